Source: an optimization exercise on an open RTL-to-GDS flow (aim: small area, a short achievable clock period and few clock cycles). Production flows keep margins and buffers that such runs may drop. Function was checked by simulation only, so behaviour that the tests miss may differ from the original. Order is by start time. A run may have started before the one above it ended, and the first run may already hold edits. Not every run is shown, and edits may drop behaviour that the tests do not exercise. Power figures rest on the tool's default switching activity, not on a simulated workload.

`design/flow/run.sh`:
```
#!/bin/bash
# synth_recipe.tcl (not shown) runs the flow's synth.tcl, then flattens the netlist and writes it again
# the make line also repeats each setting of config.mk as NAME=value (left out here)
make -C /OpenROAD-flow-scripts/flow DESIGN_CONFIG=/design/flow/config.mk WORK_HOME=/design/flow/orfs CLKGATE_MAP_FILE= SYNTH_SCRIPT=/design/flow/synth_recipe.tcl finish
```
`design/flow/constraint.sdc`:
```
create_clock -name core_clock -period 8.0 [get_ports {clk}]
set_input_delay 1.6000 -clock core_clock [delete_from_list [all_inputs] [get_ports {clk}]]
set_output_delay 1.6000 -clock core_clock [all_outputs]
set_load 0.01 [all_outputs]
```
`design/flow/config.mk`:
```
export PLATFORM = sky130hd
export DESIGN_NAME = mlc_core
export DESIGN_NICKNAME = mlc_core
export VERILOG_FILES = /design/flow/design.v
export SDC_FILE = /design/flow/constraint.sdc
export NUM_CORES = 4
export LEC_CHECK = 0
export CAP_MARGIN = 20
export CORE_MARGIN = 2
export CORE_UTILIZATION = 40
export PLACE_DENSITY = 0.6
export SLEW_MARGIN = 20
```
`design/flow/design.v`:
```
`timescale 1ns/1ps
module mlc_core (
    input             clk,
    input             rst,
    input             req,
    input             we,
    input      [1:0]  space,
    input      [7:0]  addr,
    input      [31:0] wdata,
    output reg [31:0] rdata,
    output            busy
);
    localparam FCAP = 32;
    localparam ECAP = 64;
    localparam SP_REG = 2'd0;
    localparam SP_FB  = 2'd1;
    localparam SP_EB  = 2'd2;
    localparam OP_NOP = 8'h00;
    localparam OP_CRC = 8'h01;
    localparam OP_MKF = 8'h02;
    localparam OP_CHK = 8'h03;
    localparam OP_ENC = 8'h04;
    localparam OP_DEC = 8'h05;
    localparam RES_OK        = 4'd0;
    localparam RES_MISMATCH  = 4'd1;
    localparam RES_UNDERSIZE = 4'd2;
    localparam RES_CAP       = 4'd7;
    localparam RES_ILL       = 4'd8;
    reg [7:0]  fbuf [0:FCAP-1];
    reg [7:0]  ebuf [0:ECAP-1];
    reg [5:0]  flen;
    reg [6:0]  elen;
    reg [15:0] crc;
    reg [3:0]  res;
    reg        herr;
    reg        busy_r;
    reg [2:0]  op;         
    reg [5:0]  idx;        
    reg [2:0]  bitn;       
    reg [5:0]  nbytes;     
    reg [15:0] acc;        
    assign busy = busy_r;
    function [7:0] nib;
        input [3:0] n;
        begin
            nib = {n[3], ~n[3], n[2], ~n[2], n[1], ~n[1], n[0], ~n[0]};
        end
    endfunction
    function [15:0] crc_bit;
        input [15:0] c;
        input        b;
        begin
            crc_bit = {c[14:0], 1'b0} ^ ((c[15] ^ b) ? 16'h1021 : 16'h0000);
        end
    endfunction
    wire        wr      = req & we;
    wire        rd      = req & ~we;
    wire [7:0]  cmd_op  = wdata[31:24];
    wire        cmd_arg0 = (wdata[23:0] == 24'd0);
    wire [7:0]  fb_cur  = fbuf[idx[4:0]];
    wire        fb_bit  = fb_cur[3'd7 - bitn];
    wire [15:0] acc_nx  = crc_bit(acc, fb_bit);
    wire [7:0]  eb_hi   = ebuf[{idx[4:0], 1'b0}];
    wire [7:0]  eb_lo   = ebuf[{idx[4:0], 1'b1}];
    wire [15:0] eb_w    = {eb_hi, eb_lo};
    wire [7:0]  dec_hi  = {eb_w[15], eb_w[13], eb_w[11], eb_w[9], eb_w[7], eb_w[5], eb_w[3], eb_w[1]};
    wire [7:0]  dec_lo  = {eb_w[14], eb_w[12], eb_w[10], eb_w[8], eb_w[6], eb_w[4], eb_w[2], eb_w[0]};
    wire [7:0]  dec_b   = ((dec_hi ^ dec_lo) == 8'hFF) ? dec_hi : 8'hFF;
    wire [15:0] trailer = {fbuf[flen[4:0] - 5'd2], fbuf[flen[4:0] - 5'd1]};
    always @(posedge clk) begin
        if (rst) begin
            flen   <= 6'd0;
            elen   <= 7'd0;
            crc    <= 16'hFFFF;
            res    <= RES_OK;
            herr   <= 1'b0;
            busy_r <= 1'b0;
            op     <= 3'd0;
            idx    <= 6'd0;
            bitn   <= 3'd0;
            nbytes <= 6'd0;
            acc    <= 16'hFFFF;
            rdata  <= 32'd0;
        end else begin
            if (rd) begin
                rdata <= 32'd0;
                case (space)
                    SP_REG: begin
                        case (addr)
                            8'd1: rdata <= {23'd0, herr, res, 3'd0, busy_r};
                            8'd2: rdata <= {26'd0, flen};
                            8'd3: rdata <= {25'd0, elen};
                            8'd4: rdata <= {16'd0, crc};
                            8'd6: rdata <= ECAP;
                            default: rdata <= 32'd0;
                        endcase
                    end
                    SP_FB: begin
                        if (addr < FCAP) rdata <= {24'd0, fbuf[addr[4:0]]};
                        else if (!busy_r) herr <= 1'b1;
                    end
                    SP_EB: begin
                        if (addr < ECAP) rdata <= {24'd0, ebuf[addr[5:0]]};
                        else if (!busy_r) herr <= 1'b1;
                    end
                    default: ;
                endcase
            end
            if (busy_r) begin
                if (wr && !(space == SP_REG && addr >= 8'd7) && space != 2'd3)
                    herr <= 1'b1;
                case (op)
                    OP_CRC[2:0], OP_MKF[2:0], OP_CHK[2:0]: begin
                        if (idx == nbytes) begin
                            crc    <= acc;
                            busy_r <= 1'b0;
                            if (op == OP_MKF[2:0]) begin
                                fbuf[flen[4:0]]        <= acc[15:8];
                                fbuf[flen[4:0] + 5'd1] <= acc[7:0];
                                flen <= flen + 6'd2;
                                res  <= RES_OK;
                            end else if (op == OP_CHK[2:0]) begin
                                res <= (acc == trailer) ? RES_OK : RES_MISMATCH;
                            end else begin
                                res <= RES_OK;
                            end
                        end else begin
                            acc  <= acc_nx;
                            bitn <= bitn + 3'd1;
                            if (bitn == 3'd7)
                                idx <= idx + 6'd1;
                        end
                    end
                    OP_ENC[2:0]: begin
                        if (idx == nbytes) begin
                            elen   <= {nbytes, 1'b0};
                            res    <= RES_OK;
                            busy_r <= 1'b0;
                        end else begin
                            ebuf[{idx[4:0], 1'b0}] <= nib(fb_cur[7:4]);
                            ebuf[{idx[4:0], 1'b1}] <= nib(fb_cur[3:0]);
                            idx <= idx + 6'd1;
                        end
                    end
                    OP_DEC[2:0]: begin
                        if (idx == nbytes) begin
                            flen   <= nbytes;
                            res    <= RES_OK;
                            busy_r <= 1'b0;
                        end else begin
                            fbuf[idx[4:0]] <= dec_b;
                            idx <= idx + 6'd1;
                        end
                    end
                    default: begin
                        res    <= RES_OK;
                        busy_r <= 1'b0;
                    end
                endcase
            end else if (wr) begin
                case (space)
                    SP_REG: begin
                        case (addr)
                            8'd0: begin
                                idx  <= 6'd0;
                                bitn <= 3'd0;
                                acc  <= 16'hFFFF;
                                if (!cmd_arg0 || cmd_op > OP_DEC) begin
                                    res <= RES_ILL;
                                end else if (cmd_op == OP_MKF && flen > FCAP - 2) begin
                                    res <= RES_CAP;
                                end else if (cmd_op == OP_CHK && flen < 6'd2) begin
                                    res <= RES_UNDERSIZE;
                                end else begin
                                    op     <= cmd_op[2:0];
                                    busy_r <= 1'b1;
                                    case (cmd_op)
                                        OP_CHK:  nbytes <= flen - 6'd2;
                                        OP_DEC:  nbytes <= elen[6:1];
                                        default: nbytes <= flen;
                                    endcase
                                end
                            end
                            8'd2: begin
                                if (wdata <= FCAP) flen <= wdata[5:0];
                                else herr <= 1'b1;
                            end
                            8'd3: begin
                                if (wdata <= ECAP) elen <= wdata[6:0];
                                else herr <= 1'b1;
                            end
                            8'd1, 8'd4, 8'd5, 8'd6: herr <= 1'b1;
                            default: ;
                        endcase
                    end
                    SP_FB: begin
                        if (addr < FCAP) fbuf[addr[4:0]] <= wdata[7:0];
                        else herr <= 1'b1;
                    end
                    SP_EB: begin
                        if (addr < ECAP) ebuf[addr[5:0]] <= wdata[7:0];
                        else herr <= 1'b1;
                    end
                    default: ;
                endcase
            end
        end
    end
endmodule
```
==> results of run 1 <==
[through the flow]
stage | util | total power [mW] | hold slack (ns) | setup WS (ns)
after floorplan | - | 5.19 | 0.441 | 2.94
after global placement | 0.420 | 5.37 | 0.440 | 2.22
after detailed placement | 0.420 | 5.37 | 0.453 | 2.07
after CTS | 0.443 | 9.89 | 0.462 | 2.77
after global routing | 0.443 | 10.1 | 0.489 | 2.58
final | 0.443 | 9.90 | 0.461 | 2.58
[worst max-delay path, delay by kind of cell, from the launching register on]
family | cells | cell delay, ns
compound gates | 2 | 0.73
xor+xnor | 1 | 0.27
buf+inv | 2 | 1.00
flops | 1 | 0.80
mux | 4 | 1.92
simple gates | 1 | 0.24
[cell type report]
cell class / instances / area [sq um] / share of cell area
Sequential cell: 858 / 24900 / 0.414
Inverter: 21 / 78.8 / 0.00131
Clock buffer: 114 / 2490 / 0.0414
Timing Repair Buffer: 158 / 1380 / 0.0230
Antenna cell: 8 / 20.0 / 0.000333
Clock inverter: 59 / 682 / 0.0113
Multi-Input combinational cell: 3130 / 28400 / 0.472
Tap cell: 1781 / 2230 / 0.0370
[layout by cell type (no fill, tap or decap), types with 9 or more instances in the layout]
| cell | count |
|---|---|
| a211oi_1 | 11 |
| a21o_1 | 127 |
| a21oi_1 | 111 |
| a21oi_4 | 9 |
| a221oi_1 | 31 |
| a22o_1 | 10 |
| a22oi_1 | 38 |
| a31oi_1 | 9 |
| and2_1 | 10 |
| buf_4 | 96 |
| bufinv_16 | 13 |
| clkbuf_1 | 16 |
| clkbuf_16 | 96 |
| clkdlybuf4s50_1 | 48 |
| clkinv_1 | 12 |
| clkinv_2 | 16 |
| conb_1 | 16 |
| dfxtp_1 | 83 |
| edfxtp_1 | 768 |
| ha_1 | 20 |
| inv_1 | 19 |
| mux2_2 | 291 |
| mux2i_1 | 157 |
| mux4_2 | 558 |
| nand2_1 | 555 |
| nand2b_1 | 21 |
| nand3_1 | 62 |
| nand4_1 | 20 |
| nor2_1 | 635 |
| nor2b_1 | 18 |
| nor3_1 | 33 |
| nor4_1 | 9 |
| o211ai_1 | 16 |
| o21a_1 | 81 |
| o21ai_0 | 77 |
| o22ai_1 | 31 |
| or3_1 | 17 |
| xnor2_1 | 23 |
| xor2_1 | 29 |
[routing by layer]
metal | vias up | global-route usage | part of all wire
met5 | - | 0 | 0.00049
met4 | 18 | 0.180 | 0.070
met2 | 3582 | 0.472 | 0.44
met3 | 708 | 0.0975 | 0.14
met1 | 21500 | 0.403 | 0.35
li1 | 16700 | - | -
[worst max-delay path by stage]
stage | to | slack [ns] | cells past startpoint
after global routing | fbuf[23][0]$_DFFE_PP_ | 2.58 | 10
after detailed placement | fbuf[22][6]$_DFFE_PP_ | 2.07 | 8
final | fbuf[17][2]$_DFFE_PP_ | 2.58 | 10
after floorplan | res[0]$_SDFFE_PP0P_ | 2.94 | 18
after global placement | fbuf[22][7]$_DFFE_PP_ | 2.22 | 8
after CTS | fbuf[20][2]$_DFFE_PP_ | 2.77 | 11
[kinds of logic after synthesis]
| logic type | Yosys count | share of synthesized area |
|---|---|---|
| buffers and inverters | 412 | 0.0325 |
| other | 1 | 0.0000685 |
| flip-flops | 858 | 0.454 |
| XOR/XNOR | 55 | 0.00879 |
| AO/OA/AOI/OAI | 597 | 0.0735 |
| multiplexers | 1007 | 0.318 |
| adder cells (fa/ha/maj) | 21 | 0.00480 |
| AND/OR/NAND/NOR | 1434 | 0.108 |
[where the power goes]
group          internal, mW  switching, mW
Combinational         0.177          0.313
Sequential             4.81        0.00189
Clock                  2.65           1.96
Total                  7.63           2.28
==> summary.md, run 1 <==
| Metric | Value |
|---|---|
| Overall Global Routing Usage | 0.315 |
| Status | timing/DRC/antenna clean |
| Top-area cell type share of the netlist area | 0.421 |
| Leakage power | 19.0 nW |
| Avg Synthesized Cell Area | 12.5 sq um |
| DRC | 0 |
| Hold Path Depth | 2 |
| Die Height | 374 microns |
| Area Growth Syn to Fin | 9.83% |
| Worst vdd ir | 0.145 mV |
| Area after DPL | 57000 sq um |
| Worst Setup End Kind | flip-flop |
| Hold Vio Cnt, Final | 0 |
| Vias in the first global route | 39500 |
| Max-Cap Viols | 0 |
| Pin count of the biggest net entering global routing | 105 |
| Clk_skew | 0.0343 ns |
| Fin cells | 6129 |
| GP Congestion | 1.07 |
| Flops & latches, synth | 858 |
| Pre-antenna DRT Iters | 6 |
| Post-CTS Setup Bufs | 0 |
| Max FO, Critical Path | 44 |
| Setup_tns | 0 ns |
| H-Tree Depth | 3 |
| Max reg flops | 512 |
| Ports | 79 |
| Worst Hold Endpoint | rdata[15]$_SDFFE_PP0P_ |
| Full die area | 140000 sq um |
| Main synth FF type | edfxtp_1 |
| Worst path max stage delay | 0.80 ns |
| Area contributors post-synth | edfxtp_1, mux4_2, mux2_2 |
| Mapped Cells | 4385 |
| Crit share post-route | 0.677 |
| Fillers | 12300 |
| Area leader, netlist | edfxtp_1 |
| R2r setup slk | 2.58 ns |
| Final ANT Viol Nets | 0 |
| Clock Tree Root | clkbuf_16 |
| Clock-pin slew on the worst setup and hold paths | 0.07 ns |
| CTS resizes | 0 |
| Starting Density | 0.404 |
| Sequential-to-total area share from yosys stat | 0.454 |
| Unique masters post-synth | 66 |
| FMAX | 185 MHz |
| Final setup violation count | 0 |
| Ys async rst share | 0 |
| Most common cell in the netlist | edfxtp_1 |
| Max Transition Viols Final | 0 |
| Row count | 135 |
| CTS Buffer Depth | 3 |
| Drt wl/cell | 36.6 microns |
| First-pass GRT wire length | 313 mm |
| Share of cells above drive strength 1 | 0.265 |
| Reg2reg path depth | 10 |
| Fin area | 60200 sq um |
| Crit Path Category | reg2reg |
| HPWL Detailed | 155 mm |
| DR vias | 42600 |
| CTS Buf Count | 94 |
| Worst-margin pin slew | 1.29 ns |
| RSZ-0062 raised after global routing | no |
| Port Buffers | 62 |
| Core area | 136000 sq um |
| Hold Crit Start | rdata[15]$_SDFFE_PP0P_ |
| Fin crit period | 5.42 ns |
| Pwr Density | 165 nW/um^2 |
| Initial antenna violation count | 16 |
| Sinks on the clock net | 858 |
| Die X | 374 microns |
| Initial DRC count | 7013 |
| Post-synthesis cell area | 54800 sq um |
| Worst slew margin | 0.142 |
| Total grt overflow | 0 |
| # nets final | 4330 |
| Ys Warns | 1 |
| Worst Path Arrival | 5.89 ns |
| Critical-path top delay cell | dfxtp_4 |
| EDFF count, synth | 768 |
| TritonCTS clock tree | done |
| Startpoint types | flip-flop |
| Hold Buf Count CTS | 0 |
| Critical Path RT | 8.47 ns |
| Clk Latency, worst-skew pair | 0.73 ns |
| DP Cell Count | 5948 |
| Post-synth top cells | edfxtp_1, nor2_1, mux4_2, nand2_1, mux2_2 |
| R2r endpoint | fbuf[17][2]$_DFFE_PP_ |
| Vias/cell | 6.95 |
| Drt total wl | 225 mm |
| HP Class | reg2reg |
| Worst-path cell chain | buf_4 -> mux4_2 -> mux4_2 -> mux2i_1 -> xor2_1 -> nand4_1 -> a21oi_4 -> a21oi_2 -> buf_4 -> mux2_2 |
Testbench counts, summed over its fixed seeds: cycles 39,550.
==> run 2, diff against run 1 <==
==> design/flow/design.v (replaced) <==
`timescale 1ns/1ps
module mlc_core (
    input             clk,
    input             rst,
    input             req,
    input             we,
    input      [1:0]  space,
    input      [7:0]  addr,
    input      [31:0] wdata,
    output reg [31:0] rdata,
    output            busy
);
    localparam FCAP = 32;
    localparam ECAP = 64;
    localparam RES_OK        = 4'd0;
    localparam RES_MISMATCH  = 4'd1;
    localparam RES_UNDERSIZE = 4'd2;
    localparam RES_CAP       = 4'd7;
    localparam RES_ILL       = 4'd8;
    reg [7:0]  fbuf [0:FCAP-1];
    reg [7:0]  ebuf [0:ECAP-1];
    reg [5:0]  flen;
    reg [6:0]  elen;
    reg [15:0] crc;
    reg [3:0]  res;
    reg        herr;
    reg        busy_r;
    reg [1:0]  eop;        
    reg        pmode;
    reg [6:0]  pk;
    reg [15:0] c0, c1, c2;
    reg [7:0]  ehold;
    assign busy = busy_r;
    function [7:0] nib;
        input [3:0] n;
        begin
            nib = {n[3], ~n[3], n[2], ~n[2], n[1], ~n[1], n[0], ~n[0]};
        end
    endfunction
    function [7:0] dec;
        input [15:0] w;
        reg [7:0] h, l;
        begin
            h = {w[15], w[13], w[11], w[9], w[7], w[5], w[3], w[1]};
            l = {w[14], w[12], w[10], w[8], w[6], w[4], w[2], w[0]};
            dec = ((h ^ l) == 8'hFF) ? h : 8'hFF;
        end
    endfunction
    function [15:0] step;
        input [15:0] c;
        input [7:0]  b;
        integer i;
        reg [15:0] r;
        begin
            r = c ^ {b, 8'h00};
            for (i = 0; i < 8; i = i + 1)
                r = r[15] ? ({r[14:0], 1'b0} ^ 16'h1021) : {r[14:0], 1'b0};
            step = r;
        end
    endfunction
    wire        wr_ok   = req & we & ~busy_r;
    wire        rd      = req & ~we;
    wire        sp_reg  = (space == 2'd0);
    wire        sp_fb   = (space == 2'd1);
    wire        sp_eb   = (space == 2'd2);
    wire        a_hi0   = (addr[7:6] == 2'd0);
    wire        fb_in   = a_hi0 & ~addr[5];
    wire        eb_in   = a_hi0;
    wire        fb_hw   = wr_ok & sp_fb & fb_in;
    wire        eb_hw   = wr_ok & sp_eb & eb_in;
    wire        issue   = wr_ok & sp_reg & (addr == 8'd0);
    wire [7:0]  opc     = wdata[31:24];
    wire        legal   = (wdata[23:0] == 24'd0) & (opc <= 8'd5);
    wire        is_crc  = issue & legal & (opc == 8'd1);
    wire        is_mkf  = issue & legal & (opc == 8'd2) & (flen <= 6'd30);
    wire        is_chk  = issue & legal & (opc == 8'd3) & (flen >= 6'd2);
    wire        is_enc  = issue & legal & (opc == 8'd4);
    wire        is_dec  = issue & legal & (opc == 8'd5);
    wire        is_fam  = is_crc | is_mkf | is_chk;
    wire        hit     = ~pmode & (pk == {1'b0, flen});
    wire        eng_go  = busy_r & ~hit;                  
    wire        done    = (is_fam & hit) | (busy_r & hit);
    wire [1:0]  dop     = busy_r ? eop : opc[1:0];
    wire        start   = is_fam & ~hit;
    wire [4:0]  fidx    = busy_r ? pk[4:0] : addr[4:0];
    wire [7:0]  fb_rd   = fbuf[fidx];
    wire        a_eq_k  = ({1'b0, addr[6:0]} == {1'b0, pk});
    wire        a_eq_k1 = ({1'b0, addr[6:0]} + 8'd1 == {1'b0, pk});
    wire        a_lt_k  = ({1'b0, addr[6:0]} < {1'b0, pk});
    wire        a_zero  = (addr[6:0] == 7'd0);
    wire [7:0]  edec    = dec({ehold, wdata[7:0]});
    reg  [1:0]  bsel;      
    reg  [7:0]  sbyte;
    always @(*) begin
        bsel  = 2'd0;
        sbyte = wdata[7:0];
        if (busy_r) begin
            sbyte = fb_rd;
        end else if (eb_hw) begin
            sbyte = edec;
            if (!a_eq_k) bsel = 2'd1;
        end else begin
            if (pmode || !a_eq_k) bsel = a_zero ? 2'd2 : 2'd1;
        end
    end
    wire [15:0] sbase = (bsel == 2'd0) ? c0 : (bsel == 2'd1) ? c1 : 16'hFFFF;
    wire [15:0] snext = step(sbase, sbyte);
    wire [5:0]  ndec    = elen[6:1];
    integer j;
    always @(posedge clk) begin
        if (!rst) begin
            if (fb_hw) fbuf[addr[4:0]] <= wdata[7:0];
            if (eb_hw) ebuf[addr[5:0]] <= wdata[7:0];
            if (is_enc)
                for (j = 0; j < FCAP; j = j + 1)
                    if (j < flen) begin
                        ebuf[2*j]   <= nib(fbuf[j][7:4]);
                        ebuf[2*j+1] <= nib(fbuf[j][3:0]);
                    end
            if (is_dec)
                for (j = 0; j < FCAP; j = j + 1)
                    if (j < ndec) fbuf[j] <= dec({ebuf[2*j], ebuf[2*j+1]});
            if (done && dop == 2'd2) begin
                fbuf[flen[4:0]]        <= c0[15:8];
                fbuf[flen[4:0] + 5'd1] <= c0[7:0];
            end
        end
    end
    always @(posedge clk) begin
        if (rst) begin
            flen   <= 6'd0;
            elen   <= 7'd0;
            crc    <= 16'hFFFF;
            res    <= RES_OK;
            herr   <= 1'b0;
            busy_r <= 1'b0;
            eop    <= 2'd0;
            rdata  <= 32'd0;
            pmode  <= 1'b0;
            pk     <= 7'd0;
            c0     <= 16'hFFFF;
            c1     <= 16'hFFFF;
            c2     <= 16'hFFFF;
            ehold  <= 8'd0;
        end else begin
            if (rd) begin
                rdata <= 32'd0;
                case (space)
                    2'd0: begin
                        case (addr)
                            8'd1: rdata <= {23'd0, herr, res, 3'd0, busy_r};
                            8'd2: rdata <= {26'd0, flen};
                            8'd3: rdata <= {25'd0, elen};
                            8'd4: rdata <= {16'd0, crc};
                            8'd6: rdata <= ECAP;
                            default: rdata <= 32'd0;
                        endcase
                    end
                    2'd1: begin
                        if (fb_in) rdata <= {24'd0, fb_rd};
                        else if (!busy_r) herr <= 1'b1;
                    end
                    2'd2: begin
                        if (eb_in) rdata <= {24'd0, ebuf[addr[5:0]]};
                        else if (!busy_r) herr <= 1'b1;
                    end
                    default: ;
                endcase
            end
            if (req & we & busy_r) begin
                if (!(sp_reg && addr >= 8'd7) && space != 2'd3)
                    herr <= 1'b1;
            end
            if (wr_ok & sp_reg) begin
                case (addr)
                    8'd0: begin
                        if (!legal) res <= RES_ILL;
                        else if (opc == 8'd2 && flen > 6'd30) res <= RES_CAP;
                        else if (opc == 8'd3 && flen < 6'd2) res <= RES_UNDERSIZE;
                        else if (!start) res <= RES_OK;
                    end
                    8'd2: begin
                        if (wdata <= FCAP) flen <= wdata[5:0];
                        else herr <= 1'b1;
                    end
                    8'd3: begin
                        if (wdata <= ECAP) elen <= wdata[6:0];
                        else herr <= 1'b1;
                    end
                    8'd1, 8'd4, 8'd5, 8'd6: herr <= 1'b1;
                    default: ;
                endcase
            end
            if ((wr_ok & sp_fb & ~fb_in) | (wr_ok & sp_eb & ~eb_in))
                herr <= 1'b1;
            if (is_enc) elen <= {flen, 1'b0};
            if (is_dec) flen <= ndec;
            if (start) begin
                busy_r <= 1'b1;
                eop    <= opc[1:0];
            end
            if (done) begin
                busy_r <= 1'b0;
                case (dop)
                    2'd3: begin
                        crc <= c2;
                        res <= (c0 == 16'h0000) ? RES_OK : RES_MISMATCH;
                    end
                    2'd2: begin
                        crc  <= c0;
                        flen <= flen + 6'd2;
                        res  <= RES_OK;
                    end
                    default: begin
                        crc <= c0;
                        res <= RES_OK;
                    end
                endcase
            end
            if (busy_r) begin
                if (!hit) begin
                    pk <= pk + 7'd1;
                    c0 <= snext; c1 <= c0; c2 <= c1;
                end
            end else if (start) begin
                if (pmode || pk > {1'b0, flen}) begin
                    pmode <= 1'b0;
                    pk    <= 7'd0;
                    c0    <= 16'hFFFF;
                end
            end else if (is_dec) begin
                if (pmode) begin
                    pmode <= 1'b0;
                    if (pk[6:1] <= ndec) begin
                        pk <= {1'b0, pk[6:1]};
                    end else begin
                        pk <= 7'd0;
                        c0 <= 16'hFFFF;
                    end
                end else if (ndec != 6'd0) begin
                    pk <= 7'd0;
                    c0 <= 16'hFFFF;
                end
            end else if (is_enc) begin
                if (pmode && flen != 6'd0) begin
                    pk <= 7'd0;
                    c0 <= 16'hFFFF;
                end
            end else if (fb_hw) begin
                if (!pmode && a_eq_k) begin
                    pk <= pk + 7'd1;
                    c0 <= snext; c1 <= c0; c2 <= c1;
                end else if (a_zero) begin
                    pmode <= 1'b0;
                    pk <= 7'd1;
                    c0 <= snext; c1 <= 16'hFFFF;
                end else if (!pmode && a_eq_k1) begin
                    c0 <= snext;
                end else if (!pmode && a_lt_k) begin
                    pk <= 7'd0;
                    c0 <= 16'hFFFF;
                end
            end else if (eb_hw) begin
                if (pmode && a_eq_k) begin
                    pk <= pk + 7'd1;
                    if (addr[0]) begin
                        c0 <= snext; c1 <= c0; c2 <= c1;
                    end else begin
                        ehold <= wdata[7:0];
                    end
                end else if (a_zero) begin
                    pmode <= 1'b1;
                    pk    <= 7'd1;
                    c0    <= 16'hFFFF;
                    ehold <= wdata[7:0];
                end else if (pmode && a_eq_k1) begin
                    if (addr[0]) c0 <= snext;
                    else ehold <= wdata[7:0];
                end else if (pmode && a_lt_k) begin
                    pk <= 7'd0;
                    c0 <= 16'hFFFF;
                end
            end
        end
    end
endmodule
==> run 2 against run 1 <==
Compared with the run above:
- still clean on timing, DRC and antenna
- non-clock buffer count rose by 139
- combinational power rose by 82%
- cell area fell by 4.7%
- critical path depth rose by 3
- global-route usage rose by 11 points
- flip-flop and latch count rose by 27
- via count rose by 18%
- synthesized cell count rose by 26%
- largest cell class is now sequential cells
==> summary.md, run 2 <==
| Metric | Value |
|---|---|
| Power Internal | 7.99 mW |
| Fin cells | 7272 |
| Most common cell in the netlist | nand2_1 |
| Startpoint types | input port |
| Max-Cap Viols | 0 |
| HP Class | reg2reg |
| Core area | 126000 sq um |
| Post-Route Utilization | 0.456 |
| Max FO, Critical Path | 19 |
| Sw Pwr | 2.73 mW |
| Worst Hold Endpoint | crc[9]$_SDFFE_PP1N_ |
| DP Cell Count | 7067 |
| Worst Path Arrival | 6.74 ns |
| Post-synthesis cell area | 50700 sq um |
| Port Buffers | 62 |
| Clock-pin slew on the worst setup and hold paths | 0.06 ns |
| Ys async rst share | 0 |
| Status | timing/DRC/antenna clean |
| Starting Density | 0.403 |
| HPWL Detailed | 202 mm |
| Post-CTS Setup Bufs | 0 |
| Area Growth Syn to Fin | 13.0% |
| # nets final | 5606 |
| Worst path max stage delay | 0.78 ns |
| Fin area | 57300 sq um |
| Worst-path cell chain | clkdlybuf4s50_1 -> buf_4 -> or3_1 -> buf_4 -> nor4_2 -> nand4_1 -> nor3_1 -> o21ai_2 -> or3_1 -> buf_4 -> mux2i_1 -> nand2b_1 -> o21bai_1 |
| Flops & latches, synth | 885 |
| Pre-antenna DRT Iters | 7 |
| Mapped Cells | 5520 |
| Area leader, netlist | edfxtp_1 |
| Clk Latency, worst-skew pair | 0.78 ns |
| Final setup violation count | 0 |
| Drt wl/cell | 38.7 microns |
| Initial DRC count | 9323 |
| First-pass GRT wire length | 380 mm |
| Sw frac | 0.255 |
| Ports | 79 |
| Sinks on the clock net | 885 |
| Crit path buf inv count | 4 |
| Post-synth top cells | nand2_1, edfxtp_1, nor2_1, a21oi_1, clkbuf_1 |
| Worst slew margin | 0.138 |
| Critical-path top delay cell | o21bai_1 |
| Crit path from | addr[3] |
| FMAX | 157 MHz |
| Max Transition Viols Final | 0 |
| Worst vdd ir | 0.178 mV |
| Full die area | 130000 sq um |
| Hold Crit Start | crc[9]$_SDFFE_PP1N_ |
| Crit share post-route | 0.795 |
| Reg2reg path depth | 12 |
| Share of cells above drive strength 1 | 0.0948 |
| Pre-CTS WS | 1.03 ns |
| Vias in the first global route | 45400 |
| Drt total wl | 281 mm |
| Area after DPL | 53900 sq um |
| R2r setup slk | 1.93 ns |
| Main synth FF type | edfxtp_1 |
| CTS Buf Count | 101 |
| Fin crit period | 6.36 ns |
| EDFF count, synth | 768 |
| GP Congestion | 1.10 |
| Hold Buf Count CTS | 0 |
| Initial antenna violation count | 20 |
| Crit Path Category | in2reg |
| Clock share of power | 0.450 |
| Area contributors post-synth | edfxtp_1, nand2_1, nor2_1 |
| Worst Setup End Kind | flip-flop |
| Logic pwr share | 0.083 |
| Die X | 360 microns |
| Vias/cell | 6.90 |
| Total grt overflow | 0 |
| Die Height | 360 microns |
| Worst-margin pin slew | 1.28 ns |
| Most frequent CP cell | buf_4 |
| Setup_tns | 0 ns |
| CTS resizes | 0 |
| Clk_skew | 0.0463 ns |
| Commonest non-fill, non-tap cell in the layout | nand2_1 |
| Hold Path Depth | 1 |
| Top-area cell type share of the netlist area | 0.455 |
| Row count | 130 |
| Pin count of the biggest net entering global routing | 88 |
| Sequential-to-total area share from yosys stat | 0.501 |
| RSZ-0062 raised after global routing | no |
| CP delay by family, top | simple AND/OR/NAND/NOR gates |
| Setup slack after layout | 1.64 ns |
| Most frequent cells in the layout | nand2_1, edfxtp_1, nor2_1, a21oi_1, o22ai_1 |
| Reg2reg start | flen[2]$_SDFF_PP0_ |
| DRC | 0 |
| Critical Path RT | 8.38 ns |
| Unique masters post-synth | 84 |
| Ys Warns | 1 |
| R2r endpoint | fbuf[8][5]$_DFFE_PP_ |
| Hold Vio Cnt, Final | 0 |
| Clock Tree Root | clkbuf_16 |
| Overall Global Routing Usage | 0.421 |
| H-Tree Depth | 3 |
| Pwr Density | 187 nW/um^2 |
| CTS Buffer Depth | 3 |
| Final ANT Viol Nets | 0 |
| Avg Synthesized Cell Area | 9.19 sq um |
| TritonCTS clock tree | done |
| Max reg flops | 512 |
| Flop pwr share | 0.467 |
| DR vias | 50200 |
| Leakage power | 19.2 nW |
[run 2: cell count changes in the layout (fill, tap and decap cells not counted), moves of 71 or more]
cell	previous run	this run
nand2_1	555	955
mux2_2	291	21
o21a_1	81	10
a22oi_1	38	171
xnor2_1	23	214
a21oi_1	111	494
o22ai_1	31	280
mux4_2	558	7
o21ai_0	77	201
buf_4	96	227
a21o_1	127	5
[run 2: how the worst max path moves through the flow]
| stage | endpoint | slack [ns] | depth (start not counted) |
|---|---|---|---|
| finish | fbuf[8][5]$_DFFE_PP_ | 1.64 | 13 |
| detailed placement | fbuf[10][1]$_DFFE_PP_ | 1.03 | 13 |
| CTS | fbuf[10][5]$_DFFE_PP_ | 1.85 | 13 |
| global placement | fbuf[10][1]$_DFFE_PP_ | 1.13 | 13 |
| global route | fbuf[8][6]$_DFFE_PP_ | 1.62 | 13 |
| floorplan | fbuf[13][0]$_DFFE_PP_ | 1.94 | 16 |
[run 2: final cells by class]
type	instances	area (sq um)
Clock inverter	66	613
Multi-Input combinational cell	4188	23900
Timing Repair Buffer	297	2410
Antenna cell	13	32.5
Inverter	50	188
Tap cell	1650	2060
Fill cell	12100	68400
Clock buffer	123	2720
Sequential cell	885	25400
[run 2: metal layers]
layer | vias up | GRT usage | part of all wire
met5 | - | 0.00481 | 0.00056
met4 | 12 | 0.308 | 0.089
met3 | 1119 | 0.143 | 0.15
met2 | 4632 | 0.588 | 0.40
met1 | 24100 | 0.540 | 0.36
li1 | 20300 | - | -
[run 2: cells by family after synthesis]
logic type | share of synthesized area
AND/OR/NAND/NOR | 0.185
AO/OA/AOI/OAI | 0.190
flip-flops | 0.501
buffers and inverters | 0.0358
XOR/XNOR | 0.0509
multiplexers | 0.0281
adder cells (fa/ha/maj) | 0.00913
other | 0.0000739
[run 2: stage by stage]
stage	hold slack, ns	total power [mW]
final	0.461	10.7
after global routing	0.476	10.9
after CTS	0.464	10.7
after detailed placement	0.454	5.94
after global placement	0.446	5.93
after floorplan	0.432	5.53
[run 2: power groups by stage]
stage | Clock [mW] | Sequential, mW | Combinational, mW
CTS | 4.82 | 5.01 | 0.831
finish | 4.82 | 5.01 | 0.890
global route | 5.00 | 5.01 | 0.897
global placement | 0 | 5.11 | 0.822
detailed placement | 0 | 5.11 | 0.828
floorplan | 0 | 5.11 | 0.425
[run 2: worst reg2reg max path: cells and delay by family (launching register included)]
family	cells	cell delay, ns
AOI/OAI and AO/OA	3	1.49
buffers and inverters	3	1.47
and+or+nand+nor	4	1.04
muxes	1	0.80
DFF	1	0.45
adders and majority gates	1	0.45
Testbench counts for the RTL of run 2, summed over its fixed seeds: cycles 11,433.
==> run 3, diff against run 2 <==
--- a/design/flow/design.v
+++ b/design/flow/design.v
@@ -17,8 +17,10 @@
     localparam RES_UNDERSIZE = 4'd2;
     localparam RES_CAP       = 4'd7;
     localparam RES_ILL       = 4'd8;
-    reg [7:0]  fbuf [0:FCAP-1];
-    reg [7:0]  ebuf [0:ECAP-1];
+    reg [7:0]  fst [0:FCAP-1];    
+    reg [7:0]  est [0:ECAP-1];    
+    reg [31:0] sm;                
+    reg [31:0] sd;                
     reg [5:0]  flen;
     reg [6:0]  elen;
     reg [15:0] crc;
@@ -26,15 +28,16 @@
     reg        herr;
     reg        busy_r;
     reg [1:0]  eop;        
+    reg [4:0]  ei;         
     reg        pmode;
     reg [6:0]  pk;
     reg [15:0] c0, c1, c2;
     reg [7:0]  ehold;
     assign busy = busy_r;
-    function [7:0] nib;
+    function [7:0] nib2;
         input [3:0] n;
         begin
-            nib = {n[3], ~n[3], n[2], ~n[2], n[1], ~n[1], n[0], ~n[0]};
+            nib2 = {n[3], ~n[3], n[2], ~n[2], n[1], ~n[1], n[0], ~n[0]};
         end
     endfunction
     function [7:0] dec;
@@ -77,13 +80,85 @@
     wire        is_enc  = issue & legal & (opc == 8'd4);
     wire        is_dec  = issue & legal & (opc == 8'd5);
     wire        is_fam  = is_crc | is_mkf | is_chk;
+    wire [5:0]  ndec    = elen[6:1];
+    wire [5:0]  flen1   = flen + 6'd1;
+    wire [31:0] fmask, nmask;
+    genvar g;
+    generate
+        for (g = 0; g < FCAP; g = g + 1) begin : gmask
+            assign fmask[g] = (g < flen);
+            assign nmask[g] = (g < ndec);
+        end
+    endgenerate
     wire        hit     = ~pmode & (pk == {1'b0, flen});
-    wire        eng_go  = busy_r & ~hit;                  
-    wire        done    = (is_fam & hit) | (busy_r & hit);
+    wire        mconf   = sm[flen[4:0]] | sm[flen1[4:0]];     
+    wire        dconf   = |(sd & fmask);                      
+    wire        fam_b   = busy_r & (eop != 2'd0);
+    wire        enc_b   = busy_r & (eop == 2'd0);
+    wire        eng_ext = fam_b & ~hit;
+    wire        eng_mat = fam_b & hit & (eop == 2'd2) & mconf;
+    wire        done    = (is_fam & hit & ~(is_mkf & mconf)) | (fam_b & hit & ~((eop == 2'd2) & mconf));
     wire [1:0]  dop     = busy_r ? eop : opc[1:0];
-    wire        start   = is_fam & ~hit;
-    wire [4:0]  fidx    = busy_r ? pk[4:0] : addr[4:0];
-    wire [7:0]  fb_rd   = fbuf[fidx];
+    wire        mkf_done = done & (dop == 2'd2);
+    wire        start   = is_fam & ~(hit & ~(is_mkf & mconf));
+    wire        enc_now = (is_enc & ~dconf) | (enc_b & ~dconf);
+    wire        enc_start = is_enc & dconf;
+    wire        enc_mat = enc_b & dconf & sd[ei] & fmask[ei];
+    reg  [4:0]  x;
+    always @(*) begin
+        if (!busy_r)         x = sp_fb ? addr[4:0] : addr[5:1];
+        else if (eop == 2'd0) x = ei;
+        else if (!hit)       x = pk[4:0];
+        else if (sm[flen[4:0]]) x = flen[4:0];
+        else                 x = flen1[4:0];
+    end
+    wire [7:0]  f_rd    = fst[x];
+    wire [15:0] p_rd    = {est[{x, 1'b0}], est[{x, 1'b1}]};
+    wire        m_x     = sm[x];
+    wire        d_x     = sd[x];
+    wire [7:0]  p_dec   = dec(p_rd);
+    wire [7:0]  v_f     = d_x ? p_dec : f_rd;                  
+    wire [7:0]  v_e0    = m_x ? nib2(f_rd[7:4]) : p_rd[15:8];   
+    wire [7:0]  v_e1    = m_x ? nib2(f_rd[3:0]) : p_rd[7:0];    
+    wire        mat_e   = ((fb_hw | eb_hw) & m_x) | eng_mat;
+    wire        mat_f   = (eb_hw & d_x) | enc_mat;
+    wire [7:0]  fbus    = fb_hw ? wdata[7:0] : p_dec;
+    wire [7:0]  fbus_ev = mkf_done ? (flen[0] ? c0[7:0] : c0[15:8]) : fbus;
+    wire [7:0]  fbus_od = mkf_done ? (flen[0] ? c0[15:8] : c0[7:0]) : fbus;
+    wire [7:0]  ebus_ev = (eb_hw & ~addr[0]) ? wdata[7:0] : nib2(f_rd[7:4]);
+    wire [7:0]  ebus_od = (eb_hw &  addr[0]) ? wdata[7:0] : nib2(f_rd[3:0]);
+    generate
+        for (g = 0; g < FCAP; g = g + 1) begin : gslot
+            wire xs   = (x == g);
+            wire f_we = (xs & (fb_hw | mat_f)) |
+                        (mkf_done & ((flen[4:0] == g) | (flen1[4:0] == g)));
+            wire e0_we = (xs & mat_e) | (eb_hw & (addr[5:0] == 2*g));
+            wire e1_we = (xs & mat_e) | (eb_hw & (addr[5:0] == 2*g+1));
+            always @(posedge clk) begin
+                if (!rst) begin
+                    if (f_we)  fst[g]     <= (g % 2 == 0) ? fbus_ev : fbus_od;
+                    if (e0_we) est[2*g]   <= ebus_ev;
+                    if (e1_we) est[2*g+1] <= ebus_od;
+                end
+            end
+            always @(posedge clk) begin
+                if (rst) begin
+                    sm[g] <= 1'b0;
+                    sd[g] <= 1'b0;
+                end else begin
+                    if (enc_now & fmask[g])
+                        sm[g] <= 1'b1;
+                    else if (xs & mat_e)
+                        sm[g] <= 1'b0;
+                    if (is_dec & nmask[g] & ~sm[g])
+                        sd[g] <= 1'b1;
+                    else if ((xs & (fb_hw | mat_f)) |
+                             (mkf_done & ((flen[4:0] == g) | (flen1[4:0] == g))))
+                        sd[g] <= 1'b0;
+                end
+            end
+        end
+    endgenerate
     wire        a_eq_k  = ({1'b0, addr[6:0]} == {1'b0, pk});
     wire        a_eq_k1 = ({1'b0, addr[6:0]} + 8'd1 == {1'b0, pk});
     wire        a_lt_k  = ({1'b0, addr[6:0]} < {1'b0, pk});
@@ -95,7 +170,7 @@
         bsel  = 2'd0;
         sbyte = wdata[7:0];
         if (busy_r) begin
-            sbyte = fb_rd;
+            sbyte = v_f;
         end else if (eb_hw) begin
             sbyte = edec;
             if (!a_eq_k) bsel = 2'd1;
@@ -105,27 +180,6 @@
     end
     wire [15:0] sbase = (bsel == 2'd0) ? c0 : (bsel == 2'd1) ? c1 : 16'hFFFF;
     wire [15:0] snext = step(sbase, sbyte);
-    wire [5:0]  ndec    = elen[6:1];
-    integer j;
-    always @(posedge clk) begin
-        if (!rst) begin
-            if (fb_hw) fbuf[addr[4:0]] <= wdata[7:0];
-            if (eb_hw) ebuf[addr[5:0]] <= wdata[7:0];
-            if (is_enc)
-                for (j = 0; j < FCAP; j = j + 1)
-                    if (j < flen) begin
-                        ebuf[2*j]   <= nib(fbuf[j][7:4]);
-                        ebuf[2*j+1] <= nib(fbuf[j][3:0]);
-                    end
-            if (is_dec)
-                for (j = 0; j < FCAP; j = j + 1)
-                    if (j < ndec) fbuf[j] <= dec({ebuf[2*j], ebuf[2*j+1]});
-            if (done && dop == 2'd2) begin
-                fbuf[flen[4:0]]        <= c0[15:8];
-                fbuf[flen[4:0] + 5'd1] <= c0[7:0];
-            end
-        end
-    end
     always @(posedge clk) begin
         if (rst) begin
             flen   <= 6'd0;
@@ -135,6 +189,7 @@
             herr   <= 1'b0;
             busy_r <= 1'b0;
             eop    <= 2'd0;
+            ei     <= 5'd0;
             rdata  <= 32'd0;
             pmode  <= 1'b0;
             pk     <= 7'd0;
@@ -157,11 +212,11 @@
                         endcase
                     end
                     2'd1: begin
-                        if (fb_in) rdata <= {24'd0, fb_rd};
+                        if (fb_in) rdata <= {24'd0, v_f};
                         else if (!busy_r) herr <= 1'b1;
                     end
                     2'd2: begin
-                        if (eb_in) rdata <= {24'd0, ebuf[addr[5:0]]};
+                        if (eb_in) rdata <= {24'd0, addr[0] ? v_e1 : v_e0};
                         else if (!busy_r) herr <= 1'b1;
                     end
                     default: ;
@@ -177,7 +232,7 @@
                         if (!legal) res <= RES_ILL;
                         else if (opc == 8'd2 && flen > 6'd30) res <= RES_CAP;
                         else if (opc == 8'd3 && flen < 6'd2) res <= RES_UNDERSIZE;
-                        else if (!start) res <= RES_OK;
+                        else if (!start && !enc_start) res <= RES_OK;
                     end
                     8'd2: begin
                         if (wdata <= FCAP) flen <= wdata[5:0];
@@ -193,8 +248,18 @@
             end
             if ((wr_ok & sp_fb & ~fb_in) | (wr_ok & sp_eb & ~eb_in))
                 herr <= 1'b1;
-            if (is_enc) elen <= {flen, 1'b0};
             if (is_dec) flen <= ndec;
+            if (enc_start) begin
+                busy_r <= 1'b1;
+                eop    <= 2'd0;
+                ei     <= 5'd0;
+            end
+            if (enc_b) ei <= ei + 5'd1;
+            if (enc_now) begin
+                elen   <= {flen, 1'b0};
+                res    <= RES_OK;
+                busy_r <= 1'b0;
+            end
             if (start) begin
                 busy_r <= 1'b1;
                 eop    <= opc[1:0];
@@ -218,7 +283,7 @@
                 endcase
             end
             if (busy_r) begin
-                if (!hit) begin
+                if (eng_ext) begin
                     pk <= pk + 7'd1;
                     c0 <= snext; c1 <= c0; c2 <= c1;
                 end
==> run 3 against run 2 <==
Compared with the run above:
- die area shrank 11%
- still clean on timing, DRC and antenna
- via count shrank 21%
- sequential power grew 7.4%
- flip-flop and latch count grew 69
- combinational power grew 44%
- clock skew shrank 0.012 ns
- routed wire length shrank 24%
==> summary.md, run 3 <==
| Metric | Value |
|---|---|
| Vias/cell | 6.66 |
| Post-synthesis cell area | 45100 sq um |
| Hold Buf Count CTS | 0 |
| DRC | 0 |
| TritonCTS clock tree | done |
| Die Height | 340 microns |
| EDFF count, synth | 768 |
| Avg Synthesized Cell Area | 11.4 sq um |
| Full die area | 115000 sq um |
| Initial antenna violation count | 7 |
| Startpoint types | input port |
| Sinks on the clock net | 954 |
| Clock-pin slew on the worst setup and hold paths | 0.06 ns |
| Worst Path Arrival | 8.33 ns |
| Core area | 112000 sq um |
| Max reg flops | 512 |
| Starting Density | 0.402 |
| RSZ-0062 raised after global routing | no |
| Ports | 79 |
| Hold Vio Cnt, Final | 0 |
| Setup_tns | 0 ns |
| Fillers | 10100 |
| Overall Global Routing Usage | 0.364 |
| Max Transition Viols Final | 0 |
| Footprint of the multi-input gates | 17300 sq um |
| Worst Hold Endpoint | rdata[13]$_SDFFE_PP0P_ |
| Clock Tree Root | clkbuf_16 |
| Final setup violation count | 0 |
| Area Growth Syn to Fin | 21.5% |
| Fin crit period | 7.74 ns |
| Sw Pwr | 2.92 mW |
| Most common cell in the netlist | edfxtp_1 |
| Flop pwr share | 0.469 |
| Max-Cap Viols | 0 |
| Area contributors post-synth | edfxtp_1, dfxtp_1, nand2_1 |
| Initial DRC count | 7160 |
| Drt wl/cell | 36.3 microns |
| HPWL Detailed | 158 mm |
| Pre-CTS WS | -0.642 ns |
| Unique masters post-synth | 90 |
| Row count | 123 |
| Pre-antenna DRT Iters | 6 |
| Met2 wire length | 89.7 mm |
| Leakage power | 19.0 nW |
| Share of cells above drive strength 1 | 0.188 |
| Register Area | 26800 sq um |
| Ys Warns | 3 |
| First-pass GRT wire length | 295 mm |
| Worst slew margin | 0.275 |
| CTS Buffer Depth | 3 |
| Drt total wl | 215 mm |
| Reg2reg path depth | 25 |
| # nets final | 4430 |
| Crit share post-route | 0.967 |
| DR vias | 39500 |
| H-Tree Depth | 3 |
| Power Internal | 8.54 mW |
| Port Buffers | 62 |
| Mapped Cells | 3939 |
| Worst vdd ir | 0.198 mV |
| Hold Path Depth | 2 |
| Setup slack after layout | 0.261 ns |
| Worst hold slack | 0.458 ns |
| FMAX | 129 MHz |
| Logic pwr share | 0.112 |
| Critical Path RT | 8.59 ns |
| Pin count of the biggest net entering global routing | 145 |
| R2r endpoint | c0[15]$_SDFFE_PP1P_ |
| Max FO, Critical Path | 9 |
| Sequential-to-total area share from yosys stat | 0.594 |
| Post-synth top cells | edfxtp_1, nand2_1, nor2_1, a21oi_1, clkbuf_1 |
| Flops & latches, synth | 954 |
| Top-area cell type share of the netlist area | 0.512 |
| CTS Buf Count | 101 |
| Pwr Density | 209 nW/um^2 |
| Clk_skew | 0.0343 ns |
| Vias in the first global route | 36600 |
| Crit Path Category | in2reg |
| Total grt overflow | 0 |
| Post-Route Utilization | 0.488 |
| Met1 WL | 84.2 mm |
| Ys async rst share | 0 |
| Met3 wire len | 27.6 mm |
| R2r setup slk | 0.67 ns |
| Clock share of power | 0.419 |
| Top Metal Used | met5 |
| Status | timing/DRC/antenna clean |
| Die X | 340 microns |
| Hold Crit Start | rdata[13]$_SDFFE_PP0P_ |
| GP Congestion | 1.08 |
| Final ANT Viol Nets | 0 |
| Sw frac | 0.255 |
| Area leader, netlist | edfxtp_1 |
| Main synth FF type | edfxtp_1 |
| Reg2reg start | flen[0]$_SDFFE_PP0N_ |
| Most frequent cells in the layout | edfxtp_1, buf_4, nand2_1, nor2_1, a21oi_1 |
| Commonest non-fill, non-tap cell in the layout | edfxtp_1 |
| Crit path from | space[1] |
| Worst-margin pin slew | 1.08 ns |
| Clk Latency, worst-skew pair | 0.72 ns |
| Worst Setup End Kind | flip-flop |
| HP Class | reg2reg |
[run 3: final cells by class]
class,count,share of cell area
Antenna cell,7,0.000320
Clock buffer,119,0.0478
Clock inverter,67,0.0132
Inverter,43,0.00295
Multi-Input combinational cell,2668,0.315
Sequential cell,954,0.489
Tap cell,1500,0.0343
Timing Repair Buffer,571,0.0968
[run 3: what timing repair did]
| action | 4_1_cts | 5_1_grt |
|---|---|---|
| setup buffers | 0 | 0 |
| setup endpoints to repair | 0 | 259 |
| gates resized for setup | 0 | 4 |
[run 3: kinds of logic after synthesis]
logic type / Yosys count / synth area share
buffers and inverters: 332 / 0.0308
other: 1 / 0.0000832
flip-flops: 954 / 0.594
adder cells (fa/ha/maj): 45 / 0.0125
multiplexers: 213 / 0.0569
AND/OR/NAND/NOR: 1280 / 0.134
AO/OA/AOI/OAI: 1063 / 0.162
XOR/XNOR: 51 / 0.0101
[run 3: worst max path at each step]
stage	slack [ns]	cells after the start	end
6_report	0.26	26	c0[15]$_SDFFE_PP1P_
5_1_grt	0.03	27	fst[24][0]$_DFFE_PP_
4_1_cts	0.02	26	c0[15]$_SDFFE_PP1P_
3_5_place_dp	-0.64	26	c0[8]$_SDFFE_PP1P_
3_3_place_gp	-0.67	25	fst[8][0]$_DFFE_PP_
2_1_floorplan	0.76	23	est[31][0]$_DFFE_PP_
[run 3: per-stage QoR]
stage	std cells	total power [mW]	instance area [sq um]
after floorplan	3954	5.99	45100
after global placement	5736	6.70	51300
after detailed placement	5736	6.70	51400
after CTS	5922	11.4	54700
after global routing	5922	11.7	54700
final	5929	11.5	54700
[run 3: critical path: stages]
cell             delay [ns]
clkdlybuf4s50_1        0.42
inv_1                  0.09
ha_2                   0.39
mux2i_1                0.22
o2bb2ai_1              0.10
buf_4                  0.17
a221o_1                0.34
nand2_1                0.15
mux2_2                 0.43
buf_4                  0.23
nor2_1                 0.10
a32o_1                 0.30
a211oi_1               0.42
o2111ai_1              0.27
o32ai_2                0.65
xor2_1                 0.23
nand3_1                0.42
buf_4                  0.32
buf_4                  0.15
nor4b_1                0.44
buf_4                  0.20
a211oi_1               0.08
xnor2_1                0.14
buf_4                  0.16
xnor2_1                0.12
o22a_1                 0.15
[run 3: power groups by stage]
stage | Clock, mW | Combinational (mW) | Sequential [mW]
5_1_grt | 5.02 | 1.29 | 5.38
6_report | 4.80 | 1.28 | 5.38
3_3_place_gp | 0 | 1.21 | 5.48
2_1_floorplan | 0 | 0.504 | 5.49
4_1_cts | 4.82 | 1.22 | 5.38
3_5_place_dp | 0 | 1.21 | 5.48
[run 3: metal layers]
layer	track usage	vias up
li1	-	16000
met1	0.505	19600
met2	0.521	3165
met3	0.0955	644
met4	0.192	6
met5	0	-
Testbench counts for the RTL of run 3, summed over its fixed seeds: cycles 11,503.
==> run 4, diff against run 3 <==
==> design/flow/design.v (replaced) <==
`timescale 1ns/1ps
module mlc_core (
    input             clk,
    input             rst,
    input             req,
    input             we,
    input      [1:0]  space,
    input      [7:0]  addr,
    input      [31:0] wdata,
    output reg [31:0] rdata,
    output            busy
);
    localparam FCAP = 32;
    localparam ECAP = 64;
    localparam RES_OK        = 4'd0;
    localparam RES_MISMATCH  = 4'd1;
    localparam RES_UNDERSIZE = 4'd2;
    localparam RES_CAP       = 4'd7;
    localparam RES_ILL       = 4'd8;
    reg [7:0]  fbuf [0:FCAP-1];
    reg [7:0]  ebuf [0:ECAP-1];
    reg [5:0]  flen;
    reg [6:0]  elen;
    reg [15:0] crc;
    reg [3:0]  res;
    reg        herr;
    reg        busy_r;
    reg [1:0]  eop;        
    reg        pmode;
    reg [6:0]  pk;
    reg [15:0] c0, c1, c2;
    reg [7:0]  ehold;
    reg        pv;         
    reg [1:0]  pt;         
    reg [7:0]  pb;         
    reg        pd;         
    assign busy = busy_r;
    function [7:0] nib;
        input [3:0] n;
        begin
            nib = {n[3], ~n[3], n[2], ~n[2], n[1], ~n[1], n[0], ~n[0]};
        end
    endfunction
    function [7:0] dec;
        input [15:0] w;
        reg [7:0] h, l;
        begin
            h = {w[15], w[13], w[11], w[9], w[7], w[5], w[3], w[1]};
            l = {w[14], w[12], w[10], w[8], w[6], w[4], w[2], w[0]};
            dec = ((h ^ l) == 8'hFF) ? h : 8'hFF;
        end
    endfunction
    function [15:0] step;
        input [15:0] c;
        input [7:0]  b;
        integer i;
        reg [15:0] r;
        begin
            r = c ^ {b, 8'h00};
            for (i = 0; i < 8; i = i + 1)
                r = r[15] ? ({r[14:0], 1'b0} ^ 16'h1021) : {r[14:0], 1'b0};
            step = r;
        end
    endfunction
    wire        wr_ok   = req & we & ~busy_r;
    wire        rd      = req & ~we;
    wire        sp_reg  = (space == 2'd0);
    wire        sp_fb   = (space == 2'd1);
    wire        sp_eb   = (space == 2'd2);
    wire        a_hi0   = (addr[7:6] == 2'd0);
    wire        fb_in   = a_hi0 & ~addr[5];
    wire        eb_in   = a_hi0;
    wire        fb_hw   = wr_ok & sp_fb & fb_in;
    wire        eb_hw   = wr_ok & sp_eb & eb_in;
    wire        issue   = wr_ok & sp_reg & (addr == 8'd0);
    wire [7:0]  opc     = wdata[31:24];
    wire        legal   = (wdata[23:0] == 24'd0) & (opc <= 8'd5);
    wire        is_crc  = issue & legal & (opc == 8'd1);
    wire        is_mkf  = issue & legal & (opc == 8'd2) & (flen <= 6'd30);
    wire        is_chk  = issue & legal & (opc == 8'd3) & (flen >= 6'd2);
    wire        is_enc  = issue & legal & (opc == 8'd4);
    wire        is_dec  = issue & legal & (opc == 8'd5);
    wire        is_fam  = is_crc | is_mkf | is_chk;
    wire        pk_at   = ~pmode & (pk == {1'b0, flen});
    wire        hit     = pk_at & ~pv;
    wire        eng_ext = busy_r & ~pk_at;                
    wire        done    = (is_fam & hit) | (busy_r & hit);
    wire [1:0]  dop     = busy_r ? eop : opc[1:0];
    wire        start   = is_fam & ~hit;
    wire [4:0]  fidx    = busy_r ? pk[4:0] : addr[4:0];
    wire [255:0] fb_flat;
    wire [511:0] eb_flat;
    wire [7:0]  fb_rd;
    wire [31:0] rnext;
    mlc_rdpath u_rd (
        .fb_flat(fb_flat), .eb_flat(eb_flat), .space(space), .addr(addr),
        .fidx(fidx), .herr(herr), .res(res), .busy_r(busy_r), .flen(flen),
        .elen(elen), .crc(crc), .rnext(rnext), .fb_rd(fb_rd)
    );
    wire        a_eq_k  = ({1'b0, addr[6:0]} == {1'b0, pk});
    wire        a_eq_k1 = ({1'b0, addr[6:0]} + 8'd1 == {1'b0, pk});
    wire        a_lt_k  = ({1'b0, addr[6:0]} < {1'b0, pk});
    wire        a_zero  = (addr[6:0] == 7'd0);
    wire [15:0] sbase   = (pt == 2'd0) ? c0 : (pt == 2'd1) ? c1 : 16'hFFFF;
    wire [15:0] snext   = step(sbase, pd ? dec({ehold, pb}) : pb);
    wire [5:0]  ndec    = elen[6:1];
    wire [5:0]  flen1   = flen + 6'd1;
    wire        mkf_done = done & (dop == 2'd2);
    wire        fbus_h  = sp_fb & ~busy_r;
    wire [7:0]  fbus_ev = fbus_h ? wdata[7:0] : (flen[0] ? c0[7:0] : c0[15:8]);
    wire [7:0]  fbus_od = fbus_h ? wdata[7:0] : (flen[0] ? c0[15:8] : c0[7:0]);
    genvar g;
    generate
        for (g = 0; g < FCAP; g = g + 1) begin : gf
            wire hw  = fb_hw & (addr[4:0] == g);
            wire mk  = mkf_done & ((flen[4:0] == g) | (flen1[4:0] == g));
            wire dw  = is_dec & (g < ndec);
            wire       ww  = hw | mk;
            wire       kp  = ~(dw | ww);
            wire [7:0] dv  = dec({ebuf[2*g], ebuf[2*g+1]});
            wire [7:0] wv  = (g % 2 == 0) ? fbus_ev : fbus_od;
            always @(posedge clk)
                fbuf[g] <= ({8{dw}} & dv) | ({8{ww}} & wv) | ({8{kp}} & fbuf[g]);
            assign fb_flat[8*g +: 8] = fbuf[g];
        end
        for (g = 0; g < ECAP; g = g + 1) begin : ge
            wire hw  = eb_hw & (addr[5:0] == g);
            wire ew  = is_enc & ((g / 2) < flen);
            wire       kp  = ~(ew | hw);
            wire [7:0] ev  = (g % 2 == 0) ? nib(fbuf[g/2][7:4]) : nib(fbuf[g/2][3:0]);
            always @(posedge clk)
                ebuf[g] <= ({8{ew}} & ev) | ({8{hw}} & wdata[7:0]) | ({8{kp}} & ebuf[g]);
            assign eb_flat[8*g +: 8] = ebuf[g];
        end
    endgenerate
    always @(posedge clk)
        rdata <= rnext;
    always @(posedge clk) begin
        if (rst) begin
            flen   <= 6'd0;
            elen   <= 7'd0;
            crc    <= 16'hFFFF;
            res    <= RES_OK;
            herr   <= 1'b0;
            busy_r <= 1'b0;
            eop    <= 2'd0;
            pmode  <= 1'b0;
            pk     <= 7'd0;
            c0     <= 16'hFFFF;
            c1     <= 16'hFFFF;
            c2     <= 16'hFFFF;
            ehold  <= 8'd0;
            pv     <= 1'b0;
            pt     <= 2'd0;
            pb     <= 8'd0;
            pd     <= 1'b0;
        end else begin
            if (rd) begin
                if (((space == 2'd1) & ~fb_in) | ((space == 2'd2) & ~eb_in))
                    if (!busy_r) herr <= 1'b1;
            end
            if (req & we & busy_r) begin
                if (!(sp_reg && addr >= 8'd7) && space != 2'd3)
                    herr <= 1'b1;
            end
            if (wr_ok & sp_reg) begin
                case (addr)
                    8'd0: begin
                        if (!legal) res <= RES_ILL;
                        else if (opc == 8'd2 && flen > 6'd30) res <= RES_CAP;
                        else if (opc == 8'd3 && flen < 6'd2) res <= RES_UNDERSIZE;
                        else if (!start) res <= RES_OK;
                    end
                    8'd2: begin
                        if (wdata <= FCAP) flen <= wdata[5:0];
                        else herr <= 1'b1;
                    end
                    8'd3: begin
                        if (wdata <= ECAP) elen <= wdata[6:0];
                        else herr <= 1'b1;
                    end
                    8'd1, 8'd4, 8'd5, 8'd6: herr <= 1'b1;
                    default: ;
                endcase
            end
            if ((wr_ok & sp_fb & ~fb_in) | (wr_ok & sp_eb & ~eb_in))
                herr <= 1'b1;
            if (is_enc) elen <= {flen, 1'b0};
            if (is_dec) flen <= ndec;
            if (start) begin
                busy_r <= 1'b1;
                eop    <= opc[1:0];
            end
            if (done) begin
                busy_r <= 1'b0;
                case (dop)
                    2'd3: begin
                        crc <= c2;
                        res <= (c0 == 16'h0000) ? RES_OK : RES_MISMATCH;
                    end
                    2'd2: begin
                        crc  <= c0;
                        flen <= flen + 6'd2;
                        res  <= RES_OK;
                    end
                    default: begin
                        crc <= c0;
                        res <= RES_OK;
                    end
                endcase
            end
            pv <= 1'b0;
            if (pv) begin
                c0 <= snext;
                if (pt == 2'd0) begin c1 <= c0; c2 <= c1; end
                if (pt == 2'd2) c1 <= 16'hFFFF;
            end
            if (busy_r) begin
                if (eng_ext) begin
                    pk <= pk + 7'd1;
                    pv <= 1'b1; pt <= 2'd0; pb <= fb_rd; pd <= 1'b0;
                end
            end else if (start) begin
                if (pmode || pk > {1'b0, flen}) begin
                    pmode <= 1'b0;
                    pk    <= 7'd0;
                    c0    <= 16'hFFFF;
                end
            end else if (is_dec) begin
                if (pmode) begin
                    pmode <= 1'b0;
                    if (pk[6:1] <= ndec) begin
                        pk <= {1'b0, pk[6:1]};
                    end else begin
                        pk <= 7'd0;
                        c0 <= 16'hFFFF;
                    end
                end else if (ndec != 6'd0) begin
                    pk <= 7'd0;
                    c0 <= 16'hFFFF;
                end
            end else if (is_enc) begin
                if (pmode && flen != 6'd0) begin
                    pk <= 7'd0;
                    c0 <= 16'hFFFF;
                end
            end else if (fb_hw) begin
                if (!pmode && a_eq_k) begin
                    pk <= pk + 7'd1;
                    pv <= 1'b1; pt <= 2'd0; pb <= wdata[7:0]; pd <= 1'b0;
                end else if (a_zero) begin
                    pmode <= 1'b0;
                    pk <= 7'd1;
                    pv <= 1'b1; pt <= 2'd2; pb <= wdata[7:0]; pd <= 1'b0;
                end else if (!pmode && a_eq_k1) begin
                    pv <= 1'b1; pt <= 2'd1; pb <= wdata[7:0]; pd <= 1'b0;
                end else if (!pmode && a_lt_k) begin
                    pk <= 7'd0;
                    c0 <= 16'hFFFF;
                end
            end else if (eb_hw) begin
                if (pmode && a_eq_k) begin
                    pk <= pk + 7'd1;
                    if (addr[0]) begin
                        pv <= 1'b1; pt <= 2'd0; pb <= wdata[7:0]; pd <= 1'b1;
                    end else begin
                        ehold <= wdata[7:0];
                    end
                end else if (a_zero) begin
                    pmode <= 1'b1;
                    pk    <= 7'd1;
                    c0    <= 16'hFFFF;
                    ehold <= wdata[7:0];
                end else if (pmode && a_eq_k1) begin
                    if (addr[0]) begin
                        pv <= 1'b1; pt <= 2'd1; pb <= wdata[7:0]; pd <= 1'b1;
                    end else begin
                        ehold <= wdata[7:0];
                    end
                end else if (pmode && a_lt_k) begin
                    pk <= 7'd0;
                    c0 <= 16'hFFFF;
                end
            end
        end
    end
endmodule
module mlc_rdpath (
    input  [255:0] fb_flat,
    input  [511:0] eb_flat,
    input  [1:0]   space,
    input  [7:0]   addr,
    input  [4:0]   fidx,
    input          herr,
    input  [3:0]   res,
    input          busy_r,
    input  [5:0]   flen,
    input  [6:0]   elen,
    input  [15:0]  crc,
    output reg [31:0] rnext,
    output [7:0]   fb_rd
);
    assign fb_rd = fb_flat[8*fidx +: 8];
    wire [7:0] eb_rd = eb_flat[8*addr[5:0] +: 8];
    always @(*) begin
        rnext = 32'd0;
        case (space)
            2'd0: begin
                case (addr)
                    8'd1: rnext = {23'd0, herr, res, 3'd0, busy_r};
                    8'd2: rnext = {26'd0, flen};
                    8'd3: rnext = {25'd0, elen};
                    8'd4: rnext = {16'd0, crc};
                    8'd6: rnext = 32'd64;
                    default: rnext = 32'd0;
                endcase
            end
            2'd1: if (addr[7:5] == 3'd0) rnext = {24'd0, fb_rd};
            2'd2: if (addr[7:6] == 2'd0) rnext = {24'd0, eb_rd};
            default: ;
        endcase
    end
endmodule
--- a/design/flow/config.mk
+++ b/design/flow/config.mk
@@ -9,4 +9,8 @@
 export CORE_MARGIN = 2
 export CORE_UTILIZATION = 40
 export PLACE_DENSITY = 0.6
+export SETUP_SLACK_MARGIN = 4.5
 export SLEW_MARGIN = 20
+export SYNTH_HIERARCHICAL = 1
+export SYNTH_MINIMUM_KEEP_SIZE = 0
+export TNS_END_PERCENT = 5
==> run 4 against run 3 <==
Compared with the run above:
- global-route usage is 2.5 points higher
- clock skew shrank 0.0010 ns
- non-clock buffer count down 254
- utilization decreased by 1.2 points
- count of clock-buffer cells in the layout grew 26
- first-iteration DRC count grew 14%
- sequential power decreased by 13%
- sequential share of layout area is 17 points lower
- critical path depth down 19
==> summary.md, run 4 <==
| Metric | Value |
|---|---|
| Reg2reg start | flen[1]$_SDFF_PP0_ |
| Max FO, Critical Path | 28 |
| Fillers | 11700 |
| Crit path buf inv count | 3 |
| Drt wl/cell | 33.1 microns |
| Sw frac | 0.257 |
| TritonCTS clock tree | done |
| Clock Tree Root | clkbuf_16 |
| Hold Crit Start | crc[13]$_SDFFE_PP1N_ |
| Ys Warns | 10 |
| Core area | 122000 sq um |
| Commonest non-fill, non-tap cell in the layout | nand2_1 |
| Share of cells above drive strength 1 | 0.149 |
| Final setup violation count | 0 |
| Pin count of the biggest net entering global routing | 87 |
| Critical Path RT | 8.63 ns |
| Max Transition Viols Final | 0 |
| Clock share of power | 0.480 |
| Area leader, netlist | dfxtp_1 |
| Worst-margin pin slew | 1.30 ns |
| Flop pwr share | 0.450 |
| Final ANT Viol Nets | 0 |
| Avg Synthesized Cell Area | 8.39 sq um |
| First-pass GRT wire length | 353 mm |
| Clk_skew | 0.0332 ns |
| CTS Buf Count | 102 |
| Power Internal | 7.70 mW |
| Worst-path cell chain | clkdlybuf4s15_2 -> buf_6 -> inv_1 -> nand2_1 -> o21ai_1 -> nand4b_1 -> nand4_1 |
| Mapped Cells | 5846 |
| Top-area cell type share of the netlist area | 0.372 |
| Sequential-to-total area share from yosys stat | 0.372 |
| Setup slack after layout | 3.83 ns |
| GP Congestion | 1.11 |
| Die X | 354 microns |
| Pre-antenna DRT Iters | 8 |
| Setup_tns | 0 ns |
| Startpoint types | input port |
| Post-synth top cells | nand2_1, dfxtp_1, nor2_1, a22oi_1, o211ai_1 |
| Pwr Density | 179 nW/um^2 |
| Worst path max stage delay | 0.62 ns |
| Row count | 128 |
| HP Class | reg2reg |
| DRC | 0 |
| Area contributors post-synth | dfxtp_1, nand2_1, mux4_2 |
| Vias/cell | 6.64 |
| Pre-CTS WS | 2.10 ns |
| Crit share post-route | 0.522 |
| Worst Path Arrival | 4.80 ns |
| # nets final | 6034 |
| EDFF count, synth | 0 |
| Hold Vio Cnt, Final | 0 |
| DP Cell Count | 7369 |
| Total grt overflow | 0 |
| Drt total wl | 254 mm |
| Leakage power | 23.0 nW |
| Ys async rst share | 0 |
| Main synth FF type | dfxtp_1 |
| H-Tree Depth | 3 |
| Worst Setup End Kind | flip-flop |
| Starting Density | 0.403 |
| Worst slew margin | 0.135 |
| Crit Path Category | in2reg |
| Critical-path top delay cell | inv_1 |
| Initial DRC count | 8141 |
| Fin cells | 7665 |
| Die Height | 354 microns |
| FMAX | 240 MHz |
| HPWL Detailed | 173 mm |
| Max-Cap Viols | 0 |
| Initial antenna violation count | 29 |
| Sw Pwr | 2.67 mW |
| Area after DPL | 51700 sq um |
| Port Buffers | 78 |
| Overall Global Routing Usage | 0.389 |
| Sinks on the clock net | 913 |
| Vias in the first global route | 46100 |
| CTS Buffer Depth | 3 |
| RSZ-0062 raised after global routing | yes |
| Logic pwr share | 0.070 |
| Max reg flops | 512 |
| Unique masters post-synth | 89 |
| Area Growth Syn to Fin | 18.1% |
| Most common cell in the netlist | nand2_1 |
| Worst vdd ir | 0.215 mV |
| Status | timing/DRC/antenna clean |
| Ports | 79 |
| DR vias | 50900 |
| Fin crit period | 4.17 ns |
| CP delay by family, top | simple AND/OR/NAND/NOR gates |
| Full die area | 125000 sq um |
| Flops & latches, synth | 913 |
| Clock-pin slew on the worst setup and hold paths | 0.06 ns |
| Post-synthesis cell area | 49100 sq um |
| Crit path from | addr[3] |
| Clk Latency, worst-skew pair | 0.78 ns |
| Fin area | 58000 sq um |
| Most frequent cells in the layout | nand2_1, dfxtp_1, nor2_1, a22oi_1, o211ai_1 |
## run 4: cell types whose count changed after synthesis, moves of 59 or more
cell | previous run | this run
a21oi_1 | 285 | 104
o22ai_1 | 82 | 168
o211ai_1 | 20 | 313
nand2_1 | 431 | 1417
mux4_2 | 29 | 155
a22oi_1 | 201 | 329
xor2_1 | 17 | 76
dfxtp_1 | 186 | 913
xnor2_1 | 33 | 229
edfxtp_1 | 768 | 0
a21o_1 | 7 | 171
nor2_1 | 317 | 532
## run 4: logic make-up (layout without fill, tap and decap cells)
family / Yosys count / after routing / share of synthesized area
compound gates: 1449 / 1449 / 0.212
xor+xnor: 305 / 305 / 0.0544
fa+ha+maj: 29 / 29 / 0.00739
mux: 339 / 340 / 0.112
flops: 913 / 913 / 0.372
buf+inv: 363 / 537 / 0.0314
simple gates: 2447 / 2449 / 0.211
other cells: 1 / 18 / 0.0000764
## run 4: per-stage QoR
step,utilization,power (mW),hold WS [ns]
after floorplan,-,5.07,0.427
after global placement,0.425,5.39,0.435
after detailed placement,0.425,5.39,0.443
after CTS,0.468,10.3,0.457
after global routing,0.476,10.6,0.478
final,0.476,10.4,0.455
## run 4: layout make-up
type                            instances  area [sq um]  area share
Multi-Input combinational cell       4588         30900       0.532
Sequential cell                       913         18300       0.315
Timing Repair Buffer                  317          3140      0.0542
Clock buffer                          145          3010      0.0519
Tap cell                             1625          2030      0.0351
Clock inverter                         38           465     0.00803
Inverter                               37           166     0.00287
Antenna cell                            2          5.00   0.0000863
## run 4: final timing paths
kind | end | slack, ns | cells past startpoint
setup / recovery | rdata[7]$_DFF_P_ | 3.83 | 7
hold / removal | rdata[13]$_DFF_P_ | 0.46 | 1
setup reg to reg | ebuf[1][4]$_DFF_P_ | 3.98 | 8
hold reg to reg | rdata[13]$_DFF_P_ | 0.46 | 1
## run 4: repair_timing
action / 4_1_cts / 5_1_grt
resized for setup: 267 / 156
hold buffers: 0 / 0
pin swaps: 30 / 45
gates cloned: 11 / 1
endpoints found under the setup margin: 866 / 855
setup buffers: 55 / 44
## run 4: worst reg2reg max path: stages, from the launching register on
cell	delay [ns]
dfxtp_1	0.31
buf_4	0.29
nor2_1	0.93
nand2_1	0.79
nor2_2	0.73
nor2_1	0.13
nor2_1	0.50
nand2_1	0.13
o211ai_1	0.13
## run 4: power groups by stage
stage	sequential (mW)	clock [mW]	combinational [mW]
final	4.67	4.98	0.721
after global routing	4.67	5.19	0.710
after CTS	4.67	4.99	0.664
after detailed placement	4.77	0	0.623
after global placement	4.77	0	0.620
after floorplan	4.73	0	0.332
## run 4: per-module statistics from Yosys (local to each module, per instance)
module,copies in the design,cells inside,cell area (sq um)
mlc_rdpath,1,643,6880
mlc_core,1,5203,42200
## run 4: metal layers
| metal | track usage | part of all wire | wire length [microns] |
|---|---|---|---|
| met1 | 0.500 | 0.38 | 95300 |
| met4 | 0.277 | 0.088 | 22300 |
| met3 | 0.133 | 0.14 | 35000 |
| met2 | 0.543 | 0.40 | 101000 |
| met5 | 0 | 0.00083 | 211 |
Testbench counts for the RTL of run 4, summed over its fixed seeds: cycles 11,433.
==> run 5, diff against run 4 <==
--- a/design/flow/config.mk
+++ b/design/flow/config.mk
@@ -9,8 +9,8 @@
 export CORE_MARGIN = 2
 export CORE_UTILIZATION = 40
 export PLACE_DENSITY = 0.6
-export SETUP_SLACK_MARGIN = 4.5
+export SETUP_SLACK_MARGIN = 4.2
 export SLEW_MARGIN = 20
 export SYNTH_HIERARCHICAL = 1
 export SYNTH_MINIMUM_KEEP_SIZE = 0
-export TNS_END_PERCENT = 5
+export TNS_END_PERCENT = 100
==> run 5 against run 4 <==
Compared with the run above:
- largest cell class unchanged
- worst setup slack improved by 0.065 ns
- clock power rose by 3%
- cell area up 1.9%
- largest power group unchanged
- sequential share of layout area fell by 0.59 points
- register-to-register slack better by 0.22 ns
- critical path type unchanged
==> summary.md, run 5 <==
| Metric | Value |
|---|---|
| R2r setup slk | 4.20 ns |
| Power Internal | 7.77 mW |
| Crit Path Category | in2reg |
| Vias/cell | 6.61 |
| Critical-path top delay cell | buf_4 |
| Clk_skew | 0.0535 ns |
| CTS Buffer Depth | 3 |
| Hold Path Depth | 1 |
| Hold Crit Start | crc[11]$_SDFFE_PP1N_ |
| Commonest non-fill, non-tap cell in the layout | nand2_1 |
| Area contributors post-synth | dfxtp_1, nand2_1, mux4_2 |
| Worst path max stage delay | 0.68 ns |
| Most common cell in the netlist | nand2_1 |
| Row count | 128 |
| CP delay by family, top | compound AO/OA/AOI/OAI gates |
| GP Congestion | 1.09 |
| Worst slew margin | 0.0860 |
| Initial antenna violation count | 21 |
| Worst Path Arrival | 4.65 ns |
| Flops & latches, synth | 913 |
| Die X | 354 microns |
| Post-synth top cells | nand2_1, dfxtp_1, nor2_1, a22oi_1, o211ai_1 |
| RSZ-0062 raised after global routing | yes |
| Reg2reg start | flen[1]$_SDFF_PP0_ |
| Flop pwr share | 0.444 |
| R2r endpoint | fbuf[13][3]$_DFF_P_ |
| Area leader, netlist | dfxtp_1 |
| CTS Buf Count | 104 |
| Worst hold slack | 0.453 ns |
| Final setup violation count | 0 |
| Status | timing/DRC/antenna clean |
| Ys Warns | 10 |
| Full die area | 125000 sq um |
| Die Height | 354 microns |
| Startpoint types | input port |
| Fillers | 11700 |
| HP Class | reg2reg |
| Clock-pin slew on the worst setup and hold paths | 0.06 ns |
| Max Transition Viols Final | 0 |
| Top-area cell type share of the netlist area | 0.372 |
| Total grt overflow | 0 |
| Clock Tree Root | clkbuf_16 |
| Sequential-to-total area share from yosys stat | 0.372 |
| Fin crit period | 4.11 ns |
| Crit share post-route | 0.514 |
| Ys async rst share | 0 |
| Post-synthesis cell area | 49100 sq um |
| Worst Hold Endpoint | crc[11]$_SDFFE_PP1N_ |
| Avg Synthesized Cell Area | 8.39 sq um |
| Clk Latency, worst-skew pair | 0.78 ns |
| Drt total wl | 262 mm |
| Drt wl/cell | 33.8 microns |
| Share of cells above drive strength 1 | 0.165 |
| # nets final | 6081 |
| Final ANT Viol Nets | 0 |
| Unique masters post-synth | 89 |
| Pwr Density | 178 nW/um^2 |
| Starting Density | 0.403 |
| TritonCTS clock tree | done |
| H-Tree Depth | 3 |
| DR vias | 51100 |
| Crit path buf inv count | 2 |
| Logic pwr share | 0.070 |
| Critical Path RT | 8.54 ns |
| Sinks on the clock net | 913 |
| Mapped Cells | 5846 |
| Most frequent cells in the layout | nand2_1, dfxtp_1, nor2_1, a22oi_1, o211ai_1 |
| Core area | 122000 sq um |
| Initial DRC count | 7460 |
| Worst Setup End Kind | flip-flop |
| Area Growth Syn to Fin | 20.4% |
| Most frequent CP cell | a22oi_1 |
| Setup_tns | 0 ns |
| Pre-antenna DRT Iters | 6 |
| FMAX | 243 MHz |
| Max-Cap Viols | 0 |
| EDFF count, synth | 0 |
| DRC | 0 |
| Worst-margin pin slew | 1.37 ns |
| Hold Vio Cnt, Final | 0 |
| Sw Pwr | 2.75 mW |
| Max FO, Critical Path | 44 |
| Main synth FF type | dfxtp_1 |
| Worst vdd ir | 0.167 mV |
| Worst-path cell chain | buf_2 -> buf_4 -> mux4_2 -> a22oi_1 -> nand2_1 -> a22oi_1 -> nand3_1 |
| Overall Global Routing Usage | 0.402 |
| Reg2reg path depth | 11 |
| Clock share of power | 0.485 |
| Ports | 79 |
| Pin count of the biggest net entering global routing | 80 |
| First-pass GRT wire length | 362 mm |
| Port Buffers | 78 |
| Sw frac | 0.261 |
| Vias in the first global route | 46200 |
| HPWL Detailed | 183 mm |
| Max reg flops | 512 |
| Leakage power | 23.4 nW |
-- run 5: cell counts after synthesis --
Identical to the previous run, type by type.
-- run 5: per-module statistics from Yosys (local to each module, per instance) --
module	flops+latches	copies in the design
mlc_core	913	1
mlc_rdpath	0	1
-- run 5: power by group through the flow --
| stage | combinational, mW | sequential (mW) | clock [mW] |
|---|---|---|---|
| detailed placement | 0.631 | 4.77 | 0 |
| CTS | 0.676 | 4.67 | 5.13 |
| finish | 0.738 | 4.68 | 5.11 |
| floorplan | 0.343 | 4.73 | 0 |
| global route | 0.728 | 4.68 | 5.30 |
| global placement | 0.628 | 4.77 | 0 |
-- run 5: worst register-to-register path, stage by stage (launching register included) --
cell and delay, ns:
dfxtp_2 0.51, buf_4 0.42, nand2_2 0.38, nor2_1 0.28, ha_2 0.39, inv_1 0.17, mux2i_4 0.44, buf_4 0.35
nand3_1 0.11, o22ai_1 0.20, a21oi_2 0.14, a21o_1 0.25
-- run 5: how the worst max path moves through the flow --
stage / start / end / slack, ns / cells past startpoint
floorplan: addr[5] / fbuf[17][0]$_DFF_P_ / 3.55 / 11
global placement: addr[6] / fbuf[17][4]$_DFF_P_ / 1.92 / 9
detailed placement: addr[6] / fbuf[17][2]$_DFF_P_ / 1.87 / 9
CTS: flen[1]$_SDFF_PP0_ / fbuf[1][7]$_DFF_P_ / 4.10 / 10
global route: addr[0] / fbuf[9][5]$_DFF_P_ / 4.08 / 14
finish: addr[4] / rdata[2]$_DFF_P_ / 3.89 / 7
-- run 5: kinds of logic after synthesis --
kind of cell,count (synthesis),share of synthesized area
AND/OR/NAND/NOR,2447,0.211
AO/OA/AOI/OAI,1449,0.212
flip-flops,913,0.372
buffers and inverters,363,0.0314
multiplexers,339,0.112
XOR/XNOR,305,0.0544
adder cells (fa/ha/maj),29,0.00739
other,1,0.0000764
-- run 5: repair_timing --
item,CTS,global route
hold endpoints to repair,0,0
setup buffers,60,92
pin swaps,30,76
gates cloned,12,2
hold buffers,0,0
resized for setup,217,177
endpoints found under the setup margin,856,734
-- run 5: layout make-up --
| type | instances | area [sq um] | share of cell area |
|---|---|---|---|
| antenna | 15 | 37.5 | 0.000636 |
| clock buffer | 154 | 3080 | 0.0522 |
| clock inverter | 39 | 488 | 0.00826 |
| inverter | 37 | 175 | 0.00297 |
| multi-input combinational | 4590 | 31400 | 0.531 |
| sequential | 913 | 18300 | 0.310 |
| tap | 1625 | 2030 | 0.0344 |
| timing repair buffer | 360 | 3590 | 0.0608 |
-- run 5: per-layer routing --
metal	GRT usage	part of all wire
met5	0	0.00089
met4	0.250	0.077
met3	0.146	0.13
met2	0.563	0.40
met1	0.521	0.39
-- run 5: stage by stage --
step	setup WS [ns]	instance area [sq um]	std cells	utilization	total power [mW]
after floorplan	3.55	50100	5861	-	5.08
after global placement	1.92	52100	7355	0.428	5.40
after detailed placement	1.87	52200	7359	0.429	5.40
after CTS	4.10	57400	7624	0.472	10.5
after global routing	4.08	59000	7719	0.485	10.7
final	3.89	59100	7733	0.485	10.5
==> run 6, diff against run 5 <==
==> design/flow/config.mk (replaced) <==
export PLATFORM = sky130hd
export DESIGN_NAME = mlc_core
export DESIGN_NICKNAME = mlc_core
export VERILOG_FILES = /design/flow/design.v
export SDC_FILE = /design/flow/constraint.sdc
export NUM_CORES = 4
export LEC_CHECK = 0
export CAP_MARGIN = 20
export CORE_MARGIN = 2
export CORE_UTILIZATION = 55
export PLACE_DENSITY = 0.7
export SETUP_SLACK_MARGIN = 4.4
export SLEW_MARGIN = 20
export SYNTH_HIERARCHICAL = 1
export SYNTH_MINIMUM_KEEP_SIZE = 0
export TNS_END_PERCENT = 30
==> run 6 against run 5 <==
Compared with the run above:
- still clean
- critical endpoint is now c0[10]$_SDFF_PP1_
- combinational power increased by 7.3%
- synthesized area stayed put
- worst setup slack got worse by 0.044 ns
==> summary.md, run 6 <==
| Metric | Value |
|---|---|
| Pre-antenna DRT Iters | 10 |
| Row count | 109 |
| Fin area | 60000 sq um |
| Mapped Cells | 5846 |
| Clock-pin slew on the worst setup and hold paths | 0.06 ns |
| Max FO, Critical Path | 16 |
| Vias in the first global route | 46500 |
| # nets final | 6142 |
| Crit Path Category | reg2reg |
| Critical-path top delay cell | nor2_1 |
| Max-Cap Viols | 0 |
| Most common cell in the netlist | nand2_1 |
| Worst path max stage delay | 0.65 ns |
| Top-area cell type share of the netlist area | 0.372 |
| Largest family of logic cells by synthesized area | compound AO/OA/AOI/OAI gates |
| Worst-margin pin slew | 1.37 ns |
| Critical Path RT | 8.61 ns |
| H-Tree Depth | 3 |
| Die Height | 303 microns |
| Initial antenna violation count | 25 |
| Final ANT Viol Nets | 0 |
| Most frequent cells in the layout | nand2_1, dfxtp_1, nor2_1, a22oi_1, o211ai_1 |
| Sequential-to-total area share from yosys stat | 0.372 |
| Adder-cell share of the synthesized area | 0.00739 |
| Ys Warns | 10 |
| Drt total wl | 253 mm |
| Unique masters post-synth | 89 |
| Core area | 88400 sq um |
| DR vias | 52700 |
| Drt wl/cell | 34.6 microns |
| Die X | 303 microns |
| Final setup violation count | 0 |
| Leakage power | 24.1 nW |
| GP Congestion | 1.16 |
| Flops & latches, synth | 913 |
| Starting Density | 0.555 |
| Pwr Density | 173 nW/um^2 |
| Worst Path Arrival | 4.77 ns |
| Clk Latency, worst-skew pair | 0.75 ns |
| Vias/cell | 7.19 |
| Max reg flops | 512 |
| Overall Global Routing Usage | 0.530 |
| Post-synthesis cell area | 49100 sq um |
| Worst vdd ir | 0.243 mV |
| Port Buffers | 78 |
| Sinks on the clock net | 913 |
| Clk_skew | 0.0315 ns |
| Avg Synthesized Cell Area | 8.39 sq um |
| RSZ-0062 raised after global routing | yes |
| Worst slew margin | 0.0846 |
| Status | timing/DRC/antenna clean |
| Hold Vio Cnt, Final | 0 |
| Hold Buf Count CTS | 0 |
| Worst-path cell chain | buf_4 -> inv_1 -> nand2_1 -> nor2_1 -> nand3_1 -> nand2_2 -> o21ai_0 -> a21oi_1 -> buf_4 -> nand2_1 |
| Fillers | 7299 |
| Setup_tns | 0 ns |
| Share of cells above drive strength 1 | 0.191 |
| HPWL Detailed | 171 mm |
| Crit path buf inv count | 3 |
| Startpoint types | flip-flop |
| Total grt overflow | 0 |
| Clock Tree Root | clkbuf_16 |
| Footprint of the multi-input gates | 32000 sq um |
| Post-synth top cells | nand2_1, dfxtp_1, nor2_1, a22oi_1, o211ai_1 |
| Register Area | 18300 sq um |
| Area Growth Syn to Fin | 22.3% |
| Full die area | 91600 sq um |
| Worst Setup End Kind | flip-flop |
| Initial DRC count | 8641 |
| Pin count of the biggest net entering global routing | 106 |
| Crit share post-route | 0.519 |
| Xor/xnor share of the synthesized area | 0.0544 |
| Ys async rst share | 0 |
| HP Class | reg2reg |
| Area contributors post-synth | dfxtp_1, nand2_1, mux4_2 |
| Max Transition Viols Final | 0 |
| Area after DPL | 51300 sq um |
| TritonCTS clock tree | done |
| Post-synthesis simple-gate area fraction | 0.211 |
| FMAX | 241 MHz |
| Main synth FF type | dfxtp_1 |
| EDFF count, synth | 0 |
| CP delay by family, top | simple AND/OR/NAND/NOR gates |
| Commonest non-fill, non-tap cell in the layout | nand2_1 |
| Ports | 79 |
| Mux cell area share after synthesis | 0.112 |
| First-pass GRT wire length | 346 mm |
| CTS Buf Count | 100 |
| DRC | 0 |
| CTS Buffer Depth | 3 |
| Fin crit period | 4.15 ns |
| Area leader, netlist | dfxtp_1 |
| Compound-Gate Fraction of Synth Area | 0.212 |
run 6: cell count changes in the layout (fill, tap and decap cells not counted), sizes merged, moves of 3 or more:
cell,change
dlymetal6s2s,+9
buf,+59
clkinv,-4
clkbuf,-9
clkdlybuf4s50,-9
clkdlybuf4s15,+3
run 6: worst register-to-register path, cell delays in order (launching register included):
cell and delay, ns:
dfxtp_1 0.30, buf_4 0.21, inv_1 0.44, nand2_1 0.32, nor2_1 0.65, nand3_1 0.59
nand2_2 0.64, o21ai_0 0.19, a21oi_1 0.30, buf_4 0.29, nand2_1 0.08
run 6: power by group:
group,switching [mW],internal (mW),leakage (nW)
clock,2.06,2.88,1.70
sequential,0.0771,4.60,7.37
combinational,0.544,0.248,15.1
total,2.68,7.73,24.1
run 6: repair_timing:
action / 4_1_cts / 5_1_grt
hold endpoints to repair: 0 / 0
setup endpoints to repair: 865 / 820
gates cloned: 14 / 9
gates resized for setup: 340 / 346
pin swaps: 71 / 153
setup buffers: 91 / 118
run 6: cell type report:
type                            count  area share
Timing Repair Buffer              425      0.0778
Tap cell                         1165      0.0243
Inverter                           37     0.00283
Clock buffer                      143      0.0492
Antenna cell                       17    0.000709
Multi-Input combinational cell   4590       0.533
Sequential cell                   913       0.305
Clock inverter                     37     0.00786
run 6: kinds of logic (layout without fill, tap and decap cells):
group / count (synthesis) / count (layout)
simple gates: 2447 / 2449
compound gates: 1449 / 1452
flops: 913 / 913
buf+inv: 363 / 642
mux: 339 / 339
xor+xnor: 305 / 305
fa+ha+maj: 29 / 29
other cells: 1 / 33
run 6: per-stage QoR:
step	cells	setup WS (ns)	power (mW)	utilization	hold slack (ns)
finish	7327	3.85	10.4	0.679	0.452
CTS	7183	4.12	10.2	0.649	0.456
floorplan	5861	3.55	5.07	-	0.427
global placement	6896	2.05	5.38	0.580	0.434
detailed placement	6898	1.90	5.38	0.581	0.442
global route	7314	3.88	10.5	0.679	0.479
run 6: worst paths after layout:
check | start | end | slack (ns) | cells after the start
setup / recovery | elen[6]$_SDFFE_PP0P_ | c0[10]$_SDFF_PP1_ | 3.85 | 10
hold / removal | crc[12]$_SDFFE_PP1N_ | crc[12]$_SDFFE_PP1N_ | 0.45 | 1
setup reg to reg | elen[6]$_SDFFE_PP0P_ | c0[10]$_SDFF_PP1_ | 3.85 | 10
hold reg to reg | crc[12]$_SDFFE_PP1N_ | crc[12]$_SDFFE_PP1N_ | 0.45 | 1
run 6: modules after synthesis (local to each module, per instance):
module      cells  times used  cell area, sq um  flops+latches
mlc_core     5203           1             42200            913
mlc_rdpath    643           1              6880              0
run 6: metal layers:
metal	up-vias	part of all wire	GRT usage	wire (microns)
met5	-	0.0026	0.0393	669
met4	26	0.10	0.409	25600
met3	1455	0.17	0.265	42800
met2	4518	0.38	0.703	96300
met1	25000	0.35	0.643	87800
li1	21700	-	-	-
==> run 7, diff against run 6 <==
--- a/design/flow/design.v
+++ b/design/flow/design.v
@@ -7,7 +7,7 @@
     input      [1:0]  space,
     input      [7:0]  addr,
     input      [31:0] wdata,
-    output reg [31:0] rdata,
+    output     [31:0] rdata,
     output            busy
 );
     localparam FCAP = 32;
@@ -26,6 +26,9 @@
     reg        herr;
     reg        busy_r;
     reg [1:0]  eop;        
+    reg        eg;         
+    reg        bx;         
+    reg        bxd;        
     reg        pmode;
     reg [6:0]  pk;
     reg [15:0] c0, c1, c2;
@@ -81,40 +84,45 @@
     wire        is_enc  = issue & legal & (opc == 8'd4);
     wire        is_dec  = issue & legal & (opc == 8'd5);
     wire        is_fam  = is_crc | is_mkf | is_chk;
+    wire        is_xd   = is_enc | is_dec;               
+    wire        fam_b   = busy_r & ~bx;
+    wire        x_enc   = busy_r & bx & ~bxd;
+    wire        x_dec   = busy_r & bx & bxd;
     wire        pk_at   = ~pmode & (pk == {1'b0, flen});
     wire        hit     = pk_at & ~pv;
-    wire        eng_ext = busy_r & ~pk_at;                
-    wire        done    = (is_fam & hit) | (busy_r & hit);
+    wire        eng_ext = fam_b & ~pk_at;                
+    wire        done    = ((is_crc | is_chk) & hit) | (fam_b & hit);
     wire [1:0]  dop     = busy_r ? eop : opc[1:0];
-    wire        start   = is_fam & ~hit;
-    wire [4:0]  fidx    = busy_r ? pk[4:0] : addr[4:0];
+    wire        start   = is_mkf | ((is_crc | is_chk) & ~hit);
     wire [255:0] fb_flat;
     wire [511:0] eb_flat;
-    wire [7:0]  fb_rd;
     wire [31:0] rnext;
+    reg  [15:0] rdata_lo;
     mlc_rdpath u_rd (
         .fb_flat(fb_flat), .eb_flat(eb_flat), .space(space), .addr(addr),
-        .fidx(fidx), .herr(herr), .res(res), .busy_r(busy_r), .flen(flen),
-        .elen(elen), .crc(crc), .rnext(rnext), .fb_rd(fb_rd)
+        .rd(rd), .pk(pk[4:0]), .herr(herr), .res(res), .busy_r(busy_r), .flen(flen),
+        .elen(elen), .crc(crc), .rnext(rnext)
     );
     wire        a_eq_k  = ({1'b0, addr[6:0]} == {1'b0, pk});
-    wire        a_eq_k1 = ({1'b0, addr[6:0]} + 8'd1 == {1'b0, pk});
-    wire        a_lt_k  = ({1'b0, addr[6:0]} < {1'b0, pk});
+    wire [6:0]  pkm1    = pk - 7'd1;
+    wire        a_eq_k1 = (addr[6:0] == pkm1) & (pk != 7'd0);
     wire        a_zero  = (addr[6:0] == 7'd0);
     wire [15:0] sbase   = (pt == 2'd0) ? c0 : (pt == 2'd1) ? c1 : 16'hFFFF;
     wire [15:0] snext   = step(sbase, pd ? dec({ehold, pb}) : pb);
     wire [5:0]  ndec    = elen[6:1];
     wire [5:0]  flen1   = flen + 6'd1;
-    wire        mkf_done = done & (dop == 2'd2);
+    wire        mkf_done = fam_b & hit & (eop == 2'd2);
     wire        fbus_h  = sp_fb & ~busy_r;
     wire [7:0]  fbus_ev = fbus_h ? wdata[7:0] : (flen[0] ? c0[7:0] : c0[15:8]);
     wire [7:0]  fbus_od = fbus_h ? wdata[7:0] : (flen[0] ? c0[15:8] : c0[7:0]);
+    wire [31:0] fmask   = ~({32{1'b1}} << flen);
+    wire [31:0] nmask   = ~({32{1'b1}} << ndec);
     genvar g;
     generate
         for (g = 0; g < FCAP; g = g + 1) begin : gf
             wire hw  = fb_hw & (addr[4:0] == g);
             wire mk  = mkf_done & ((flen[4:0] == g) | (flen1[4:0] == g));
-            wire dw  = is_dec & (g < ndec);
+            wire dw  = x_dec & nmask[g];
             wire       ww  = hw | mk;
             wire       kp  = ~(dw | ww);
             wire [7:0] dv  = dec({ebuf[2*g], ebuf[2*g+1]});
@@ -125,7 +133,7 @@
         end
         for (g = 0; g < ECAP; g = g + 1) begin : ge
             wire hw  = eb_hw & (addr[5:0] == g);
-            wire ew  = is_enc & ((g / 2) < flen);
+            wire ew  = x_enc & fmask[g/2];
             wire       kp  = ~(ew | hw);
             wire [7:0] ev  = (g % 2 == 0) ? nib(fbuf[g/2][7:4]) : nib(fbuf[g/2][3:0]);
             always @(posedge clk)
@@ -134,7 +142,8 @@
         end
     endgenerate
     always @(posedge clk)
-        rdata <= rnext;
+        rdata_lo <= rnext[15:0];
+    assign rdata = {16'd0, rdata_lo};
     always @(posedge clk) begin
         if (rst) begin
             flen   <= 6'd0;
@@ -144,6 +153,9 @@
             herr   <= 1'b0;
             busy_r <= 1'b0;
             eop    <= 2'd0;
+            eg     <= 1'b0;
+            bx     <= 1'b0;
+            bxd    <= 1'b0;
             pmode  <= 1'b0;
             pk     <= 7'd0;
             c0     <= 16'hFFFF;
@@ -169,7 +181,7 @@
                         if (!legal) res <= RES_ILL;
                         else if (opc == 8'd2 && flen > 6'd30) res <= RES_CAP;
                         else if (opc == 8'd3 && flen < 6'd2) res <= RES_UNDERSIZE;
-                        else if (!start) res <= RES_OK;
+                        else if (!start && !is_xd) res <= RES_OK;
                     end
                     8'd2: begin
                         if (wdata <= FCAP) flen <= wdata[5:0];
@@ -185,8 +197,18 @@
             end
             if ((wr_ok & sp_fb & ~fb_in) | (wr_ok & sp_eb & ~eb_in))
                 herr <= 1'b1;
-            if (is_enc) elen <= {flen, 1'b0};
-            if (is_dec) flen <= ndec;
+            if (is_xd) begin
+                busy_r <= 1'b1;
+                bx     <= 1'b1;
+                bxd    <= opc[0];
+            end
+            if (x_enc | x_dec) begin
+                busy_r <= 1'b0;
+                bx     <= 1'b0;
+                res    <= RES_OK;
+            end
+            if (x_enc) elen <= {flen, 1'b0};
+            if (x_dec) flen <= ndec;
             if (start) begin
                 busy_r <= 1'b1;
                 eop    <= opc[1:0];
@@ -209,24 +231,29 @@
                     end
                 endcase
             end
+            if (!busy_r) eg <= 1'b0;
             pv <= 1'b0;
             if (pv) begin
                 c0 <= snext;
                 if (pt == 2'd0) begin c1 <= c0; c2 <= c1; end
                 if (pt == 2'd2) c1 <= 16'hFFFF;
             end
-            if (busy_r) begin
-                if (eng_ext) begin
-                    pk <= pk + 7'd1;
-                    pv <= 1'b1; pt <= 2'd0; pb <= fb_rd; pd <= 1'b0;
-                end
-            end else if (start) begin
+            if (fam_b) begin
                 if (pmode || pk > {1'b0, flen}) begin
                     pmode <= 1'b0;
                     pk    <= 7'd0;
                     c0    <= 16'hFFFF;
+                    eg    <= 1'b0;
+                end else if (eng_ext) begin
+                    if (eg) begin
+                        pk <= pk + 7'd1;
+                        pv <= 1'b1; pt <= 2'd0; pb <= rdata_lo[7:0]; pd <= 1'b0;
+                        eg <= 1'b0;
+                    end else begin
+                        eg <= ~(rd & sp_reg);
+                    end
                 end
-            end else if (is_dec) begin
+            end else if (x_dec) begin
                 if (pmode) begin
                     pmode <= 1'b0;
                     if (pk[6:1] <= ndec) begin
@@ -239,7 +266,7 @@
                     pk <= 7'd0;
                     c0 <= 16'hFFFF;
                 end
-            end else if (is_enc) begin
+            end else if (x_enc) begin
                 if (pmode && flen != 6'd0) begin
                     pk <= 7'd0;
                     c0 <= 16'hFFFF;
@@ -254,7 +281,7 @@
                     pv <= 1'b1; pt <= 2'd2; pb <= wdata[7:0]; pd <= 1'b0;
                 end else if (!pmode && a_eq_k1) begin
                     pv <= 1'b1; pt <= 2'd1; pb <= wdata[7:0]; pd <= 1'b0;
-                end else if (!pmode && a_lt_k) begin
+                end else if (!pmode) begin
                     pk <= 7'd0;
                     c0 <= 16'hFFFF;
                 end
@@ -277,7 +304,7 @@
                     end else begin
                         ehold <= wdata[7:0];
                     end
-                end else if (pmode && a_lt_k) begin
+                end else if (pmode) begin
                     pk <= 7'd0;
                     c0 <= 16'hFFFF;
                 end
@@ -290,34 +317,47 @@
     input  [511:0] eb_flat,
     input  [1:0]   space,
     input  [7:0]   addr,
-    input  [4:0]   fidx,
+    input          rd,
+    input  [4:0]   pk,
     input          herr,
     input  [3:0]   res,
     input          busy_r,
     input  [5:0]   flen,
     input  [6:0]   elen,
     input  [15:0]  crc,
-    output reg [31:0] rnext,
-    output [7:0]   fb_rd
+    output reg [31:0] rnext
 );
-    assign fb_rd = fb_flat[8*fidx +: 8];
-    wire [7:0] eb_rd = eb_flat[8*addr[5:0] +: 8];
+    wire [4:0] fidx = busy_r ? pk : addr[4:0];
+    reg  [7:0] fb_rd, eb_rd;
+    integer i;
+    always @(*) begin
+        fb_rd = 8'd0;
+        eb_rd = 8'd0;
+        for (i = 0; i < 32; i = i + 1)
+            fb_rd = fb_rd | ({8{fidx == i}} & fb_flat[8*i +: 8]);
+        for (i = 0; i < 64; i = i + 1)
+            eb_rd = eb_rd | ({8{addr[5:0] == i}} & eb_flat[8*i +: 8]);
+    end
     always @(*) begin
         rnext = 32'd0;
-        case (space)
-            2'd0: begin
-                case (addr)
-                    8'd1: rnext = {23'd0, herr, res, 3'd0, busy_r};
-                    8'd2: rnext = {26'd0, flen};
-                    8'd3: rnext = {25'd0, elen};
-                    8'd4: rnext = {16'd0, crc};
-                    8'd6: rnext = 32'd64;
-                    default: rnext = 32'd0;
-                endcase
-            end
-            2'd1: if (addr[7:5] == 3'd0) rnext = {24'd0, fb_rd};
-            2'd2: if (addr[7:6] == 2'd0) rnext = {24'd0, eb_rd};
-            default: ;
-        endcase
+        if (busy_r && !(rd && space == 2'd0)) begin
+            rnext = {24'd0, fb_rd};
+        end else begin
+            case (space)
+                2'd0: begin
+                    case (addr)
+                        8'd1: rnext = {23'd0, herr, res, 3'd0, busy_r};
+                        8'd2: rnext = {26'd0, flen};
+                        8'd3: rnext = {25'd0, elen};
+                        8'd4: rnext = {16'd0, crc};
+                        8'd6: rnext = 32'd64;
+                        default: rnext = 32'd0;
+                    endcase
+                end
+                2'd1: if (addr[7:5] == 3'd0) rnext = {24'd0, fb_rd};
+                2'd2: if (addr[7:6] == 2'd0) rnext = {24'd0, eb_rd};
+                default: ;
+            endcase
+        end
     end
 endmodule
==> design/flow/config.mk (replaced) <==
export PLATFORM = sky130hd
export DESIGN_NAME = mlc_core
export DESIGN_NICKNAME = mlc_core
export VERILOG_FILES = /design/flow/design.v
export SDC_FILE = /design/flow/constraint.sdc
export NUM_CORES = 4
export LEC_CHECK = 0
export CAP_MARGIN = 20
export CORE_MARGIN = 2
export CORE_UTILIZATION = 40
export PLACE_DENSITY = 0.6
export SETUP_SLACK_MARGIN = 4.3
export SLEW_MARGIN = 20
export SYNTH_HIERARCHICAL = 1
export SYNTH_MINIMUM_KEEP_SIZE = 0
export TNS_END_PERCENT = 100
==> run 7 against run 6 <==
Compared with the run above:
- maximum frequency up 3.8%
- non-clock buffer count down 97
- final cell count down 1.3%
- largest power group unchanged
- first-iteration DRC count up 23%
- total power up 2.6%
==> summary.md, run 7 <==
| Metric | Value |
|---|---|
| # nets final | 5641 |
| Final ANT Viol Nets | 0 |
| Clock-pin slew on the worst setup and hold paths | 0.06 ns |
| Total grt overflow | 0 |
| HP Class | reg2reg |
| Most frequent CP cell | o21ai_1 |
| Area after DPL | 50400 sq um |
| Ys Warns | 10 |
| DP Cell Count | 6943 |
| Most frequent cells in the layout | dfxtp_1, nand2_1, nor2_1, a221o_1, a22oi_1 |
| Vias in the first global route | 48100 |
| Footprint of the multi-input gates | 29100 sq um |
| Worst Setup End Kind | flip-flop |
| RSZ-0062 raised after global routing | yes |
| Row count | 126 |
| CTS Buffer Depth | 3 |
| Worst Path Arrival | 4.67 ns |
| HPWL Detailed | 267 mm |
| Leakage power | 20.7 nW |
| Port Buffers | 62 |
| Worst-path cell chain | buf_12 -> clkbuf_16 -> nand2b_1 -> o21ai_1 -> a32o_1 -> a221o_1 -> nor3_1 -> a41o_1 -> o21ai_1 |
| Drt total wl | 352 mm |
| Pin count of the biggest net entering global routing | 64 |
| Share of cells above drive strength 1 | 0.142 |
| Max reg flops | 512 |
| Final setup violation count | 0 |
| Avg Synthesized Cell Area | 8.73 sq um |
| First-pass GRT wire length | 458 mm |
| Startpoint types | input port |
| Clk_skew | 0.0453 ns |
| Hold Vio Cnt, Final | 0 |
| Core area | 118000 sq um |
| Max-Cap Viols | 0 |
| Critical-path top delay cell | nor3_1 |
| Post-synthesis cell area | 47300 sq um |
| Post-Route Utilization | 0.477 |
| TritonCTS clock tree | done |
| CP delay by family, top | compound AO/OA/AOI/OAI gates |
| Initial antenna violation count | 67 |
| Max FO, Critical Path | 19 |
| Met1 WL | 125 mm |
| Drt wl/cell | 48.8 microns |
| Status | timing/DRC/antenna clean |
| Commonest non-fill, non-tap cell in the layout | dfxtp_1 |
| DRC | 0 |
| Fin area | 56100 sq um |
| Starting Density | 0.402 |
| GP Congestion | 1.26 |
| Ports | 79 |
| Mapped Cells | 5418 |
| CTS Buf Count | 102 |
| Pwr Density | 190 nW/um^2 |
| Die Height | 348 microns |
| Setup_tns | 0 ns |
| Crit share post-route | 0.500 |
| Fin cells | 7229 |
| Pre-antenna DRT Iters | 12 |
| R2r setup slk | 4.06 ns |
| Worst slew margin | 0.0685 |
| Worst-margin pin slew | 1.40 ns |
| Crit Path Category | in2reg |
| Area Growth Syn to Fin | 18.5% |
| Worst vdd ir | 0.177 mV |
| Hold Path Depth | 1 |
| Sinks on the clock net | 900 |
| Max Transition Viols Final | 0 |
| Top Metal Used | met5 |
| Initial DRC count | 10700 |
| DR vias | 55000 |
| Reg2reg path depth | 8 |
| H-Tree Depth | 3 |
| Die X | 348 microns |
| Met2 wire length | 131 mm |
| R2r endpoint | rdata_lo[3]$_DFF_P_ |
| FMAX | 250 MHz |
| Vias/cell | 7.60 |
| Clock Tree Root | clkbuf_16 |
| Worst path max stage delay | 0.82 ns |
| Fin crit period | 4.00 ns |
| Fillers | 11400 |
| Reg2reg start | busy_r$_SDFFE_PP0P_ |
| Worst Hold Endpoint | rdata_lo[12]$_DFF_P_ |
| Critical Path RT | 8.67 ns |
| Hold Crit Start | crc[12]$_SDFFE_PP1N_ |
| Clk Latency, worst-skew pair | 0.79 ns |
| Overall Global Routing Usage | 0.560 |
| Full die area | 121000 sq um |
| Met3 wire len | 57.9 mm |
| Register Area | 18000 sq um |
| Crit path buf inv count | 2 |
## run 7: power by group
| group | internal (mW) | switching (mW) | total (mW) |
|---|---|---|---|
| registers | 4.55 | 0.193 | 4.74 |
| logic | 0.197 | 0.521 | 0.718 |
| clock network | 3.03 | 2.19 | 5.21 |
| total | 7.78 | 2.90 | 10.7 |
## run 7: through the flow
stage                     hold WS (ns)  power [mW]  worst slack (ns)
after detailed placement         0.444        5.42              2.39
after global placement           0.438        5.43              2.29
after CTS                        0.459        10.5              4.23
after global routing             0.475        10.8              4.19
final                            0.459        10.7              4.00
after floorplan                  0.430        5.00              4.23
## run 7: worst register-to-register path, cell delays in order (launching register included)
cell      delay, ns
dfxtp_4        0.59
buf_4          0.46
nand2b_1       0.45
o21ai_1        0.36
a32o_1         0.45
a221o_1        0.29
nor3_1         0.82
a41o_1         0.33
o21ai_1        0.09
## run 7: timing repair
| item | CTS | global route |
|---|---|---|
| resized for setup | 193 | 97 |
| hold buffers | 0 | 0 |
| cloned | 2 | 6 |
| pin swaps | 21 | 20 |
| setup endpoints to repair | 829 | 447 |
| setup buffers | 31 | 18 |
## run 7: cell type report
class                   count  share of cell area
diodes                     38             0.00170
clock buffers             147              0.0541
flip-flops and latches    900               0.322
repair buffers            328              0.0549
inverters                  51             0.00355
multi-input cells        4188               0.519
clock inverters            41              0.0108
well taps                1536              0.0343
## run 7: worst max-delay path by stage
stage | from | to | slack (ns) | cells after the start
finish | addr[4] | rdata_lo[3]$_DFF_P_ | 4.00 | 9
CTS | addr[7] | ebuf[17][0]$_DFF_P_ | 4.23 | 8
detailed placement | space[0] | ebuf[12][0]$_DFF_P_ | 2.39 | 7
global route | addr[3] | ebuf[59][2]$_DFF_P_ | 4.19 | 8
floorplan | space[1] | pb[1]$_SDFFE_PP0P_ | 4.23 | 10
global placement | addr[0] | rdata_lo[7]$_DFF_P_ | 2.29 | 10
## run 7: layer usage
layer | track usage | up-vias
met5 | 0.0476 | -
met4 | 0.478 | 34
met3 | 0.321 | 1610
met2 | 0.729 | 5199
met1 | 0.645 | 26900
li1 | - | 21200
Testbench counts for the RTL of run 7, summed over its fixed seeds: cycles 11,721.
==> run 8, diff against run 7 <==
==> design/flow/flow/run.sh (new file) <==
#!/bin/bash
# Standard layout, with the port buffers made of buf_4 cells instead of the
# delay-cell buffer that buffer_ports picks by default (a delay cell cannot
# be resized to a plain buffer later by footprint-matched timing repair).
set -euo pipefail
export BUFFER_PORTS_ARGS="-buffer_cell sky130_fd_sc_hd__buf_4"
bash standard.sh > standard.log 2>&1
==> design/flow/standard.sh (new file) <==
#!/bin/bash
# synth_recipe.tcl (not shown) runs the flow's synth.tcl, then flattens the netlist and writes it again
# the make line also repeats each setting of config.mk as NAME=value (left out here)
make -C /OpenROAD-flow-scripts/flow DESIGN_CONFIG=/design/flow/config.mk WORK_HOME=/design/flow/orfs CLKGATE_MAP_FILE= SYNTH_SCRIPT=/design/flow/synth_recipe.tcl "${@:-finish}"
removed: design/flow/run.sh
==> run 8 against run 7 <==
Compared with the run above:
- combinational power shrank 8.5%
- critical endpoint is now rdata_lo[0]$_DFF_P_
- synthesized area is the same
- die area is the same
- via count shrank 0.87%
- worst setup slack gained 0.11 ns
- utilization shrank 0.56 points
- still clean
- register-to-register slack gained 0.23 ns
==> summary.md, run 8 <==
| Metric | Value |
|---|---|
| Pre-CTS WS | 2.32 ns |
| Worst Path Arrival | 4.55 ns |
| Worst Setup End Kind | flip-flop |
| Final setup violation count | 0 |
| Avg Synthesized Cell Area | 8.73 sq um |
| CTS Buf Count | 101 |
| DR vias | 54500 |
| Startpoint types | input port |
| Starting Density | 0.402 |
| Setup slack after layout | 4.10 ns |
| H-Tree Depth | 3 |
| Drt total wl | 351 mm |
| Critical Path RT | 8.65 ns |
| Ports | 79 |
| Post-Route Utilization | 0.471 |
| Sw Pwr | 2.82 mW |
| Clk Latency, worst-skew pair | 0.79 ns |
| GP Congestion | 1.26 |
| Worst slew margin | 0.126 |
| Most frequent cells in the layout | dfxtp_1, nand2_1, nor2_1, a221o_1, a22oi_1 |
| Post-synthesis cell area | 47300 sq um |
| Pre-antenna DRT Iters | 7 |
| Full die area | 121000 sq um |
| Hold Vio Cnt, Final | 0 |
| Drt wl/cell | 48.8 microns |
| Vias in the first global route | 47900 |
| TritonCTS clock tree | done |
| Sinks on the clock net | 900 |
| HP Class | reg2reg |
| Flop pwr share | 0.454 |
| Fin area | 55400 sq um |
| Crit Path Category | in2reg |
| Commonest non-fill, non-tap cell in the layout | dfxtp_1 |
| Leakage power | 20.5 nW |
| Share of cells above drive strength 1 | 0.138 |
| Fin crit period | 3.90 ns |
| Clock-pin slew on the worst setup and hold paths | 0.06 ns |
| Max reg flops | 512 |
| Worst hold slack | 0.456 ns |
| Worst-margin pin slew | 1.31 ns |
| Logic pwr share | 0.063 |
| Max Transition Viols Final | 0 |
| Clk_skew | 0.0388 ns |
| Total grt overflow | 0 |
| Worst vdd ir | 0.195 mV |
| FMAX | 257 MHz |
| HPWL Detailed | 270 mm |
| Pin count of the biggest net entering global routing | 72 |
| Final ANT Viol Nets | 0 |
| Clock Tree Root | clkbuf_16 |
| Initial DRC count | 9874 |
| Mapped Cells | 5418 |
| Die Height | 348 microns |
| Clock share of power | 0.483 |
| Status | timing/DRC/antenna clean |
| Pwr Density | 189 nW/um^2 |
| Max-Cap Viols | 0 |
| Max FO, Critical Path | 41 |
| Ys Warns | 10 |
| DP Cell Count | 6918 |
| Die X | 348 microns |
| Area Growth Syn to Fin | 17.1% |
| Fin cells | 7196 |
| Total power | 10.5 mW |
| Setup_tns | 0 ns |
| # nets final | 5607 |
| Port Buffers | 62 |
| Area after DPL | 50200 sq um |
| Vias/cell | 7.57 |
| Sw frac | 0.269 |
| CTS Buffer Depth | 3 |
| Crit share post-route | 0.487 |
| Initial antenna violation count | 66 |
| First-pass GRT wire length | 457 mm |
| RSZ-0062 raised after global routing | yes |
| Power Internal | 7.66 mW |
| DRC | 0 |
| Row count | 126 |
| Core area | 118000 sq um |
| Overall Global Routing Usage | 0.561 |
==> run 8: worst max-delay path: stages <==
cell and delay (ns):
buf_12 0.29, nand2b_1 0.18, o22a_1 0.57, nor2_1 0.34, a22o_1 0.40, nor4_1 0.58
nand4_1 0.29, o2bb2ai_1 0.20
==> run 8: path summary, 6_finish.rpt <==
| path | to | cells after the start | slack (ns) | startpoint |
|---|---|---|---|---|
| setup reg to reg | rdata_lo[1]$_DFF_P_ | 9 | 4.29 | busy_r$_SDFFE_PP0P_ |
| hold / removal | rdata_lo[11]$_DFF_P_ | 1 | 0.46 | crc[11]$_SDFFE_PP1N_ |
| hold reg to reg | rdata_lo[11]$_DFF_P_ | 1 | 0.46 | crc[11]$_SDFFE_PP1N_ |
| setup / recovery | rdata_lo[0]$_DFF_P_ | 8 | 4.10 | addr[4] |
==> run 8: power by group through the flow <==
stage | sequential (mW) | clock, mW | combinational [mW]
5_1_grt | 4.74 | 5.22 | 0.635
6_report | 4.76 | 5.07 | 0.657
4_1_cts | 4.74 | 5.04 | 0.601
3_5_place_dp | 4.84 | 0 | 0.582
2_1_floorplan | 4.71 | 0 | 0.293
3_3_place_gp | 4.84 | 0 | 0.578
==> run 8: repair_timing <==
action,CTS,global route
endpoints found under the setup margin,649,426
pin swaps,8,20
setup buffers,22,30
resized for setup,150,72
hold buffers,0,0
==> run 8: area by class of cell <==
type | count | area (sq um)
fillers | 11300 | 62200
multi-input cells | 4186 | 29000
flip-flops and latches | 900 | 18000
clock buffers | 142 | 2900
repair buffers | 297 | 2610
well taps | 1536 | 1920
clock inverters | 42 | 628
inverters | 51 | 200
diodes | 42 | 105
==> run 8: routing by layer <==
metal / vias up / routed length, microns / track usage
met5: - / 527 / 0.00600
met4: 44 / 39300 / 0.488
met3: 1567 / 55000 / 0.293
met2: 5045 / 132000 / 0.745
met1: 26700 / 124000 / 0.650
li1: 21200 / - / -
==> run 9, diff against run 8 <==
--- a/design/flow/design.v
+++ b/design/flow/design.v
@@ -37,6 +37,10 @@
     reg [1:0]  pt;         
     reg [7:0]  pb;         
     reg        pd;         
+    reg        wv;         
+    reg        wfb;        
+    reg [6:0]  wa;         
+    reg [7:0]  wd;         
     assign busy = busy_r;
     function [7:0] nib;
         input [3:0] n;
@@ -89,7 +93,7 @@
     wire        x_enc   = busy_r & bx & ~bxd;
     wire        x_dec   = busy_r & bx & bxd;
     wire        pk_at   = ~pmode & (pk == {1'b0, flen});
-    wire        hit     = pk_at & ~pv;
+    wire        hit     = pk_at & ~pv & ~wv;
     wire        eng_ext = fam_b & ~pk_at;                
     wire        done    = ((is_crc | is_chk) & hit) | (fam_b & hit);
     wire [1:0]  dop     = busy_r ? eop : opc[1:0];
@@ -103,10 +107,10 @@
         .rd(rd), .pk(pk[4:0]), .herr(herr), .res(res), .busy_r(busy_r), .flen(flen),
         .elen(elen), .crc(crc), .rnext(rnext)
     );
-    wire        a_eq_k  = ({1'b0, addr[6:0]} == {1'b0, pk});
+    wire        a_eq_k  = (wa == pk);
     wire [6:0]  pkm1    = pk - 7'd1;
-    wire        a_eq_k1 = (addr[6:0] == pkm1) & (pk != 7'd0);
-    wire        a_zero  = (addr[6:0] == 7'd0);
+    wire        a_eq_k1 = (wa == pkm1) & (pk != 7'd0);
+    wire        a_zero  = (wa == 7'd0);
     wire [15:0] sbase   = (pt == 2'd0) ? c0 : (pt == 2'd1) ? c1 : 16'hFFFF;
     wire [15:0] snext   = step(sbase, pd ? dec({ehold, pb}) : pb);
     wire [5:0]  ndec    = elen[6:1];
@@ -166,6 +170,7 @@
             pt     <= 2'd0;
             pb     <= 8'd0;
             pd     <= 1'b0;
+            wv     <= 1'b0;
         end else begin
             if (rd) begin
                 if (((space == 2'd1) & ~fb_in) | ((space == 2'd2) & ~eb_in))
@@ -231,6 +236,10 @@
                     end
                 endcase
             end
+            wv  <= fb_hw | eb_hw;
+            wfb <= sp_fb;
+            wa  <= addr[6:0];
+            wd  <= wdata[7:0];
             if (!busy_r) eg <= 1'b0;
             pv <= 1'b0;
             if (pv) begin
@@ -271,38 +280,38 @@
                     pk <= 7'd0;
                     c0 <= 16'hFFFF;
                 end
-            end else if (fb_hw) begin
+            end else if (wv & wfb) begin
                 if (!pmode && a_eq_k) begin
                     pk <= pk + 7'd1;
-                    pv <= 1'b1; pt <= 2'd0; pb <= wdata[7:0]; pd <= 1'b0;
+                    pv <= 1'b1; pt <= 2'd0; pb <= wd; pd <= 1'b0;
                 end else if (a_zero) begin
                     pmode <= 1'b0;
                     pk <= 7'd1;
-                    pv <= 1'b1; pt <= 2'd2; pb <= wdata[7:0]; pd <= 1'b0;
+                    pv <= 1'b1; pt <= 2'd2; pb <= wd; pd <= 1'b0;
                 end else if (!pmode && a_eq_k1) begin
-                    pv <= 1'b1; pt <= 2'd1; pb <= wdata[7:0]; pd <= 1'b0;
+                    pv <= 1'b1; pt <= 2'd1; pb <= wd; pd <= 1'b0;
                 end else if (!pmode) begin
                     pk <= 7'd0;
                     c0 <= 16'hFFFF;
                 end
-            end else if (eb_hw) begin
+            end else if (wv & ~wfb) begin
                 if (pmode && a_eq_k) begin
                     pk <= pk + 7'd1;
-                    if (addr[0]) begin
-                        pv <= 1'b1; pt <= 2'd0; pb <= wdata[7:0]; pd <= 1'b1;
+                    if (wa[0]) begin
+                        pv <= 1'b1; pt <= 2'd0; pb <= wd; pd <= 1'b1;
                     end else begin
-                        ehold <= wdata[7:0];
+                        ehold <= wd;
                     end
                 end else if (a_zero) begin
                     pmode <= 1'b1;
                     pk    <= 7'd1;
                     c0    <= 16'hFFFF;
-                    ehold <= wdata[7:0];
+                    ehold <= wd;
                 end else if (pmode && a_eq_k1) begin
-                    if (addr[0]) begin
-                        pv <= 1'b1; pt <= 2'd1; pb <= wdata[7:0]; pd <= 1'b1;
+                    if (wa[0]) begin
+                        pv <= 1'b1; pt <= 2'd1; pb <= wd; pd <= 1'b1;
                     end else begin
-                        ehold <= wdata[7:0];
+                        ehold <= wd;
                     end
                 end else if (pmode) begin
                     pk <= 7'd0;
--- a/design/flow/config.mk
+++ b/design/flow/config.mk
@@ -9,7 +9,7 @@
 export CORE_MARGIN = 2
 export CORE_UTILIZATION = 40
 export PLACE_DENSITY = 0.6
-export SETUP_SLACK_MARGIN = 4.3
+export SETUP_SLACK_MARGIN = 4.6
 export SLEW_MARGIN = 20
 export SYNTH_HIERARCHICAL = 1
 export SYNTH_MINIMUM_KEEP_SIZE = 0
==> run 9 against run 8 <==
Compared with the run above:
- still clean
- non-clock buffer count up 98
- via count up 4.3%
- maximum frequency up 6.8%
- worst setup slack better by 0.25 ns
- first-iteration DRC count up 11%
- cell area up 5.2%
- critical path depth up 1
- flip-flop and latch count up 17
- combinational power up about 20%
- total power up 0.37%
- critical endpoint is now rdata_lo[7]$_DFF_P_
- largest cell class unchanged
==> summary.md, run 9 <==
| Metric | Value |
|---|---|
| Startpoint types | input port |
| M3 GR Usage | 0.334 |
| RSZ-0062 raised after global routing | yes |
| Area Growth Syn to Fin | 22.3% |
| Max Transition Viols Final | 0 |
| Commonest non-fill, non-tap cell in the layout | dfxtp_1 |
| Crit path buf inv count | 2 |
| Mapped Cells | 5481 |
| Pwr Density | 181 nW/um^2 |
| Crit share post-route | 0.456 |
| HP Class | reg2reg |
| CTS Buffer Depth | 3 |
| Max FO, Critical Path | 17 |
| Avg Synthesized Cell Area | 8.70 sq um |
| Drt wl/cell | 50.3 microns |
| Row count | 126 |
| Post-synthesis cell area | 47700 sq um |
| Critical-path top delay cell | a32oi_1 |
| Share of cells above drive strength 1 | 0.175 |
| Status | timing/DRC/antenna clean |
| Ports | 79 |
| FMAX | 274 MHz |
| Critical Path RT | 8.66 ns |
| Worst-path cell chain | buf_16 -> nand2b_1 -> o22a_1 -> nor2_1 -> buf_4 -> a32oi_1 -> nand4_1 -> nor4_1 -> o22ai_1 |
| Met2 GRT Util | 0.771 |
| # nets final | 5781 |
| GP Congestion | 1.23 |
| CTS Buf Count | 102 |
| Worst Path Arrival | 4.31 ns |
| Worst Setup End Kind | flip-flop |
| Clock-pin slew on the worst setup and hold paths | 0.07 ns |
| Worst-margin pin slew | 1.26 ns |
| Final setup violation count | 0 |
| Fin crit period | 3.65 ns |
| Worst path max stage delay | 0.88 ns |
| Full die area | 122000 sq um |
| H-Tree Depth | 3 |
| Port Buffers | 62 |
| Starting Density | 0.404 |
| CP delay by family, top | compound AO/OA/AOI/OAI gates |
| Busiest grt layer | met2 |
| Drt total wl | 372 mm |
| Max reg flops | 512 |
| Setup slack after layout | 4.35 ns |
| Initial DRC count | 10900 |
| Leakage power | 22.1 nW |
| Pre-CTS WS | 2.59 ns |
| Pin count of the biggest net entering global routing | 79 |
| Final ANT Viol Nets | 0 |
| Sinks on the clock net | 917 |
| Hold Vio Cnt, Final | 0 |
| First-pass GRT wire length | 478 mm |
| Clk Latency, worst-skew pair | 0.79 ns |
| DRC | 0 |
| Vias in the first global route | 49700 |
| Overall Global Routing Usage | 0.588 |
| Worst slew margin | 0.155 |
| Initial antenna violation count | 74 |
| DR vias | 56800 |
| Worst vdd ir | 0.195 mV |
| Total grt overflow | 0 |
| Crit Path Category | in2reg |
| GR Util met1 | 0.662 |
| Die X | 349 microns |
| Die Height | 349 microns |
| Setup_tns | 0 ns |
| Core area | 118000 sq um |
| Ys Warns | 10 |
| TritonCTS clock tree | done |
| HPWL Detailed | 281 mm |
| Vias/cell | 7.69 |
| Pre-antenna DRT Iters | 9 |
| Max-Cap Viols | 0 |
| Most frequent cells in the layout | dfxtp_1, nand2_1, nor2_1, a221o_1, buf_4 |
| Clk_skew | 0.0563 ns |
| Fillers | 11100 |
| Clock Tree Root | clkbuf_16 |
run 9: repair_timing:
action                                  CTS  global route
hold buffers                              0             0
endpoints found under the setup margin  726           457
cloned                                    5             5
pin swaps                                55            32
setup buffers                            93            53
gates resized for setup                 344           115
run 9: per-stage QoR:
step           instances  utilization  power, mW  area [sq um]  hold WS, ns
2_1_floorplan       5496            -       5.04         48300        0.430
3_3_place_gp        6987        0.431       5.44         50900        0.435
3_5_place_dp        6987        0.431       5.44         50900        0.445
4_1_cts             7275        0.483       10.4         57000        0.460
5_1_grt             7336        0.492       10.6         58100        0.479
6_report            7393        0.494       10.5         58300        0.455
run 9: worst paths after layout:
check                  startpoint              endpoint  slack, ns  cells past startpoint
max                       addr[3]   rdata_lo[7]$_DFF_P_       4.35                      9
min          crc[10]$_SDFFE_PP1N_  rdata_lo[10]$_DFF_P_       0.45                      1
max reg2reg  elen[2]$_SDFFE_PP0P_   fbuf[10][7]$_DFF_P_       4.39                      5
min reg2reg  crc[10]$_SDFFE_PP1N_  rdata_lo[10]$_DFF_P_       0.45                      1
run 9: area by class of cell:
cell class / count / area (sq um) / area share
clock inverters: 44 / 488 / 0.00837
inverters: 132 / 499 / 0.00856
well taps: 1536 / 1920 / 0.0330
repair buffers: 395 / 3830 / 0.0656
diodes: 60 / 150 / 0.00258
clock buffers: 146 / 2970 / 0.0510
multi-input cells: 4163 / 29900 / 0.513
flip-flops and latches: 917 / 18500 / 0.318
run 9: per-layer routing:
metal / share of wire / vias to the layer above
li1: - / 21600
met1: 0.35 / 27500
met2: 0.37 / 5842
met3: 0.17 / 1882
met4: 0.12 / 34
met5: 0.0019 / -
run 9: report_power, final:
| part | leakage [nW] | internal [mW] | total, mW | switching, mW |
|---|---|---|---|---|
| Clock | 1.70 | 2.82 | 4.98 | 2.16 |
| Combinational | 12.9 | 0.222 | 0.788 | 0.566 |
| Sequential | 7.44 | 4.63 | 4.76 | 0.130 |
run 9: worst register-to-register path, delay by kind of cell, from the launching register on:
family | cells | cell delay [ns]
simple gates | 2 | 0.88
flops | 1 | 0.76
compound gates | 3 | 1.85
Testbench counts for the RTL of run 9, summed over its fixed seeds: cycles 11,721.
==> run 10, diff against run 9 <==
--- a/design/flow/config.mk
+++ b/design/flow/config.mk
@@ -9,7 +9,7 @@
 export CORE_MARGIN = 2
 export CORE_UTILIZATION = 40
 export PLACE_DENSITY = 0.6
-export SETUP_SLACK_MARGIN = 4.6
+export SETUP_SLACK_MARGIN = 4.45
 export SLEW_MARGIN = 20
 export SYNTH_HIERARCHICAL = 1
 export SYNTH_MINIMUM_KEEP_SIZE = 0
==> run 10 against run 9 <==
Compared with the run above:
- synthesized cell count stayed put
- sequential power about the same
- synthesized area unchanged
- via count barely moved
- combinational power down about 10%
- total power is 0.44% lower
- maximum frequency shrank 1.8%
- sequential share of layout area rose by 0.93 points
- non-clock buffer count down 75
- largest power group unchanged
==> summary.md, run 10 <==
| Metric | Value |
|---|---|
| Full die area | 122000 sq um |
| Final setup violation count | 0 |
| Busiest grt layer | met2 |
| Starting Density | 0.404 |
| R2r endpoint | ebuf[35][6]$_DFF_P_ |
| H-Tree Depth | 3 |
| Die X | 349 microns |
| Vias in the first global route | 48100 |
| Max Transition Viols Final | 0 |
| Register Area | 18500 sq um |
| Initial antenna violation count | 87 |
| HPWL Detailed | 282 mm |
| Ys Warns | 10 |
| Pwr Density | 185 nW/um^2 |
| Worst hold slack | 0.458 ns |
| Share of cells above drive strength 1 | 0.152 |
| CTS Buf Count | 100 |
| CTS Buffer Depth | 3 |
| Total grt overflow | 0 |
| Footprint of the multi-input gates | 29100 sq um |
| DR vias | 56900 |
| Area Growth Syn to Fin | 18.8% |
| Clock-pin slew on the worst setup and hold paths | 0.07 ns |
| Critical Path RT | 8.65 ns |
| Setup slack after layout | 4.28 ns |
| R2r setup slk | 4.30 ns |
| M3 GR Usage | 0.314 |
| Crit path buf inv count | 3 |
| Worst path max stage delay | 0.55 ns |
| Hold Path Depth | 1 |
| Worst-margin pin slew | 1.35 ns |
| Mapped Cells | 5481 |
| Row count | 126 |
| Crit path from | addr[1] |
| First-pass GRT wire length | 472 mm |
| Most frequent CP cell | buf_4 |
| Setup_tns | 0 ns |
| Status | timing/DRC/antenna clean |
| TritonCTS clock tree | done |
| HP Class | reg2reg |
| Worst Path Arrival | 4.37 ns |
| Pre-antenna DRT Iters | 9 |
| Die Height | 349 microns |
| DRC | 0 |
| Core area | 118000 sq um |
| Met2 GRT Util | 0.750 |
| Fillers | 11200 |
| Fin crit period | 3.72 ns |
| Crit share post-route | 0.465 |
| FMAX | 269 MHz |
| Hold Vio Cnt, Final | 0 |
| Reg2reg path depth | 8 |
| Worst vdd ir | 0.205 mV |
| Hold Crit Start | crc[10]$_SDFFE_PP1N_ |
| Critical-path top delay cell | nand4_1 |
| Overall Global Routing Usage | 0.582 |
| Pre-CTS WS | 2.20 ns |
| Clk Latency, worst-skew pair | 0.80 ns |
| Clk_skew | 0.0574 ns |
| Port Buffers | 62 |
| Total power | 10.5 mW |
| Final ANT Viol Nets | 0 |
| Worst-path cell chain | buf_12 -> or2_4 -> buf_4 -> nor2_2 -> buf_4 -> a32o_1 -> a31oi_2 -> nand4_1 -> nor4_4 -> o2bb2ai_1 |
| Reg2reg start | busy_r$_SDFFE_PP0P_ |
| GR Util met1 | 0.687 |
| Max FO, Critical Path | 34 |
| Sinks on the clock net | 917 |
| Pin count of the biggest net entering global routing | 59 |
| Ports | 79 |
| Worst Setup End Kind | flip-flop |
| Vias/cell | 7.78 |
| Worst slew margin | 0.0979 |
| Leakage power | 21.4 nW |
| RSZ-0062 raised after global routing | yes |
| Worst Hold Endpoint | rdata_lo[10]$_DFF_P_ |
| Drt total wl | 370 mm |
| Startpoint types | input port |
| Post-synthesis cell area | 47700 sq um |
| Most frequent cells in the layout | dfxtp_1, nand2_1, nor2_1, a221o_1, a22oi_1 |
| Clock Tree Root | clkbuf_16 |
| CP delay by family, top | simple AND/OR/NAND/NOR gates |
| # nets final | 5702 |
| Drt wl/cell | 50.6 microns |
| Max-Cap Viols | 0 |
| Initial DRC count | 11400 |
| Hold Buf Count CTS | 0 |
| Avg Synthesized Cell Area | 8.70 sq um |
| GP Congestion | 1.25 |
| Commonest non-fill, non-tap cell in the layout | dfxtp_1 |
| Max reg flops | 512 |
| Crit Path Category | in2reg |
run 10: power breakdown:
| part | leakage, nW | switching, mW | total (mW) | internal [mW] |
|---|---|---|---|---|
| clock | 1.70 | 2.18 | 5.01 | 2.83 |
| combinational | 12.3 | 0.527 | 0.706 | 0.179 |
| sequential | 7.44 | 0.134 | 4.76 | 4.63 |
run 10: stage by stage:
| stage | instance area [sq um] | util | cells |
|---|---|---|---|
| 2_1_floorplan | 47800 | - | 5496 |
| 4_1_cts | 55200 | 0.468 | 7196 |
| 3_5_place_dp | 50600 | 0.429 | 6993 |
| 6_report | 56600 | 0.480 | 7312 |
| 3_3_place_gp | 50600 | 0.429 | 6993 |
| 5_1_grt | 56500 | 0.478 | 7257 |
run 10: worst max path at each step:
stage,end,depth (start not counted),slack [ns]
global placement,rdata_lo[5]$_DFF_P_,10,2.24
global route,rdata_lo[5]$_DFF_P_,9,4.35
finish,rdata_lo[6]$_DFF_P_,10,4.28
CTS,rdata_lo[5]$_DFF_P_,10,4.25
detailed placement,rdata_lo[5]$_DFF_P_,10,2.20
floorplan,fbuf[10][7]$_DFF_P_,10,4.43
run 10: per-layer routing:
layer	routed length [microns]	part of all wire	up-vias
li1	-	-	21500
met1	131000	0.35	27600
met2	134000	0.36	6050
met3	62700	0.17	1788
met4	41600	0.11	40
met5	359	0.00097	-
run 10: layout make-up:
cell class                 count  share of cell area
antenna                       59             0.00261
clock buffer                 151              0.0527
clock inverter                36             0.00941
inverter                     132             0.00877
multi-input combinational   4161               0.514
sequential                   917               0.327
tap                         1536              0.0339
timing repair buffer         320              0.0517
run 10: repair_timing:
action | in CTS | in global routing
pin swaps | 16 | 33
setup buffers | 15 | 50
setup endpoints to repair | 729 | 564
endpoints found under the hold margin | 0 | 0
gates cloned | 1 | 5
resized for setup | 201 | 135
==> run 11, diff against run 10 <==
--- a/design/flow/design.v
+++ b/design/flow/design.v
@@ -69,24 +69,19 @@
             step = r;
         end
     endfunction
-    wire        wr_ok   = req & we & ~busy_r;
-    wire        rd      = req & ~we;
+    wire        rd, sp_fb, fb_hw, eb_hw;
+    wire        is_crc, is_mkf, is_chk, is_enc, is_dec, is_nop;
+    wire        r_ill, r_cap, r_und, w_flen, w_elen, herr_set;
+    mlc_hdec u_hd (
+        .req(req), .we(we), .space(space), .addr(addr), .wdata(wdata),
+        .busy_r(busy_r), .flen(flen),
+        .rd(rd), .sp_fb(sp_fb), .fb_hw(fb_hw), .eb_hw(eb_hw),
+        .is_crc(is_crc), .is_mkf(is_mkf), .is_chk(is_chk), .is_enc(is_enc),
+        .is_dec(is_dec), .is_nop(is_nop), .r_ill(r_ill), .r_cap(r_cap), .r_und(r_und),
+        .w_flen(w_flen), .w_elen(w_elen), .herr_set(herr_set)
+    );
     wire        sp_reg  = (space == 2'd0);
-    wire        sp_fb   = (space == 2'd1);
-    wire        sp_eb   = (space == 2'd2);
-    wire        a_hi0   = (addr[7:6] == 2'd0);
-    wire        fb_in   = a_hi0 & ~addr[5];
-    wire        eb_in   = a_hi0;
-    wire        fb_hw   = wr_ok & sp_fb & fb_in;
-    wire        eb_hw   = wr_ok & sp_eb & eb_in;
-    wire        issue   = wr_ok & sp_reg & (addr == 8'd0);
     wire [7:0]  opc     = wdata[31:24];
-    wire        legal   = (wdata[23:0] == 24'd0) & (opc <= 8'd5);
-    wire        is_crc  = issue & legal & (opc == 8'd1);
-    wire        is_mkf  = issue & legal & (opc == 8'd2) & (flen <= 6'd30);
-    wire        is_chk  = issue & legal & (opc == 8'd3) & (flen >= 6'd2);
-    wire        is_enc  = issue & legal & (opc == 8'd4);
-    wire        is_dec  = issue & legal & (opc == 8'd5);
     wire        is_fam  = is_crc | is_mkf | is_chk;
     wire        is_xd   = is_enc | is_dec;               
     wire        fam_b   = busy_r & ~bx;
@@ -100,12 +95,17 @@
     wire        start   = is_mkf | ((is_crc | is_chk) & ~hit);
     wire [255:0] fb_flat;
     wire [511:0] eb_flat;
-    wire [31:0] rnext;
-    reg  [15:0] rdata_lo;
+    wire [15:0] rn_reg;
+    wire [7:0]  rn_fb, rn_eb;
+    wire [1:0]  rn_sel;
+    reg  [15:0] r_reg;
+    reg  [7:0]  r_fb, r_eb;
+    reg  [1:0]  r_sel;
     mlc_rdpath u_rd (
         .fb_flat(fb_flat), .eb_flat(eb_flat), .space(space), .addr(addr),
         .rd(rd), .pk(pk[4:0]), .herr(herr), .res(res), .busy_r(busy_r), .flen(flen),
-        .elen(elen), .crc(crc), .rnext(rnext)
+        .elen(elen), .crc(crc), .wv(wv), .wfb(wfb), .wa(wa[5:0]), .wd(wd),
+        .rn_reg(rn_reg), .rn_fb(rn_fb), .rn_eb(rn_eb), .rn_sel(rn_sel)
     );
     wire        a_eq_k  = (wa == pk);
     wire [6:0]  pkm1    = pk - 7'd1;
@@ -116,37 +116,43 @@
     wire [5:0]  ndec    = elen[6:1];
     wire [5:0]  flen1   = flen + 6'd1;
     wire        mkf_done = fam_b & hit & (eop == 2'd2);
-    wire        fbus_h  = sp_fb & ~busy_r;
-    wire [7:0]  fbus_ev = fbus_h ? wdata[7:0] : (flen[0] ? c0[7:0] : c0[15:8]);
-    wire [7:0]  fbus_od = fbus_h ? wdata[7:0] : (flen[0] ? c0[15:8] : c0[7:0]);
+    wire        fbus_h  = wv & wfb;
+    wire [7:0]  fbus_ev = fbus_h ? wd : (flen[0] ? c0[7:0] : c0[15:8]);
+    wire [7:0]  fbus_od = fbus_h ? wd : (flen[0] ? c0[15:8] : c0[7:0]);
     wire [31:0] fmask   = ~({32{1'b1}} << flen);
     wire [31:0] nmask   = ~({32{1'b1}} << ndec);
     genvar g;
     generate
         for (g = 0; g < FCAP; g = g + 1) begin : gf
-            wire hw  = fb_hw & (addr[4:0] == g);
+            wire hw  = wv & wfb & (wa[4:0] == g);
             wire mk  = mkf_done & ((flen[4:0] == g) | (flen1[4:0] == g));
             wire dw  = x_dec & nmask[g];
             wire       ww  = hw | mk;
             wire       kp  = ~(dw | ww);
             wire [7:0] dv  = dec({ebuf[2*g], ebuf[2*g+1]});
-            wire [7:0] wv  = (g % 2 == 0) ? fbus_ev : fbus_od;
+            wire [7:0] wval = (g % 2 == 0) ? fbus_ev : fbus_od;
             always @(posedge clk)
-                fbuf[g] <= ({8{dw}} & dv) | ({8{ww}} & wv) | ({8{kp}} & fbuf[g]);
+                fbuf[g] <= ({8{dw}} & dv) | ({8{ww}} & wval) | ({8{kp}} & fbuf[g]);
             assign fb_flat[8*g +: 8] = fbuf[g];
         end
         for (g = 0; g < ECAP; g = g + 1) begin : ge
-            wire hw  = eb_hw & (addr[5:0] == g);
+            wire hw  = wv & ~wfb & (wa[5:0] == g);
             wire ew  = x_enc & fmask[g/2];
             wire       kp  = ~(ew | hw);
             wire [7:0] ev  = (g % 2 == 0) ? nib(fbuf[g/2][7:4]) : nib(fbuf[g/2][3:0]);
             always @(posedge clk)
-                ebuf[g] <= ({8{ew}} & ev) | ({8{hw}} & wdata[7:0]) | ({8{kp}} & ebuf[g]);
+                ebuf[g] <= ({8{ew}} & ev) | ({8{hw}} & wd) | ({8{kp}} & ebuf[g]);
             assign eb_flat[8*g +: 8] = ebuf[g];
         end
     endgenerate
-    always @(posedge clk)
-        rdata_lo <= rnext[15:0];
+    always @(posedge clk) begin
+        r_reg <= rn_reg;
+        r_fb  <= rn_fb;
+        r_eb  <= rn_eb;
+        r_sel <= rn_sel;
+    end
+    wire [15:0] rdata_lo = (r_sel == 2'd1) ? {8'd0, r_fb} :
+                           (r_sel == 2'd2) ? {8'd0, r_eb} : r_reg;
     assign rdata = {16'd0, rdata_lo};
     always @(posedge clk) begin
         if (rst) begin
@@ -172,36 +178,13 @@
             pd     <= 1'b0;
             wv     <= 1'b0;
         end else begin
-            if (rd) begin
-                if (((space == 2'd1) & ~fb_in) | ((space == 2'd2) & ~eb_in))
-                    if (!busy_r) herr <= 1'b1;
-            end
-            if (req & we & busy_r) begin
-                if (!(sp_reg && addr >= 8'd7) && space != 2'd3)
-                    herr <= 1'b1;
-            end
-            if (wr_ok & sp_reg) begin
-                case (addr)
-                    8'd0: begin
-                        if (!legal) res <= RES_ILL;
-                        else if (opc == 8'd2 && flen > 6'd30) res <= RES_CAP;
-                        else if (opc == 8'd3 && flen < 6'd2) res <= RES_UNDERSIZE;
-                        else if (!start && !is_xd) res <= RES_OK;
-                    end
-                    8'd2: begin
-                        if (wdata <= FCAP) flen <= wdata[5:0];
-                        else herr <= 1'b1;
-                    end
-                    8'd3: begin
-                        if (wdata <= ECAP) elen <= wdata[6:0];
-                        else herr <= 1'b1;
-                    end
-                    8'd1, 8'd4, 8'd5, 8'd6: herr <= 1'b1;
-                    default: ;
-                endcase
-            end
-            if ((wr_ok & sp_fb & ~fb_in) | (wr_ok & sp_eb & ~eb_in))
-                herr <= 1'b1;
+            if (herr_set) herr <= 1'b1;
+            if (r_ill) res <= RES_ILL;
+            if (r_cap) res <= RES_CAP;
+            if (r_und) res <= RES_UNDERSIZE;
+            if (is_nop) res <= RES_OK;
+            if (w_flen) flen <= wdata[5:0];
+            if (w_elen) elen <= wdata[6:0];
             if (is_xd) begin
                 busy_r <= 1'b1;
                 bx     <= 1'b1;
@@ -334,7 +317,14 @@
     input  [5:0]   flen,
     input  [6:0]   elen,
     input  [15:0]  crc,
-    output reg [31:0] rnext
+    input          wv,
+    input          wfb,
+    input  [5:0]   wa,
+    input  [7:0]   wd,
+    output reg [15:0] rn_reg,
+    output [7:0]   rn_fb,
+    output [7:0]   rn_eb,
+    output reg [1:0] rn_sel
 );
     wire [4:0] fidx = busy_r ? pk : addr[4:0];
     reg  [7:0] fb_rd, eb_rd;
@@ -347,26 +337,84 @@
         for (i = 0; i < 64; i = i + 1)
             eb_rd = eb_rd | ({8{addr[5:0] == i}} & eb_flat[8*i +: 8]);
     end
+    wire fwd_f = wv & wfb & (wa[4:0] == addr[4:0]) & ~busy_r;
+    wire fwd_e = wv & ~wfb & (wa == addr[5:0]);
+    assign rn_fb = fwd_f ? wd : fb_rd;
+    assign rn_eb = fwd_e ? wd : eb_rd;
+    wire eng = busy_r & ~(rd & (space == 2'd0));
     always @(*) begin
-        rnext = 32'd0;
-        if (busy_r && !(rd && space == 2'd0)) begin
-            rnext = {24'd0, fb_rd};
-        end else begin
-            case (space)
-                2'd0: begin
-                    case (addr)
-                        8'd1: rnext = {23'd0, herr, res, 3'd0, busy_r};
-                        8'd2: rnext = {26'd0, flen};
-                        8'd3: rnext = {25'd0, elen};
-                        8'd4: rnext = {16'd0, crc};
-                        8'd6: rnext = 32'd64;
-                        default: rnext = 32'd0;
-                    endcase
-                end
-                2'd1: if (addr[7:5] == 3'd0) rnext = {24'd0, fb_rd};
-                2'd2: if (addr[7:6] == 2'd0) rnext = {24'd0, eb_rd};
-                default: ;
+        rn_reg = 16'd0;
+        if (!eng && space == 2'd0) begin
+            case (addr)
+                8'd1: rn_reg = {7'd0, herr, res, 3'd0, busy_r};
+                8'd2: rn_reg = {10'd0, flen};
+                8'd3: rn_reg = {9'd0, elen};
+                8'd4: rn_reg = crc;
+                8'd6: rn_reg = 16'd64;
+                default: rn_reg = 16'd0;
             endcase
         end
+        rn_sel = 2'd0;
+        if (eng) rn_sel = 2'd1;
+        else if (space == 2'd1 && addr[7:5] == 3'd0) rn_sel = 2'd1;
+        else if (space == 2'd2 && addr[7:6] == 2'd0) rn_sel = 2'd2;
     end
 endmodule
+module mlc_hdec (
+    input         req,
+    input         we,
+    input  [1:0]  space,
+    input  [7:0]  addr,
+    input  [31:0] wdata,
+    input         busy_r,
+    input  [5:0]  flen,
+    output        rd,
+    output        sp_fb,
+    output        fb_hw,
+    output        eb_hw,
+    output        is_crc,
+    output        is_mkf,
+    output        is_chk,
+    output        is_enc,
+    output        is_dec,
+    output        is_nop,
+    output        r_ill,
+    output        r_cap,
+    output        r_und,
+    output        w_flen,
+    output        w_elen,
+    output        herr_set
+);
+    wire       wr_ok  = req & we & ~busy_r;
+    assign     rd     = req & ~we;
+    wire       sp_reg = (space == 2'd0);
+    assign     sp_fb  = (space == 2'd1);
+    wire       sp_eb  = (space == 2'd2);
+    wire       fb_in  = (addr[7:5] == 3'd0);
+    wire       eb_in  = (addr[7:6] == 2'd0);
+    assign     fb_hw  = wr_ok & sp_fb & fb_in;
+    assign     eb_hw  = wr_ok & sp_eb & eb_in;
+    wire       wreg   = wr_ok & sp_reg;
+    wire       issue  = wreg & (addr == 8'd0);
+    wire [7:0] opc    = wdata[31:24];
+    wire       legal  = (wdata[23:0] == 24'd0) & (opc <= 8'd5);
+    assign     is_nop = issue & legal & (opc == 8'd0);
+    assign     is_crc = issue & legal & (opc == 8'd1);
+    assign     is_mkf = issue & legal & (opc == 8'd2) & (flen <= 6'd30);
+    assign     is_chk = issue & legal & (opc == 8'd3) & (flen >= 6'd2);
+    assign     is_enc = issue & legal & (opc == 8'd4);
+    assign     is_dec = issue & legal & (opc == 8'd5);
+    assign     r_ill  = issue & ~legal;
+    assign     r_cap  = issue & legal & (opc == 8'd2) & (flen > 6'd30);
+    assign     r_und  = issue & legal & (opc == 8'd3) & (flen < 6'd2);
+    wire       le32   = (wdata <= 32'd32);
+    wire       le64   = (wdata <= 32'd64);
+    assign     w_flen = wreg & (addr == 8'd2) & le32;
+    assign     w_elen = wreg & (addr == 8'd3) & le64;
+    assign     herr_set =
+        (rd & ~busy_r & ((sp_fb & ~fb_in) | (sp_eb & ~eb_in))) |
+        (req & we & busy_r & ~(sp_reg & (addr >= 8'd7)) & (space != 2'd3)) |
+        (wreg & (((addr == 8'd2) & ~le32) | ((addr == 8'd3) & ~le64) |
+                 (addr == 8'd1) | (addr == 8'd4) | (addr == 8'd5) | (addr == 8'd6))) |
+        (wr_ok & ((sp_fb & ~fb_in) | (sp_eb & ~eb_in)));
+endmodule
==> run 11 against run 10 <==
Compared with the run above:
- final cell count grew 2.2%
- die area rose by 1.6%
- register-to-register slack got worse by 0.09 ns
- largest cell class unchanged
- global-route usage fell by 5.2 points
- critical path depth decreased by 5
- clock power grew 4.2%
- critical path type is now reg2reg
- sequential share of layout area up 1.4 points
- sequential power grew 1%
- via count fell by 1.8%
- first-iteration DRC count shrank 3.7%
- largest power group unchanged
==> summary.md, run 11 <==
| Metric | Value |
|---|---|
| Worst vdd ir | 0.183 mV |
| GP Congestion | 1.27 |
| Mapped Cells | 5756 |
| Vias/cell | 7.47 |
| Overall Global Routing Usage | 0.530 |
| Most frequent cells in the layout | dfxtp_1, nand2_1, nor2_1, a221o_1, a22oi_1 |
| Final ANT Viol Nets | 0 |
| Hold Vio Cnt, Final | 0 |
| Ys Warns | 10 |
| Max reg flops | 512 |
| Total grt overflow | 0 |
| Port Buffers | 62 |
| Worst Setup End Kind | flip-flop |
| Drt total wl | 345 mm |
| Ys async rst share | 0 |
| Critical Path RT | 8.64 ns |
| Sinks on the clock net | 935 |
| Starting Density | 0.404 |
| HP Class | reg2reg |
| Status | timing/DRC/antenna clean |
| Area leader, netlist | dfxtp_1 |
| Final setup violation count | 0 |
| CTS Buf Count | 104 |
| DRC | 0 |
| Row count | 127 |
| Fin crit period | 3.79 ns |
| Drt wl/cell | 46.1 microns |
| Pre-antenna DRT Iters | 9 |
| Setup slack after layout | 4.21 ns |
| Initial antenna violation count | 74 |
| Max Transition Viols Final | 0 |
| Mux cell area share after synthesis | 0.0130 |
| Max-Cap Viols | 0 |
| Sequential-to-total area share from yosys stat | 0.390 |
| Adder-cell share of the synthesized area | 0.00594 |
| Unique masters post-synth | 101 |
| Worst-margin pin slew | 1.33 ns |
| Main synth FF type | dfxtp_1 |
| # nets final | 5801 |
| Post-Route Utilization | 0.462 |
| HPWL Detailed | 261 mm |
| Pre-CTS WS | 3.14 ns |
| DR vias | 55900 |
| Post-synthesis cell area | 48400 sq um |
| Met3 wire len | 56.9 mm |
| Flops & latches, synth | 935 |
| EDFF count, synth | 16 |
| Startpoint types | flip-flop |
| Post-synth top cells | dfxtp_1, nand2_1, nor2_1, a221o_1, a22oi_1 |
| First-pass GRT wire length | 451 mm |
| Avg Synthesized Cell Area | 8.42 sq um |
| Crit share post-route | 0.474 |
| Max FO, Critical Path | 14 |
| Area contributors post-synth | dfxtp_1, a221o_1, nand2_1 |
| Core area | 120000 sq um |
| Area Growth Syn to Fin | 14.4% |
| Vias in the first global route | 48200 |
| Clk Latency, worst-skew pair | 0.79 ns |
| Clock Tree Root | clkbuf_16 |
| Pwr Density | 191 nW/um^2 |
| Top-area cell type share of the netlist area | 0.380 |
| Post-synthesis simple-gate area fraction | 0.218 |
| Met2 wire length | 129 mm |
| RSZ-0062 raised after global routing | yes |
| DP Cell Count | 7214 |
| Largest family of logic cells by synthesized area | compound AO/OA/AOI/OAI gates |
| Die Height | 352 microns |
| Leakage power | 21.8 nW |
| Setup_tns | 0 ns |
| Share of cells above drive strength 1 | 0.104 |
| Total power | 10.6 mW |
| Area after DPL | 50900 sq um |
| Die X | 352 microns |
| Worst hold slack | 0.479 ns |
| Crit Path Category | reg2reg |
| Fin cells | 7475 |
| Clock-pin slew on the worst setup and hold paths | 0.06 ns |
| Ports | 79 |
| Top Metal Used | met5 |
| Worst slew margin | 0.111 |
| Met1 WL | 124 mm |
| Full die area | 124000 sq um |
| Xor/xnor share of the synthesized area | 0.0572 |
| FMAX | 264 MHz |
| Commonest non-fill, non-tap cell in the layout | dfxtp_1 |
| Pin count of the biggest net entering global routing | 93 |
| Initial DRC count | 11000 |
| Worst Path Arrival | 4.43 ns |
| Fin area | 55400 sq um |
| TritonCTS clock tree | done |
| H-Tree Depth | 3 |
| Compound-Gate Fraction of Synth Area | 0.277 |
| Most common cell in the netlist | dfxtp_1 |
| CTS Buffer Depth | 3 |
| Clk_skew | 0.0472 ns |
## run 11: final timing paths
path / startpoint / to / slack (ns) / depth (start not counted)
min: crc[1]$_SDFFE_PP1N_ / r_reg[1]$_DFF_P_ / 0.48 / 2
min reg2reg: crc[1]$_SDFFE_PP1N_ / r_reg[1]$_DFF_P_ / 0.48 / 2
max reg2reg: wa[2]$_DFFE_PN_ / ebuf[22][2]$_DFF_P_ / 4.21 / 5
max: wa[2]$_DFFE_PN_ / ebuf[22][2]$_DFF_P_ / 4.21 / 5
## run 11: Yosys stat by module, one instance, submodules excluded
module	times used	flip-flops and latches	cell area [sq um]	cells
mlc_core	1	935	41400	4688
mlc_hdec	1	0	432	72
mlc_rdpath	1	0	6600	996
## run 11: power breakdown
part,internal [mW],switching (mW)
registers,4.71,0.122
logic,0.115,0.397
clock network,3.00,2.22
total,7.83,2.74
## run 11: cells by family after synthesis
group	after synthesis
mux	63
buf+inv	450
compound gates	1678
fa+ha+maj	23
xor+xnor	310
other cells	1
flops	935
simple gates	2296
## run 11: critical path: stages (launching register included)
cell and delay (ns):
edfxtp_1 0.98, nor2b_1 0.40, nand2_1 0.70, nor2_1 0.88
nor2_1 0.32, a221o_1 0.37
## run 11: repair_timing
item / CTS / global route
pin swaps: 3 / 5
hold buffers: 0 / 0
cloned: 1 / 2
endpoints found under the setup margin: 440 / 452
gates resized for setup: 71 / 75
setup buffers: 7 / 12
## run 11: routing by layer
| metal | up-vias | GRT usage |
|---|---|---|
| met5 | - | 0.00808 |
| met4 | 42 | 0.415 |
| met3 | 1499 | 0.278 |
| met2 | 5241 | 0.693 |
| met1 | 27300 | 0.642 |
| li1 | 21800 | - |
## run 11: final cells by class
class / count / area, sq um
inverters: 72 / 272
diodes: 45 / 113
repair buffers: 230 / 1870
well taps: 1612 / 2020
flip-flops and latches: 935 / 18900
clock buffers: 151 / 3070
multi-input cells: 4389 / 28600
fillers: 11600 / 64500
clock inverters: 41 / 591
Testbench counts for the RTL of run 11, summed over its fixed seeds: cycles 11,721.
==> run 12, diff against run 11 <==
--- a/design/flow/config.mk
+++ b/design/flow/config.mk
@@ -9,7 +9,7 @@
 export CORE_MARGIN = 2
 export CORE_UTILIZATION = 40
 export PLACE_DENSITY = 0.6
-export SETUP_SLACK_MARGIN = 4.45
+export SETUP_SLACK_MARGIN = 4.7
 export SLEW_MARGIN = 20
 export SYNTH_HIERARCHICAL = 1
 export SYNTH_MINIMUM_KEEP_SIZE = 0
==> run 12 against run 11 <==
Compared with the run above:
- worst setup slack better by 0.25 ns
- final cell count hardly changed
- die area stayed put
- routed wire length is 0.97% lower
- non-clock buffer count is 13 higher
- critical path type is now reg2out
- critical endpoint is now rdata[2]
- largest cell class unchanged
- largest power group unchanged
- highest routed layer unchanged
==> summary.md, run 12 <==
| Metric | Value |
|---|---|
| Fin area | 56200 sq um |
| EDFF count, synth | 16 |
| Full die area | 124000 sq um |
| Compound-Gate Fraction of Synth Area | 0.277 |
| Starting Density | 0.404 |
| RSZ-0062 raised after global routing | yes |
| Post-synth top cells | dfxtp_1, nand2_1, nor2_1, a221o_1, a22oi_1 |
| Most common cell in the netlist | dfxtp_1 |
| Post-synthesis simple-gate area fraction | 0.218 |
| Hold Path Depth | 2 |
| Worst-path cell chain | buf_12 -> buf_12 -> nor2b_4 -> a211oi_2 -> a21oi_2 -> buf_4 |
| Commonest non-fill, non-tap cell in the layout | dfxtp_1 |
| HPWL Detailed | 255 mm |
| Adder-cell share of the synthesized area | 0.00594 |
| Fillers | 11600 |
| Vias/cell | 7.47 |
| CP delay by family, top | buffers and inverters |
| Overall Global Routing Usage | 0.526 |
| Pin count of the biggest net entering global routing | 113 |
| # nets final | 5815 |
| Clk_skew | 0.0263 ns |
| Worst Hold Endpoint | r_reg[1]$_DFF_P_ |
| Critical-path top delay cell | dfxtp_4 |
| Pre-antenna DRT Iters | 12 |
| Top-area cell type share of the netlist area | 0.380 |
| Sinks on the clock net | 935 |
| Largest family of logic cells by synthesized area | compound AO/OA/AOI/OAI gates |
| Xor/xnor share of the synthesized area | 0.0572 |
| Unique masters post-synth | 101 |
| Drt wl/cell | 45.7 microns |
| Clock Tree Root | clkbuf_16 |
| GP Congestion | 1.22 |
| First-pass GRT wire length | 449 mm |
| Area Growth Syn to Fin | 15.9% |
| Area contributors post-synth | dfxtp_1, a221o_1, nand2_1 |
| Ports | 79 |
| Die X | 352 microns |
| Area leader, netlist | dfxtp_1 |
| Max reg flops | 512 |
| Worst vdd ir | 0.215 mV |
| Core area | 120000 sq um |
| Port Buffers | 62 |
| Leakage power | 22.0 nW |
| FMAX | 283 MHz |
| Crit Path Category | reg2out |
| Die Height | 352 microns |
| Hold Crit Start | crc[1]$_SDFFE_PP1N_ |
| Final setup violation count | 0 |
| Area after DPL | 50800 sq um |
| R2r endpoint | ebuf[20][0]$_DFF_P_ |
| Fin crit period | 3.54 ns |
| Flops & latches, synth | 935 |
| Pwr Density | 186 nW/um^2 |
| Setup slack after layout | 4.46 ns |
| Total grt overflow | 0 |
| Share of cells above drive strength 1 | 0.127 |
| Row count | 127 |
| Crit path buf inv count | 3 |
| Final ANT Viol Nets | 0 |
| H-Tree Depth | 3 |
| DR vias | 55900 |
| Setup_tns | 0 ns |
| Mapped Cells | 5756 |
| Drt total wl | 342 mm |
| Post-Route Utilization | 0.468 |
| Max-Cap Viols | 0 |
| DRC | 0 |
| TritonCTS clock tree | done |
| Worst slew margin | 0.168 |
| Status | timing/DRC/antenna clean |
| Main synth FF type | dfxtp_1 |
| Reg2reg start | bxd$_SDFFE_PP0P_ |
| R2r setup slk | 4.55 ns |
| Most frequent cells in the layout | dfxtp_1, nand2_1, nor2_1, a221o_1, a22oi_1 |
| HP Class | reg2reg |
| Crit share post-route | 0.442 |
| Worst hold slack | 0.466 ns |
| Ys Warns | 10 |
| Startpoint types | flip-flop |
| Worst Path Arrival | 1.94 ns |
| Pre-CTS WS | 3.01 ns |
| Clk Latency, worst-skew pair | 0.76 ns |
| Hold Vio Cnt, Final | 0 |
| CTS Buffer Depth | 3 |
| Worst Setup End Kind | output pin |
| Worst path max stage delay | 0.36 ns |
| Max FO, Critical Path | 7 |
| Sequential-to-total area share from yosys stat | 0.390 |
| Clock-pin slew on the worst setup and hold paths | 0.06 ns |
| CTS Buf Count | 106 |
| Post-synthesis cell area | 48400 sq um |
| Most frequent CP cell | buf_12 |
| Initial DRC count | 10800 |
| Ys async rst share | 0 |
| Max Transition Viols Final | 0 |
| Mux cell area share after synthesis | 0.0130 |
| Worst-margin pin slew | 1.25 ns |
| Vias in the first global route | 48200 |
| Avg Synthesized Cell Area | 8.42 sq um |
| Initial antenna violation count | 60 |
| Critical Path RT | 6.40 ns |
| Reg2reg path depth | 9 |
-- run 12: timing repair --
| action | CTS | global route |
|---|---|---|
| hold endpoints to repair | 0 | 0 |
| endpoints found under the setup margin | 635 | 554 |
| hold buffers | 0 | 0 |
| cloned | 1 | 2 |
| pin swaps | 19 | 17 |
| setup buffers | 19 | 22 |
| resized for setup | 181 | 133 |
-- run 12: where the power goes --
group / leakage (nW) / internal (mW) / switching, mW / total (mW)
Sequential: 7.58 / 4.71 / 0.119 / 4.83
Combinational: 12.7 / 0.122 / 0.410 / 0.532
Clock: 1.74 / 2.85 / 2.21 / 5.07
-- run 12: worst min-delay path: stages, from the launching register on --
cell and delay (ns):
dfxtp_1 0.31, nand2_1 0.05, a21oi_1 0.05
-- run 12: layer usage --
layer / global-route usage / wire, microns
met5: 0.00462 / 339
met4: 0.392 / 32400
met3: 0.274 / 55900
met2: 0.685 / 127000
met1: 0.648 / 126000
-- run 12: final cells by class --
class                           count  area (sq um)  share of cell area
Tap cell                         1612          2020              0.0359
Multi-Input combinational cell   4388         29300               0.521
Sequential cell                   935         18900               0.337
Clock inverter                     46           442             0.00786
Clock buffer                      151          3080              0.0549
Timing Repair Buffer              243          2100              0.0373
Inverter                           72           282             0.00501
Antenna cell                       32          80.1             0.00143
-- run 12: worst max-delay path by stage --
stage	start	endpoint	slack [ns]	cells past startpoint
2_1_floorplan	wdata[15]	crc[3]$_SDFFE_PP1N_	4.22	11
3_3_place_gp	addr[2]	r_eb[4]$_DFF_P_	2.94	8
3_5_place_dp	addr[2]	r_eb[4]$_DFF_P_	3.01	8
4_1_cts	r_sel[1]$_DFF_P_	rdata[6]	4.43	5
5_1_grt	r_sel[1]$_DFF_P_	rdata[6]	4.44	5
6_report	r_sel[1]$_DFF_P_	rdata[2]	4.46	6
-- run 12: kinds of logic after synthesis --
logic type | after synthesis
XOR/XNOR | 310
adder cells (fa/ha/maj) | 23
flip-flops | 935
buffers and inverters | 450
other | 1
AND/OR/NAND/NOR | 2296
multiplexers | 63
AO/OA/AOI/OAI | 1678
-- run 12: per-module statistics from Yosys, one instance, submodules excluded --
module      cells inside  flip-flops and latches
mlc_core            4688                     935
mlc_hdec              72                       0
mlc_rdpath           996                       0
-- run 12: through the flow --
| stage | instances | power, mW |
|---|---|---|
| 6_report | 7479 | 10.4 |
| 5_1_grt | 7448 | 10.6 |
| 4_1_cts | 7420 | 10.3 |
| 3_5_place_dp | 7203 | 5.39 |
| 3_3_place_gp | 7200 | 5.39 |
| 2_1_floorplan | 5771 | 5.09 |
==> run 13, diff against run 12 <==
--- a/design/flow/config.mk
+++ b/design/flow/config.mk
@@ -9,7 +9,7 @@
 export CORE_MARGIN = 2
 export CORE_UTILIZATION = 40
 export PLACE_DENSITY = 0.6
-export SETUP_SLACK_MARGIN = 4.7
+export SETUP_SLACK_MARGIN = 4.58
 export SLEW_MARGIN = 20
 export SYNTH_HIERARCHICAL = 1
 export SYNTH_MINIMUM_KEEP_SIZE = 0
==> run 13 against run 12 <==
Compared with the run above:
- still clean on timing, DRC and antenna
- global-route usage rose by 0.41 points
- register-to-register slack got worse by 0.37 ns
- hold slack better by 0.013 ns
- final cell count rose by 0.39%
- clock skew rose by 0.024 ns
- synthesized cell count unchanged
- critical path type is now reg2reg
- highest routed layer unchanged
==> summary.md, run 13 <==
| Metric | Value |
|---|---|
| Crit Path Category | reg2reg |
| Ports | 79 |
| Worst Path Arrival | 4.47 ns |
| Critical Path RT | 8.64 ns |
| Area leader, netlist | dfxtp_1 |
| Max-Cap Viols | 0 |
| Drt wl/cell | 45.9 microns |
| Setup_tns | 0 ns |
| Reg2reg start | wa[3]$_DFFE_PN_ |
| Hold Crit Start | crc[12]$_SDFFE_PP1N_ |
| Max FO, Critical Path | 11 |
| Port Buffers | 62 |
| Total grt overflow | 0 |
| Core area | 120000 sq um |
| Worst vdd ir | 0.182 mV |
| Final ANT Viol Nets | 0 |
| HP Class | reg2reg |
| DR vias | 55900 |
| Row count | 127 |
| Avg Synthesized Cell Area | 8.42 sq um |
| Sinks on the clock net | 935 |
| Clock Tree Root | clkbuf_16 |
| Most frequent CP cell | nor2_1 |
| Most frequent cells in the layout | dfxtp_1, nand2_1, nor2_1, a221o_1, a22oi_1 |
| Max Transition Viols Final | 0 |
| Share of cells above drive strength 1 | 0.119 |
| H-Tree Depth | 3 |
| Crit path from | wa[3]$_DFFE_PN_ |
| Final setup violation count | 0 |
| Fin cells | 7508 |
| Commonest non-fill, non-tap cell in the layout | dfxtp_1 |
| Ys async rst share | 0 |
| Starting Density | 0.404 |
| Worst path max stage delay | 0.99 ns |
| FMAX | 261 MHz |
| Die X | 352 microns |
| First-pass GRT wire length | 450 mm |
| Top-area cell type share of the netlist area | 0.380 |
| Worst slew margin | 0.138 |
| CTS Buf Count | 104 |
| Die Height | 352 microns |
| Clk Latency, worst-skew pair | 0.78 ns |
| Flops & latches, synth | 935 |
| Vias/cell | 7.45 |
| Ys Warns | 10 |
| Sequential-to-total area share from yosys stat | 0.390 |
| Main synth FF type | dfxtp_1 |
| Worst Setup End Kind | flip-flop |
| Critical-path top delay cell | nand3_1 |
| Area Growth Syn to Fin | 15.9% |
| Initial DRC count | 11100 |
| Worst-margin pin slew | 1.29 ns |
| Footprint of the multi-input gates | 29000 sq um |
| Status | timing/DRC/antenna clean |
| Pwr Density | 188 nW/um^2 |
| Post-synth top cells | dfxtp_1, nand2_1, nor2_1, a221o_1, a22oi_1 |
| Pin count of the biggest net entering global routing | 102 |
| RSZ-0062 raised after global routing | yes |
| Drt total wl | 345 mm |
| CTS Buffer Depth | 3 |
| Crit share post-route | 0.478 |
| GP Congestion | 1.20 |
| Fin crit period | 3.82 ns |
| Clock-pin slew on the worst setup and hold paths | 0.06 ns |
| EDFF count, synth | 16 |
| # nets final | 5830 |
| Hold Vio Cnt, Final | 0 |
| Leakage power | 22.2 nW |
| Hold Buf Count CTS | 0 |
| Startpoint types | flip-flop |
| Full die area | 124000 sq um |
| Fillers | 11600 |
| DRC | 0 |
| Mapped Cells | 5756 |
| Worst-path cell chain | nor2b_1 -> nand3_1 -> nor2_1 -> nor2_1 -> a221o_1 |
| Vias in the first global route | 48300 |
| Area contributors post-synth | dfxtp_1, a221o_1, nand2_1 |
| DP Cell Count | 7220 |
| Initial antenna violation count | 86 |
| Register Area | 18900 sq um |
| TritonCTS clock tree | done |
| HPWL Detailed | 258 mm |
| Max reg flops | 512 |
| Pre-antenna DRT Iters | 11 |
| Clk_skew | 0.0506 ns |
| Overall Global Routing Usage | 0.530 |
| Unique masters post-synth | 101 |
| Post-Route Utilization | 0.468 |
| Most common cell in the netlist | dfxtp_1 |
| Post-synthesis cell area | 48400 sq um |
==> run 13: report_power, final <==
part | switching, mW | internal (mW)
registers | 0.114 | 4.71
clock network | 2.27 | 2.91
logic | 0.415 | 0.126
total | 2.80 | 7.74
==> run 13: modules after synthesis (local to each module, per instance) <==
module,cells inside,flip-flops and latches
mlc_rdpath,996,0
mlc_hdec,72,0
mlc_core,4688,935
==> run 13: area by class of cell <==
cell class	instances	area share
Clock inverter	55	0.0108
Clock buffer	141	0.0533
Sequential cell	935	0.337
Multi-Input combinational cell	4388	0.517
Inverter	72	0.00488
Antenna cell	45	0.00201
Tap cell	1612	0.0359
Timing Repair Buffer	260	0.0397
==> run 13: final timing paths <==
path | to | slack, ns | cells after the start
worst min register to register | crc[12]$_SDFFE_PP1N_ | 0.48 | 2
worst min-delay path | crc[12]$_SDFFE_PP1N_ | 0.48 | 2
worst max register to register | ebuf[11][4]$_DFF_P_ | 4.18 | 5
worst max-delay path | ebuf[11][4]$_DFF_P_ | 4.18 | 5
==> run 13: worst max-delay path, delay by kind of cell (launching register included) <==
kind            cells  cell delay (ns)
flops               1             0.80
compound gates      1             0.36
simple gates        4             2.54
==> run 13: timing repair <==
action	in CTS	in global routing
gates resized for setup	127	130
setup endpoints to repair	530	627
pin swaps	18	30
gates cloned	1	3
setup buffers	18	25
==> run 13: cell families after synthesis <==
family	share of synthesized area
other cells	0.0000774
buf+inv	0.0390
flops	0.390
fa+ha+maj	0.00594
xor+xnor	0.0572
simple gates	0.218
mux	0.0130
compound gates	0.277
==> run 13: routing by layer <==
metal | vias to the layer above | global-route usage | wire length, microns
met5 | - | 0.00692 | 706
met1 | 27500 | 0.649 | 126000
li1 | 21900 | - | -
met4 | 72 | 0.395 | 32400
met2 | 5073 | 0.695 | 130000
met3 | 1450 | 0.275 | 56400
==> run 13: stage by stage <==
step | instance area, sq um | power, mW | setup WS, ns | hold WS, ns
6_report | 56100 | 10.5 | 4.18 | 0.479
5_1_grt | 56000 | 10.7 | 4.35 | 0.499
4_1_cts | 55100 | 10.5 | 4.41 | 0.477
3_5_place_dp | 50900 | 5.39 | 2.93 | 0.458
3_3_place_gp | 50800 | 5.38 | 2.85 | 0.462
2_1_floorplan | 48600 | 5.09 | 4.22 | 0.432

==> separate check: timing with driven ports <==
How much do the figures lean on ideal ports? The routed layouts below were timed once more, with nothing changed but the port constraints. Step 1: set_driving_cell puts a clkbuf_16 on clk and a buf_2 on each other input, an assumption about the parent block. Step 2 moves the port delays by t, midway between the first and last clock arrival at a register: inputs arrive t later, outputs are due t later. That takes back most of the time a late clock gives input paths. Three values: ideal ports, drivers, drivers and shift; two values: the first two.
run	shift t [ns]	setup slack, ns	worst setup path at the end	clock arrival spread, ns
run 1	0.790	2.581 / 2.581 / 2.177	input to register	0.035 / 0.034
run 2	0.832	1.641 / 1.692 / 0.860	input to register	0.049 / 0.049
run 3	0.772	0.261 / 0.310 / -0.463	input to register	0.034 / 0.035
run 4	0.837	3.826 / 3.793 / 2.956	input to register	0.034 / 0.033
run 5	0.836	3.891 / 3.832 / 2.996	input to register	0.054 / 0.054
run 6	0.816	3.847 / 3.760 / 2.944	input to register	0.032 / 0.032
run 7	0.850	3.998 / 4.028 / 3.178	input to register	0.048 / 0.048
run 8	0.851	4.104 / 4.126 / 3.275	input to register	0.044 / 0.043
run 9	0.848	4.352 / 4.291 / 3.443	input to register	0.063 / 0.062
run 10	0.853	4.283 / 4.240 / 3.388	input to register	0.059 / 0.059
run 11	0.847	4.211 / 4.211 / 3.528	input to register	0.048 / 0.047
run 12	0.832	4.464 / 4.380 / 3.718	input to register	0.028 / 0.028
run 13	0.835	4.176 / 4.176 / 3.532	input to register	0.054 / 0.054
Met with ideal ports but missed after step 2: setup timing in run 3. The setup slack of run 9, which loses most, moves by -0.061 ns with the drivers and by -0.909 ns with both steps.
